This is an optimization exercise on Yosys and OpenROAD, whose aim is small area, a short achievable clock period and few clock cycles, not a production implementation. RTL that was checked went through simulation tests only; none was proved equivalent to the original. Order is by start time. A run may have started before the one above it ended, and the first run may already hold edits. Some runs may be left out. An edit can pass the tests and still lose a function that they never use. Function not checked in runs 5, 6, 9 to 13 and 31: the RTL went through the layout flow alone. Power and IR drop assume default switching activity.

==> design.v <==
module pwm_calc #(
    parameter [31:0] OSC_HZ     = 32'd10000000,
    parameter [15:0] PRESCALE   = 16'd16,
    parameter integer RES       = 8,
    parameter [15:0] FREQ_SCALE = 16'd100
) (
    input  wire        clk,
    input  wire        rst,
    input  wire        req_valid,
    input  wire        req_write,
    input  wire [7:0]  req_off,
    input  wire [31:0] req_data,
    output reg         resp_valid,
    output reg  [1:0]  resp_code,
    output reg  [31:0] resp_data
);
    localparam [63:0] N      = OSC_HZ * FREQ_SCALE;    
    localparam integer DW    = RES + 3;                
    localparam [63:0] PNUM_MAX = 3 * N;
    localparam [63:0] DNUM_MAX = 200 * (64'd1 << RES) + 25;
    localparam integer DIV_W   = $clog2((PNUM_MAX > DNUM_MAX ? PNUM_MAX : DNUM_MAX) + 1);
    localparam integer CNT_W   = $clog2(DIV_W + 1);
    localparam [1:0] RESP_OKAY   = 2'd0;
    localparam [1:0] RESP_CMDERR = 2'd1;
    localparam [1:0] RESP_BUSERR = 2'd2;
    localparam [1:0] ERR_NONE     = 2'd0;
    localparam [1:0] ERR_RANGE    = 2'd1;
    localparam [1:0] ERR_NOINIT   = 2'd2;
    localparam [1:0] ERR_BADPCT   = 2'd3;
    localparam [1:0] S_IDLE = 2'd0;
    localparam [1:0] S_DIV  = 2'd1;
    localparam [1:0] S_RESP = 2'd2;
    reg [RES-1:0] period;
    reg [DW-1:0]  duty;
    reg [1:0]     err;
    reg           init;
    reg           duty_cur;
    reg [1:0]       state;
    reg             op_pct;      
    reg [CNT_W-1:0] cnt;
    reg [DIV_W-1:0] quo;         
    reg [DIV_W:0]   rem;
    reg [DIV_W-1:0] dvs;
    wire [66:0] d_val    = 67'd4 * PRESCALE * req_data;           
    wire        in_range = (req_data != 32'd0) &&
                           (d_val <= N) &&
                           (N <= (d_val << RES));
    wire [66:0] pnum     = 67'd2 * N + d_val;                     
    wire [66:0] pdvs     = 67'd2 * d_val;                         
    wire [RES:0]    period_p1 = {1'b0, period} + 1'b1;
    wire [DIV_W-1:0] dnum     = 2 * req_data[6:0] * period_p1 + 25;
    wire aligned   = (req_off[1:0] == 2'b00);
    wire mapped    = aligned && (req_off <= 8'h28);
    wire is_cmd    = (req_off == 8'h00) || (req_off == 8'h04);
    reg [31:0] rd_data;
    always @(*) begin
        case (req_off)
            8'h08:   rd_data = {{(32-RES){1'b0}}, period};
            8'h0C:   rd_data = {{(32-DW){1'b0}}, duty};
            8'h10:   rd_data = {{(32-DW+2){1'b0}}, duty[DW-1:2]};
            8'h14:   rd_data = {30'd0, duty[1:0]};
            8'h18:   rd_data = {28'd0, duty_cur, init, err};
            8'h1C:   rd_data = OSC_HZ;
            8'h20:   rd_data = {16'd0, PRESCALE};
            8'h24:   rd_data = RES;
            8'h28:   rd_data = {16'd0, FREQ_SCALE};
            default: rd_data = 32'd0;
        endcase
    end
    wire [DIV_W:0]   rem_sh   = {rem[DIV_W-1:0], quo[DIV_W-1]};
    wire             fits     = (rem_sh >= {1'b0, dvs});
    wire [DIV_W:0]   rem_nxt  = fits ? (rem_sh - {1'b0, dvs}) : rem_sh;
    wire [DIV_W-1:0] quo_nxt  = {quo[DIV_W-2:0], fits};
    always @(posedge clk) begin
        if (rst) begin
            state      <= S_IDLE;
            period     <= {RES{1'b0}};
            duty       <= {DW{1'b0}};
            err        <= ERR_NONE;
            init       <= 1'b0;
            duty_cur   <= 1'b0;
            resp_valid <= 1'b0;
            resp_code  <= RESP_OKAY;
            resp_data  <= 32'd0;
            op_pct     <= 1'b0;
            cnt        <= {CNT_W{1'b0}};
        end else begin
            case (state)
                S_IDLE: begin
                    if (req_valid) begin
                        resp_data <= 32'd0;
                        if (!mapped || (req_write && !is_cmd)) begin
                            resp_code  <= RESP_BUSERR;
                            resp_valid <= 1'b1;
                            state      <= S_RESP;
                        end else if (!req_write) begin
                            resp_code  <= RESP_OKAY;
                            resp_data  <= rd_data;
                            resp_valid <= 1'b1;
                            state      <= S_RESP;
                        end else if (req_off == 8'h00) begin
                            if (!in_range) begin
                                err        <= ERR_RANGE;
                                resp_code  <= RESP_CMDERR;
                                resp_valid <= 1'b1;
                                state      <= S_RESP;
                            end else begin
                                op_pct <= 1'b0;
                                quo    <= pnum[DIV_W-1:0];
                                dvs    <= pdvs[DIV_W-1:0];
                                rem    <= {(DIV_W+1){1'b0}};
                                cnt    <= {CNT_W{1'b0}};
                                state  <= S_DIV;
                            end
                        end else begin
                            if (!init) begin
                                err        <= ERR_NOINIT;
                                resp_code  <= RESP_CMDERR;
                                resp_valid <= 1'b1;
                                state      <= S_RESP;
                            end else if (req_data > 32'd100) begin
                                err        <= ERR_BADPCT;
                                resp_code  <= RESP_CMDERR;
                                resp_valid <= 1'b1;
                                state      <= S_RESP;
                            end else begin
                                op_pct <= 1'b1;
                                quo    <= dnum;
                                dvs    <= 50;
                                rem    <= {(DIV_W+1){1'b0}};
                                cnt    <= {CNT_W{1'b0}};
                                state  <= S_DIV;
                            end
                        end
                    end
                end
                S_DIV: begin
                    quo <= quo_nxt;
                    rem <= rem_nxt;
                    cnt <= cnt + 1'b1;
                    if (cnt == DIV_W - 1) begin
                        if (op_pct) begin
                            duty     <= quo_nxt[DW-1:0];
                            duty_cur <= 1'b1;
                        end else begin
                            period   <= quo_nxt[RES-1:0] - 1'b1;
                            init     <= 1'b1;
                            duty_cur <= 1'b0;
                        end
                        err        <= ERR_NONE;
                        resp_code  <= RESP_OKAY;
                        resp_data  <= 32'd0;
                        resp_valid <= 1'b1;
                        state      <= S_RESP;
                    end
                end
                S_RESP: begin
                    resp_valid <= 1'b0;
                    state      <= S_IDLE;
                end
                default: state <= S_IDLE;
            endcase
        end
    end
endmodule
==> run.sh <==
#!/bin/bash
# synth_recipe.tcl (not shown) runs the flow's synth.tcl, then flattens the netlist and writes it again
# the make line also repeats each setting of config.mk as NAME=value (left out here)
make -C /OpenROAD-flow-scripts/flow DESIGN_CONFIG=/design/flow/config.mk WORK_HOME=/design/flow/orfs CLKGATE_MAP_FILE= SYNTH_SCRIPT=/design/flow/synth_recipe.tcl finish
==> config.mk <==
export PLATFORM = sky130hd
export DESIGN_NAME = pwm_calc
export DESIGN_NICKNAME = pwm_calc
export VERILOG_FILES = /design/flow/design.v
export SDC_FILE = /design/flow/constraint.sdc
export NUM_CORES = 4
export LEC_CHECK = 0
export CAP_MARGIN = 20
export CORE_MARGIN = 2
export CORE_UTILIZATION = 40
export SLEW_MARGIN = 20
==> constraint.sdc <==
create_clock -name core_clock -period 8.0 [get_ports {clk}]
set_input_delay 1.6000 -clock core_clock [delete_from_list [all_inputs] [get_ports {clk}]]
set_output_delay 1.6000 -clock core_clock [all_outputs]
set_load 0.01 [all_outputs]
==> flow_summary.ini, run 1 <==
[status]
status = complete, no violations

[logic_synthesis]
synth_edf_count = 90
yosys_warnings = 1
synth.distinct_cells = 77
synthFlopType = edfxtp_1
synth_seq_cells = 137
ys_seq_area_share_pct = 33.69
synth_area_um2 = 10820
synth_cells = 1241
post_synth.cell_area_avg_um2 = 8.715
async_flop_share_pct = 0

[grt]
grt_pass1_vias = 8529
met1_usage_pct = 26.44
grtUsageTotal_pct = 19.70
use_met3_pct = 2.774
use_met2_pct = 32.56
grt_first_pass_wirelength_um = 44850
grt_max_degree = 65
antenna_found_initial = 0
gr-total-overflow = 0
grt_busiest_layer = met2

[die]
initial_utilization_pct = 40.47
die_w_um = 168.4
io_pins = 79
fp-row-count = 60
die_area_um2 = 28370
die_y_um = 168.4
fp.coreArea_um2 = 26730

[sta]
fmax_mhz = 146.6
tightest_slew_ps = 1028
post-route-period-util_pct = 85.26
setup-tns-final_ps = 0
hold-worst-slack_ps = 459.8
rsz0062_at_grt = false
setup_violations = 0
final_max_slew_viol_count = 0
finClkSkew_ps = 11.01
relSlewSlack_pct = 31.24
period_minus_slack_ps = 6820
hold_viol_final = 0

[routing]
detail_route.wl_per_cell_um = 16.62
drt-pass1-iter-count = 5
drt-initial-drc-count = 534
drc = 0
antenna_left = 0
vias = 8852
wirelength_um = 26990
vias_per_cell = 5.451

[placed_design]
io_buffer_count = 62
dp.cells = 1592
placed_cell_area_um2 = 11650
gp_congestion = 0.8518
dp_hpwl_um = 19960

[critical_path]
slowest_delay_ps = 670
reg2reg_depth = 21
cp.buffers_inverters = 5
crit_required_ps = 8160
critPathSlowestCell = clkdlybuf4s50_1
worst-path-max-fanout = 14
cp_data_arrival_time_ps = 6980
cp_top_family = adder cells
endpoint_kind = flop
crit_cells = 20
critPathKind = primary input to flop
crit_chain = clkdlybuf4s50_1 -> nor2b_1 -> fa_1 -> inv_1 -> fa_1 -> inv_1 -> fa_1 -> inv_1 -> fa_1 -> inv_1 -> ha_1 -> a211o_1 -> a21oi_1 -> a22oi_1 -> a21oi_1 -> xnor2_1 -> nand4_1 -> nor4_1 -> xnor2_1 -> a21oi_1
critical_path.startpoint_type = primary input

[cells_and_area]
drive_gt1_share_pct = 5.456
register_area_um2 = 3643
fillers = 2600
multiInputGateArea_um2 = 6556
final_nets = 1418
stdcell_area_um2 = 12230
finish.utilization_pct = 45.75
syn2layout_area_growth_pct = 13.05
antenna_cells = 0
fin_cells = 1624

[clock_network]
tritoncts = done
cts_buffers = 17
postCtsSetupRepairBufs = 0
cts_hold_buf = 0
cts-root-buf = clkbuf_16
h-tree-depth = 4
ctsResizeCount = 0
cts_buffer_depth = 2
clk_latency_ps = 430
path_clk_slew_ps = 60
clkSinkCount = 137

[pwr]
irDropWorstVdd_v = 0.0001305
pwr-share-clk_pct = 47.4
intPower_uw = 1219
power_density_nw_per_um2 = 133.0
switching_power_uw = 407.7
pwr-share-comb_pct = 6.6
switching_share_pct = 25.07
seqPwrFrac_pct = 46.0
power_leakage_uw = 0.004942

[min_path]
holdPathStages = 2
hold_path.class = flop to flop

[flow_run]
drv_cap = 0
[power by group through the flow]
| stage | sequential [uW] | combinational, uW | clock (uW) |
|---|---|---|---|
| after floorplan | 763 | 66.5 | 0 |
| after global placement | 764 | 105 | 0 |
| after detailed placement | 764 | 105 | 0 |
| after CTS | 748 | 106 | 783 |
| after global routing | 748 | 118 | 813 |
| final | 748 | 107 | 771 |
[flip-flops by register name (all words and copies together), names as in the netlist]
signal      cells
quo            32
rem            32
dvs            26
resp_data      12
duty           11
period          8
cnt             6
err             2
resp_code       2
state           2
duty_cur        1
init            1
op_pct          1
resp_valid      1
[per-layer routing]
metal	part of all wire (%)	wire length, um
met1	47	12810
met2	47	12730
met3	3.3	878
met4	2.1	571
met5	0	0
[placed cells by master, fill, tap and decap left out, drive strengths merged, types with 5 or more instances in the layout]
| cell | instances |
|---|---|
| nand2 | 129 |
| nor2 | 114 |
| a21oi | 111 |
| inv | 95 |
| edfxtp | 90 |
| ha | 70 |
| clkdlybuf4s50 | 61 |
| and2 | 51 |
| o21ai | 48 |
| dfxtp | 47 |
| xor2 | 44 |
| xnor2 | 36 |
| fa | 34 |
| nand3 | 31 |
| nor3 | 28 |
| a211oi | 21 |
| nor2b | 19 |
| clkbuf | 18 |
| nand2b | 17 |
| conb | 16 |
| and3 | 13 |
| buf | 13 |
| a22o | 12 |
| a21o | 11 |
| nor4 | 11 |
| a31oi | 10 |
| o31ai | 10 |
| nand4 | 8 |
| a22oi | 8 |
| o21a | 7 |
| mux2i | 7 |
| or2 | 7 |
| nand3b | 6 |
| nand4b | 5 |
| a41oi | 5 |
| a2111oi | 5 |
[final timing paths]
kind | from | to | slack [ps]
max | req_data[3] | quo[16]$_DFFE_PP_ | 1180
min | duty[1]$_SDFFE_PP0P_ | duty[1]$_SDFFE_PP0P_ | 460
max reg2reg | period[0]$_SDFFE_PP0P_ | quo[16]$_DFFE_PP_ | 1430
min reg2reg | duty[1]$_SDFFE_PP0P_ | duty[1]$_SDFFE_PP0P_ | 460
[metrics by stage]
stage / total power (uW) / setup slack [ps]
2_1_floorplan: 829.9 / 1360
5_1_grt: 1679 / 815.1
3_5_place_dp: 869.3 / 759.9
3_3_place_gp: 869.0 / 829.6
4_1_cts: 1637 / 1199
6_report: 1626 / 1180
[kinds of logic (layout without fill, tap and decap cells)]
group,count (synthesis),after routing,synth area share (%)
AOI/OAI and AO/OA,291,291,17.30
and+or+nand+nor,457,457,21.03
other,1,16,0.03467
buffers and inverters,164,191,6.432
DFF,137,137,33.69
muxes,7,7,0.6479
adders and majority gates,104,104,14.39
xor gates and xnor gates,80,80,6.478
[tightest hold or removal path, delay by kind of cell, from the launching register on]
kind / cells / cell delay [ps]
DFF: 1 / 310
and+or+nand+nor: 1 / 50
AOI/OAI and AO/OA: 1 / 50
[cell usage after synthesis, types with 34 or more instances]
master,instances,area [um2]
ha_1,70,875.8
xnor2_1,36,315.3
a21oi_1,110,550.5
nor2_1,114,427.9
fa_1,34,680.7
dfxtp_1,47,940.9
xor2_1,44,385.4
o21ai_0,43,215.2
clkbuf_1,51,191.4
inv_1,83,311.6
and2_1,51,319.1
nand2_1,129,484.2
edfxtp_1,90,2703
[final cells by class]
type / instances / area share [%]
well taps: 341 / 3.490
multi-input cells: 955 / 53.62
repair buffers: 74 / 5.772
flip-flops and latches: 137 / 29.80
inverters: 85 / 2.610
clock inverters: 14 / 1.023
clock buffers: 18 / 3.684
Testbench counts, summed over its fixed seeds: cycles 88,192.
==> run 2, diff against run 1 <==
==> design.v (replaced) <==
module pwm_calc #(
    parameter [31:0] OSC_HZ     = 32'd10000000,
    parameter [15:0] PRESCALE   = 16'd16,
    parameter integer RES       = 8,
    parameter [15:0] FREQ_SCALE = 16'd100
) (
    input  wire        clk,
    input  wire        rst,
    input  wire        req_valid,
    input  wire        req_write,
    input  wire [7:0]  req_off,
    input  wire [31:0] req_data,
    output reg         resp_valid,
    output reg  [1:0]  resp_code,
    output reg  [31:0] resp_data
);
    localparam [63:0] N     = OSC_HZ * FREQ_SCALE;           
    localparam [63:0] DSC   = 4 * PRESCALE;                   
    localparam integer DW   = RES + 3;                        
    localparam [63:0] K     = (2 * N) / DSC;                  
    localparam [31:0] FMIN  = (N + (DSC << RES) - 1) / (DSC << RES);  
    localparam [31:0] FMAX  = N / DSC;                        
    localparam [31:0] T1    = K / 3;
    localparam [31:0] T2    = K / 5;
    localparam [31:0] T3    = K / 7;
    localparam [31:0] T4    = K / 9;
    localparam [31:0] T16   = K / 33;
    localparam integer FW   = 22;                             
    localparam [1:0] RESP_OKAY   = 2'd0;
    localparam [1:0] RESP_CMDERR = 2'd1;
    localparam [1:0] RESP_BUSERR = 2'd2;
    localparam [1:0] ERR_NONE    = 2'd0;
    localparam [1:0] ERR_RANGE   = 2'd1;
    localparam [1:0] ERR_NOINIT  = 2'd2;
    localparam [1:0] ERR_BADPCT  = 2'd3;
    reg [RES-1:0] period;    
    reg [DW-1:0]  duty;      
    reg [1:0]     err;
    reg           init;
    reg           duty_cur;
    reg           dv_busy;   
    reg           dv_first;  
    reg [2:0]     dv_cnt;    
    reg [FW-1:0]  dv_rem;
    reg [FW-1:0]  dv_f;
    reg [2:0]     p_msb;     
    reg           du_busy;   
    reg [2:0]     du_j;      
    reg [4:0]     du_r;      
    reg [2:0]     pct_a;     
    reg [4:0]     pct_c;     
    wire off_f   = (req_off == 8'h00);
    wire off_p   = (req_off == 8'h04);
    wire off_per = (req_off == 8'h08);
    wire off_dut = (req_off == 8'h0C) || (req_off == 8'h10) || (req_off == 8'h14);
    wire mapped  = (req_off[1:0] == 2'b00) && (req_off <= 8'h28);
    wire f_in_range = (req_data >= FMIN) && (req_data <= FMAX);
    wire pct_ok     = (req_data <= 32'd100);
    wire stall = req_write ? ((off_f && (dv_busy || du_busy)) ||
                              (off_p && (du_busy || (dv_busy && !dv_first))))
                           : ((off_per && dv_busy) || (off_dut && du_busy));
    reg [31:0] rd_data;
    always @(*) begin
        case (req_off)
            8'h08:   rd_data = {{(32-RES){1'b0}}, period};
            8'h0C:   rd_data = {{(32-DW){1'b0}}, duty};
            8'h10:   rd_data = {{(32-DW+2){1'b0}}, duty[DW-1:2]};
            8'h14:   rd_data = {30'd0, duty[1:0]};
            8'h18:   rd_data = {28'd0, duty_cur, init, err};
            8'h1C:   rd_data = OSC_HZ;
            8'h20:   rd_data = {16'd0, PRESCALE};
            8'h24:   rd_data = RES;
            8'h28:   rd_data = {16'd0, FREQ_SCALE};
            default: rd_data = 32'd0;
        endcase
    end
    always @(*) begin
        resp_valid = req_valid && !stall;
        resp_data  = req_write ? 32'd0 : rd_data;
        if (!mapped || (req_write && !off_f && !off_p))
            resp_code = RESP_BUSERR;
        else if (req_write && ((off_f && !f_in_range) ||
                               (off_p && (!init || !pct_ok))))
            resp_code = RESP_CMDERR;
        else
            resp_code = RESP_OKAY;
    end
    wire accept = req_valid && !stall;
    wire do_f   = accept && req_write && off_f;
    wire do_p   = accept && req_write && off_p;
    wire ge1  = (req_data <= T1);
    wire ge2  = (req_data <= T2);
    wire ge3  = (req_data <= T3);
    wire ge4  = (req_data <= T4);
    wire ge16 = (req_data <= T16);
    wire [24:0] h_full = (K[24:0] - {3'b0, req_data[FW-1:0]}) >> 1;
    wire [FW:0]   dv_sh   = {dv_rem, period[RES-1]};
    wire [FW+1:0] dv_diff = {1'b0, dv_sh} - {2'b0, dv_f};
    wire          dv_fit  = !dv_diff[FW+1];
    wire       du_last = (du_j == 3'd0);
    wire       du_b    = dv_busy ? period[0] : period[du_j];
    wire [6:0] du_t    = {du_r, 1'b0} + (du_b ? {2'b0, pct_c} : 7'd0)
                         + (du_last ? {2'b0, pct_c} + 7'd12 : 7'd0);
    wire [2:0] du_q    = (du_t >= 7'd100) ? 3'd4 : (du_t >= 7'd75) ? 3'd3 :
                         (du_t >= 7'd50)  ? 3'd2 : (du_t >= 7'd25) ? 3'd1 : 3'd0;
    wire [6:0] du_rn   = du_t - du_q * 7'd25;
    wire [DW-1:0] du_qn = {duty[DW-2:0], 1'b0} + (du_b ? pct_a : 3'd0)
                          + (du_last ? pct_a : 3'd0) + du_q;
    wire [6:0] pct_in = req_data[6:0];
    wire [2:0] pa_in  = (pct_in >= 7'd100) ? 3'd4 : (pct_in >= 7'd75) ? 3'd3 :
                        (pct_in >= 7'd50)  ? 3'd2 : (pct_in >= 7'd25) ? 3'd1 : 3'd0;
    wire [6:0] pc_in  = pct_in - pa_in * 7'd25;
    always @(posedge clk) begin
        if (rst) begin
            period   <= {RES{1'b0}};
            duty     <= {DW{1'b0}};
            err      <= ERR_NONE;
            init     <= 1'b0;
            duty_cur <= 1'b0;
            dv_busy  <= 1'b0;
            dv_first <= 1'b0;
            du_busy  <= 1'b0;
        end else begin
            if (dv_busy) begin
                dv_rem   <= dv_fit ? dv_diff[FW-1:0] : dv_sh[FW-1:0];
                period   <= {period[RES-2:0], dv_fit};
                dv_cnt   <= dv_cnt - 1'b1;
                dv_first <= 1'b0;
                if (dv_cnt == 3'd0) dv_busy <= 1'b0;
            end
            if (du_busy) begin
                duty  <= du_qn;
                du_r  <= du_rn[4:0];
                du_j  <= du_j - 1'b1;
                if (du_last) du_busy <= 1'b0;
            end
            if (do_f) begin
                if (!f_in_range) begin
                    err <= ERR_RANGE;
                end else begin
                    err      <= ERR_NONE;
                    init     <= 1'b1;
                    duty_cur <= 1'b0;
                    if (!ge4) begin
                        period <= {{(RES-2){1'b0}}, ge2, ge1 ^ ge2 ^ ge3};
                        p_msb  <= {2'b0, ge2};
                    end else if (!ge16) begin
                        period   <= {h_full[3:0], 4'b0};
                        dv_rem   <= {1'b0, h_full[24:4]};
                        dv_f     <= req_data[FW-1:0];
                        dv_cnt   <= 3'd3;
                        dv_busy  <= 1'b1;
                        dv_first <= 1'b1;
                        p_msb    <= 3'd3;
                    end else begin
                        period   <= h_full[7:0];
                        dv_rem   <= {{(FW-17){1'b0}}, h_full[24:8]};
                        dv_f     <= req_data[FW-1:0];
                        dv_cnt   <= 3'd7;
                        dv_busy  <= 1'b1;
                        dv_first <= 1'b1;
                        p_msb    <= 3'd7;
                    end
                end
            end
            if (do_p) begin
                if (!init) begin
                    err <= ERR_NOINIT;
                end else if (!pct_ok) begin
                    err <= ERR_BADPCT;
                end else begin
                    err      <= ERR_NONE;
                    duty_cur <= 1'b1;
                    duty     <= {DW{1'b0}};
                    du_r     <= 5'd0;
                    du_j     <= p_msb;
                    du_busy  <= 1'b1;
                    pct_a    <= pa_in;
                    pct_c    <= pc_in[4:0];
                end
            end
        end
    end
endmodule
==> run 2 against run 1 <==
Die area down 20%. Final cell count down 17%. Still clean. Global-route usage up 1.7 points.
==> flow_summary.ini, run 2 <==
[placed_design]
dp_hpwl_um = 17920
io_buffer_count = 62
pre_cts_slack_ps = 1467
gp_congestion = 0.8916
dp.cells = 1339

[sta]
setup_ws_ps = 1450
period_minus_slack_ps = 6550
rsz0062_at_grt = false
setup-tns-final_ps = 0
setup_violations = 0
finClkSkew_ps = 9.062
hold_viol_final = 0
hold-worst-slack_ps = 477.7
post-route-period-util_pct = 81.87
fmax_mhz = 152.7
tightest_slew_ps = 985.2
final_max_slew_viol_count = 0
relSlewSlack_pct = 32.62

[clock_network]
path_clk_slew_ps = 70
clkSinkCount = 92
h-tree-depth = 3
cts_buffers = 9
cts_hold_buf = 0
ctsResizeCount = 0
cts-root-buf = clkbuf_16
tritoncts = done
cts_buffer_depth = 2
postCtsSetupRepairBufs = 0
clk_latency_ps = 360

[grt]
grt_first_pass_wirelength_um = 38120
grt_max_degree = 56
antenna_found_initial = 1
gr-total-overflow = 0
grtUsageTotal_pct = 21.44
grt_pass1_vias = 7155

[flow_run]
drv_cap = 0

[cells_and_area]
fin_cells = 1355
syn2layout_area_growth_pct = 11.73
finish.utilization_pct = 45.47
reg_top3 = dv_f (22), dv_rem (22), duty (11)
antenna_cells = 0
fillers = 2088
final_nets = 1184
register_area_um2 = 2504
final_cell_mix = 95 x nor2_1, 93 x nand2_1, 81 x a21oi_1
final_common_cell = nor2_1
multiInputGateArea_um2 = 5448
drive_gt1_share_pct = 4.722

[routing]
vias = 7691
drc = 0
vias_per_cell = 5.676
antenna_left = 0
wirelength_um = 24110
drt-initial-drc-count = 589
drt-pass1-iter-count = 6
detail_route.wl_per_cell_um = 17.79

[status]
status = complete, no violations

[logic_synthesis]
synth_area_um2 = 8554
yosys.area.top_type = edfxtp_1
ys_seq_area_share_pct = 29.25
synth_top_cell_area_share_pct = 23.17
ys_top_cells_by_count = 96 x nor2_1, 93 x nand2_1, 81 x a21oi_1
synthFlopType = edfxtp_1
synth_cells = 1058
yosys.cell_count.top_type = nor2_1
synth_edf_count = 66
ys_top_cells_by_area = edfxtp_1 23%, ha_1 7.6%, dfxtp_1 6.1%
post_synth.cell_area_avg_um2 = 8.085
yosys_warnings = 1
synth_seq_cells = 92
synth.distinct_cells = 79
async_flop_share_pct = 0

[pwr]
switching_power_uw = 352.0
power_density_nw_per_um2 = 126.5
seqPwrFrac_pct = 43.9
switching_share_pct = 29.12
intPower_uw = 856.8
power_leakage_uw = 0.003575
pwr-share-clk_pct = 35.0
pwr-share-comb_pct = 21.1
irDropWorstVdd_v = 0.00009247

[critical_path]
reg2reg_depth = 26
critical_path.startpoint_type = flop
cp_data_arrival_time_ps = 6820
worst-path-max-fanout = 8
crit_required_ps = 8270
critPathKind = flop to flop
endpoint_kind = flop

[die]
fp-row-count = 53
io_pins = 79
fp.coreArea_um2 = 21020
die_w_um = 150.2
die_area_um2 = 22570
initial_utilization_pct = 40.69
die_y_um = 150.2

[min_path]
hold_path.class = flop to flop
holdPathStages = 2
run 2: logic make-up after synthesis:
logic type                 Yosys count  synth area share [%]
other                                1               0.04384
and+or+nand+nor                    380                 22.29
xor gates and xnor gates            51                 5.222
buffers and inverters              158                 7.927
DFF                                 92                 29.25
AOI/OAI and AO/OA                  292                 22.10
adders and majority gates           65                 10.65
muxes                               19                 2.516
run 2: final cells by class:
type                    count  area share (%)
well taps                 275           3.600
clock inverters             3          0.2095
multi-input cells         823           57.00
inverters                  78           3.063
repair buffers             71           7.200
flip-flops and latches     92           26.19
clock buffers              13           2.736
run 2: critical path, cell delays in order (launching register included):
cell	delay, ps
edfxtp_1	440
mux4_2	520
mux2i_1	140
o21ai_1	200
and2_1	250
fa_1	510
ha_1	180
inv_1	60
fa_1	400
nor2b_1	110
o21ai_0	100
a21boi_0	470
or2_2	240
nor3_1	50
a21oi_1	390
fa_1	490
inv_1	90
fa_1	190
ha_1	170
inv_1	60
fa_1	370
nor2b_1	160
o21ai_0	140
nor2_1	210
nand3_1	120
xor2_1	150
a211oi_1	220
run 2: per-stage QoR:
step | total power (uW) | cell area (um2)
finish | 1209 | 9558
global route | 1259 | 9558
CTS | 1212 | 9547
detailed placement | 793.6 | 9265
global placement | 794.0 | 9265
floorplan | 725.1 | 8611
run 2: path summary, 6_finish.rpt:
check                      startpoint                  end  slack, ps
hold reg to reg   err[1]$_SDFFE_PP0P_  err[1]$_SDFFE_PP0P_        480
hold / removal    err[1]$_SDFFE_PP0P_  err[1]$_SDFFE_PP0P_        480
setup / recovery    du_j[0]$_DFFE_PN_  duty[10]$_SDFF_PP0_       1450
setup reg to reg    du_j[0]$_DFFE_PN_  duty[10]$_SDFF_PP0_       1450
run 2: power by group through the flow:
stage	clock [uW]	combinational, uW	sequential [uW]
5_1_grt	441	286	532
6_report	423	256	531
3_3_place_gp	0	253	541
2_1_floorplan	0	186	539
3_5_place_dp	0	253	541
4_1_cts	427	254	530
run 2: per-layer routing:
metal / GRT usage (%) / part of all wire (%) / up-vias
met5: 0 / 0 / -
met4: 7.830 / 2.6 / 0
met3: 2.515 / 4.9 / 39
met2: 32.31 / 44 / 205
met1: 31.52 / 49 / 3602
li1: - / - / 3845
Testbench counts for the RTL of run 2, summed over its fixed seeds: cycles 8,825.
==> run 3, diff against run 2 <==
--- a/config.mk
+++ b/config.mk
@@ -8,4 +8,5 @@
 export CAP_MARGIN = 20
 export CORE_MARGIN = 2
 export CORE_UTILIZATION = 40
+export SETUP_SLACK_MARGIN = 3.3
 export SLEW_MARGIN = 20
==> run 3 against run 2 <==
Routed wire length rose by 9.4%. Non-clock buffer count rose by 81. Fmax rose by 14%. Die area did not move.
==> flow_summary.ini, run 3 <==
[grt]
use_met3_pct = 2.545
use_met2_pct = 37.01
grtUsageTotal_pct = 22.94
grt_max_degree = 56
grt_first_pass_wirelength_um = 40870
grt_pass1_vias = 7604
gr-total-overflow = 0
met1_usage_pct = 32.59
grt_busiest_layer = met2
antenna_found_initial = 0

[sta]
fmax_mhz = 173.3
rsz0062_at_grt = true
setup-tns-final_ps = 0
period_minus_slack_ps = 5769
tightest_slew_ps = 881.4
hold_viol_final = 0
setup_ws_ps = 2231
finClkSkew_ps = 10.96
final_max_slew_viol_count = 0
setup_violations = 0
post-route-period-util_pct = 72.12
relSlewSlack_pct = 39.72

[logic_synthesis]
yosys.area.top_type = edfxtp_1
synth_seq_cells = 92
ys_top_cells_by_area = edfxtp_1 23%, ha_1 7.6%, dfxtp_1 6.1%
synth_area_um2 = 8554
yosys_warnings = 1
synthFlopType = edfxtp_1
synth_edf_count = 66
yosys.cell_count.top_type = nor2_1
async_flop_share_pct = 0
ys_seq_area_share_pct = 29.25
synth_top_cell_area_share_pct = 23.17
synth_cells = 1058
synth.distinct_cells = 79
post_synth.cell_area_avg_um2 = 8.085
ys_top_cells_by_count = 96 x nor2_1, 93 x nand2_1, 81 x a21oi_1

[clock_network]
clkSinkCount = 92
cts_hold_buf = 0
h-tree-depth = 3
cts_buffer_depth = 2
cts-root-buf = clkbuf_16
tritoncts = done
path_clk_slew_ps = 70
cts_buffers = 9
clk_latency_ps = 360

[cells_and_area]
finish.utilization_pct = 51.64
final_nets = 1266
final_common_cell = nor2_1
reg_top3 = dv_f (22), dv_rem (22), duty (11)
multiInputGateArea_um2 = 6131
final_cell_mix = 89 x nor2_1, 88 x nand2_1, 80 x buf_4
fin_cells = 1437
register_area_um2 = 2504
syn2layout_area_growth_pct = 26.90
drive_gt1_share_pct = 24.10
fillers = 1937
antenna_cells = 0

[critical_path]
worst-path-max-fanout = 5
cp_data_arrival_time_ps = 6050
critPathKind = flop to flop
crit_required_ps = 8280
critical_path.startpoint_type = flop
endpoint_kind = flop

[placed_design]
gp_congestion = 0.9160
dp_hpwl_um = 18330
io_buffer_count = 62
dp.cells = 1340
pre_cts_slack_ps = 1882

[die]
fp-row-count = 53
die_w_um = 150.2
die_y_um = 150.2
io_pins = 79
fp.coreArea_um2 = 21020
initial_utilization_pct = 40.69
die_area_um2 = 22570

[routing]
detail_route.wl_per_cell_um = 18.36
vias = 8233
antenna_left = 0
vias_per_cell = 5.729
drt-initial-drc-count = 653
wirelength_um = 26380
drc = 0
drt-pass1-iter-count = 5

[pwr]
finalPower_uw = 1309
power_density_nw_per_um2 = 120.6
power_leakage_uw = 0.004373
irDropWorstVdd_v = 0.0001066

[flow_run]
drv_cap = 0

[status]
status = complete, no violations

[min_path]
hold_path.class = flop to flop
==> run 3: cell counts after synthesis <==
Identical to the previous run, type by type.
==> run 3: kinds of logic (layout without fill, tap and decap cells) <==
group           Yosys count  after routing  synth area share (%)
mux                      19             19                 2.516
buf+inv                 158            246                 7.927
compound gates          292            292                 22.10
simple gates            380            381                 22.29
other cells               1             16               0.04384
xor+xnor                 51             51                 5.222
flops                    92             92                 29.25
fa+ha+maj                65             65                 10.65
==> run 3: layout make-up <==
type,instances,share of cell area (%)
clock inverters,4,0.3112
repair buffers,152,11.57
multi-input cells,824,56.48
flip-flops and latches,92,23.06
clock buffers,12,2.663
well taps,275,3.170
inverters,78,2.743
==> run 3: critical path, stage by stage (launching register included) <==
cell and delay [ps]:
edfxtp_1 420, mux4_2 530, mux2i_2 180, o21ai_2 130, and2_4 160, fa_1 480
ha_2 190, inv_2 40, fa_2 350, nor2b_2 130, o21ai_2 80, nor3b_4 180
a311o_1 390, nor2_4 150, fa_1 440, inv_2 70, fa_2 430, inv_2 70
ha_4 120, inv_2 30, fa_2 360, nor2b_4 140, o21ai_2 80, nor2_2 110
nand3_1 90, xor2_1 150, a211oi_1 180
==> run 3: report_power, final <==
group          switching [uW]  internal, uW
logic                     183           141
registers                7.44           523
clock network             195           261
==> run 3: routing by layer <==
metal  share of wire (%)  wire length [um]  up-vias
met1                  46             12020     3940
met3                 5.4              1417       35
met4                 1.9               505        0
met2                  47             12440      238
met5                   0                 0        -
li1                    -                 -     4020
==> run 3: through the flow <==
step	hold WS (ps)	area, um2
2_1_floorplan	431.6	8720
3_3_place_gp	456.1	9374
3_5_place_dp	463.5	9374
4_1_cts	474.4	10320
5_1_grt	505.0	10860
6_report	478.5	10860
==> run 3: repair_timing <==
action,in CTS,in global routing
cloned,1,1
pin swaps,36,50
setup endpoints to repair,81,78
resized for setup,156,171
setup buffers,42,37
==> run 3: path summary, 6_finish.rpt <==
kind	cells past startpoint	slack, ps	start	to
worst min register to register	2	480	duty_cur$_SDFF_PP0_	duty_cur$_SDFF_PP0_
worst max register to register	26	2230	du_j[0]$_DFFE_PN_	duty[10]$_SDFF_PP0_
worst max-delay path	26	2230	du_j[0]$_DFFE_PN_	duty[10]$_SDFF_PP0_
worst min-delay path	2	480	duty_cur$_SDFF_PP0_	duty_cur$_SDFF_PP0_
==> run 4, diff against run 3 <==
--- a/config.mk
+++ b/config.mk
@@ -5,6 +5,7 @@
 export SDC_FILE = /design/flow/constraint.sdc
 export NUM_CORES = 4
 export LEC_CHECK = 0
+export ABC_CLOCK_PERIOD_IN_PS = 4000
 export CAP_MARGIN = 20
 export CORE_MARGIN = 2
 export CORE_UTILIZATION = 40
==> run 4 against run 3 <==
Still clean on timing, DRC and antenna. Non-clock buffer count unchanged. Sequential power about the same. Final cell count unchanged. Via count unchanged. Global-route usage unchanged. Sequential share of layout area unchanged. Register-to-register slack about the same. Largest power group unchanged.
==> flow_summary.ini, run 4 <==
[critical_path]
worst-path-max-fanout = 5
critical_path.startpoint_type = flop
critPathKind = flop to flop
cp_common_cell = inv_2
endpoint_kind = flop
cp_top_family = adder cells
cp_data_arrival_time_ps = 6050
critPathSlowestCell = mux4_2
slowest_delay_ps = 530
cp.buffers_inverters = 4
crit_required_ps = 8280

[pwr]
pwr-share-comb_pct = 24.7
power_density_nw_per_um2 = 120.6
power_leakage_uw = 0.004373
intPower_uw = 924.1
irDropWorstVdd_v = 0.0001066
seqPwrFrac_pct = 40.5
switching_power_uw = 385.1
switching_share_pct = 29.41
pwr-share-clk_pct = 34.8

[logic_synthesis]
yosys.cell_count.top_type = nor2_1
yosys.area.top_type = edfxtp_1
post_synth.cell_area_avg_um2 = 8.085
synth.distinct_cells = 79
synth_seq_cells = 92
yosys_warnings = 1
synth_edf_count = 66
synth_area_um2 = 8554
async_flop_share_pct = 0
ys_seq_area_share_pct = 29.25
ys_top_cells_by_area = edfxtp_1 23%, ha_1 7.6%, dfxtp_1 6.1%
ys_top_cells_by_count = 96 x nor2_1, 93 x nand2_1, 81 x a21oi_1
synthFlopType = edfxtp_1
synth_top_cell_area_share_pct = 23.17
synth_cells = 1058

[placed_design]
gp_congestion = 0.9160
io_buffer_count = 62
dp.cells = 1340
placed_cell_area_um2 = 9374
dp_hpwl_um = 18330
pre_cts_slack_ps = 1882

[clock_network]
cts-root-buf = clkbuf_16
cts_hold_buf = 0
clkSinkCount = 92
h-tree-depth = 3
tritoncts = done
cts_buffers = 9
path_clk_slew_ps = 70
clk_latency_ps = 360
cts_buffer_depth = 2

[cells_and_area]
final_nets = 1266
stdcell_area_um2 = 10860
final_cell_mix = 89 x nor2_1, 88 x nand2_1, 80 x buf_4
syn2layout_area_growth_pct = 26.90
fin_cells = 1437
fillers = 1937
antenna_cells = 0
reg_top3 = dv_f (22), dv_rem (22), duty (11)
drive_gt1_share_pct = 24.10
final_common_cell = nor2_1

[die]
die_w_um = 150.2
fp-row-count = 53
die_y_um = 150.2
initial_utilization_pct = 40.69
die_area_um2 = 22570
io_pins = 79
fp.coreArea_um2 = 21020

[sta]
fmax_mhz = 173.3
post-route-period-util_pct = 72.12
rsz0062_at_grt = true
hold_viol_final = 0
final_max_slew_viol_count = 0
setup_violations = 0
setup_ws_ps = 2231
period_minus_slack_ps = 5769
setup-tns-final_ps = 0
tightest_slew_ps = 881.4
hold-worst-slack_ps = 478.5
finClkSkew_ps = 10.96
relSlewSlack_pct = 39.72

[flow_run]
drv_cap = 0

[grt]
antenna_found_initial = 0
gr-total-overflow = 0
grt_max_degree = 56
grt_pass1_vias = 7604
grtUsageTotal_pct = 22.94
grt_first_pass_wirelength_um = 40870

[routing]
vias_per_cell = 5.729
drt-initial-drc-count = 653
vias = 8233
detail_route.wl_per_cell_um = 18.36
antenna_left = 0
wirelength_um = 26380
drc = 0
drt-pass1-iter-count = 5

[min_path]
hold_path.class = flop to flop

[status]
status = complete, no violations
run 4: cell counts after synthesis:
Identical to the previous run, type by type.
run 4: through the flow:
stage | power [uW] | util (%)
4_1_cts | 1290 | 49.07
3_5_place_dp | 802.5 | 44.59
6_report | 1309 | 51.64
3_3_place_gp | 800.6 | 44.59
5_1_grt | 1366 | 51.64
2_1_floorplan | 732.8 | -
run 4: logic make-up (layout without fill, tap and decap cells):
group	Yosys count	in the layout	share of synthesized area (%)
multiplexers	19	19	2.516
adder cells (fa/ha/maj)	65	65	10.65
AND/OR/NAND/NOR	380	381	22.29
AO/OA/AOI/OAI	292	292	22.10
XOR/XNOR	51	51	5.222
flip-flops	92	92	29.25
buffers and inverters	158	246	7.927
other	1	16	0.04384
run 4: cell type report:
cell class              instances  area (um2)  area share [%]
clock buffers                  12       289.0           2.663
repair buffers                152        1256           11.57
flip-flops and latches         92        2504           23.06
clock inverters                 4       33.78          0.3112
well taps                     275       344.1           3.170
multi-input cells             824        6131           56.48
inverters                      78       297.8           2.743
run 4: routing by layer:
layer	wire, um	up-vias	track usage, %	share of wire [%]
li1	-	4020	-	-
met1	12020	3940	32.59	46
met2	12440	238	37.01	47
met3	1417	35	2.545	5.4
met4	505	0	6.368	1.9
met5	0	-	0	0
run 4: final timing paths:
kind                                     startpoint             endpoint  slack, ps  cells after the start
worst max-delay path              du_j[0]$_DFFE_PN_  duty[10]$_SDFF_PP0_       2230                     26
worst min-delay path            duty_cur$_SDFF_PP0_  duty_cur$_SDFF_PP0_        480                      2
worst max register to register    du_j[0]$_DFFE_PN_  duty[10]$_SDFF_PP0_       2230                     26
worst min register to register  duty_cur$_SDFF_PP0_  duty_cur$_SDFF_PP0_        480                      2
run 4: what timing repair did:
item                       in CTS  in global routing
setup buffers                  42                 37
pin swaps                      36                 50
cloned                          1                  1
resized for setup             156                171
setup endpoints to repair      81                 78
run 4: worst reg2reg max path: cells and delay by family (launching register included):
family | cells | cell delay, ps
compound gates | 5 | 860
flops | 1 | 420
xor+xnor | 1 | 150
mux | 2 | 710
buf+inv | 4 | 210
fa+ha+maj | 7 | 2380
simple gates | 7 | 960
run 4: power groups by stage:
stage	combinational [uW]	clock (uW)	sequential [uW]
2_1_floorplan	194	0	539
3_3_place_gp	260	0	541
3_5_place_dp	262	0	541
4_1_cts	294	466	530
5_1_grt	355	479	532
6_report	323	455	530
==> run 5, diff against run 4 <==
--- a/design.v
+++ b/design.v
@@ -26,6 +26,14 @@
     localparam [31:0] T4    = K / 9;
     localparam [31:0] T16   = K / 33;
     localparam integer FW   = 22;                             
+    function automatic le_const(input [31:0] x, input [31:0] c);
+        integer i;
+        begin
+            le_const = 1'b1;
+            for (i = 0; i < 32; i = i + 1)
+                le_const = c[i] ? (!x[i] || le_const) : (!x[i] && le_const);
+        end
+    endfunction
     localparam [1:0] RESP_OKAY   = 2'd0;
     localparam [1:0] RESP_CMDERR = 2'd1;
     localparam [1:0] RESP_BUSERR = 2'd2;
@@ -43,9 +51,10 @@
     reg [2:0]     dv_cnt;    
     reg [FW-1:0]  dv_rem;
     reg [FW-1:0]  dv_f;
-    reg [2:0]     p_msb;     
+    reg [1:0]     p_code;    
     reg           du_busy;   
     reg [2:0]     du_j;      
+    reg           du_b;      
     reg [4:0]     du_r;      
     reg [2:0]     pct_a;     
     reg [4:0]     pct_c;     
@@ -54,8 +63,8 @@
     wire off_per = (req_off == 8'h08);
     wire off_dut = (req_off == 8'h0C) || (req_off == 8'h10) || (req_off == 8'h14);
     wire mapped  = (req_off[1:0] == 2'b00) && (req_off <= 8'h28);
-    wire f_in_range = (req_data >= FMIN) && (req_data <= FMAX);
-    wire pct_ok     = (req_data <= 32'd100);
+    wire f_in_range = !le_const(req_data, FMIN - 1) && le_const(req_data, FMAX);
+    wire pct_ok     = le_const(req_data, 32'd100);
     wire stall = req_write ? ((off_f && (dv_busy || du_busy)) ||
                               (off_p && (du_busy || (dv_busy && !dv_first))))
                            : ((off_per && dv_busy) || (off_dut && du_busy));
@@ -88,28 +97,38 @@
     wire accept = req_valid && !stall;
     wire do_f   = accept && req_write && off_f;
     wire do_p   = accept && req_write && off_p;
-    wire ge1  = (req_data <= T1);
-    wire ge2  = (req_data <= T2);
-    wire ge3  = (req_data <= T3);
-    wire ge4  = (req_data <= T4);
-    wire ge16 = (req_data <= T16);
+    wire ge1  = le_const(req_data, T1);
+    wire ge2  = le_const(req_data, T2);
+    wire ge3  = le_const(req_data, T3);
+    wire ge4  = le_const(req_data, T4);
+    wire ge16 = le_const(req_data, T16);
     wire [24:0] h_full = (K[24:0] - {3'b0, req_data[FW-1:0]}) >> 1;
     wire [FW:0]   dv_sh   = {dv_rem, period[RES-1]};
     wire [FW+1:0] dv_diff = {1'b0, dv_sh} - {2'b0, dv_f};
     wire          dv_fit  = !dv_diff[FW+1];
     wire       du_last = (du_j == 3'd0);
-    wire       du_b    = dv_busy ? period[0] : period[du_j];
-    wire [6:0] du_t    = {du_r, 1'b0} + (du_b ? {2'b0, pct_c} : 7'd0)
-                         + (du_last ? {2'b0, pct_c} + 7'd12 : 7'd0);
+    wire [5:0] du_c12  = {1'b0, pct_c} + 6'd12;
+    wire [6:0] du_c212 = {1'b0, pct_c, 1'b0} + 7'd12;
+    wire [6:0] du_k    = du_last ? (du_b ? du_c212 : {1'b0, du_c12})
+                                 : (du_b ? {2'b0, pct_c} : 7'd0);
+    wire [3:0] du_a    = (du_last && du_b) ? {pct_a, 1'b0} :
+                         (du_last || du_b) ? {1'b0, pct_a} : 4'd0;
+    wire [6:0] du_t    = {1'b0, du_r, 1'b0} + du_k;            
     wire [2:0] du_q    = (du_t >= 7'd100) ? 3'd4 : (du_t >= 7'd75) ? 3'd3 :
                          (du_t >= 7'd50)  ? 3'd2 : (du_t >= 7'd25) ? 3'd1 : 3'd0;
     wire [6:0] du_rn   = du_t - du_q * 7'd25;
-    wire [DW-1:0] du_qn = {duty[DW-2:0], 1'b0} + (du_b ? pct_a : 3'd0)
-                          + (du_last ? pct_a : 3'd0) + du_q;
+    wire [3:0] du_s    = du_a + {1'b0, du_q};                  
+    wire [DW-1:0] du_qn = {duty[DW-2:0], 1'b0} + {{(DW-4){1'b0}}, du_s};
     wire [6:0] pct_in = req_data[6:0];
     wire [2:0] pa_in  = (pct_in >= 7'd100) ? 3'd4 : (pct_in >= 7'd75) ? 3'd3 :
                         (pct_in >= 7'd50)  ? 3'd2 : (pct_in >= 7'd25) ? 3'd1 : 3'd0;
-    wire [6:0] pc_in  = pct_in - pa_in * 7'd25;
+    wire [4:0] pc_in  = pct_in - pa_in * 7'd25;
+    wire [2:0] p_top  = (p_code == 2'd3) ? 3'd7 : (p_code == 2'd2) ? 3'd3 :
+                        (p_code == 2'd1) ? 3'd1 : 3'd0;
+    wire       p_one  = (p_code == 2'd0);
+    wire       p_topb = period[p_top] && !p_one;
+    wire [2:0] p_next = p_one ? 3'd0 : p_top - 1'b1;
+    wire [2:0] b_idx  = do_p ? p_next : du_j - 1'b1;
     always @(posedge clk) begin
         if (rst) begin
             period   <= {RES{1'b0}};
@@ -134,6 +153,8 @@
                 du_j  <= du_j - 1'b1;
                 if (du_last) du_busy <= 1'b0;
             end
+            if (du_busy || do_p)
+                du_b <= dv_busy ? dv_fit : period[b_idx];
             if (do_f) begin
                 if (!f_in_range) begin
                     err <= ERR_RANGE;
@@ -143,7 +164,7 @@
                     duty_cur <= 1'b0;
                     if (!ge4) begin
                         period <= {{(RES-2){1'b0}}, ge2, ge1 ^ ge2 ^ ge3};
-                        p_msb  <= {2'b0, ge2};
+                        p_code <= {1'b0, ge2};
                     end else if (!ge16) begin
                         period   <= {h_full[3:0], 4'b0};
                         dv_rem   <= {1'b0, h_full[24:4]};
@@ -151,7 +172,7 @@
                         dv_cnt   <= 3'd3;
                         dv_busy  <= 1'b1;
                         dv_first <= 1'b1;
-                        p_msb    <= 3'd3;
+                        p_code   <= 2'd2;
                     end else begin
                         period   <= h_full[7:0];
                         dv_rem   <= {{(FW-17){1'b0}}, h_full[24:8]};
@@ -159,7 +180,7 @@
                         dv_cnt   <= 3'd7;
                         dv_busy  <= 1'b1;
                         dv_first <= 1'b1;
-                        p_msb    <= 3'd7;
+                        p_code   <= 2'd3;
                     end
                 end
             end
@@ -171,12 +192,18 @@
                 end else begin
                     err      <= ERR_NONE;
                     duty_cur <= 1'b1;
-                    duty     <= {DW{1'b0}};
-                    du_r     <= 5'd0;
-                    du_j     <= p_msb;
                     du_busy  <= 1'b1;
                     pct_a    <= pa_in;
-                    pct_c    <= pc_in[4:0];
+                    pct_c    <= pc_in;
+                    if (dv_busy) begin
+                        duty <= {DW{1'b0}};
+                        du_r <= 5'd0;
+                        du_j <= p_top;
+                    end else begin
+                        duty <= p_topb ? {{(DW-3){1'b0}}, pa_in} : {DW{1'b0}};
+                        du_r <= p_topb ? pc_in : 5'd0;
+                        du_j <= p_next;
+                    end
                 end
             end
         end
--- a/config.mk
+++ b/config.mk
@@ -5,7 +5,6 @@
 export SDC_FILE = /design/flow/constraint.sdc
 export NUM_CORES = 4
 export LEC_CHECK = 0
-export ABC_CLOCK_PERIOD_IN_PS = 4000
 export CAP_MARGIN = 20
 export CORE_MARGIN = 2
 export CORE_UTILIZATION = 40
==> run 5 against run 4 <==
Still clean on timing, DRC and antenna. Clock power shrank 3%. Worst hold slack better by 24 ps. Synthesized area shrank 1.5%. Critical endpoint is now err[1]$_SDFFE_PP0P_.
==> flow_summary.ini, run 5 <==
[routing]
wirelength_um = 25180
drt-pass1-iter-count = 5
drt-initial-drc-count = 637
antenna_left = 0
vias = 8030
drc = 0
detail_route.wl_per_cell_um = 17.94
vias_per_cell = 5.719

[critical_path]
r2r-end = duty[9]$_SDFF_PP0_
critical_path.startpoint_type = primary input
cp_common_cell = buf_4
endpoint_kind = flop
critPathSlowestCell = or3_4
slowest_delay_ps = 390
timing.rr.start = du_j[0]$_DFFE_PN_
rrSetupSlack_ps = 3210
cp_data_arrival_time_ps = 5110
crit_required_ps = 8220
worst-path-max-fanout = 9
reg2reg_depth = 24
crit_chain = buf_4 -> or3_4 -> or3_4 -> nor3_2 -> a21boi_2 -> buf_4 -> buf_4 -> buf_4 -> buf_4 -> buf_4 -> buf_4 -> buf_4 -> buf_4 -> buf_4 -> buf_4 -> buf_4 -> buf_4 -> buf_4 -> buf_4 -> buf_4 -> buf_4 -> buf_4 -> mux2i_1 -> nor2_1
cp_top_family = buffers and inverters
critPathKind = primary input to flop
cp.buffers_inverters = 18

[logic_synthesis]
synth_edf_count = 66
yosys.cell_count.top_type = nor2_1
synth_compound_area_share_pct = 23.26
async_flop_share_pct = 0
yosys_warnings = 1
synth_comb_area_leader = compound AO/OA/AOI/OAI gates
yosys.area.top_type = edfxtp_1
ys_seq_area_share_pct = 29.69
ys_top_cells_by_area = edfxtp_1 24%, ha_1 8.3%, dfxtp_1 6.2%
synthSimpleGateAreaFrac_pct = 17.83
synth_fa_ha_area_share_pct = 9.739
synth_top_cell_area_share_pct = 23.52
synth_seq_cells = 92
synth.distinct_cells = 80
synth_cells = 1021
synth_xor_xnor_area_share_pct = 6.859
ys_top_cells_by_count = 98 x nor2_1, 90 x nand2_1, 75 x a21oi_1
synth_area_um2 = 8428
post_synth.cell_area_avg_um2 = 8.255
synthMuxAreaShare_pct = 4.840
synthFlopType = edfxtp_1

[die]
die_y_um = 149.2
fp-row-count = 53
fp.coreArea_um2 = 20820
io_pins = 79
die_area_um2 = 22250
die_w_um = 149.2
initial_utilization_pct = 40.48

[status]
status = complete, no violations

[pwr]
finalPower_uw = 1305
power_leakage_uw = 0.004137
power_density_nw_per_um2 = 124.6
irDropWorstVdd_v = 0.00009595

[clock_network]
path_clk_slew_ps = 70
cts_hold_buf = 0
tritoncts = done
cts_buffer_depth = 2
clk_latency_ps = 360
h-tree-depth = 3
clkSinkCount = 92
cts-root-buf = clkbuf_16
cts_buffers = 9

[placed_design]
dp_hpwl_um = 17140
io_buffer_count = 62
pre_cts_slack_ps = 2041
gp_congestion = 0.8551

[cells_and_area]
antenna_cells = 0
final_nets = 1231
reg_top3 = dv_f (22), dv_rem (22), duty (11)
drive_gt1_share_pct = 23.38
finish.utilization_pct = 50.31
final_common_cell = buf_4
final_cell_mix = 89 x buf_4, 86 x nor2_1, 85 x nand2_1
syn2layout_area_growth_pct = 24.29

[sta]
setup_violations = 0
setup-tns-final_ps = 0
hold_viol_final = 0
final_max_slew_viol_count = 0
finClkSkew_ps = 8.311
period_minus_slack_ps = 4889
setup_ws_ps = 3111
relSlewSlack_pct = 22.38
post-route-period-util_pct = 61.11
rsz0062_at_grt = true
fmax_mhz = 204.5
tightest_slew_ps = 1157

[grt]
antenna_found_initial = 0
grt_pass1_vias = 7527
grt_first_pass_wirelength_um = 39590
grtUsageTotal_pct = 22.32
gr-total-overflow = 0
grt_max_degree = 51

[min_path]
holdPathStages = 1
min_to = duty_cur$_SDFF_PP0_
hold_path.class = flop to flop
min-delay-start = duty_cur$_SDFF_PP0_

[flow_run]
drv_cap = 0
run 5: worst max path at each step:
stage / from / endpoint / cells after the start
2_1_floorplan: du_j[0]$_DFFE_PN_ / duty[9]$_SDFF_PP0_ / 25
3_3_place_gp: req_data[1] / resp_code[0] / 11
3_5_place_dp: req_data[1] / resp_code[0] / 11
4_1_cts: req_data[19] / resp_code[0] / 8
5_1_grt: du_j[1]$_DFFE_PN_ / duty[9]$_SDFF_PP0_ / 24
6_report: req_data[19] / err[1]$_SDFFE_PP0P_ / 24
run 5: cells by family after synthesis:
| kind of cell | Yosys count |
|---|---|
| simple gates | 322 |
| buf+inv | 146 |
| mux | 37 |
| fa+ha+maj | 62 |
| xor+xnor | 66 |
| other cells | 1 |
| compound gates | 295 |
| flops | 92 |
run 5: what timing repair did:
action | CTS | global route
pin swaps | 33 | 31
setup endpoints to repair | 68 | 45
hold endpoints to repair | 0 | 0
setup buffers | 64 | 21
cloned | 1 | 2
gates resized for setup | 210 | 105
run 5: metrics by stage:
step	instance area [um2]	instances	hold slack, ps
floorplan	8592	1036	451.4
global placement	9199	1301	479.0
detailed placement	9199	1301	479.8
CTS	10160	1381	498.9
global route	10480	1404	528.5
finish	10480	1404	502.8
run 5: cell type report:
cell class	instances	area, um2
clock inverter	2	15.01
inverter	69	277.8
multi-input combinational	801	5882
tap	275	344.1
timing repair buffer	152	1172
sequential	92	2504
clock buffer	13	280.3
fill	2017	10350
run 5: routing by layer:
metal	share of wire (%)	global-route usage, %	wire length (um)
met5	0	0	0
met4	1.6	6.000	391
met3	4.9	2.783	1237
met2	46	35.67	11540
met1	48	31.90	12010
run 5: report_power, final:
| part | internal (uW) | total, uW | switching (uW) | leakage, uW |
|---|---|---|---|---|
| logic | 145 | 334 | 189 | 0.00315 |
| clock network | 245 | 440 | 195 | 0.000149 |
| registers | 523 | 531 | 8.07 | 0.000835 |
| total | 913 | 1310 | 392 | 0.00414 |
run 5: worst register-to-register path, cell delays in order, from the launching register on:
cell and delay (ps):
edfxtp_1 410, inv_2 100, ha_4 140, nor2b_4 250
xnor2_4 90, o22ai_2 90, ha_2 200, inv_2 40
fa_2 390, xnor2_4 230, nand2_1 90, o32ai_2 250
or3_4 190, a21oi_4 60, a21oi_4 170, ha_4 160
inv_2 30, fa_1 470, inv_1 40, ha_2 170
fa_2 350, a21o_1 190, and4_1 200, xnor2_1 120
a211oi_1 230
==> run 6, diff against run 5 <==
--- a/config.mk
+++ b/config.mk
@@ -8,5 +8,4 @@
 export CAP_MARGIN = 20
 export CORE_MARGIN = 2
 export CORE_UTILIZATION = 40
-export SETUP_SLACK_MARGIN = 3.3
 export SLEW_MARGIN = 20
==> run 6 against run 5 <==
Final cell count shrank 6.2%. Register-to-register slack worse by 1100 ps. Sequential share of layout area rose by 2.8 points. Clock-buffer cell count unchanged. Critical endpoint is now resp_code[0]. Sequential cell count unchanged. Synthesized cell count stayed put. Highest routed layer unchanged. Sequential power about the same. Synthesized area unchanged. Critical path depth is 13 lower. Fmax shrank 20%. First-iteration DRC count decreased by 13%.
==> flow_summary.ini, run 6 <==
[pwr]
finalPower_uw = 1238
power_density_nw_per_um2 = 132.0
irDropWorstVdd_v = 0.00009816
power_leakage_uw = 0.003464

[routing]
vias = 7501
drt-initial-drc-count = 557
wirelength_um = 23080
detail_route.wl_per_cell_um = 17.52
drt-pass1-iter-count = 5
drc = 0
vias_per_cell = 5.696
antenna_left = 0

[sta]
hold_viol_final = 0
rsz0062_at_grt = false
final_max_slew_viol_count = 0
tightest_slew_ps = 1062
fmax_mhz = 163.9
post-route-period-util_pct = 76.26
setup-tns-final_ps = 0
finClkSkew_ps = 9.651
relSlewSlack_pct = 28.78
setup_violations = 0
period_minus_slack_ps = 6101
setup_ws_ps = 1899

[logic_synthesis]
synth_top_cell_area_share_pct = 23.52
post_synth.cell_area_avg_um2 = 8.255
ys_top_cells_by_count = 98 x nor2_1, 90 x nand2_1, 75 x a21oi_1
synth_edf_count = 66
synth_cells = 1021
synth_area_um2 = 8428
ys_top_cells_by_area = edfxtp_1 24%, ha_1 8.3%, dfxtp_1 6.2%
synthFlopType = edfxtp_1
yosys_warnings = 1
synth.distinct_cells = 80
synth_seq_cells = 92
yosys.cell_count.top_type = nor2_1
yosys.area.top_type = edfxtp_1
ys_seq_area_share_pct = 29.69
async_flop_share_pct = 0

[cells_and_area]
final_cell_mix = 97 x nor2_1, 90 x nand2_1, 75 x a21oi_1
fillers = 2098
antenna_cells = 0
final_common_cell = nor2_1
drive_gt1_share_pct = 4.607
final_nets = 1143
reg_top3 = dv_f (22), dv_rem (22), duty (11)
syn2layout_area_growth_pct = 11.31

[critical_path]
r2r-end = duty[9]$_SDFF_PP0_
critPathKind = primary input to output pin
endpoint_kind = output pin
critical_path.startpoint_type = primary input
reg2reg_depth = 24
worst-path-max-fanout = 11
crit_required_ps = 6400
timing.rr.start = du_j[0]$_DFFE_PN_
rrSetupSlack_ps = 2140
cp_data_arrival_time_ps = 4500

[clock_network]
path_clk_slew_ps = 60
cts_buffers = 9
clk_latency_ps = 360
clkSinkCount = 92
tritoncts = done
cts-root-buf = clkbuf_16
cts_buffer_depth = 2
ctsResizeCount = 0
h-tree-depth = 3
cts_hold_buf = 0
postCtsSetupRepairBufs = 0

[min_path]
min_to = dv_first$_SDFF_PP0_
holdPathStages = 2
min-delay-start = dv_first$_SDFF_PP0_
hold_path.class = flop to flop

[status]
status = complete, no violations

[placed_design]
pre_cts_slack_ps = 1943
gp_congestion = 0.8581
dp_hpwl_um = 17090
io_buffer_count = 62

[flow_run]
drv_cap = 0

[grt]
gr-total-overflow = 0
grt_max_degree = 38
grtUsageTotal_pct = 21.16
antenna_found_initial = 0
grt_first_pass_wirelength_um = 37320
grt_pass1_vias = 7009

[die]
die_y_um = 149.2
io_pins = 79
initial_utilization_pct = 40.48
fp-row-count = 53
die_w_um = 149.2
die_area_um2 = 22250
fp.coreArea_um2 = 20820
==> run 6: cell type report <==
class / instances / area [um2] / area share [%]
multi-input combinational: 798 / 5333 / 56.84
clock inverter: 3 / 20.02 / 0.2134
clock buffer: 13 / 264.0 / 2.814
sequential: 92 / 2504 / 26.69
timing repair buffer: 67 / 658.1 / 7.015
inverter: 69 / 259.0 / 2.761
tap: 275 / 344.1 / 3.668
==> run 6: cell families (layout without fill, tap and decap cells) <==
| kind of cell | after synthesis | after routing | synth area share [%] |
|---|---|---|---|
| and+or+nand+nor | 322 | 322 | 17.83 |
| AOI/OAI and AO/OA | 295 | 295 | 23.26 |
| buffers and inverters | 146 | 152 | 7.735 |
| DFF | 92 | 92 | 29.69 |
| xor gates and xnor gates | 66 | 66 | 6.859 |
| adders and majority gates | 62 | 62 | 9.739 |
| muxes | 37 | 37 | 4.840 |
| other | 1 | 16 | 0.04449 |
==> run 6: stage by stage <==
| stage | instances | utilization, % | cell area, um2 | hold WS [ps] |
|---|---|---|---|---|
| after floorplan | 1036 | - | 8484 | 451.4 |
| after global placement | 1301 | 43.69 | 9097 | 479.8 |
| after detailed placement | 1301 | 43.69 | 9097 | 488.8 |
| after CTS | 1317 | 45.05 | 9382 | 498.8 |
| after global routing | 1317 | 45.05 | 9382 | 539.6 |
| final | 1317 | 45.05 | 9382 | 492.6 |
==> run 6: worst max-delay path, cell delays in order <==
cell             delay, ps
clkdlybuf4s50_1        590
inv_1                  240
ha_1                   240
inv_1                   60
ha_1                   170
nor3_1                 160
o211ai_1               120
nor3_1                 420
a21boi_0               190
o21a_1                 230
clkdlybuf4s50_1        490
==> run 6: power breakdown <==
group	internal (uW)	total, uW	switching [uW]
clock network	232	420	188
logic	119	287	168
registers	523	531	7.74
total	874	1240	364
==> run 6: layer usage <==
| layer | track usage [%] | routed length (um) | up-vias |
|---|---|---|---|
| li1 | - | - | 3737 |
| met3 | 3.609 | 1197 | 19 |
| met5 | 0 | 0 | - |
| met2 | 32.37 | 10130 | 223 |
| met4 | 5.476 | 274 | 0 |
| met1 | 30.91 | 11470 | 3522 |
==> run 6: how the worst max path moves through the flow <==
| stage | slack [ps] | startpoint | end | depth (start not counted) |
|---|---|---|---|---|
| finish | 1900 | req_data[1] | resp_code[0] | 11 |
| global route | 1660 | req_data[1] | resp_code[0] | 11 |
| CTS | 1910 | req_data[1] | resp_code[0] | 11 |
| detailed placement | 1940 | req_data[1] | resp_code[0] | 11 |
| global placement | 1980 | req_data[1] | resp_code[0] | 11 |
| floorplan | 2940 | du_j[0]$_DFFE_PN_ | duty[9]$_SDFF_PP0_ | 25 |
==> run 7, diff against run 6 <==
--- a/design.v
+++ b/design.v
@@ -128,7 +128,27 @@
     wire       p_one  = (p_code == 2'd0);
     wire       p_topb = period[p_top] && !p_one;
     wire [2:0] p_next = p_one ? 3'd0 : p_top - 1'b1;
-    wire [2:0] b_idx  = do_p ? p_next : du_j - 1'b1;
+    wire [2:0] b_idx  = du_busy ? du_j - 1'b1 : p_next;
+    always @(posedge clk) begin
+        if (dv_busy) begin
+            dv_rem <= dv_fit ? dv_diff[FW-1:0] : dv_sh[FW-1:0];
+            dv_cnt <= dv_cnt - 1'b1;
+        end else begin
+            dv_rem <= ge16 ? {{(FW-17){1'b0}}, h_full[24:8]} : {1'b0, h_full[24:4]};
+            dv_cnt <= ge16 ? 3'd7 : 3'd3;
+            dv_f   <= req_data[FW-1:0];
+        end
+        if (du_busy) begin
+            du_r <= du_rn[4:0];
+            du_j <= du_j - 1'b1;
+        end else begin
+            du_r  <= (p_topb && !dv_busy) ? pc_in : 5'd0;
+            du_j  <= dv_busy ? p_top : p_next;
+            pct_a <= pa_in;
+            pct_c <= pc_in;
+        end
+        du_b <= dv_busy ? dv_fit : period[b_idx];
+    end
     always @(posedge clk) begin
         if (rst) begin
             period   <= {RES{1'b0}};
@@ -141,20 +161,14 @@
             du_busy  <= 1'b0;
         end else begin
             if (dv_busy) begin
-                dv_rem   <= dv_fit ? dv_diff[FW-1:0] : dv_sh[FW-1:0];
                 period   <= {period[RES-2:0], dv_fit};
-                dv_cnt   <= dv_cnt - 1'b1;
                 dv_first <= 1'b0;
                 if (dv_cnt == 3'd0) dv_busy <= 1'b0;
             end
             if (du_busy) begin
-                duty  <= du_qn;
-                du_r  <= du_rn[4:0];
-                du_j  <= du_j - 1'b1;
+                duty <= du_qn;
                 if (du_last) du_busy <= 1'b0;
             end
-            if (du_busy || do_p)
-                du_b <= dv_busy ? dv_fit : period[b_idx];
             if (do_f) begin
                 if (!f_in_range) begin
                     err <= ERR_RANGE;
@@ -165,22 +179,11 @@
                     if (!ge4) begin
                         period <= {{(RES-2){1'b0}}, ge2, ge1 ^ ge2 ^ ge3};
                         p_code <= {1'b0, ge2};
-                    end else if (!ge16) begin
-                        period   <= {h_full[3:0], 4'b0};
-                        dv_rem   <= {1'b0, h_full[24:4]};
-                        dv_f     <= req_data[FW-1:0];
-                        dv_cnt   <= 3'd3;
+                    end else begin
+                        period   <= ge16 ? h_full[7:0] : {h_full[3:0], 4'b0};
                         dv_busy  <= 1'b1;
                         dv_first <= 1'b1;
-                        p_code   <= 2'd2;
-                    end else begin
-                        period   <= h_full[7:0];
-                        dv_rem   <= {{(FW-17){1'b0}}, h_full[24:8]};
-                        dv_f     <= req_data[FW-1:0];
-                        dv_cnt   <= 3'd7;
-                        dv_busy  <= 1'b1;
-                        dv_first <= 1'b1;
-                        p_code   <= 2'd3;
+                        p_code   <= ge16 ? 2'd3 : 2'd2;
                     end
                 end
             end
@@ -193,17 +196,7 @@
                     err      <= ERR_NONE;
                     duty_cur <= 1'b1;
                     du_busy  <= 1'b1;
-                    pct_a    <= pa_in;
-                    pct_c    <= pc_in;
-                    if (dv_busy) begin
-                        duty <= {DW{1'b0}};
-                        du_r <= 5'd0;
-                        du_j <= p_top;
-                    end else begin
-                        duty <= p_topb ? {{(DW-3){1'b0}}, pa_in} : {DW{1'b0}};
-                        du_r <= p_topb ? pc_in : 5'd0;
-                        du_j <= p_next;
-                    end
+                    duty <= (p_topb && !dv_busy) ? {{(DW-3){1'b0}}, pa_in} : {DW{1'b0}};
                 end
             end
         end
--- a/config.mk
+++ b/config.mk
@@ -8,4 +8,5 @@
 export CAP_MARGIN = 20
 export CORE_MARGIN = 2
 export CORE_UTILIZATION = 40
+export SETUP_SLACK_MARGIN = 3.7
 export SLEW_MARGIN = 20
==> run 7 against run 6 <==
Largest cell class unchanged. Critical path type is now flop to flop. Highest routed layer unchanged. Sequential cell count is the same. Global-route usage shrank 0.62 points. Synthesized cell count is 4.4% lower. Register-to-register slack gained 1200 ps.
==> flow_summary.ini, run 7 <==
[status]
status = complete, no violations

[critical_path]
critPathKind = flop to flop
worst-path-max-fanout = 5
r2r-end = duty[9]$_SDFF_PP0_
cp_data_arrival_time_ps = 4970
timing.rr.start = du_j[0]$_DFF_P_
reg2reg_depth = 24
crit_chain = inv_2 -> ha_4 -> nor2b_4 -> buf_12 -> mux2_4 -> nand2_2 -> and2_4 -> inv_2 -> fa_2 -> nand2b_4 -> a21oi_4 -> xor2_4 -> nor3_4 -> o2bb2ai_4 -> ha_4 -> inv_2 -> fa_2 -> inv_2 -> ha_4 -> fa_2 -> a21o_1 -> and4_1 -> xnor2_1 -> a211oi_1
critPathSlowestCell = fa_2
rrSetupSlack_ps = 3310
slowest_delay_ps = 540
crit_required_ps = 8280
cp_top_family = adder cells
cp_common_cell = inv_2
critical_path.startpoint_type = flop
endpoint_kind = flop
cp.buffers_inverters = 5

[logic_synthesis]
yosys.cell_count.top_type = nand2_1
synth_seq_cells = 92
synth_cells = 976
post_synth.cell_area_avg_um2 = 8.135
yosys.area.top_type = dfxtp_1
yosys_warnings = 1
async_flop_share_pct = 0
ys_top_cells_by_count = 107 x nand2_1, 91 x nor2_1, 68 x a21oi_1
synth_area_um2 = 7940
ys_top_cells_by_area = dfxtp_1 15%, edfxtp_1 12%, ha_1 8.8%
synthFlopType = dfxtp_1
synth.distinct_cells = 86
synth_top_cell_area_share_pct = 15.13
synth_edf_count = 32
ys_seq_area_share_pct = 27.23

[sta]
tightest_slew_ps = 843.4
setup-tns-final_ps = 0
post-route-period-util_pct = 58.64
period_minus_slack_ps = 4691
hold_viol_final = 0
final_max_slew_viol_count = 0
relSlewSlack_pct = 43.60
rsz0062_at_grt = true
fmax_mhz = 213.2
finClkSkew_ps = 11.40
setup_violations = 0
hold-worst-slack_ps = 382.0

[clock_network]
clk_latency_ps = 360
cts_hold_buf = 0
cts-root-buf = clkbuf_16
h-tree-depth = 3
clkSinkCount = 92
cts_buffers = 9
tritoncts = done
cts_buffer_depth = 2
path_clk_slew_ps = 70

[die]
die_w_um = 144.9
fp-row-count = 51
die_y_um = 144.9
initial_utilization_pct = 40.80
die_area_um2 = 20990
io_pins = 79
fp.coreArea_um2 = 19460

[grt]
gr-total-overflow = 0
grt_max_degree = 36
grtUsageTotal_pct = 20.54
antenna_found_initial = 0
grt_pass1_vias = 6788
grt_first_pass_wirelength_um = 34360

[placed_design]
gp_congestion = 0.8510
placed_cell_area_um2 = 8825
dp_hpwl_um = 15040
io_buffer_count = 62

[pwr]
power_density_nw_per_um2 = 128.7
power_leakage_uw = 0.004088
finalPower_uw = 1297
irDropWorstVdd_v = 0.0001019

[cells_and_area]
final_nets = 1168
stdcell_area_um2 = 10080
drive_gt1_share_pct = 26.43
reg_top3 = dv_f (22), dv_rem (22), duty (11)
final_cell_mix = 96 x nand2_1, 81 x nor2_1, 62 x buf_4
antenna_cells = 0
syn2layout_area_growth_pct = 27.01
final_common_cell = nand2_1
finish.utilization_pct = 51.82

[flow_run]
drv_cap = 0

[routing]
vias = 7280
drc = 0
drt-initial-drc-count = 398
drt-pass1-iter-count = 6
antenna_left = 0
detail_route.wl_per_cell_um = 16.08
wirelength_um = 21420
vias_per_cell = 5.465

[min_path]
min_to = dv_cnt[0]$_SDFF_PN1_
min-delay-start = dv_cnt[0]$_SDFF_PN1_
hold_path.class = flop to flop
holdPathStages = 1
-- run 7: cell count changes in the layout (fill, tap and decap cells not counted), sizes merged, moves of 17 or more --
| cell | change |
|---|---|
| clkdlybuf4s50 | -58 |
| dfxtp | +34 |
| o21ai | -20 |
| edfxtp | -34 |
| nand2 | +17 |
| buf | +92 |
-- run 7: worst reg2reg max path, cell delays in order (launching register included) --
cell and delay (ps):
dfxtp_2 330, inv_2 50, ha_4 150, nor2b_4 130, buf_12 130, mux2_4 260, nand2_2 50, and2_4 140
inv_2 40, fa_2 350, nand2b_4 160, a21oi_4 270, xor2_4 290, nor3_4 90, o2bb2ai_4 170, ha_4 160
inv_2 40, fa_2 540, inv_2 40, ha_4 160, fa_2 350, a21o_1 190, and4_1 210, xnor2_1 120
a211oi_1 200
-- run 7: worst max-delay path by stage --
stage / start / endpoint / slack, ps / cells past startpoint
after CTS: req_data[1] / resp_code[0] / 3180 / 11
final: du_j[0]$_DFF_P_ / duty[9]$_SDFF_PP0_ / 3310 / 24
after global routing: du_j[0]$_DFF_P_ / duty[9]$_SDFF_PP0_ / 3120 / 24
after detailed placement: req_data[1] / resp_code[0] / 1980 / 11
after floorplan: du_j[0]$_DFF_P_ / duty[9]$_SDFF_PP0_ / 3450 / 24
after global placement: req_data[0] / resp_code[0] / 1980 / 12
-- run 7: report_power, final --
part | switching [uW] | internal, uW | total (uW)
registers | 17.8 | 511 | 528
clock network | 196 | 245 | 440
logic | 185 | 144 | 329
total | 399 | 899 | 1300
-- run 7: timing repair --
action                                  4_1_cts  5_1_grt
cloned                                        3        0
pin swaps                                    52       56
endpoints found under the setup margin       39       33
gates resized for setup                     236      108
setup buffers                                39       23
-- run 7: cell families after synthesis --
family | count (synthesis) | share of synthesized area [%]
other cells | 1 | 0.04723
buf+inv | 136 | 8.068
mux | 42 | 5.752
simple gates | 331 | 20.14
xor+xnor | 60 | 6.618
flops | 92 | 27.23
compound gates | 252 | 21.81
fa+ha+maj | 62 | 10.34
-- run 7: routing by layer --
layer	vias up	wire [um]	global-route usage, %
li1	3649	-	-
met1	3486	10400	28.81
met2	129	10110	33.54
met3	16	657	2.238
met4	0	251	5.672
met5	-	0	0
-- run 7: area by class of cell --
type / instances / area, um2
multi-input cells: 764 / 5911
flip-flops and latches: 92 / 2167
fillers: 1851 / 9378
well taps: 265 / 331.6
inverters: 64 / 254.0
clock buffers: 9 / 225.2
clock inverters: 7 / 75.07
repair buffers: 131 / 1121
-- run 7: stage by stage --
stage / instances / setup WS [ps]
finish: 1332 / 3309
global route: 1332 / 3122
CTS: 1309 / 3182
detailed placement: 1251 / 1978
global placement: 1251 / 1976
floorplan: 991 / 3446
Testbench counts for the RTL of run 7, summed over its fixed seeds: cycles 8,596.
==> run 8, diff against run 7 <==
--- a/config.mk
+++ b/config.mk
@@ -8,5 +8,5 @@
 export CAP_MARGIN = 20
 export CORE_MARGIN = 2
 export CORE_UTILIZATION = 40
-export SETUP_SLACK_MARGIN = 3.7
+export SETUP_SLACK_MARGIN = 3.3
 export SLEW_MARGIN = 20
==> run 8 against run 7 <==
Sequential power is essentially flat. Synthesized area stayed put. Design area is 4.7% lower. Largest power group unchanged. Sequential share of layout area rose by 1.1 points. Critical endpoint is now resp_code[0]. Via count shrank 1.3%. Synthesized cell count unchanged. Clock skew fell by 1.1 ps. Fmax is 2.3% lower. Largest cell class unchanged.
==> flow_summary.ini, run 8 <==
[status]
status = complete, no violations

[logic_synthesis]
synth_edf_count = 32
yosys.area.top_type = dfxtp_1
yosys.cell_count.top_type = nand2_1
ys_top_cells_by_count = 107 x nand2_1, 91 x nor2_1, 68 x a21oi_1
synth_cells = 976
async_flop_share_pct = 0
synth_top_cell_area_share_pct = 15.13
yosys_warnings = 1
synthFlopType = dfxtp_1
synth_area_um2 = 7940
ys_top_cells_by_area = dfxtp_1 15%, edfxtp_1 12%, ha_1 8.8%
post_synth.cell_area_avg_um2 = 8.135
ys_seq_area_share_pct = 27.23
synth_seq_cells = 92
synth.distinct_cells = 86

[routing]
drt-initial-drc-count = 445
wirelength_um = 21020
detail_route.wl_per_cell_um = 15.99
drc = 0
antenna_left = 0
vias_per_cell = 5.465
vias = 7187
drt-pass1-iter-count = 5

[placed_design]
gp_congestion = 0.8779
dp_hpwl_um = 15140
io_buffer_count = 62
pre_cts_slack_ps = 1875

[sta]
setup-tns-final_ps = 0
period_minus_slack_ps = 4803
fmax_mhz = 208.2
tightest_slew_ps = 817.0
setup_violations = 0
relSlewSlack_pct = 45.36
finClkSkew_ps = 10.32
setup_ws_ps = 3197
hold-worst-slack_ps = 385.8
hold_viol_final = 0
rsz0062_at_grt = true
post-route-period-util_pct = 60.04
final_max_slew_viol_count = 0

[critical_path]
rrSetupSlack_ps = 3300
critical_path.startpoint_type = primary input
critPathKind = primary input to output pin
crit_end = resp_code[0]
worst-path-max-fanout = 4
cp_data_arrival_time_ps = 3200
crit_required_ps = 6400
critPathLaunch = req_data[1]
endpoint_kind = output pin
reg2reg_depth = 23
r2r-end = duty[9]$_SDFF_PP0_
timing.rr.start = du_j[1]$_DFF_P_

[clock_network]
cts_hold_buf = 0
h-tree-depth = 3
cts-root-buf = clkbuf_16
cts_buffer_depth = 2
clkSinkCount = 92
tritoncts = done
cts_buffers = 9
path_clk_slew_ps = 70
clk_latency_ps = 360

[die]
initial_utilization_pct = 40.80
io_pins = 79
die_area_um2 = 20990
die_y_um = 144.9
fp.coreArea_um2 = 19460
fp-row-count = 51
die_w_um = 144.9

[grt]
grtUsageTotal_pct = 19.94
grt_max_degree = 43
grt_first_pass_wirelength_um = 33150
grt_pass1_vias = 6633
gr-total-overflow = 0
antenna_found_initial = 0

[cells_and_area]
final_cell_mix = 101 x nand2_1, 84 x nor2_1, 62 x a21oi_1
antenna_cells = 0
reg_top3 = dv_f (22), dv_rem (22), duty (11)
final_nets = 1151
final_common_cell = nand2_1
drive_gt1_share_pct = 20.95
syn2layout_area_growth_pct = 21.01

[flow_run]
drv_cap = 0

[pwr]
power_density_nw_per_um2 = 131.0
irDropWorstVdd_v = 0.00008775
power_leakage_uw = 0.003882
finalPower_uw = 1259

[min_path]
hold_path.class = flop to flop
min-delay-start = dv_cnt[0]$_SDFF_PN1_
-- run 8: worst min path at each step --
stage | slack [ps] | end | depth (start not counted)
after detailed placement | 380 | dv_cnt[0]$_SDFF_PN1_ | 1
final | 390 | dv_cnt[0]$_SDFF_PN1_ | 1
after floorplan | 360 | dv_cnt[0]$_SDFF_PN1_ | 1
after global placement | 370 | dv_cnt[0]$_SDFF_PN1_ | 1
after CTS | 390 | dv_cnt[0]$_SDFF_PN1_ | 1
after global routing | 400 | dv_cnt[0]$_SDFF_PN1_ | 1
-- run 8: stage by stage --
| step | cells | utilization, % | area (um2) |
|---|---|---|---|
| floorplan | 991 | - | 8016 |
| global placement | 1251 | 44.20 | 8603 |
| detailed placement | 1251 | 44.20 | 8603 |
| CTS | 1302 | 48.38 | 9417 |
| global route | 1315 | 49.37 | 9608 |
| finish | 1315 | 49.37 | 9608 |
-- run 8: cell type report --
| type | count | area (um2) |
|---|---|---|
| Clock buffer | 9 | 225.2 |
| Clock inverter | 7 | 51.30 |
| Fill cell | 1914 | 9854 |
| Inverter | 64 | 250.2 |
| Multi-Input combinational cell | 764 | 5654 |
| Sequential cell | 92 | 2166 |
| Tap cell | 265 | 331.6 |
| Timing Repair Buffer | 114 | 929.6 |
-- run 8: report_power, final --
part	total, uW	internal [uW]	switching, uW
sequential	529	511	17.9
combinational	320	139	181
clock	410	212	198
total	1260	862	397
-- run 8: worst max-delay path, stage by stage --
cell	delay [ps]
buf_12	110
inv_8	40
ha_4	150
inv_2	50
ha_4	150
nor3_4	170
o2111ai_2	160
nor4_4	340
and2_4	210
a211oi_2	70
buf_2	150
-- run 8: cell families (layout without fill, tap and decap cells) --
family                   after synthesis  in the layout  synth area share [%]
buffers and inverters                136            194                 8.068
XOR/XNOR                              60             60                 6.618
adder cells (fa/ha/maj)               62             62                 10.34
AND/OR/NAND/NOR                      331            332                 20.14
flip-flops                            92             92                 27.23
other                                  1             16               0.04723
multiplexers                          42             42                 5.752
AO/OA/AOI/OAI                        252            252                 21.81
-- run 8: repair_timing --
item | 4_1_cts | 5_1_grt
pin swaps | 40 | 41
resized for setup | 227 | 61
gates cloned | 1 | 0
endpoints found under the setup margin | 33 | 26
setup buffers | 34 | 13
-- run 8: metal layers --
metal | part of all wire [%] | vias up | global-route usage, %
met5 | 0 | - | 0
met4 | 1.4 | 0 | 5.723
met3 | 3.3 | 25 | 2.830
met2 | 46 | 159 | 31.73
met1 | 49 | 3398 | 28.16
li1 | - | 3605 | -
==> run 9, diff against run 8 <==
--- a/design.v
+++ b/design.v
@@ -55,6 +55,7 @@
     reg           du_busy;   
     reg [2:0]     du_j;      
     reg           du_b;      
+    reg           du_last;   
     reg [4:0]     du_r;      
     reg [2:0]     pct_a;     
     reg [4:0]     pct_c;     
@@ -86,13 +87,9 @@
     always @(*) begin
         resp_valid = req_valid && !stall;
         resp_data  = req_write ? 32'd0 : rd_data;
-        if (!mapped || (req_write && !off_f && !off_p))
-            resp_code = RESP_BUSERR;
-        else if (req_write && ((off_f && !f_in_range) ||
-                               (off_p && (!init || !pct_ok))))
-            resp_code = RESP_CMDERR;
-        else
-            resp_code = RESP_OKAY;
+        resp_code[1] = !mapped || (req_write && !off_f && !off_p);
+        resp_code[0] = req_write && ((off_f && !f_in_range) ||
+                                     (off_p && (!init || !pct_ok)));
     end
     wire accept = req_valid && !stall;
     wire do_f   = accept && req_write && off_f;
@@ -106,7 +103,6 @@
     wire [FW:0]   dv_sh   = {dv_rem, period[RES-1]};
     wire [FW+1:0] dv_diff = {1'b0, dv_sh} - {2'b0, dv_f};
     wire          dv_fit  = !dv_diff[FW+1];
-    wire       du_last = (du_j == 3'd0);
     wire [5:0] du_c12  = {1'b0, pct_c} + 6'd12;
     wire [6:0] du_c212 = {1'b0, pct_c, 1'b0} + 7'd12;
     wire [6:0] du_k    = du_last ? (du_b ? du_c212 : {1'b0, du_c12})
@@ -139,11 +135,13 @@
             dv_f   <= req_data[FW-1:0];
         end
         if (du_busy) begin
-            du_r <= du_rn[4:0];
-            du_j <= du_j - 1'b1;
+            du_r    <= du_rn[4:0];
+            du_j    <= du_j - 1'b1;
+            du_last <= (du_j == 3'd1);
         end else begin
             du_r  <= (p_topb && !dv_busy) ? pc_in : 5'd0;
             du_j  <= dv_busy ? p_top : p_next;
+            du_last <= dv_busy ? 1'b0 : (p_next == 3'd0);
             pct_a <= pa_in;
             pct_c <= pc_in;
         end
==> run 9 against run 8 <==
Sequential power grew 1%. Worst hold slack worse by 1.7 ps. Critical path type unchanged. Highest routed layer unchanged. Synthesized area up 0.28%.
==> flow_summary.ini, run 9 <==
[cells_and_area]
drive_gt1_share_pct = 21.87
syn2layout_area_growth_pct = 22.16
multiInputGateArea_um2 = 5674
final_cell_mix = 82 x nor2_1, 73 x nand2_1, 61 x inv_1, 61 x a21oi_1, 58 x dfxtp_1
fillers = 1907
register_area_um2 = 2191
reg_top3 = dv_f (22), dv_rem (22), duty (11)
finish.utilization_pct = 49.81
final_nets = 1139
final_common_cell = nor2_1
antenna_cells = 0

[logic_synthesis]
synth.distinct_cells = 93
yosys_warnings = 1
synth_comb_area_leader = compound AO/OA/AOI/OAI gates
ys_seq_area_share_pct = 27.40
synth_top_cell_area_share_pct = 15.34
synthSimpleGateAreaFrac_pct = 18.98
synth_fa_ha_area_share_pct = 10.31
synthMuxAreaShare_pct = 5.641
synth_compound_area_share_pct = 22.27
synthFlopType = dfxtp_1
yosys.cell_count.top_type = nor2_1
ys_top_cells_by_count = 95 x nor2_1, 78 x nand2_1, 67 x a21oi_1, 67 x inv_1, 61 x dfxtp_1
post_synth.cell_area_avg_um2 = 8.329
synth_seq_cells = 93
ys_top_cells_by_area = dfxtp_1 15%, edfxtp_1 12%, ha_1 8.8%
synth_xor_xnor_area_share_pct = 7.354
synth_edf_count = 32
synth_area_um2 = 7963
async_flop_share_pct = 0
synth_cells = 956
yosys.area.top_type = dfxtp_1

[routing]
drt-pass1-iter-count = 5
drt-initial-drc-count = 497
vias_per_cell = 5.494
wirelength_um = 21150
antenna_left = 0
drc = 0
vias = 7159
detail_route.wl_per_cell_um = 16.23

[die]
io_pins = 79
fp-row-count = 51
die_y_um = 145.1
die_area_um2 = 21050
fp.coreArea_um2 = 19530
initial_utilization_pct = 40.78
die_w_um = 145.1

[clock_network]
path_clk_slew_ps = 70
h-tree-depth = 3
cts_buffers = 9
clkSinkCount = 93
tritoncts = done
clk_latency_ps = 350
cts_buffer_depth = 2
cts-root-buf = clkbuf_16
cts_hold_buf = 0

[critical_path]
critPathKind = primary input to output pin
cp_top_family = simple AND/OR/NAND/NOR gates
cp.buffers_inverters = 4
timing.rr.start = pct_c[2]$_DFFE_PN_
critPathSlowestCell = nor4_4
reg2reg_depth = 19
endpoint_kind = output pin
critical_path.startpoint_type = primary input
crit_chain = buf_12 -> inv_8 -> ha_4 -> inv_2 -> ha_4 -> nor3_4 -> o2111ai_4 -> nor4_4 -> a211oi_2 -> o21a_1 -> buf_2
crit_cells = 11
worst-path-max-fanout = 5
cp_data_arrival_time_ps = 3290
slowest_delay_ps = 350
cp_common_cell = ha_4
crit_required_ps = 6400
rrSetupSlack_ps = 3500
r2r-end = duty[9]$_SDFF_PP0_

[pwr]
finalPower_uw = 1347
power_leakage_uw = 0.003950
irDropWorstVdd_v = 0.00008288
power_density_nw_per_um2 = 138.5

[sta]
final_max_slew_viol_count = 0
rsz0062_at_grt = true
tightest_slew_ps = 848.7
relSlewSlack_pct = 43.11
setup-tns-final_ps = 0
hold_viol_final = 0
post-route-period-util_pct = 61.07
fmax_mhz = 204.7
period_minus_slack_ps = 4886
finClkSkew_ps = 7.075
setup_violations = 0

[min_path]
min_to = dv_cnt[0]$_SDFF_PN1_
hold_path.class = flop to flop
holdPathStages = 1
min-delay-start = dv_cnt[0]$_SDFF_PN1_

[grt]
grt_max_degree = 39
grt_pass1_vias = 6728
gr-total-overflow = 0
grt_first_pass_wirelength_um = 34330
grtUsageTotal_pct = 19.68
antenna_found_initial = 1

[status]
status = complete, no violations

[placed_design]
dp_hpwl_um = 14920
gp_congestion = 0.8473
io_buffer_count = 62

[flow_run]
drv_cap = 0
[run 9: changes by cell type after synthesis, sizes merged, moves of 6 or more]
cell    before  now
a211oi      15   21
a31oi       10   16
and3        11    5
nand2      107   79
nand3b      11    4
o31ai       10    3
[run 9: worst max-delay path by stage]
stage / startpoint / to / slack, ps
final: req_data[1] / resp_code[0] / 3110
after global routing: req_data[1] / resp_code[0] / 2990
after CTS: req_data[17] / resp_code[0] / 3130
after detailed placement: req_data[1] / resp_code[0] / 1880
after global placement: req_data[1] / resp_code[0] / 1860
after floorplan: req_data[1] / resp_code[0] / 3290
[run 9: through the flow]
step	instance area, um2	hold WS (ps)	instances	worst slack [ps]
after CTS	9447	386.1	1280	3129
after floorplan	8098	357.9	971	3286
final	9727	384.1	1303	3115
after global placement	8661	365.9	1234	1865
after detailed placement	8661	371.8	1234	1885
after global routing	9727	408.0	1303	2989
[run 9: where the power goes]
part / internal (uW) / switching (uW)
Clock: 267 / 188
Combinational: 157 / 200
Sequential: 516 / 19.1
Total: 939 / 408
[run 9: kinds of logic (layout without fill, tap and decap cells)]
group,count (synthesis),after routing
simple gates,302,303
compound gates,258,259
buf+inv,137,202
flops,93,93
xor+xnor,63,63
fa+ha+maj,62,62
mux,40,40
other cells,1,16
[run 9: timing repair]
action / 4_1_cts / 5_1_grt
gates resized for setup: 200 / 78
setup buffers: 28 / 23
cloned: 2 / 0
pin swaps: 34 / 50
setup endpoints to repair: 32 / 27
[run 9: routing by layer]
metal  global-route usage [%]  vias to the layer above  wire (um)
met5                        0                        -          0
met4                    6.961                        0        425
met3                    2.358                       33        923
met2                    30.93                      203       9754
met1                    27.88                     3360      10050
li1                         -                     3563          -
[run 9: layout make-up]
class / instances / area share [%]
inverters: 69 / 2.869
clock inverters: 1 / 0.06432
flip-flops and latches: 93 / 22.52
clock buffers: 15 / 3.190
repair buffers: 117 / 9.609
multi-input cells: 743 / 58.34
well taps: 265 / 3.409
==> run 10, diff against run 9 <==
--- a/design.v
+++ b/design.v
@@ -57,8 +57,7 @@
     reg           du_b;      
     reg           du_last;   
     reg [4:0]     du_r;      
-    reg [2:0]     pct_a;     
-    reg [4:0]     pct_c;     
+    reg [6:0]     pct_r;     
     wire off_f   = (req_off == 8'h00);
     wire off_p   = (req_off == 8'h04);
     wire off_per = (req_off == 8'h08);
@@ -103,28 +102,23 @@
     wire [FW:0]   dv_sh   = {dv_rem, period[RES-1]};
     wire [FW+1:0] dv_diff = {1'b0, dv_sh} - {2'b0, dv_f};
     wire          dv_fit  = !dv_diff[FW+1];
-    wire [5:0] du_c12  = {1'b0, pct_c} + 6'd12;
-    wire [6:0] du_c212 = {1'b0, pct_c, 1'b0} + 7'd12;
-    wire [6:0] du_k    = du_last ? (du_b ? du_c212 : {1'b0, du_c12})
-                                 : (du_b ? {2'b0, pct_c} : 7'd0);
-    wire [3:0] du_a    = (du_last && du_b) ? {pct_a, 1'b0} :
-                         (du_last || du_b) ? {1'b0, pct_a} : 4'd0;
-    wire [6:0] du_t    = {1'b0, du_r, 1'b0} + du_k;            
-    wire [2:0] du_q    = (du_t >= 7'd100) ? 3'd4 : (du_t >= 7'd75) ? 3'd3 :
-                         (du_t >= 7'd50)  ? 3'd2 : (du_t >= 7'd25) ? 3'd1 : 3'd0;
-    wire [6:0] du_rn   = du_t - du_q * 7'd25;
-    wire [3:0] du_s    = du_a + {1'b0, du_q};                  
-    wire [DW-1:0] du_qn = {duty[DW-2:0], 1'b0} + {{(DW-4){1'b0}}, du_s};
-    wire [6:0] pct_in = req_data[6:0];
-    wire [2:0] pa_in  = (pct_in >= 7'd100) ? 3'd4 : (pct_in >= 7'd75) ? 3'd3 :
-                        (pct_in >= 7'd50)  ? 3'd2 : (pct_in >= 7'd25) ? 3'd1 : 3'd0;
-    wire [4:0] pc_in  = pct_in - pa_in * 7'd25;
+    wire [7:0] du_p12  = {1'b0, pct_r} + 8'd12;
+    wire [7:0] du_2p12 = {pct_r, 1'b0} + 8'd12;
+    wire [7:0] du_k    = du_last ? (du_b ? du_2p12 : du_p12)
+                                 : (du_b ? {1'b0, pct_r} : 8'd0);
+    wire [8:0] du_t    = {3'b0, du_r, 1'b0} + {1'b0, du_k};    
+    reg  [3:0] du_q;
+    integer qi;
+    always @(*) begin
+        du_q = 4'd0;
+        for (qi = 1; qi <= 10; qi = qi + 1)
+            if (du_t >= qi * 25) du_q = qi;
+    end
+    wire [8:0] du_rn   = du_t - du_q * 9'd25;
+    wire [DW-1:0] du_qn = {duty[DW-2:0], 1'b0} + {{(DW-4){1'b0}}, du_q};
     wire [2:0] p_top  = (p_code == 2'd3) ? 3'd7 : (p_code == 2'd2) ? 3'd3 :
                         (p_code == 2'd1) ? 3'd1 : 3'd0;
-    wire       p_one  = (p_code == 2'd0);
-    wire       p_topb = period[p_top] && !p_one;
-    wire [2:0] p_next = p_one ? 3'd0 : p_top - 1'b1;
-    wire [2:0] b_idx  = du_busy ? du_j - 1'b1 : p_next;
+    wire [2:0] b_idx  = du_busy ? du_j - 1'b1 : p_top;
     always @(posedge clk) begin
         if (dv_busy) begin
             dv_rem <= dv_fit ? dv_diff[FW-1:0] : dv_sh[FW-1:0];
@@ -139,11 +133,10 @@
             du_j    <= du_j - 1'b1;
             du_last <= (du_j == 3'd1);
         end else begin
-            du_r  <= (p_topb && !dv_busy) ? pc_in : 5'd0;
-            du_j  <= dv_busy ? p_top : p_next;
-            du_last <= dv_busy ? 1'b0 : (p_next == 3'd0);
-            pct_a <= pa_in;
-            pct_c <= pc_in;
+            du_r  <= 5'd0;
+            du_j  <= p_top;
+            du_last <= (p_code == 2'd0);
+            pct_r <= req_data[6:0];
         end
         du_b <= dv_busy ? dv_fit : period[b_idx];
     end
@@ -194,7 +187,7 @@
                     err      <= ERR_NONE;
                     duty_cur <= 1'b1;
                     du_busy  <= 1'b1;
-                    duty <= (p_topb && !dv_busy) ? {{(DW-3){1'b0}}, pa_in} : {DW{1'b0}};
+                    duty     <= {DW{1'b0}};
                 end
             end
         end
==> run 10 against run 9 <==
Non-clock buffer count up 13. Via count down 0.54%. Final cell count down 3.3%. First-iteration DRC count down 27%. Utilization up 1.6 points. Global-route usage up 0.54 points. Sequential cell count down 1. Design area down 1.8%.
==> flow_summary.ini, run 10 <==
[logic_synthesis]
synth_edf_count = 31
ys_seq_area_share_pct = 28.69
ys_top_cells_by_count = 89 x a21oi_1, 88 x nor2_1, 70 x nand2_1
yosys.area.top_type = dfxtp_1
synth_area_um2 = 7501
synthFlopType = dfxtp_1
synth_cells = 932
synth_top_cell_area_share_pct = 16.28
post_synth.cell_area_avg_um2 = 8.048
ys_top_cells_by_area = dfxtp_1 16%, edfxtp_1 12%, ha_1 7.5%
yosys_warnings = 1
synth_seq_cells = 92
async_flop_share_pct = 0
yosys.cell_count.top_type = a21oi_1
synth.distinct_cells = 81

[sta]
period_minus_slack_ps = 5205
post-route-period-util_pct = 65.07
rsz0062_at_grt = true
hold_viol_final = 0
fmax_mhz = 192.1
final_max_slew_viol_count = 0
finClkSkew_ps = 10.10
setup-tns-final_ps = 0
setup_violations = 0
relSlewSlack_pct = 31.38
tightest_slew_ps = 1029

[critical_path]
cp_data_arrival_time_ps = 5470
critPathSlowestCell = fa_1
crit_required_ps = 8260
endpoint_kind = flop
worst-path-max-fanout = 5
slowest_delay_ps = 450
critical_path.startpoint_type = flop
critPathKind = flop to flop

[die]
fp-row-count = 50
io_pins = 79
initial_utilization_pct = 40.37
die_w_um = 140.9
die_y_um = 140.9
fp.coreArea_um2 = 18580
die_area_um2 = 19860

[clock_network]
cts_hold_buf = 0
cts_buffer_depth = 2
h-tree-depth = 3
clk_latency_ps = 350
path_clk_slew_ps = 70
cts_buffers = 9
clkSinkCount = 92
cts-root-buf = clkbuf_16
tritoncts = done

[pwr]
intPower_uw = 868.1
switching_share_pct = 28.24
seqPwrFrac_pct = 42.3
finalPower_uw = 1210
pwr-share-clk_pct = 36.0
power_density_nw_per_um2 = 126.7
pwr-share-comb_pct = 21.7
switching_power_uw = 341.5
irDropWorstVdd_v = 0.0001018
power_leakage_uw = 0.003877

[routing]
drt-pass1-iter-count = 5
antenna_left = 0
drt-initial-drc-count = 364
detail_route.wl_per_cell_um = 16.31
vias = 7120
drc = 0
wirelength_um = 20550
vias_per_cell = 5.651

[placed_design]
dp.cells = 1180
gp_congestion = 0.8818
dp_hpwl_um = 14410
io_buffer_count = 62

[cells_and_area]
syn2layout_area_growth_pct = 27.29
fillers = 1763
drive_gt1_share_pct = 22.12
antenna_cells = 0
reg_top3 = dv_f (22), dv_rem (22), duty (11)
fin_cells = 1260
final_nets = 1115
final_common_cell = a21oi_1
final_cell_mix = 73 x a21oi_1, 72 x nor2_1, 68 x nand2_1

[status]
status = complete, no violations

[grt]
grt_max_degree = 48
antenna_found_initial = 0
gr-total-overflow = 0
grt_first_pass_wirelength_um = 32820
grt_pass1_vias = 6599
grtUsageTotal_pct = 20.21

[flow_run]
drv_cap = 0

[min_path]
hold_path.class = flop to flop
[run 10: cell types whose count changed after synthesis, moves of 6 or more]
cell,delta
xor2_1,+6
buf_4,-6
nand2_1,-8
xnor2_1,-14
nor2_1,-7
ha_1,-11
buf_2,-11
a21oi_1,+22
inv_1,-13
nor2b_1,+8
o211ai_1,+7
clkbuf_1,+16
a31oi_1,-7
[run 10: timing repair]
action / in CTS / in global routing
gates cloned: 1 / 0
resized for setup: 166 / 104
pin swaps: 34 / 39
setup endpoints to repair: 26 / 25
setup buffers: 44 / 19
[run 10: per-stage QoR]
stage	setup WS [ps]	util (%)	area, um2	hold slack, ps
finish	2795	51.39	9548	381.9
global route	2542	51.39	9548	389.4
CTS	2819	49.54	9205	384.0
detailed placement	2004	44.56	8279	368.5
global placement	2015	44.56	8279	366.3
floorplan	3068	-	7690	357.9
[run 10: cell type report]
class	instances	area (um2)	area share, %
Timing Repair Buffer	130	1120	11.73
Tap cell	234	292.8	3.066
Inverter	55	211.5	2.215
Sequential cell	92	2161	22.63
Clock inverter	3	47.55	0.4980
Clock buffer	13	250.2	2.621
Multi-Input combinational cell	733	5465	57.24
[run 10: worst paths after layout]
kind                                        endpoint            startpoint  slack (ps)  cells past startpoint
worst max-delay path              du_r[4]$_SDFF_PN0_    pct_r[2]$_DFFE_PN_        2790                     25
worst min-delay path            dv_cnt[0]$_SDFF_PN1_  dv_cnt[0]$_SDFF_PN1_         380                      1
worst max register to register    du_r[4]$_SDFF_PN0_    pct_r[2]$_DFFE_PN_        2790                     25
worst min register to register  dv_cnt[0]$_SDFF_PN1_  dv_cnt[0]$_SDFF_PN1_         380                      1
[run 10: metal layers]
| metal | track usage (%) | up-vias | part of all wire [%] |
|---|---|---|---|
| li1 | - | 3560 | - |
| met1 | 28.82 | 3372 | 50 |
| met2 | 31.96 | 165 | 45 |
| met3 | 2.649 | 23 | 3.8 |
| met4 | 6.105 | 0 | 1.4 |
| met5 | 0 | - | 0 |
[run 10: power groups by stage]
stage	sequential [uW]	clock, uW	combinational (uW)
floorplan	518	0	184
global placement	522	0	244
detailed placement	522	0	245
CTS	511	444	255
global route	513	462	291
finish	511	436	263
[run 10: cells by family after synthesis]
group / count (synthesis) / synth area share, %
simple gates: 292 / 19.00
compound gates: 291 / 25.82
fa+ha+maj: 50 / 8.841
flops: 92 / 28.69
mux: 32 / 4.354
other cells: 1 / 0.04999
buf+inv: 122 / 7.172
xor+xnor: 52 / 6.072
[run 10: critical path: cells and delay by family, from the launching register on]
family	cells	cell delay, ps
adders and majority gates	5	1520
and+or+nand+nor	6	880
buffers and inverters	2	290
xor gates and xnor gates	4	530
DFF	1	420
muxes	2	340
AOI/OAI and AO/OA	6	1140
==> run 11, diff against run 10 <==
--- a/config.mk
+++ b/config.mk
@@ -8,5 +8,6 @@
 export CAP_MARGIN = 20
 export CORE_MARGIN = 2
 export CORE_UTILIZATION = 40
+export CTS_BUF_LIST = sky130_fd_sc_hd__clkbuf_4 sky130_fd_sc_hd__clkbuf_8
 export SETUP_SLACK_MARGIN = 3.3
 export SLEW_MARGIN = 20
==> run 11 against run 10 <==
Sequential cell count did not move. Clock-buffer cell count is the same. Largest power group unchanged. Critical path depth unchanged. Die area unchanged. Routed wire length is 0.38% lower. Via count down 0.58%. Total power shrank 8.1%. Sequential share of layout area up 0.46 points. Fmax about the same.
==> flow_summary.ini, run 11 <==
[die]
die_y_um = 140.9
fp-row-count = 50
die_w_um = 140.9
initial_utilization_pct = 40.37
fp.coreArea_um2 = 18580
die_area_um2 = 19860
io_pins = 79

[pwr]
pwr-share-clk_pct = 30.4
switching_share_pct = 29.84
pwr-share-comb_pct = 23.6
power_leakage_uw = 0.003809
irDropWorstVdd_v = 0.00009146
intPower_uw = 780.1
power_density_nw_per_um2 = 118.8
finalPower_uw = 1112
switching_power_uw = 331.8
seqPwrFrac_pct = 46.0

[cells_and_area]
syn2layout_area_growth_pct = 24.77
stdcell_area_um2 = 9359
final_common_cell = a21oi_1
drive_gt1_share_pct = 21.43
fillers = 1787
final_cell_mix = 76 x a21oi_1, 72 x nor2_1, 68 x nand2_1
finish.utilization_pct = 50.37
antenna_cells = 0
final_nets = 1111
reg_top3 = dv_f (22), dv_rem (22), duty (11)

[logic_synthesis]
synth.distinct_cells = 81
yosys_warnings = 1
yosys.cell_count.top_type = a21oi_1
synth_cells = 932
synth_top_cell_area_share_pct = 16.28
ys_seq_area_share_pct = 28.69
post_synth.cell_area_avg_um2 = 8.048
ys_top_cells_by_area = dfxtp_1 16%, edfxtp_1 12%, ha_1 7.5%
async_flop_share_pct = 0
ys_top_cells_by_count = 89 x a21oi_1, 88 x nor2_1, 70 x nand2_1
yosys.area.top_type = dfxtp_1
synthFlopType = dfxtp_1
synth_edf_count = 31
synth_seq_cells = 92
synth_area_um2 = 7501

[routing]
drt-initial-drc-count = 407
drt-pass1-iter-count = 4
detail_route.wl_per_cell_um = 16.30
drc = 0
vias = 7079
wirelength_um = 20470
vias_per_cell = 5.636
antenna_left = 0

[critical_path]
critPathLaunch = pct_r[2]$_DFFE_PN_
worst-path-max-fanout = 5
cp_data_arrival_time_ps = 5520
reg2reg_depth = 25
critical_path.startpoint_type = flop
endpoint_kind = flop
timing.rr.start = pct_r[2]$_DFFE_PN_
rrSetupSlack_ps = 2790
r2r-end = du_r[4]$_SDFF_PN0_
critPathKind = flop to flop
crit_end = du_r[4]$_SDFF_PN0_
crit_required_ps = 8310

[sta]
rsz0062_at_grt = true
tightest_slew_ps = 1017
setup_ws_ps = 2794
setup_violations = 0
final_max_slew_viol_count = 0
finClkSkew_ps = 15.32
setup-tns-final_ps = 0
hold_viol_final = 0
post-route-period-util_pct = 65.07
fmax_mhz = 192.1
relSlewSlack_pct = 32.19
period_minus_slack_ps = 5206

[placed_design]
placed_cell_area_um2 = 8279
gp_congestion = 0.8818
io_buffer_count = 62
pre_cts_slack_ps = 2004
dp_hpwl_um = 14410

[clock_network]
clk_latency_ps = 390
cts_buffers = 9
clkSinkCount = 92
path_clk_slew_ps = 100
h-tree-depth = 3
cts-root-buf = clkbuf_8
tritoncts = done
cts_buffer_depth = 2

[grt]
grtUsageTotal_pct = 20.28
grt_max_degree = 48
grt_first_pass_wirelength_um = 32820
antenna_found_initial = 0
grt_pass1_vias = 6578
gr-total-overflow = 0

[min_path]
hold_path.class = flop to flop

[status]
status = complete, no violations

[flow_run]
drv_cap = 0
-- run 11: cell count changes in the layout (fill, tap and decap cells not counted), moves of 3 or more --
cell and change:
a21oi_1 +3, a21oi_2 -3, clkbuf_4 +3, clkbuf_8 +9, clkbuf_1 -3, clkbuf_16 -9
-- run 11: power by group through the flow --
stage / Sequential [uW] / Clock (uW) / Combinational (uW)
2_1_floorplan: 518 / 0 / 184
3_3_place_gp: 522 / 0 / 244
3_5_place_dp: 522 / 0 / 245
4_1_cts: 511 / 349 / 254
5_1_grt: 513 / 366 / 291
6_report: 511 / 338 / 263
-- run 11: per-layer routing --
layer  GRT usage (%)  part of all wire, %  wire length [um]
met3           3.261                  4.1               848
met5               0                    0                 0
met2           31.84                   45              9167
met1           28.87                   49             10130
met4           5.789                  1.6               325
-- run 11: how the worst min path moves through the flow --
stage | start | end | slack (ps) | depth (start not counted)
finish | dv_cnt[0]$_SDFF_PN1_ | dv_cnt[0]$_SDFF_PN1_ | 390 | 1
global route | dv_cnt[0]$_SDFF_PN1_ | dv_cnt[0]$_SDFF_PN1_ | 400 | 1
CTS | dv_cnt[0]$_SDFF_PN1_ | dv_cnt[0]$_SDFF_PN1_ | 390 | 1
detailed placement | dv_cnt[0]$_SDFF_PN1_ | dv_cnt[0]$_SDFF_PN1_ | 370 | 1
global placement | dv_cnt[0]$_SDFF_PN1_ | dv_cnt[0]$_SDFF_PN1_ | 370 | 1
floorplan | dv_cnt[0]$_SDFF_PN1_ | dv_cnt[0]$_SDFF_PN1_ | 360 | 1
-- run 11: cells by family after synthesis --
logic type,synth area share (%)
AO/OA/AOI/OAI,25.82
multiplexers,4.354
XOR/XNOR,6.072
adder cells (fa/ha/maj),8.841
AND/OR/NAND/NOR,19.00
other,0.04999
buffers and inverters,7.172
flip-flops,28.69
-- run 11: final cells by class --
type	count	area, um2	area share, %
multi-input cells	733	5404	57.74
clock buffers	13	160.2	1.711
clock inverters	3	47.55	0.5080
well taps	234	292.8	3.128
repair buffers	126	1082	11.56
inverters	55	211.5	2.259
flip-flops and latches	92	2161	23.09
-- run 11: what timing repair did --
item                                   CTS  global route
hold buffers                             0             0
gates resized for setup                166            90
endpoints found under the hold margin    0             0
setup buffers                           43            16
gates cloned                             1             0
setup endpoints to repair               26            25
pin swaps                               34            34
-- run 11: worst max-delay path, stage by stage, from the launching register on --
cell and delay (ps):
edfxtp_1 430, buf_6 140, mux2i_1 150, ha_2 210, xor2_1 60, a22o_1 260
ha_4 290, nor2_2 50, a21oi_4 190, xor2_4 120, buf_6 150, and3_4 150
or4_1 390, a22o_1 260, a21oi_2 180, o21ai_2 90, a21oi_2 160, ha_2 200
fa_1 450, fa_2 370, nor2b_2 150, nor3b_2 70, xnor2_1 190, xnor2_1 160
nand2_1 70, mux2i_1 190
-- run 11: metrics by stage --
step / std cells / hold slack [ps]
floorplan: 947 / 357.9
global placement: 1180 / 366.3
detailed placement: 1180 / 368.5
CTS: 1240 / 390.9
global route: 1256 / 396.9
finish: 1256 / 387.7
==> run 12, diff against run 11 <==
--- a/design.v
+++ b/design.v
@@ -57,7 +57,8 @@
     reg           du_b;      
     reg           du_last;   
     reg [4:0]     du_r;      
-    reg [6:0]     pct_r;     
+    reg [2:0]     pct_a;     
+    reg [4:0]     pct_c;     
     wire off_f   = (req_off == 8'h00);
     wire off_p   = (req_off == 8'h04);
     wire off_per = (req_off == 8'h08);
@@ -102,20 +103,22 @@
     wire [FW:0]   dv_sh   = {dv_rem, period[RES-1]};
     wire [FW+1:0] dv_diff = {1'b0, dv_sh} - {2'b0, dv_f};
     wire          dv_fit  = !dv_diff[FW+1];
-    wire [7:0] du_p12  = {1'b0, pct_r} + 8'd12;
-    wire [7:0] du_2p12 = {pct_r, 1'b0} + 8'd12;
-    wire [7:0] du_k    = du_last ? (du_b ? du_2p12 : du_p12)
-                                 : (du_b ? {1'b0, pct_r} : 8'd0);
-    wire [8:0] du_t    = {3'b0, du_r, 1'b0} + {1'b0, du_k};    
-    reg  [3:0] du_q;
-    integer qi;
-    always @(*) begin
-        du_q = 4'd0;
-        for (qi = 1; qi <= 10; qi = qi + 1)
-            if (du_t >= qi * 25) du_q = qi;
-    end
-    wire [8:0] du_rn   = du_t - du_q * 9'd25;
-    wire [DW-1:0] du_qn = {duty[DW-2:0], 1'b0} + {{(DW-4){1'b0}}, du_q};
+    wire [5:0] du_c12  = {1'b0, pct_c} + 6'd12;
+    wire [6:0] du_c212 = {1'b0, pct_c, 1'b0} + 7'd12;
+    wire [6:0] du_k    = du_last ? (du_b ? du_c212 : {1'b0, du_c12})
+                                 : (du_b ? {2'b0, pct_c} : 7'd0);
+    wire [3:0] du_a    = (du_last && du_b) ? {pct_a, 1'b0} :
+                         (du_last || du_b) ? {1'b0, pct_a} : 4'd0;
+    wire [6:0] du_t    = {1'b0, du_r, 1'b0} + du_k;            
+    wire [2:0] du_q    = (du_t >= 7'd100) ? 3'd4 : (du_t >= 7'd75) ? 3'd3 :
+                         (du_t >= 7'd50)  ? 3'd2 : (du_t >= 7'd25) ? 3'd1 : 3'd0;
+    wire [6:0] du_rn   = du_t - du_q * 7'd25;
+    wire [3:0] du_s    = du_a + {1'b0, du_q};                  
+    wire [DW-1:0] du_qn = {duty[DW-2:0], 1'b0} + {{(DW-4){1'b0}}, du_s};
+    wire [6:0] pct_in = req_data[6:0];
+    wire [2:0] pa_in  = (pct_in >= 7'd100) ? 3'd4 : (pct_in >= 7'd75) ? 3'd3 :
+                        (pct_in >= 7'd50)  ? 3'd2 : (pct_in >= 7'd25) ? 3'd1 : 3'd0;
+    wire [4:0] pc_in  = pct_in - pa_in * 7'd25;
     wire [2:0] p_top  = (p_code == 2'd3) ? 3'd7 : (p_code == 2'd2) ? 3'd3 :
                         (p_code == 2'd1) ? 3'd1 : 3'd0;
     wire [2:0] b_idx  = du_busy ? du_j - 1'b1 : p_top;
@@ -136,7 +139,8 @@
             du_r  <= 5'd0;
             du_j  <= p_top;
             du_last <= (p_code == 2'd0);
-            pct_r <= req_data[6:0];
+            pct_a <= pa_in;
+            pct_c <= pc_in;
         end
         du_b <= dv_busy ? dv_fit : period[b_idx];
     end
==> run 12 against run 11 <==
Final cell count barely moved. Synthesized area rose by 2.2%. Utilization fell by 0.71 points. Fmax rose by 5.1%. Die area rose by 2.1%. Setup slack improved by 250 ps. Worst hold slack improved by 6.6 ps. Critical path depth fell by 17. Clock-buffer cell count fell by 1. Register-to-register slack improved by 480 ps. Combinational power rose by 32%. Total power rose by 9.0%. Critical path type is now primary input to output pin. Highest routed layer unchanged.
==> flow_summary.ini, run 12 <==
[routing]
antenna_left = 0
vias_per_cell = 5.564
detail_route.wl_per_cell_um = 15.96
drc = 0
vias = 6994
drt-initial-drc-count = 513
wirelength_um = 20060
drt-pass1-iter-count = 5

[logic_synthesis]
synth_area_um2 = 7665
ys_top_cells_by_count = 86 x nor2_1, 81 x a21oi_1, 77 x nand2_1
synth_seq_cells = 93
yosys.cell_count.top_type = nor2_1
synth_top_cell_area_share_pct = 15.93
yosys_warnings = 1
synth_edf_count = 32
ys_top_cells_by_area = dfxtp_1 16%, edfxtp_1 13%, ha_1 9.1%
synth_cells = 940
post_synth.cell_area_avg_um2 = 8.154
synth.distinct_cells = 78
async_flop_share_pct = 0
ys_seq_area_share_pct = 28.47
synthFlopType = dfxtp_1
yosys.area.top_type = dfxtp_1

[clock_network]
cts-root-buf = clkbuf_8
clk_latency_ps = 390
tritoncts = done
path_clk_slew_ps = 90
cts_buffers = 9
clkSinkCount = 93
cts_buffer_depth = 2
h-tree-depth = 3
cts_hold_buf = 0

[sta]
fmax_mhz = 202.0
hold_viol_final = 0
setup-tns-final_ps = 0
rsz0062_at_grt = true
post-route-period-util_pct = 61.89
period_minus_slack_ps = 4951
relSlewSlack_pct = 39.10
tightest_slew_ps = 890.5
finClkSkew_ps = 8.757
final_max_slew_viol_count = 0
setup_violations = 0
hold-worst-slack_ps = 394.3

[cells_and_area]
final_common_cell = nor2_1
antenna_cells = 0
final_nets = 1124
drive_gt1_share_pct = 21.51
reg_top3 = dv_f (22), dv_rem (22), duty (11)
fin_cells = 1257
syn2layout_area_growth_pct = 21.60
final_cell_mix = 80 x nor2_1, 73 x a21oi_1, 72 x nand2_1
stdcell_area_um2 = 9320

[min_path]
min_to = dv_cnt[0]$_SDFF_PN1_
hold_path.class = flop to flop
holdPathStages = 1
min-delay-start = dv_cnt[0]$_SDFF_PN1_

[critical_path]
critPathSlowestCell = or4_4
crit_chain = buf_6 -> or4_4 -> nand2b_4 -> buf_6 -> nor3_4 -> a22oi_1 -> a31oi_1 -> buf_2
critical_path.startpoint_type = primary input
endpoint_kind = output pin
critPathKind = primary input to output pin
r2r-end = duty[9]$_SDFF_PP0_
slowest_delay_ps = 550
reg2reg_depth = 24
worst-path-max-fanout = 5
rrSetupSlack_ps = 3270
crit_required_ps = 6400
cp_data_arrival_time_ps = 3350
cp_common_cell = buf_6
timing.rr.start = pct_c[3]$_DFFE_PN_

[grt]
grtUsageTotal_pct = 20.00
gr-total-overflow = 0
grt_first_pass_wirelength_um = 32780
grt_pass1_vias = 6467
grt_max_degree = 48
antenna_found_initial = 0

[flow_run]
drv_cap = 0

[die]
io_pins = 79
die_w_um = 142.4
fp.coreArea_um2 = 18770
die_area_um2 = 20280
fp-row-count = 50
die_y_um = 142.4
initial_utilization_pct = 40.84

[pwr]
intPower_uw = 824.6
switching_power_uw = 387.6
finalPower_uw = 1212
seqPwrFrac_pct = 43.9
pwr-share-clk_pct = 27.5
switching_share_pct = 31.97
power_leakage_uw = 0.003808
irDropWorstVdd_v = 0.00007137
power_density_nw_per_um2 = 130.1
pwr-share-comb_pct = 28.6

[placed_design]
placed_cell_area_um2 = 8361
dp.cells = 1186
io_buffer_count = 62
dp_hpwl_um = 14160
gp_congestion = 0.8664

[status]
status = complete, no violations
## run 12: timing repair
action | in CTS | in global routing
hold endpoints to repair | 0 | 0
pin swaps | 33 | 42
setup buffers | 36 | 19
resized for setup | 230 | 62
setup endpoints to repair | 26 | 26
## run 12: worst max-delay path by stage
stage	startpoint	to	cells after the start
floorplan	req_off[7]	resp_data[10]	6
global placement	req_data[1]	resp_code[0]	11
detailed placement	req_data[1]	resp_code[0]	11
CTS	req_off[6]	resp_data[3]	9
global route	pct_c[1]$_DFFE_PN_	duty[9]$_SDFF_PP0_	24
finish	req_off[0]	resp_data[2]	8
## run 12: power by group through the flow
stage          sequential (uW)  combinational [uW]  clock [uW]
6_report                   532                 346         334
5_1_grt                    536                 386         364
4_1_cts                    533                 324         345
3_5_place_dp               546                 316           0
3_3_place_gp               545                 315           0
2_1_floorplan              540                 247           0
## run 12: per-stage QoR
stage / util [%] / setup slack, ps
after floorplan: - / 3172
after global placement: 44.55 / 2014
after detailed placement: 44.55 / 1981
after CTS: 47.79 / 3073
after global routing: 49.66 / 3000
final: 49.66 / 3049
## run 12: cell type report
| type | instances | area (um2) |
|---|---|---|
| Fill cell | 1848 | 9448 |
| Sequential cell | 93 | 2191 |
| Inverter | 70 | 265.3 |
| Timing Repair Buffer | 121 | 964.7 |
| Clock buffer | 12 | 152.6 |
| Multi-Input combinational cell | 723 | 5406 |
| Clock inverter | 4 | 47.55 |
| Tap cell | 234 | 292.8 |
## run 12: logic make-up (layout without fill, tap and decap cells)
logic type / after synthesis / count (layout) / synth area share [%]
simple gates: 281 / 281 / 17.58
compound gates: 273 / 273 / 23.83
buf+inv: 139 / 207 / 8.048
flops: 93 / 93 / 28.47
xor+xnor: 63 / 63 / 7.199
fa+ha+maj: 62 / 62 / 10.71
mux: 28 / 28 / 4.114
other cells: 1 / 16 / 0.04892
## run 12: routing by layer
| layer | vias to the layer above | GRT usage (%) | part of all wire (%) |
|---|---|---|---|
| met5 | - | 0 | 0 |
| met4 | 0 | 4.482 | 0.93 |
| met3 | 14 | 2.995 | 3.9 |
| met2 | 161 | 30.64 | 44 |
| met1 | 3328 | 29.68 | 51 |
| li1 | 3491 | - | - |
## run 12: critical path, delay by kind of cell
| kind | cells | cell delay (ps) |
|---|---|---|
| AND/OR/NAND/NOR | 3 | 1000 |
| AO/OA/AOI/OAI | 2 | 350 |
| buffers and inverters | 3 | 400 |
==> run 13, diff against run 12 <==
--- a/design.v
+++ b/design.v
@@ -121,7 +121,10 @@
     wire [4:0] pc_in  = pct_in - pa_in * 7'd25;
     wire [2:0] p_top  = (p_code == 2'd3) ? 3'd7 : (p_code == 2'd2) ? 3'd3 :
                         (p_code == 2'd1) ? 3'd1 : 3'd0;
-    wire [2:0] b_idx  = du_busy ? du_j - 1'b1 : p_top;
+    wire       p_one  = (p_code == 2'd0);
+    wire       p_topb = period[p_top] && !p_one;
+    wire [2:0] p_next = p_one ? 3'd0 : p_top - 1'b1;
+    wire [2:0] b_idx  = du_busy ? du_j - 1'b1 : p_next;
     always @(posedge clk) begin
         if (dv_busy) begin
             dv_rem <= dv_fit ? dv_diff[FW-1:0] : dv_sh[FW-1:0];
@@ -136,9 +139,9 @@
             du_j    <= du_j - 1'b1;
             du_last <= (du_j == 3'd1);
         end else begin
-            du_r  <= 5'd0;
-            du_j  <= p_top;
-            du_last <= (p_code == 2'd0);
+            du_r  <= (p_topb && !dv_busy) ? pc_in : 5'd0;
+            du_j  <= dv_busy ? p_top : p_next;
+            du_last <= dv_busy ? 1'b0 : (p_next == 3'd0);
             pct_a <= pa_in;
             pct_c <= pc_in;
         end
@@ -191,7 +194,7 @@
                     err      <= ERR_NONE;
                     duty_cur <= 1'b1;
                     du_busy  <= 1'b1;
-                    duty     <= {DW{1'b0}};
+                    duty <= (p_topb && !dv_busy) ? {{(DW-3){1'b0}}, pa_in} : {DW{1'b0}};
                 end
             end
         end
==> run 13 against run 12 <==
Fmax rose by 1.1%. Combinational power rose by 3%. Synthesized area up 3.9%. Register-to-register slack gained 220 ps. Non-clock buffer count fell by 2. Largest power group unchanged. Highest routed layer unchanged.
==> flow_summary.ini, run 13 <==
[critical_path]
worst-path-max-fanout = 5
critPathKind = primary input to output pin
cp_data_arrival_time_ps = 3300
rrSetupSlack_ps = 3490
crit_required_ps = 6400
endpoint_kind = output pin
critical_path.startpoint_type = primary input

[pwr]
seqPwrFrac_pct = 42.2
power_leakage_uw = 0.003931
power_density_nw_per_um2 = 131.1
switching_share_pct = 31.12
intPower_uw = 873.4
pwr-share-comb_pct = 28.2
finalPower_uw = 1268
pwr-share-clk_pct = 29.7
irDropWorstVdd_v = 0.00007443
switching_power_uw = 394.6

[sta]
finClkSkew_ps = 13.53
fmax_mhz = 204.2
post-route-period-util_pct = 61.21
final_max_slew_viol_count = 0
period_minus_slack_ps = 4897
setup-tns-final_ps = 0
tightest_slew_ps = 845.8
setup_violations = 0
relSlewSlack_pct = 43.30
rsz0062_at_grt = true
hold_viol_final = 0

[grt]
grtUsageTotal_pct = 19.64
grt_first_pass_wirelength_um = 34330
antenna_found_initial = 1
grt_max_degree = 39
grt_pass1_vias = 6741
gr-total-overflow = 0

[cells_and_area]
syn2layout_area_growth_pct = 21.46
drive_gt1_share_pct = 22.50
finish.utilization_pct = 49.53
final_nets = 1141
final_common_cell = nor2_1
antenna_cells = 0
reg_top3 = dv_f (22), dv_rem (22), duty (11)
stdcell_area_um2 = 9672
fillers = 1924
final_cell_mix = 82 x nor2_1, 72 x nand2_1, 61 x inv_1

[logic_synthesis]
async_flop_share_pct = 0
post_synth.cell_area_avg_um2 = 8.329
ys_seq_area_share_pct = 27.40
ys_top_cells_by_area = dfxtp_1 15%, edfxtp_1 12%, ha_1 8.8%
synth.distinct_cells = 93
ys_top_cells_by_count = 95 x nor2_1, 78 x nand2_1, 67 x a21oi_1, 67 x inv_1, 61 x dfxtp_1
yosys.area.top_type = dfxtp_1
synth_cells = 956
yosys.cell_count.top_type = nor2_1
synth_top_cell_area_share_pct = 15.34
synth_seq_cells = 93
synth_edf_count = 32
yosys_warnings = 1
synth_area_um2 = 7963
synthFlopType = dfxtp_1

[die]
die_w_um = 145.1
fp.coreArea_um2 = 19530
initial_utilization_pct = 40.78
die_area_um2 = 21050
die_y_um = 145.1
io_pins = 79
fp-row-count = 51

[routing]
drc = 0
detail_route.wl_per_cell_um = 16.17
vias = 7192
wirelength_um = 21110
drt-initial-drc-count = 498
drt-pass1-iter-count = 5
antenna_left = 0
vias_per_cell = 5.511

[clock_network]
cts_buffer_depth = 2
cts-root-buf = clkbuf_8
h-tree-depth = 3
clk_latency_ps = 390
cts_buffers = 9
cts_hold_buf = 0
path_clk_slew_ps = 100
tritoncts = done
clkSinkCount = 93

[placed_design]
dp_hpwl_um = 14920
gp_congestion = 0.8473
io_buffer_count = 62
placed_cell_area_um2 = 8661

[min_path]
hold_path.class = flop to flop

[flow_run]
drv_cap = 0

[status]
status = complete, no violations
==> run 13: cell count changes in the layout (fill, tap and decap cells not counted), sizes merged, moves of 6 or more <==
cell and delta:
a31oi +6, nor2 +12, buf -8, dlygate4sd2 +8
a21oi -12, mux2i +11
==> run 13: cell families after synthesis <==
| family | after synthesis | share of synthesized area (%) |
|---|---|---|
| AOI/OAI and AO/OA | 258 | 22.27 |
| xor gates and xnor gates | 63 | 7.354 |
| adders and majority gates | 62 | 10.31 |
| buffers and inverters | 137 | 7.998 |
| DFF | 93 | 27.40 |
| muxes | 40 | 5.641 |
| other | 1 | 0.04709 |
| and+or+nand+nor | 302 | 18.98 |
==> run 13: final timing paths <==
kind                                      startpoint  depth (start not counted)                   end
worst max-delay path                     req_data[1]                         11          resp_code[0]
worst min-delay path            dv_cnt[0]$_SDFF_PN1_                          1  dv_cnt[0]$_SDFF_PN1_
worst max register to register    pct_c[2]$_DFFE_PN_                         19    duty[9]$_SDFF_PP0_
worst min register to register  dv_cnt[0]$_SDFF_PN1_                          1  dv_cnt[0]$_SDFF_PN1_
==> run 13: critical path, cell delays in order <==
cell,delay (ps)
buf_12,110
inv_8,60
ha_4,140
inv_2,50
ha_4,160
nor3_4,210
o2111ai_4,170
nor4_4,350
a211oi_2,120
o21a_1,180
buf_2,140
==> run 13: final cells by class <==
cell class | count | area [um2] | area share (%)
multi-input cells | 743 | 5684 | 58.77
clock buffers | 13 | 166.4 | 1.721
inverters | 69 | 279.0 | 2.885
well taps | 265 | 331.6 | 3.428
flip-flops and latches | 93 | 2191 | 22.65
clock inverters | 3 | 66.31 | 0.6856
repair buffers | 119 | 953.4 | 9.858
==> run 13: power by group through the flow <==
stage	logic (uW)	clock network (uW)	registers [uW]
6_report	357	376	535
5_1_grt	394	402	539
4_1_cts	339	384	535
3_5_place_dp	321	0	548
3_3_place_gp	321	0	547
2_1_floorplan	251	0	542
==> run 13: metrics by stage <==
step                std cells  worst slack, ps  hold WS, ps
global route             1305             2981        415.5
finish                   1305             3103        390.1
CTS                      1280             3129        392.5
floorplan                 971             3286        357.9
detailed placement       1234             1885        371.8
global placement         1234             1865        365.9
==> run 13: timing repair <==
| action | CTS | global route |
|---|---|---|
| resized for setup | 200 | 85 |
| endpoints found under the setup margin | 31 | 27 |
| setup buffers | 28 | 25 |
| pin swaps | 34 | 47 |
| gates cloned | 2 | 0 |
| hold endpoints to repair | 0 | 0 |
==> run 13: routing by layer <==
metal	routed length [um]	up-vias	GRT usage (%)
li1	-	3562	-
met1	10010	3398	27.74
met2	9769	205	30.71
met3	999	27	3.082
met4	330	0	6.324
met5	0	-	0
==> run 14, diff against run 13 <==
--- a/design.v
+++ b/design.v
@@ -55,7 +55,6 @@
     reg           du_busy;   
     reg [2:0]     du_j;      
     reg           du_b;      
-    reg           du_last;   
     reg [4:0]     du_r;      
     reg [2:0]     pct_a;     
     reg [4:0]     pct_c;     
@@ -87,9 +86,13 @@
     always @(*) begin
         resp_valid = req_valid && !stall;
         resp_data  = req_write ? 32'd0 : rd_data;
-        resp_code[1] = !mapped || (req_write && !off_f && !off_p);
-        resp_code[0] = req_write && ((off_f && !f_in_range) ||
-                                     (off_p && (!init || !pct_ok)));
+        if (!mapped || (req_write && !off_f && !off_p))
+            resp_code = RESP_BUSERR;
+        else if (req_write && ((off_f && !f_in_range) ||
+                               (off_p && (!init || !pct_ok))))
+            resp_code = RESP_CMDERR;
+        else
+            resp_code = RESP_OKAY;
     end
     wire accept = req_valid && !stall;
     wire do_f   = accept && req_write && off_f;
@@ -103,6 +106,7 @@
     wire [FW:0]   dv_sh   = {dv_rem, period[RES-1]};
     wire [FW+1:0] dv_diff = {1'b0, dv_sh} - {2'b0, dv_f};
     wire          dv_fit  = !dv_diff[FW+1];
+    wire       du_last = (du_j == 3'd0);
     wire [5:0] du_c12  = {1'b0, pct_c} + 6'd12;
     wire [6:0] du_c212 = {1'b0, pct_c, 1'b0} + 7'd12;
     wire [6:0] du_k    = du_last ? (du_b ? du_c212 : {1'b0, du_c12})
@@ -135,13 +139,11 @@
             dv_f   <= req_data[FW-1:0];
         end
         if (du_busy) begin
-            du_r    <= du_rn[4:0];
-            du_j    <= du_j - 1'b1;
-            du_last <= (du_j == 3'd1);
+            du_r <= du_rn[4:0];
+            du_j <= du_j - 1'b1;
         end else begin
             du_r  <= (p_topb && !dv_busy) ? pc_in : 5'd0;
             du_j  <= dv_busy ? p_top : p_next;
-            du_last <= dv_busy ? 1'b0 : (p_next == 3'd0);
             pct_a <= pa_in;
             pct_c <= pc_in;
         end
==> flow/run.sh (new file) <==
#!/bin/bash
# Layout flow: the standard flow (standard.sh) with one change in
# synthesis: the cell mapping uses Yosys's default ABC script with a delay
# target (abc -D), instead of ORFS's speed script. Everything else (the
# synthesis passes before and after mapping, flip-flop mapping, flattening,
# renaming, floorplan, placement, CTS, routing) is the standard flow's.
set -euo pipefail
W=$(pwd)
ABC_D=${ABC_D:-4800}

sed 's#^  log_cmd abc {\*}\$abc_args$#  set my_args [lrange $abc_args 2 end]\n  set di [lsearch $my_args -D]\n  if {$di >= 0} { set my_args [lreplace $my_args $di [expr {$di+1}]] }\n  log_cmd abc {*}$my_args -D '"$ABC_D"'#' \
    "$FLOW_HOME/scripts/synth.tcl" > "$W/synth_mod.tcl"
grep -q "set my_args" "$W/synth_mod.tcl"
sed "s#source \$::env(SCRIPTS_DIR)/synth.tcl#source $W/synth_mod.tcl#" "$W/synth_recipe.tcl" > "$W/my_synth.tcl"
grep -q "synth_mod.tcl" "$W/my_synth.tcl"
sed "s#SYNTH_SCRIPT=[^ ]*#SYNTH_SCRIPT=$W/my_synth.tcl#" "$W/standard.sh" > "$W/my_standard.sh"
grep -q "my_synth.tcl" "$W/my_standard.sh"

bash "$W/my_standard.sh" > "$W/flow_make.log" 2>&1
==> standard.sh (new file) <==
#!/bin/bash
# synth_recipe.tcl (not shown) runs the flow's synth.tcl, then flattens the netlist and writes it again
# the make line also repeats each setting of config.mk as NAME=value (left out here)
make -C /OpenROAD-flow-scripts/flow DESIGN_CONFIG=/design/flow/config.mk WORK_HOME=/design/flow/orfs CLKGATE_MAP_FILE= SYNTH_SCRIPT=/design/flow/synth_recipe.tcl "${@:-finish}"
removed: run.sh
==> run 14 against run 13 <==
Sequential power shrank 2%. Still clean on timing, DRC and antenna. Highest routed layer unchanged. Total power shrank 9.4%. Synthesized area shrank 10%. Final cell count shrank 5.4%. Largest cell class unchanged. Critical path type is now flop to flop. Sequential share of layout area grew 1.3 points.
==> flow_summary.ini, run 14 <==
[logic_synthesis]
yosys.cell_count.top_type = inv_1
synth_seq_cells = 92
async_flop_share_pct = 0
post_synth.cell_area_avg_um2 = 8.027
synth_cells = 889
yosys.area.top_type = dfxtp_1
ys_top_cells_by_count = 82 x inv_1, 77 x nand2_1, 77 x nor2_1
synth_top_cell_area_share_pct = 16.83
synth_area_um2 = 7136
synth.distinct_cells = 69
ys_seq_area_share_pct = 30.30
ys_top_cells_by_area = dfxtp_1 17%, edfxtp_1 13%, ha_1 9.8%
synthFlopType = dfxtp_1
yosys_warnings = 1
synth_edf_count = 32

[routing]
top_layer = met4
drt-pass1-iter-count = 7
drc = 0
vias_per_cell = 5.685
wirelength_um = 21520
wl_met2_um = 9625
vias = 7021
met3WireLength_um = 1314
detail_route.wl_per_cell_um = 17.42
drt-met1-wl_um = 10160
antenna_left = 0
drt-initial-drc-count = 493

[clock_network]
cts_buffers = 9
clkSinkCount = 92
cts_buffer_depth = 2
cts-root-buf = clkbuf_8
h-tree-depth = 3
tritoncts = done
clk_latency_ps = 390
path_clk_slew_ps = 100

[sta]
final_max_slew_viol_count = 0
setup_violations = 0
setup_ws_ps = 2715
rsz0062_at_grt = true
period_minus_slack_ps = 5285
tightest_slew_ps = 947.8
hold_viol_final = 0
fmax_mhz = 189.2
post-route-period-util_pct = 66.06
relSlewSlack_pct = 36.62
finClkSkew_ps = 15.08
hold-worst-slack_ps = 389.7
setup-tns-final_ps = 0

[pwr]
switching_power_uw = 373.8
power_density_nw_per_um2 = 127.0
irDropWorstVdd_v = 0.0001088
intPower_uw = 774.4
power_leakage_uw = 0.004005
pwr-share-comb_pct = 26.1
seqPwrFrac_pct = 45.7
switching_share_pct = 32.56
pwr-share-clk_pct = 28.2

[die]
io_pins = 79
die_w_um = 137.6
initial_utilization_pct = 41.11
fp-row-count = 48
die_area_um2 = 18920
die_y_um = 137.6
fp.coreArea_um2 = 17360

[critical_path]
slowest_delay_ps = 420
critPathKind = flop to flop
critical_path.startpoint_type = flop
worst-path-max-fanout = 3
endpoint_kind = flop
crit_required_ps = 8300
cp_data_arrival_time_ps = 5590
critPathSlowestCell = fa_2

[cells_and_area]
reg_top3 = dv_f (22), dv_rem (22), duty (11)
final_nets = 1110
drive_gt1_share_pct = 20.91
final_common_cell = nand2_1
final_cell_mix = 73 x nand2_1, 72 x inv_1, 68 x nor2_1
stdcell_area_um2 = 9039
syn2layout_area_growth_pct = 26.67

[grt]
antenna_found_initial = 0
gr-total-overflow = 0
grtUsageTotal_pct = 22.85
grt_first_pass_wirelength_um = 33870
grt_max_degree = 39
grt_pass1_vias = 6655

[placed_design]
pre_cts_slack_ps = 1876
placed_cell_area_um2 = 7989
dp_hpwl_um = 14660
io_buffer_count = 62
gp_congestion = 0.8812

[status]
status = complete, no violations

[flow_run]
drv_cap = 0

[min_path]
hold_path.class = flop to flop
run 14: changes by cell type in the layout (fill, tap and decap cells not counted), moves of 7 or more:
cell / before / now
o21ai_0: 31 / 60
o31ai_1: 2 / 21
dlymetal6s2s_1: 0 / 18
xnor2_1: 37 / 20
mux2i_1: 28 / 12
nor2_1: 82 / 68
a211oi_1: 18 / 6
inv_1: 61 / 72
buf_4: 53 / 63
dlygate4sd2_1: 16 / 6
buf_6: 5 / 14
o22ai_1: 4 / 11
run 14: logic make-up after synthesis:
group,Yosys count,synth area share (%)
flops,92,30.30
mux,16,2.472
fa+ha+maj,62,11.50
simple gates,258,16.78
buf+inv,133,8.066
xor+xnor,40,4.910
other cells,1,0.05255
compound gates,287,25.92
run 14: final cells by class:
class	instances	area, um2
clock buffer	12	158.9
sequential	92	2167
antenna	1	2.502
fill	1617	8318
inverter	83	319.1
multi-input combinational	680	4880
timing repair buffer	138	1196
clock inverter	4	33.78
tap	225	281.5
run 14: per-stage QoR:
stage	util [%]	total power, uW	instances
final	52.08	1148	1235
after global routing	52.06	1207	1234
after CTS	50.27	1137	1222
after detailed placement	46.03	803.1	1148
after global placement	46.03	801.7	1148
after floorplan	-	724.9	904
run 14: critical path: cells and delay by family, from the launching register on:
kind	cells	cell delay (ps)
buf+inv	23	2460
compound gates	6	980
fa+ha+maj	3	750
simple gates	4	500
flops	1	330
xor+xnor	1	160
run 14: worst paths after layout:
path	slack (ps)	to	start	cells after the start
setup reg to reg	2720	du_r[4]$_DFF_P_	du_j[1]$_DFF_P_	37
hold reg to reg	390	dv_cnt[0]$_SDFF_PN1_	dv_cnt[0]$_SDFF_PN1_	1
hold / removal	390	dv_cnt[0]$_SDFF_PN1_	dv_cnt[0]$_SDFF_PN1_	1
setup / recovery	2720	du_r[4]$_DFF_P_	du_j[1]$_DFF_P_	37
run 14: timing repair:
item	in CTS	in global routing
pin swaps	40	45
gates cloned	0	1
setup buffers	58	11
gates resized for setup	139	119
endpoints found under the setup margin	36	48
hold buffers	0	0
run 14: per-layer routing:
metal  up-vias  global-route usage [%]
li1       3420                       -
met1      3301                   32.46
met2       264                   35.21
met3        36                   3.937
met4         0                   7.274
met5         -                       0
run 14: power by group through the flow:
stage | Sequential (uW) | Clock (uW) | Combinational [uW]
3_5_place_dp | 540 | 0 | 264
4_1_cts | 525 | 331 | 282
2_1_floorplan | 534 | 0 | 191
6_report | 525 | 323 | 300
3_3_place_gp | 540 | 0 | 262
5_1_grt | 528 | 345 | 334
Testbench counts for the RTL of run 14, summed over its fixed seeds: cycles 8,596.
==> run 15, diff against run 14 <==
==> run.sh (new file) <==
#!/bin/bash
# synth_recipe.tcl (not shown) runs the flow's synth.tcl, then flattens the netlist and writes it again
# the make line also repeats each setting of config.mk as NAME=value (left out here)
make -C /OpenROAD-flow-scripts/flow DESIGN_CONFIG=/design/flow/config.mk WORK_HOME=/design/flow/orfs CLKGATE_MAP_FILE= SYNTH_SCRIPT=/design/flow/synth_recipe.tcl finish
removed: flow/run.sh
removed: standard.sh
==> run 15 against run 14 <==
Still clean on timing, DRC and antenna. Synthesized cell count up 9.8%. Critical path depth down 26. Die area up 11%. Combinational power up 7.7%. Critical path type is now primary input to output pin. Largest cell class unchanged. Highest routed layer unchanged.
==> flow_summary.ini, run 15 <==
[routing]
drt-initial-drc-count = 433
wirelength_um = 20970
vias = 7194
drt-pass1-iter-count = 5
vias_per_cell = 5.487
drc = 0
detail_route.wl_per_cell_um = 15.99
antenna_left = 0

[sta]
fmax_mhz = 209.8
hold_viol_final = 0
finClkSkew_ps = 12.51
final_max_slew_viol_count = 0
post-route-period-util_pct = 59.58
period_minus_slack_ps = 4766
setup_violations = 0
relSlewSlack_pct = 45.11
setup-tns-final_ps = 0
tightest_slew_ps = 820.7
setup_ws_ps = 3234
rsz0062_at_grt = true

[critical_path]
cp_common_cell = ha_4
critPathKind = primary input to output pin
slowest_delay_ps = 350
critPathSlowestCell = nor4_4
cp_data_arrival_time_ps = 3170
worst-path-max-fanout = 3
crit_required_ps = 6400
endpoint_kind = output pin
crit_chain = buf_12 -> inv_4 -> ha_4 -> inv_2 -> ha_4 -> nor3_4 -> o2111ai_2 -> nor4_4 -> and2_4 -> a211oi_2 -> buf_2
critical_path.startpoint_type = primary input

[die]
fp-row-count = 51
die_y_um = 144.9
initial_utilization_pct = 40.80
io_pins = 79
die_w_um = 144.9
die_area_um2 = 20990
fp.coreArea_um2 = 19460

[placed_design]
placed_cell_area_um2 = 8603
dp_hpwl_um = 15140
pre_cts_slack_ps = 1875
gp_congestion = 0.8779
io_buffer_count = 62

[logic_synthesis]
yosys_warnings = 1
ys_seq_area_share_pct = 27.23
yosys.area.top_type = dfxtp_1
synth.distinct_cells = 86
yosys.cell_count.top_type = nand2_1
synthFlopType = dfxtp_1
synth_cells = 976
synth_seq_cells = 92
async_flop_share_pct = 0
synth_edf_count = 32
synth_top_cell_area_share_pct = 15.13
ys_top_cells_by_count = 107 x nand2_1, 91 x nor2_1, 68 x a21oi_1
synth_area_um2 = 7940
post_synth.cell_area_avg_um2 = 8.135
ys_top_cells_by_area = dfxtp_1 15%, edfxtp_1 12%, ha_1 8.8%

[cells_and_area]
syn2layout_area_growth_pct = 19.04
stdcell_area_um2 = 9452
final_cell_mix = 102 x nand2_1, 84 x nor2_1, 62 x a21oi_1
final_nets = 1147
antenna_cells = 0
drive_gt1_share_pct = 20.65
final_common_cell = nand2_1
reg_top3 = dv_f (22), dv_rem (22), duty (11)

[clock_network]
path_clk_slew_ps = 100
clk_latency_ps = 380
clkSinkCount = 92
h-tree-depth = 3
cts-root-buf = clkbuf_8
cts_buffers = 9
cts_buffer_depth = 2
tritoncts = done
cts_hold_buf = 0

[flow_run]
drv_cap = 0

[grt]
grt_pass1_vias = 6594
grt_first_pass_wirelength_um = 33090
gr-total-overflow = 0
grtUsageTotal_pct = 19.87
grt_max_degree = 43
antenna_found_initial = 0

[pwr]
power_leakage_uw = 0.003803
power_density_nw_per_um2 = 121.5
irDropWorstVdd_v = 0.00007951

[status]
status = complete, no violations

[min_path]
hold_path.class = flop to flop
-- run 15: area by class of cell --
cell class	instances	area [um2]
Timing Repair Buffer	110	865.8
Clock inverter	7	51.30
Fill cell	1930	10010
Tap cell	265	331.6
Sequential cell	92	2166
Clock buffer	9	123.9
Multi-Input combinational cell	764	5663
Inverter	64	250.2
-- run 15: report_power, final --
part | switching [uW] | leakage [uW] | internal [uW]
registers | 16.7 | 0.000825 | 510
clock network | 184 | 0.0000872 | 114
logic | 183 | 0.00289 | 140
-- run 15: what timing repair did --
item                                    4_1_cts  5_1_grt
pin swaps                                    37       39
endpoints found under the setup margin       33       28
setup buffers                                31       12
resized for setup                           219       63
cloned                                        1        0
endpoints found under the hold margin         0        0
-- run 15: through the flow --
stage,total power (uW),util (%),std cells,hold WS [ps]
2_1_floorplan,770.6,-,991,357.9
3_3_place_gp,842.9,44.20,1251,368.2
3_5_place_dp,844.8,44.20,1251,375.0
4_1_cts,1155,47.55,1299,400.0
5_1_grt,1216,48.56,1311,411.3
6_report,1149,48.56,1311,393.6
-- run 15: metal layers --
metal  part of all wire (%)  up-vias  wire length, um  GRT usage [%]
met4                    1.4        0              301          5.416
li1                       -     3595                -              -
met3                    3.3       22              698          2.962
met1                     49     3429            10300          28.24
met2                     46      148             9672          31.43
met5                      0        -                0              0
-- run 15: path summary, 6_finish.rpt --
kind	start	end	slack [ps]	cells after the start
setup / recovery	req_data[0]	resp_code[0]	3230	11
hold / removal	dv_cnt[0]$_SDFF_PN1_	dv_cnt[0]$_SDFF_PN1_	390	1
setup reg to reg	du_j[0]$_DFF_P_	duty[9]$_SDFF_PP0_	3240	24
hold reg to reg	dv_cnt[0]$_SDFF_PN1_	dv_cnt[0]$_SDFF_PN1_	390	1
-- run 15: logic make-up (layout without fill, tap and decap cells) --
logic type               Yosys count  count (layout)  share of synthesized area, %
multiplexers                      42              42                         5.752
buffers and inverters            136             190                         8.068
flip-flops                        92              92                         27.23
adder cells (fa/ha/maj)           62              62                         10.34
other                              1              16                       0.04723
AO/OA/AOI/OAI                    252             252                         21.81
AND/OR/NAND/NOR                  331             332                         20.14
XOR/XNOR                          60              60                         6.618
-- run 15: critical path, delay by kind of cell --
| kind | cells | cell delay [ps] |
|---|---|---|
| simple gates | 3 | 680 |
| buf+inv | 4 | 360 |
| compound gates | 2 | 230 |
| fa+ha+maj | 2 | 310 |
==> run 16, diff against run 15 <==
--- a/config.mk
+++ b/config.mk
@@ -7,7 +7,7 @@
 export LEC_CHECK = 0
 export CAP_MARGIN = 20
 export CORE_MARGIN = 2
-export CORE_UTILIZATION = 40
+export CORE_UTILIZATION = 60
 export CTS_BUF_LIST = sky130_fd_sc_hd__clkbuf_4 sky130_fd_sc_hd__clkbuf_8
 export SETUP_SLACK_MARGIN = 3.3
 export SLEW_MARGIN = 20
==> run 16 against run 15 <==
Still clean. Clock skew is 1.7 ps lower. Register-to-register slack worse by 40 ps. Final cell count down 7.2%. Design area fell by 0.71%. Largest cell class unchanged.
==> flow_summary.ini, run 16 <==
[sta]
setup_violations = 0
post-route-period-util_pct = 60.01
hold_viol_final = 0
finClkSkew_ps = 10.77
rsz0062_at_grt = true
setup_ws_ps = 3199
fmax_mhz = 208.3
tightest_slew_ps = 787.6
relSlewSlack_pct = 47.04
period_minus_slack_ps = 4801
setup-tns-final_ps = 0
final_max_slew_viol_count = 0

[logic_synthesis]
synth_compound_area_share_pct = 21.81
ys_top_cells_by_area = dfxtp_1 15%, edfxtp_1 12%, ha_1 8.8%
synthFlopType = dfxtp_1
yosys.cell_count.top_type = nand2_1
yosys_warnings = 1
synth.distinct_cells = 86
ys_seq_area_share_pct = 27.23
synthMuxAreaShare_pct = 5.752
synth_area_um2 = 7940
synth_fa_ha_area_share_pct = 10.34
synth_edf_count = 32
yosys.area.top_type = dfxtp_1
synthSimpleGateAreaFrac_pct = 20.14
synth_top_cell_area_share_pct = 15.13
synth_cells = 976
synth_comb_area_leader = compound AO/OA/AOI/OAI gates
ys_top_cells_by_count = 107 x nand2_1, 91 x nor2_1, 68 x a21oi_1
async_flop_share_pct = 0
synth_xor_xnor_area_share_pct = 6.618
post_synth.cell_area_avg_um2 = 8.135
synth_seq_cells = 92

[cells_and_area]
final_cell_mix = 102 x nand2_1, 84 x nor2_1, 62 x a21oi_1
finish.utilization_pct = 71.72
final_nets = 1141
multiInputGateArea_um2 = 5689
reg_top3 = dv_f (22), dv_rem (22), duty (11)
antenna_cells = 0
final_common_cell = nand2_1
syn2layout_area_growth_pct = 18.18
fillers = 1041
drive_gt1_share_pct = 20.29
stdcell_area_um2 = 9384
register_area_um2 = 2167

[grt]
grt_first_pass_wirelength_um = 34540
grt_max_degree = 54
grtUsageTotal_pct = 29.74
gr-total-overflow = 0
grt_pass1_vias = 7049
antenna_found_initial = 0

[routing]
detail_route.wl_per_cell_um = 17.53
antenna_left = 0
vias_per_cell = 6.104
drt-pass1-iter-count = 5
vias = 7423
wirelength_um = 21320
drc = 0
drt-initial-drc-count = 737

[critical_path]
critical_path.startpoint_type = flop
critPathKind = flop to flop
endpoint_kind = flop
critPathLaunch = pct_c[2]$_DFFE_PN_
timing.rr.start = pct_c[2]$_DFFE_PN_
cp_data_arrival_time_ps = 5110
crit_required_ps = 8310
worst-path-max-fanout = 5

[min_path]
hold_path.class = flop to flop
min-delay-start = dv_cnt[0]$_SDFF_PN1_

[flow_run]
drv_cap = 0

[status]
status = complete, no violations

[clock_network]
cts-root-buf = clkbuf_8
clkSinkCount = 92
clk_latency_ps = 380
h-tree-depth = 3
cts_hold_buf = 0
cts_buffers = 9
path_clk_slew_ps = 100
cts_buffer_depth = 2
tritoncts = done

[pwr]
power_leakage_uw = 0.003796
irDropWorstVdd_v = 0.0001051
power_density_nw_per_um2 = 130.1

[placed_design]
placed_cell_area_um2 = 8492
pre_cts_slack_ps = 1919
dp_hpwl_um = 14990
gp_congestion = 0.8723
io_buffer_count = 62

[die]
initial_utilization_pct = 60.68
die_area_um2 = 14170
fp-row-count = 42
fp.coreArea_um2 = 13090
die_y_um = 119.0
die_w_um = 119.0
io_pins = 79
-- run 16: cell counts after synthesis --
No cell type changed its count.
-- run 16: final timing paths --
kind                          endpoint  slack (ps)  depth (start not counted)
hold / removal    dv_cnt[0]$_SDFF_PN1_         410                          1
setup / recovery    duty[9]$_SDFF_PP0_        3200                         22
hold reg to reg   dv_cnt[0]$_SDFF_PN1_         410                          1
setup reg to reg    duty[9]$_SDFF_PP0_        3200                         22
-- run 16: area by class of cell --
type	count	area share [%]
Clock buffer	12	1.627
Clock inverter	4	0.7733
Inverter	64	2.693
Multi-Input combinational cell	764	60.63
Sequential cell	92	23.09
Tap cell	176	2.347
Timing Repair Buffer	104	8.840
-- run 16: critical path, cell delays in order (launching register included) --
cell and delay [ps]:
edfxtp_1 460, buf_4 170, ha_1 190, a21oi_1 180
xnor2_1 160, a21oi_1 110, nor2_1 200, ha_4 280
a221oi_2 360, a2bb2oi_4 130, buf_6 150, a31oi_2 160
o2bb2ai_2 150, ha_2 210, inv_2 40, fa_2 530
inv_2 40, ha_4 150, fa_2 330, a21o_1 180
and4_1 220, xnor2_1 130, a211oi_1 220
-- run 16: kinds of logic after synthesis --
| family | after synthesis |
|---|---|
| compound gates | 252 |
| xor+xnor | 60 |
| fa+ha+maj | 62 |
| buf+inv | 136 |
| flops | 92 |
| mux | 42 |
| other cells | 1 |
| simple gates | 331 |
-- run 16: repair_timing --
item                                    in CTS  in global routing
resized for setup                          218                 61
endpoints found under the hold margin        0                  0
cloned                                       2                  0
pin swaps                                   35                 39
endpoints found under the setup margin      33                 27
setup buffers                               24                 12
-- run 16: report_power, final --
group | internal [uW] | leakage (uW) | switching [uW]
clock network | 191 | 0.000113 | 172
logic | 140 | 0.00286 | 188
registers | 510 | 0.000825 | 20.4
-- run 16: per-stage QoR --
stage / hold slack, ps / cells / total power, uW
after floorplan: 357.9 / 991 / 770.6
after global placement: 365.2 / 1162 / 834.9
final: 413.6 / 1216 / 1221
after detailed placement: 394.9 / 1162 / 845.0
after CTS: 414.2 / 1204 / 1211
after global routing: 424.9 / 1216 / 1280
-- run 16: routing by layer --
layer | global-route usage (%) | up-vias | share of wire (%)
li1 | - | 3568 | -
met1 | 41.55 | 3547 | 46
met2 | 48.31 | 278 | 47
met3 | 3.544 | 30 | 6.1
met4 | 9.003 | 0 | 1.6
met5 | 0 | - | 0
==> run 17, diff against run 16 <==
--- a/design.v
+++ b/design.v
@@ -55,6 +55,7 @@
     reg           du_busy;   
     reg [2:0]     du_j;      
     reg           du_b;      
+    reg           du_last;   
     reg [4:0]     du_r;      
     reg [2:0]     pct_a;     
     reg [4:0]     pct_c;     
@@ -86,13 +87,9 @@
     always @(*) begin
         resp_valid = req_valid && !stall;
         resp_data  = req_write ? 32'd0 : rd_data;
-        if (!mapped || (req_write && !off_f && !off_p))
-            resp_code = RESP_BUSERR;
-        else if (req_write && ((off_f && !f_in_range) ||
-                               (off_p && (!init || !pct_ok))))
-            resp_code = RESP_CMDERR;
-        else
-            resp_code = RESP_OKAY;
+        resp_code[1] = !mapped || (req_write && !off_f && !off_p);
+        resp_code[0] = req_write && ((off_f && !f_in_range) ||
+                                     (off_p && (!init || !pct_ok)));
     end
     wire accept = req_valid && !stall;
     wire do_f   = accept && req_write && off_f;
@@ -106,7 +103,6 @@
     wire [FW:0]   dv_sh   = {dv_rem, period[RES-1]};
     wire [FW+1:0] dv_diff = {1'b0, dv_sh} - {2'b0, dv_f};
     wire          dv_fit  = !dv_diff[FW+1];
-    wire       du_last = (du_j == 3'd0);
     wire [5:0] du_c12  = {1'b0, pct_c} + 6'd12;
     wire [6:0] du_c212 = {1'b0, pct_c, 1'b0} + 7'd12;
     wire [6:0] du_k    = du_last ? (du_b ? du_c212 : {1'b0, du_c12})
@@ -117,8 +113,10 @@
     wire [2:0] du_q    = (du_t >= 7'd100) ? 3'd4 : (du_t >= 7'd75) ? 3'd3 :
                          (du_t >= 7'd50)  ? 3'd2 : (du_t >= 7'd25) ? 3'd1 : 3'd0;
     wire [6:0] du_rn   = du_t - du_q * 7'd25;
-    wire [3:0] du_s    = du_a + {1'b0, du_q};                  
-    wire [DW-1:0] du_qn = {duty[DW-2:0], 1'b0} + {{(DW-4){1'b0}}, du_s};
+    wire [DW-1:0] du_x  = {duty[DW-2:0], 1'b0} + {{(DW-4){1'b0}}, du_a};
+    wire [DW-4:0] du_xi = du_x[DW-1:3] + 1'b1;
+    wire [3:0]    du_lo = {1'b0, du_x[2:0]} + {1'b0, du_q};
+    wire [DW-1:0] du_qn = {du_lo[3] ? du_xi : du_x[DW-1:3], du_lo[2:0]};
     wire [6:0] pct_in = req_data[6:0];
     wire [2:0] pa_in  = (pct_in >= 7'd100) ? 3'd4 : (pct_in >= 7'd75) ? 3'd3 :
                         (pct_in >= 7'd50)  ? 3'd2 : (pct_in >= 7'd25) ? 3'd1 : 3'd0;
@@ -139,11 +137,13 @@
             dv_f   <= req_data[FW-1:0];
         end
         if (du_busy) begin
-            du_r <= du_rn[4:0];
-            du_j <= du_j - 1'b1;
+            du_r    <= du_rn[4:0];
+            du_j    <= du_j - 1'b1;
+            du_last <= (du_j == 3'd1);
         end else begin
             du_r  <= (p_topb && !dv_busy) ? pc_in : 5'd0;
             du_j  <= dv_busy ? p_top : p_next;
+            du_last <= dv_busy ? 1'b0 : (p_next == 3'd0);
             pct_a <= pa_in;
             pct_c <= pc_in;
         end
--- a/config.mk
+++ b/config.mk
@@ -7,7 +7,7 @@
 export LEC_CHECK = 0
 export CAP_MARGIN = 20
 export CORE_MARGIN = 2
-export CORE_UTILIZATION = 60
+export CORE_UTILIZATION = 40
 export CTS_BUF_LIST = sky130_fd_sc_hd__clkbuf_4 sky130_fd_sc_hd__clkbuf_8
 export SETUP_SLACK_MARGIN = 3.3
 export SLEW_MARGIN = 20
==> run 17 against run 16 <==
Still clean. Global-route usage down 9.7 points. First-iteration DRC count down 5.2%. Clock power rose by about 10%. Worst hold slack got worse by 29 ps. Combinational power rose by 1%. Non-clock buffer count fell by 6. Routed wire length grew 1.9%. Critical path type is now primary input to output pin. Largest cell class unchanged.
==> flow_summary.ini, run 17 <==
[critical_path]
slowest_delay_ps = 510
cp_top_family = simple AND/OR/NAND/NOR gates
cp.buffers_inverters = 2
critPathKind = primary input to output pin
reg2reg_depth = 20
rrSetupSlack_ps = 3590
r2r-end = duty[10]$_SDFF_PP0_
cp_data_arrival_time_ps = 3240
critical_path.startpoint_type = primary input
timing.rr.start = pct_c[2]$_DFFE_PN_
critPathSlowestCell = or4_4
worst-path-max-fanout = 4
crit_chain = buf_12 -> or2_4 -> or4_4 -> nor4_4 -> nand2_2 -> nor2_4 -> nor3_2 -> buf_2
crit_cells = 8
endpoint_kind = output pin
crit_required_ps = 6400

[sta]
post-route-period-util_pct = 60.49
tightest_slew_ps = 956.8
setup-tns-final_ps = 0
setup_violations = 0
fmax_mhz = 206.7
rsz0062_at_grt = true
finClkSkew_ps = 6.872
final_max_slew_viol_count = 0
period_minus_slack_ps = 4839
hold_viol_final = 0
relSlewSlack_pct = 36.22

[routing]
drc = 0
drt-initial-drc-count = 699
drt-pass1-iter-count = 5
vias = 7259
detail_route.wl_per_cell_um = 16.59
antenna_left = 0
vias_per_cell = 5.541
wirelength_um = 21730

[grt]
grt_first_pass_wirelength_um = 34940
grt_pass1_vias = 6649
grt_max_degree = 49
antenna_found_initial = 0
grtUsageTotal_pct = 20.09
gr-total-overflow = 0

[flow_run]
drv_cap = 0

[placed_design]
gp_congestion = 0.9171
dp.cells = 1263
dp_hpwl_um = 16170
placed_cell_area_um2 = 8763
io_buffer_count = 62

[logic_synthesis]
synthFlopType = dfxtp_1
ys_top_cells_by_count = 95 x nor2_1, 93 x nand2_1, 69 x a21oi_1
post_synth.cell_area_avg_um2 = 8.163
ys_seq_area_share_pct = 27.17
synth_top_cell_area_share_pct = 15.20
synth_seq_cells = 93
yosys.cell_count.top_type = nor2_1
ys_top_cells_by_area = dfxtp_1 15%, edfxtp_1 12%, ha_1 8.9%
synth.distinct_cells = 88
yosys_warnings = 1
synth_area_um2 = 8033
async_flop_share_pct = 0
synth_cells = 984
yosys.area.top_type = dfxtp_1
synth_edf_count = 32

[min_path]
holdPathStages = 1
min_to = dv_cnt[0]$_SDFF_PN1_
hold_path.class = flop to flop
min-delay-start = dv_cnt[0]$_SDFF_PN1_

[clock_network]
cts_buffer_depth = 2
path_clk_slew_ps = 90
tritoncts = done
h-tree-depth = 3
clkSinkCount = 93
cts_buffers = 9
cts-root-buf = clkbuf_8
clk_latency_ps = 370

[cells_and_area]
stdcell_area_um2 = 9412
antenna_cells = 0
finish.utilization_pct = 48.04
fillers = 1974
fin_cells = 1310
final_cell_mix = 91 x nand2_1, 86 x nor2_1, 67 x a21oi_1
drive_gt1_share_pct = 17.03
reg_top3 = dv_f (22), dv_rem (22), duty (11)
final_common_cell = nand2_1
syn2layout_area_growth_pct = 17.17
final_nets = 1147

[die]
die_y_um = 145.7
fp-row-count = 51
die_w_um = 145.7
initial_utilization_pct = 41.00
fp.coreArea_um2 = 19590
die_area_um2 = 21230
io_pins = 79

[pwr]
irDropWorstVdd_v = 0.00008133
power_leakage_uw = 0.003819
power_density_nw_per_um2 = 134.6

[status]
status = complete, no violations
[run 17: timing repair]
item | 4_1_cts | 5_1_grt
setup endpoints to repair | 21 | 18
setup buffers | 16 | 15
gates resized for setup | 206 | 52
hold buffers | 0 | 0
pin swaps | 25 | 25
[run 17: layout make-up]
type	count	area (um2)	area share [%]
clock buffer	12	158.9	1.688
clock inverter	4	95.09	1.010
inverter	65	254.0	2.699
multi-input combinational	773	5545	58.92
sequential	93	2188	23.25
tap	265	331.6	3.523
timing repair buffer	98	838.3	8.907
[run 17: metal layers]
layer  global-route usage, %  routed length (um)
met1                   30.06               10950
met5                       0                   0
met2                   30.17                9416
met4                   4.853                 278
met3                   3.103                1085
[run 17: metrics by stage]
step / total power, uW / setup slack, ps / hold slack (ps)
final: 1267 / 3161 / 385.1
after global routing: 1336 / 3097 / 409.9
after CTS: 1266 / 3199 / 390.8
after detailed placement: 862.4 / 1743 / 369.2
after global placement: 858.6 / 1750 / 365.2
after floorplan: 779.4 / 3246 / 357.9
[run 17: worst max-delay path by stage]
stage	from	to	slack, ps
final	req_data[16]	resp_code[0]	3160
after global routing	req_data[16]	resp_code[0]	3100
after CTS	req_data[11]	resp_code[0]	3200
after detailed placement	req_data[2]	resp_code[0]	1740
after global placement	req_data[2]	resp_code[0]	1750
after floorplan	req_data[1]	resp_code[0]	3250
[run 17: kinds of logic after synthesis]
logic type / synth area share, %
simple gates: 21.76
compound gates: 20.26
buf+inv: 7.445
flops: 27.17
xor+xnor: 7.181
fa+ha+maj: 10.37
mux: 5.763
other cells: 0.04668
[run 17: worst reg2reg max path, cell delays in order (launching register included)]
cell and delay (ps):
edfxtp_1 440, inv_1 120, ha_1 230, xnor2_1 120, mux2_2 260, a22o_1 230
ha_1 300, o21a_1 140, a211o_1 330, a2bb2oi_4 190, o21ai_1 150, o21a_1 190
inv_1 130, ha_1 240, a21o_1 160, a21oi_2 230, nand4b_1 230, nor3_2 80
o211ai_1 240, xor2_1 90, a211oi_1 240
[run 17: report_power, final]
group	total [uW]	internal, uW	switching, uW
logic	332	140	192
registers	535	515	19.6
clock network	400	228	172
Testbench counts for the RTL of run 17, summed over its fixed seeds: cycles 8,596.
==> run 18, diff against run 17 <==
--- a/config.mk
+++ b/config.mk
@@ -9,5 +9,5 @@
 export CORE_MARGIN = 2
 export CORE_UTILIZATION = 40
 export CTS_BUF_LIST = sky130_fd_sc_hd__clkbuf_4 sky130_fd_sc_hd__clkbuf_8
-export SETUP_SLACK_MARGIN = 3.3
+export SETUP_SLACK_MARGIN = 3.5
 export SLEW_MARGIN = 20
==> run 18 against run 17 <==
Total power shrank 4.1%. Synthesized cell count stayed put. Largest power group unchanged. Highest routed layer unchanged. Utilization increased by 0.83 points. Clock-buffer cell count up 1. Fmax is 0.81% lower. Largest cell class unchanged. Critical endpoint unchanged. Final cell count rose by 0.23%.
==> flow_summary.ini, run 18 <==
[placed_design]
gp_congestion = 0.9156
dp_hpwl_um = 15930
placed_cell_area_um2 = 8763
io_buffer_count = 62

[pwr]
irDropWorstVdd_v = 0.00006432
finalPower_uw = 1215
power_density_nw_per_um2 = 126.9
power_leakage_uw = 0.003866

[grt]
grtUsageTotal_pct = 20.46
grt_first_pass_wirelength_um = 35400
grt_max_degree = 49
grt_pass1_vias = 6678
gr-total-overflow = 0
antenna_found_initial = 0

[clock_network]
tritoncts = done
cts_buffer_depth = 2
clk_latency_ps = 390
h-tree-depth = 3
cts_hold_buf = 0
path_clk_slew_ps = 90
cts-root-buf = clkbuf_8
clkSinkCount = 93
cts_buffers = 9

[cells_and_area]
syn2layout_area_growth_pct = 19.19
drive_gt1_share_pct = 20.13
multiInputGateArea_um2 = 5728
register_area_um2 = 2191
final_common_cell = nand2_1
stdcell_area_um2 = 9574
fillers = 1931
final_nets = 1150
antenna_cells = 0
reg_top3 = dv_f (22), dv_rem (22), duty (11)
final_cell_mix = 87 x nand2_1, 86 x nor2_1, 60 x a21oi_1

[sta]
setup_violations = 0
final_max_slew_viol_count = 0
period_minus_slack_ps = 4878
finClkSkew_ps = 18.97
fmax_mhz = 205.0
tightest_slew_ps = 956.9
setup-tns-final_ps = 0
hold_viol_final = 0
relSlewSlack_pct = 36.21
post-route-period-util_pct = 60.98
rsz0062_at_grt = true

[logic_synthesis]
synth_edf_count = 32
ys_top_cells_by_count = 95 x nor2_1, 93 x nand2_1, 69 x a21oi_1
synth_area_um2 = 8033
synth_cells = 984
synth_top_cell_area_share_pct = 15.20
synth.distinct_cells = 88
ys_seq_area_share_pct = 27.17
synth_seq_cells = 93
post_synth.cell_area_avg_um2 = 8.163
synthFlopType = dfxtp_1
yosys.area.top_type = dfxtp_1
yosys.cell_count.top_type = nor2_1
async_flop_share_pct = 0
ys_top_cells_by_area = dfxtp_1 15%, edfxtp_1 12%, ha_1 8.9%
yosys_warnings = 1

[die]
die_y_um = 145.7
die_area_um2 = 21230
initial_utilization_pct = 41.00
fp-row-count = 51
die_w_um = 145.7
io_pins = 79
fp.coreArea_um2 = 19590

[critical_path]
worst-path-max-fanout = 17
cp_data_arrival_time_ps = 3280
endpoint_kind = output pin
crit_required_ps = 6400
critPathKind = primary input to output pin
critical_path.startpoint_type = primary input

[routing]
drc = 0
drt-pass1-iter-count = 5
vias_per_cell = 5.550
detail_route.wl_per_cell_um = 16.81
antenna_left = 0
drt-initial-drc-count = 480
vias = 7287
wirelength_um = 22070

[flow_run]
drv_cap = 0

[min_path]
hold_path.class = flop to flop

[status]
status = complete, no violations
run 18: logic make-up (layout without fill, tap and decap cells):
group / after synthesis / after routing / synth area share (%)
other: 1 / 16 / 0.04668
buffers and inverters: 133 / 182 / 7.445
AO/OA/AOI/OAI: 239 / 239 / 20.26
XOR/XNOR: 65 / 65 / 7.181
flip-flops: 93 / 93 / 27.17
AND/OR/NAND/NOR: 348 / 348 / 21.76
multiplexers: 42 / 42 / 5.763
adder cells (fa/ha/maj): 63 / 63 / 10.37
run 18: report_power, final:
group	internal (uW)	switching (uW)	total (uW)
registers	515	20.0	535
logic	140	191	331
clock network	169	179	348
total	824	390	1210
run 18: path summary, 6_finish.rpt:
check / start / endpoint / slack, ps / cells past startpoint
hold reg to reg: dv_cnt[0]$_SDFF_PN1_ / dv_cnt[0]$_SDFF_PN1_ / 390 / 1
setup / recovery: req_data[6] / resp_code[0] / 3120 / 8
setup reg to reg: pct_c[2]$_DFFE_PN_ / duty[10]$_SDFF_PP0_ / 3750 / 20
hold / removal: dv_cnt[0]$_SDFF_PN1_ / dv_cnt[0]$_SDFF_PN1_ / 390 / 1
run 18: final cells by class:
class / instances / share of cell area, %
clock buffer: 13 / 1.738
tap: 265 / 3.463
inverter: 65 / 2.679
sequential: 93 / 22.88
timing repair buffer: 101 / 8.952
multi-input combinational: 773 / 59.83
clock inverter: 3 / 0.4574
run 18: through the flow:
stage          setup slack, ps  hold slack, ps  instances  util, %
2_1_floorplan             3246           357.9        999        -
3_3_place_gp              1727           365.3       1263    44.73
3_5_place_dp              1746           369.0       1263    44.73
4_1_cts                   3154           390.3       1299    47.28
5_1_grt                   3055           418.8       1313    48.87
6_report                  3122           393.3       1313    48.87
run 18: metal layers:
layer  vias up  part of all wire, %  global-route usage (%)
li1       3619                    -                       -
met1      3409                   49                   30.72
met2       235                   43                   30.66
met3        24                  5.9                   3.197
met4         0                  1.3                   4.804
met5         -                    0                       0
run 18: critical path: stages:
cell and delay [ps]:
clkdlybuf4s15_2 380, nand2_1 180, o21ai_0 350, a211oi_1 130
nand4b_1 250, nor2_1 170, nor3_2 70, buf_2 140
run 18: repair_timing:
action,CTS,global route
pin swaps,29,31
setup buffers,20,14
endpoints found under the setup margin,24,27
gates resized for setup,242,73
==> run 19, diff against run 18 <==
--- a/config.mk
+++ b/config.mk
@@ -9,5 +9,5 @@
 export CORE_MARGIN = 2
 export CORE_UTILIZATION = 40
 export CTS_BUF_LIST = sky130_fd_sc_hd__clkbuf_4 sky130_fd_sc_hd__clkbuf_8
-export SETUP_SLACK_MARGIN = 3.5
+export SETUP_SLACK_MARGIN = 2.8
 export SLEW_MARGIN = 20
==> run 19 against run 18 <==
Still clean on timing, DRC and antenna. Combinational power fell by 5%. Die area did not move. Non-clock buffer count down 29. Fmax decreased by 8.4%. Utilization decreased by 2.7 points. Sequential power barely moved. Clock skew fell by 8.5 ps. Design area fell by 5.6%. Critical path type unchanged. Highest routed layer unchanged.
==> flow_summary.ini, run 19 <==
[status]
status = complete, no violations

[cells_and_area]
antenna_cells = 0
final_common_cell = nand2_1
final_cell_mix = 93 x nand2_1, 88 x nor2_1, 69 x a21oi_1
reg_top3 = dv_f (22), dv_rem (22), duty (11)
drive_gt1_share_pct = 9.127
syn2layout_area_growth_pct = 12.49
final_nets = 1121
finish.utilization_pct = 46.13
stdcell_area_um2 = 9036

[placed_design]
dp_hpwl_um = 15960
gp_congestion = 0.9263
pre_cts_slack_ps = 1659
placed_cell_area_um2 = 8726
io_buffer_count = 62

[logic_synthesis]
synthFlopType = dfxtp_1
ys_top_cells_by_area = dfxtp_1 15%, edfxtp_1 12%, ha_1 8.9%
synthMuxAreaShare_pct = 5.763
yosys_warnings = 1
synth.distinct_cells = 88
synth_xor_xnor_area_share_pct = 7.181
async_flop_share_pct = 0
synth_comb_area_leader = simple AND/OR/NAND/NOR gates
synth_top_cell_area_share_pct = 15.20
synthSimpleGateAreaFrac_pct = 21.76
synth_seq_cells = 93
synth_fa_ha_area_share_pct = 10.37
yosys.cell_count.top_type = nor2_1
yosys.area.top_type = dfxtp_1
ys_top_cells_by_count = 95 x nor2_1, 93 x nand2_1, 69 x a21oi_1
synth_area_um2 = 8033
synth_cells = 984
ys_seq_area_share_pct = 27.17
synth_edf_count = 32
post_synth.cell_area_avg_um2 = 8.163
synth_compound_area_share_pct = 20.26

[sta]
tightest_slew_ps = 974.4
hold_viol_final = 0
period_minus_slack_ps = 5327
final_max_slew_viol_count = 0
setup-tns-final_ps = 0
setup_violations = 0
relSlewSlack_pct = 35.04
post-route-period-util_pct = 66.59
finClkSkew_ps = 10.51
fmax_mhz = 187.7
setup_ws_ps = 2673
rsz0062_at_grt = true

[die]
die_y_um = 145.7
initial_utilization_pct = 41.00
fp-row-count = 51
fp.coreArea_um2 = 19590
die_area_um2 = 21230
io_pins = 79
die_w_um = 145.7

[critical_path]
rrSetupSlack_ps = 3340
crit_required_ps = 6400
endpoint_kind = output pin
critPathKind = primary input to output pin
critical_path.startpoint_type = primary input
r2r-end = duty[10]$_SDFF_PP0_
worst-path-max-fanout = 9
timing.rr.start = du_b$_DFF_P_
reg2reg_depth = 19
cp_data_arrival_time_ps = 3730

[grt]
use_met3_pct = 1.724
grt_pass1_vias = 6574
use_met2_pct = 29.65
grt_max_degree = 49
gr-total-overflow = 0
grtUsageTotal_pct = 19.87
grt_first_pass_wirelength_um = 34460
grt_busiest_layer = met1
antenna_found_initial = 0
met1_usage_pct = 30.62

[clock_network]
clkSinkCount = 93
cts-root-buf = clkbuf_8
clk_latency_ps = 380
cts_buffer_depth = 2
path_clk_slew_ps = 90
tritoncts = done
cts_buffers = 9
h-tree-depth = 3

[min_path]
min-delay-start = dv_cnt[0]$_SDFF_PN1_
min_to = dv_cnt[0]$_SDFF_PN1_
holdPathStages = 1
hold_path.class = flop to flop

[pwr]
finalPower_uw = 1168
irDropWorstVdd_v = 0.00007043
power_density_nw_per_um2 = 129.2
power_leakage_uw = 0.003699

[routing]
drc = 0
antenna_left = 0
wirelength_um = 21170
vias = 7024
vias_per_cell = 5.470
drt-initial-drc-count = 589
detail_route.wl_per_cell_um = 16.49
drt-pass1-iter-count = 5

[flow_run]
drv_cap = 0
run 19: cell types whose count changed in the layout (fill, tap and decap cells not counted), sizes merged:
cell,previous run,this run
clkbuf,17,16
clkinv,3,4
buf,69,11
dlymetal6s2s,1,12
dlygate4sd2,11,17
clkdlybuf4s15,10,1
bufinv,1,0
clkdlybuf4s50,6,28
run 19: area by class of cell:
type	count	area (um2)
fillers	1953	10550
multi-input cells	773	5394
flip-flops and latches	93	2186
repair buffers	72	689.4
well taps	265	331.6
inverters	65	244.0
clock buffers	13	172.7
clock inverters	3	18.77
run 19: logic make-up (layout without fill, tap and decap cells):
family	after synthesis	after routing
compound gates	239	239
xor+xnor	65	65
fa+ha+maj	63	63
buf+inv	133	153
flops	93	93
mux	42	42
other cells	1	16
simple gates	348	348
run 19: critical path, cell delays in order:
cell             delay (ps)
clkdlybuf4s50_1         610
nor2_2                  310
o21ai_0                 200
a211oi_1                270
nand4b_1                190
nor2_1                   70
nor3_2                  190
dlygate4sd2_1           290
run 19: power breakdown:
part           total (uW)  internal (uW)  leakage [uW]  switching [uW]
registers             536            516      0.000833            20.0
logic                 316            134       0.00276             182
clock network         316            142      0.000103             175
total                1170            791       0.00370             376
run 19: repair_timing:
item | 4_1_cts | 5_1_grt
gates resized for setup | 42 | 34
hold buffers | 0 | 0
setup buffers | 4 | 1
pin swaps | 3 | 5
setup endpoints to repair | 19 | 15
run 19: metal layers:
layer	wire length [um]	share of wire, %
met3	980	4.6
met5	0	0
met4	259	1.2
met1	10890	51
met2	9036	43
run 19: metrics by stage:
stage	hold WS, ps	instances
floorplan	357.9	999
global placement	365.5	1263
detailed placement	375.6	1263
CTS	397.8	1283
global route	413.6	1284
finish	395.6	1284
run 19: worst max-delay path by stage:
| stage | start | end | slack [ps] | cells after the start |
|---|---|---|---|---|
| 2_1_floorplan | req_data[1] | resp_code[0] | 3020 | 10 |
| 3_3_place_gp | req_data[1] | resp_code[0] | 1690 | 11 |
| 3_5_place_dp | req_data[1] | resp_code[0] | 1660 | 11 |
| 4_1_cts | req_data[14] | resp_code[0] | 2550 | 7 |
| 5_1_grt | req_data[16] | resp_code[0] | 2570 | 8 |
| 6_report | req_data[8] | resp_code[0] | 2670 | 8 |
==> run 20, diff against run 19 <==
--- a/config.mk
+++ b/config.mk
@@ -9,5 +9,5 @@
 export CORE_MARGIN = 2
 export CORE_UTILIZATION = 40
 export CTS_BUF_LIST = sky130_fd_sc_hd__clkbuf_4 sky130_fd_sc_hd__clkbuf_8
-export SETUP_SLACK_MARGIN = 2.8
+export SETUP_SLACK_MARGIN = 2.6
 export SLEW_MARGIN = 20
==> run 20 against run 19 <==
Largest power group unchanged. Synthesized area unchanged. Design area about the same. Die area unchanged.
==> flow_summary.ini, run 20 <==
[critical_path]
critPathKind = primary input to output pin
cp_data_arrival_time_ps = 3730
endpoint_kind = output pin
slowest_delay_ps = 600
cp_top_family = buffers and inverters
worst-path-max-fanout = 9
crit_required_ps = 6400
critPathSlowestCell = clkdlybuf4s50_1
cp.buffers_inverters = 2
critical_path.startpoint_type = primary input
crit_chain = clkdlybuf4s50_1 -> nor2_2 -> o21ai_0 -> a211oi_1 -> nand4b_1 -> nor2_1 -> nor3_2 -> dlygate4sd2_1

[logic_synthesis]
synth_fa_ha_area_share_pct = 10.37
synth_top_cell_area_share_pct = 15.20
ys_top_cells_by_count = 95 x nor2_1, 93 x nand2_1, 69 x a21oi_1
synthSimpleGateAreaFrac_pct = 21.76
yosys.area.top_type = dfxtp_1
yosys_warnings = 1
synth_seq_cells = 93
synth_area_um2 = 8033
synth_compound_area_share_pct = 20.26
synth.distinct_cells = 88
synth_edf_count = 32
synth_comb_area_leader = simple AND/OR/NAND/NOR gates
synthMuxAreaShare_pct = 5.763
synth_cells = 984
ys_top_cells_by_area = dfxtp_1 15%, edfxtp_1 12%, ha_1 8.9%
synth_xor_xnor_area_share_pct = 7.181
async_flop_share_pct = 0
yosys.cell_count.top_type = nor2_1
ys_seq_area_share_pct = 27.17
post_synth.cell_area_avg_um2 = 8.163
synthFlopType = dfxtp_1

[placed_design]
dp_hpwl_um = 15960
gp_congestion = 0.9263
io_buffer_count = 62
pre_cts_slack_ps = 1659
dp.cells = 1263
placed_cell_area_um2 = 8726

[cells_and_area]
final_cell_mix = 93 x nand2_1, 90 x nor2_1, 69 x a21oi_1
reg_top3 = dv_f (22), dv_rem (22), duty (11)
syn2layout_area_growth_pct = 12.43
stdcell_area_um2 = 9031
antenna_cells = 0
fin_cells = 1284
final_nets = 1121
drive_gt1_share_pct = 8.636
final_common_cell = nand2_1

[die]
die_y_um = 145.7
io_pins = 79
initial_utilization_pct = 41.00
die_w_um = 145.7
die_area_um2 = 21230
fp-row-count = 51
fp.coreArea_um2 = 19590

[clock_network]
clkSinkCount = 93
cts_buffers = 9
cts_buffer_depth = 2
cts-root-buf = clkbuf_8
path_clk_slew_ps = 90
clk_latency_ps = 380
tritoncts = done
cts_hold_buf = 0
h-tree-depth = 3

[grt]
gr-total-overflow = 0
grt_max_degree = 49
antenna_found_initial = 0
grt_pass1_vias = 6600
grt_first_pass_wirelength_um = 34570
grtUsageTotal_pct = 19.93

[flow_run]
drv_cap = 0

[sta]
setup_ws_ps = 2674
hold_viol_final = 0
rsz0062_at_grt = true
relSlewSlack_pct = 35.90
setup-tns-final_ps = 0
tightest_slew_ps = 961.5
post-route-period-util_pct = 66.57
final_max_slew_viol_count = 0
finClkSkew_ps = 11.05
period_minus_slack_ps = 5326
setup_violations = 0
fmax_mhz = 187.8

[routing]
drc = 0
antenna_left = 0
drt-initial-drc-count = 572
detail_route.wl_per_cell_um = 16.39
vias_per_cell = 5.482
vias = 7039
drt-pass1-iter-count = 5
wirelength_um = 21050

[min_path]
hold_path.class = flop to flop

[status]
status = complete, no violations

[pwr]
power_density_nw_per_um2 = 129.1
irDropWorstVdd_v = 0.00007036
power_leakage_uw = 0.003685
[run 20: final timing paths]
check / from / end / slack (ps) / cells past startpoint
worst max-delay path: req_data[8] / resp_code[0] / 2670 / 8
worst min-delay path: dv_cnt[0]$_SDFF_PN1_ / dv_cnt[0]$_SDFF_PN1_ / 400 / 1
worst max register to register: du_b$_DFF_P_ / duty[10]$_SDFF_PP0_ / 3080 / 19
worst min register to register: dv_cnt[0]$_SDFF_PN1_ / dv_cnt[0]$_SDFF_PN1_ / 400 / 1
[run 20: report_power, final]
part	leakage, uW	total (uW)	switching (uW)	internal [uW]
Clock	0.000103	316	174	142
Combinational	0.00275	315	181	133
Sequential	0.000832	536	19.8	516
Total	0.00369	1170	375	791
[run 20: through the flow]
| stage | hold slack (ps) | total power (uW) | util (%) |
|---|---|---|---|
| 6_report | 395.5 | 1166 | 46.10 |
| 5_1_grt | 413.6 | 1228 | 46.10 |
| 4_1_cts | 397.8 | 1171 | 45.81 |
| 3_5_place_dp | 375.6 | 856.8 | 44.54 |
| 3_3_place_gp | 365.5 | 855.2 | 44.54 |
| 2_1_floorplan | 357.9 | 776.5 | - |
[run 20: final cells by class]
| type | instances | area (um2) |
|---|---|---|
| Clock inverter | 3 | 18.77 |
| Sequential cell | 93 | 2183 |
| Multi-Input combinational cell | 773 | 5373 |
| Inverter | 65 | 244.0 |
| Tap cell | 265 | 331.6 |
| Clock buffer | 13 | 172.7 |
| Fill cell | 1949 | 10560 |
| Timing Repair Buffer | 72 | 708.2 |
[run 20: cells by family (layout without fill, tap and decap cells)]
family          Yosys count  after routing
other cells               1             16
mux                      42             42
compound gates          239            239
xor+xnor                 65             65
simple gates            348            348
fa+ha+maj                63             63
buf+inv                 133            153
flops                    93             93
[run 20: what timing repair did]
action	in CTS	in global routing
pin swaps	4	1
hold endpoints to repair	0	0
endpoints found under the setup margin	13	12
setup buffers	4	1
resized for setup	34	26
[run 20: layer usage]
layer,global-route usage (%),wire [um],vias to the layer above
li1,-,-,3542
met1,30.66,10860,3287
met2,29.76,9008,196
met3,1.755,937,14
met4,5.098,240,0
met5,0,0,-
==> run 21, diff against run 20 <==
--- a/config.mk
+++ b/config.mk
@@ -9,5 +9,5 @@
 export CORE_MARGIN = 2
 export CORE_UTILIZATION = 40
 export CTS_BUF_LIST = sky130_fd_sc_hd__clkbuf_4 sky130_fd_sc_hd__clkbuf_8
-export SETUP_SLACK_MARGIN = 2.6
+export SETUP_SLACK_MARGIN = 3.0
 export SLEW_MARGIN = 20
==> run 21 against run 20 <==
Fmax is 7.8% higher. Register-to-register slack improved by 310 ps. Non-clock buffer count is 7 higher. Critical path type unchanged. Critical endpoint is now resp_data[0]. Highest routed layer unchanged.
==> flow_summary.ini, run 21 <==
[status]
status = complete, no violations

[cells_and_area]
finish.utilization_pct = 46.62
final_cell_mix = 91 x nand2_1, 85 x nor2_1, 69 x a21oi_1
fillers = 1958
final_nets = 1128
drive_gt1_share_pct = 13.06
stdcell_area_um2 = 9133
reg_top3 = dv_f (22), dv_rem (22), duty (11)
final_common_cell = nand2_1
antenna_cells = 0
syn2layout_area_growth_pct = 13.69

[sta]
relSlewSlack_pct = 35.37
final_max_slew_viol_count = 0
finClkSkew_ps = 11.43
period_minus_slack_ps = 4942
tightest_slew_ps = 969.5
hold_viol_final = 0
post-route-period-util_pct = 61.77
setup-tns-final_ps = 0
fmax_mhz = 202.4
rsz0062_at_grt = true
setup_violations = 0

[logic_synthesis]
synth.distinct_cells = 88
async_flop_share_pct = 0
yosys.cell_count.top_type = nor2_1
post_synth.cell_area_avg_um2 = 8.163
synth_cells = 984
ys_top_cells_by_count = 95 x nor2_1, 93 x nand2_1, 69 x a21oi_1
synthFlopType = dfxtp_1
synth_top_cell_area_share_pct = 15.20
yosys_warnings = 1
ys_seq_area_share_pct = 27.17
synth_area_um2 = 8033
synth_edf_count = 32
yosys.area.top_type = dfxtp_1
ys_top_cells_by_area = dfxtp_1 15%, edfxtp_1 12%, ha_1 8.9%
synth_seq_cells = 93

[routing]
vias = 7133
drt-pass1-iter-count = 5
wirelength_um = 21360
vias_per_cell = 5.525
drc = 0
antenna_left = 0
drt-initial-drc-count = 568
detail_route.wl_per_cell_um = 16.55

[flow_run]
drv_cap = 0

[clock_network]
tritoncts = done
path_clk_slew_ps = 90
clk_latency_ps = 380
cts-root-buf = clkbuf_8
cts_buffer_depth = 2
clkSinkCount = 93
cts_buffers = 9
h-tree-depth = 3

[critical_path]
crit_chain = clkdlybuf4s50_1 -> or3_4 -> nor2_1 -> a21oi_1 -> nand2b_1 -> a21oi_1 -> clkdlybuf4s15_2
endpoint_kind = output pin
crit_required_ps = 6400
cp_common_cell = a21oi_1
critical_path.startpoint_type = primary input
slowest_delay_ps = 430
critPathKind = primary input to output pin
cp_data_arrival_time_ps = 3340
critPathSlowestCell = clkdlybuf4s50_1
worst-path-max-fanout = 5

[placed_design]
io_buffer_count = 62
gp_congestion = 0.9263
dp_hpwl_um = 15960
placed_cell_area_um2 = 8726

[pwr]
finalPower_uw = 1172
power_leakage_uw = 0.003706
irDropWorstVdd_v = 0.00007012
power_density_nw_per_um2 = 128.3

[grt]
grt_pass1_vias = 6616
grt_first_pass_wirelength_um = 34760
antenna_found_initial = 0
gr-total-overflow = 0
grtUsageTotal_pct = 20.02
grt_max_degree = 49

[die]
die_y_um = 145.7
fp-row-count = 51
initial_utilization_pct = 41.00
fp.coreArea_um2 = 19590
die_w_um = 145.7
die_area_um2 = 21230
io_pins = 79

[min_path]
hold_path.class = flop to flop
-- run 21: changes by cell type in the layout (fill, tap and decap cells not counted), sizes merged --
cell           before  now
buf                12   23
clkbuf             14   26
clkdlybuf4s50      33   14
dlygate4sd2        14   19
clkdlybuf4s15       0    6
dlymetal6s2s       12    4
-- run 21: area by class of cell --
type | count | area [um2] | area share [%]
Multi-Input combinational cell | 773 | 5497 | 60.19
Sequential cell | 93 | 2186 | 23.93
Timing Repair Buffer | 79 | 680.7 | 7.453
Tap cell | 265 | 331.6 | 3.631
Inverter | 65 | 246.5 | 2.699
Clock buffer | 13 | 172.7 | 1.891
Clock inverter | 3 | 18.77 | 0.2055
-- run 21: final timing paths --
check	from	end	slack [ps]	cells past startpoint
max	req_off[1]	resp_data[0]	3060	7
min	dv_cnt[0]$_SDFF_PN1_	dv_cnt[0]$_SDFF_PN1_	400	1
max reg2reg	pct_c[2]$_DFFE_PN_	duty[10]$_SDFF_PP0_	3390	21
min reg2reg	dv_cnt[0]$_SDFF_PN1_	dv_cnt[0]$_SDFF_PN1_	400	1
-- run 21: cell families (layout without fill, tap and decap cells) --
family	after synthesis	count (layout)	synth area share, %
XOR/XNOR	65	65	7.181
buffers and inverters	133	160	7.445
flip-flops	93	93	27.17
adder cells (fa/ha/maj)	63	63	10.37
multiplexers	42	42	5.763
AND/OR/NAND/NOR	348	348	21.76
other	1	16	0.04668
AO/OA/AOI/OAI	239	239	20.26
-- run 21: per-layer routing --
layer  wire length (um)  global-route usage [%]  share of wire [%]  vias up
met5                  0                       0                  0        -
met4                240                   5.049                1.1        0
met3                927                   1.724                4.3       14
met2               9247                   30.14                 43      198
met1              10950                   30.66                 51     3365
li1                   -                       -                  -     3556
-- run 21: worst max-delay path: cells and delay by family --
kind                   cells  cell delay [ps]
buffers and inverters      2              670
AOI/OAI and AO/OA          2              290
and+or+nand+nor            3              790
-- run 21: power breakdown --
| part | switching (uW) | internal, uW | leakage, uW | total, uW |
|---|---|---|---|---|
| combinational | 185 | 134 | 0.00277 | 319 |
| clock | 175 | 142 | 0.000103 | 317 |
| sequential | 19.9 | 516 | 0.000833 | 536 |
| total | 380 | 792 | 0.00371 | 1170 |
-- run 21: stage by stage --
| stage | hold WS [ps] | instances | worst slack [ps] |
|---|---|---|---|
| 4_1_cts | 397.8 | 1288 | 2908 |
| 6_report | 395.0 | 1291 | 3058 |
| 3_5_place_dp | 375.6 | 1263 | 1659 |
| 3_3_place_gp | 365.5 | 1263 | 1692 |
| 2_1_floorplan | 357.9 | 999 | 3016 |
| 5_1_grt | 413.6 | 1291 | 2965 |
-- run 21: what timing repair did --
item,CTS,global route
pin swaps,6,13
setup buffers,9,3
hold buffers,0,0
gates resized for setup,102,62
endpoints found under the setup margin,19,16
==> run 22, diff against run 21 <==
--- a/config.mk
+++ b/config.mk
@@ -11,3 +11,4 @@
 export CTS_BUF_LIST = sky130_fd_sc_hd__clkbuf_4 sky130_fd_sc_hd__clkbuf_8
 export SETUP_SLACK_MARGIN = 3.0
 export SLEW_MARGIN = 20
+export TNS_END_PERCENT = 0
==> run 22 against run 21 <==
Still clean. Design area is 0.89% lower. Combinational power shrank 1%. Synthesized cell count did not move. Total power fell by 0.34%. Routed wire length shrank 0.32%. Global-route usage is essentially flat. Register-to-register slack got worse by 60 ps. Utilization decreased by 0.42 points. Worst hold slack worse by 0.66 ps. Via count decreased by 0.81%. Synthesized area did not move.
==> flow_summary.ini, run 22 <==
[sta]
relSlewSlack_pct = 34.65
setup-tns-final_ps = 0
hold_viol_final = 0
setup_violations = 0
rsz0062_at_grt = true
period_minus_slack_ps = 5106
post-route-period-util_pct = 63.82
final_max_slew_viol_count = 0
finClkSkew_ps = 10.87
setup_ws_ps = 2894
tightest_slew_ps = 980.2
fmax_mhz = 195.8

[logic_synthesis]
synthSimpleGateAreaFrac_pct = 21.76
yosys_warnings = 1
ys_seq_area_share_pct = 27.17
synth_area_um2 = 8033
synth_comb_area_leader = simple AND/OR/NAND/NOR gates
ys_top_cells_by_area = dfxtp_1 15%, edfxtp_1 12%, ha_1 8.9%
synth_fa_ha_area_share_pct = 10.37
async_flop_share_pct = 0
yosys.area.top_type = dfxtp_1
synthMuxAreaShare_pct = 5.763
yosys.cell_count.top_type = nor2_1
synth_cells = 984
synth_seq_cells = 93
synth.distinct_cells = 88
synth_xor_xnor_area_share_pct = 7.181
synth_edf_count = 32
synth_top_cell_area_share_pct = 15.20
synth_compound_area_share_pct = 20.26
ys_top_cells_by_count = 95 x nor2_1, 93 x nand2_1, 69 x a21oi_1
synthFlopType = dfxtp_1
post_synth.cell_area_avg_um2 = 8.163

[die]
fp-row-count = 51
fp.coreArea_um2 = 19590
die_area_um2 = 21230
die_y_um = 145.7
initial_utilization_pct = 41.00
die_w_um = 145.7
io_pins = 79

[cells_and_area]
register_area_um2 = 2186
antenna_cells = 0
syn2layout_area_growth_pct = 12.68
final_common_cell = nand2_1
fillers = 1968
multiInputGateArea_um2 = 5419
reg_top3 = dv_f (22), dv_rem (22), duty (11)
final_nets = 1125
final_cell_mix = 93 x nand2_1, 87 x nor2_1, 69 x a21oi_1
drive_gt1_share_pct = 10.36

[pwr]
irDropWorstVdd_v = 0.00007091
power_leakage_uw = 0.003648
power_density_nw_per_um2 = 129.0

[placed_design]
pre_cts_slack_ps = 1659
gp_congestion = 0.9263
io_buffer_count = 62
dp_hpwl_um = 15960

[clock_network]
path_clk_slew_ps = 90
cts_hold_buf = 0
h-tree-depth = 3
cts-root-buf = clkbuf_8
tritoncts = done
clkSinkCount = 93
cts_buffer_depth = 2
clk_latency_ps = 380
cts_buffers = 9

[routing]
wirelength_um = 21300
antenna_left = 0
vias_per_cell = 5.493
vias = 7075
drt-initial-drc-count = 538
detail_route.wl_per_cell_um = 16.53
drt-pass1-iter-count = 5
drc = 0

[grt]
antenna_found_initial = 0
grt_pass1_vias = 6618
gr-total-overflow = 0
grt_max_degree = 49
grt_first_pass_wirelength_um = 34780
grtUsageTotal_pct = 20.03

[critical_path]
cp_data_arrival_time_ps = 3510
worst-path-max-fanout = 6
crit_required_ps = 6400
endpoint_kind = output pin
critPathKind = primary input to output pin
critical_path.startpoint_type = primary input

[flow_run]
drv_cap = 0

[status]
status = complete, no violations

[min_path]
hold_path.class = flop to flop
## run 22: report_power, final
group	leakage [uW]	internal (uW)	switching (uW)
clock	0.000103	142	175
combinational	0.00271	132	183
sequential	0.000833	516	20.0
## run 22: per-layer routing
layer	vias up	share of wire, %	GRT usage, %
met1	3298	51	30.70
met2	208	43	30.14
met4	0	1.1	5.049
li1	3555	-	-
met5	-	0	0
met3	14	4.8	1.724
## run 22: logic make-up after synthesis
kind of cell	after synthesis
compound gates	239
xor+xnor	65
fa+ha+maj	63
buf+inv	133
flops	93
mux	42
other cells	1
simple gates	348
## run 22: cell type report
| cell class | count | area share (%) |
|---|---|---|
| Timing Repair Buffer | 76 | 7.506 |
| Sequential cell | 93 | 24.15 |
| Clock inverter | 3 | 0.2074 |
| Inverter | 65 | 2.696 |
| Tap cell | 265 | 3.663 |
| Multi-Input combinational cell | 773 | 59.87 |
| Clock buffer | 13 | 1.908 |
## run 22: through the flow
stage,area [um2],std cells,hold WS [ps],power [uW],utilization (%)
finish,9051,1288,394.4,1168,46.20
floorplan,8089,999,357.9,776.5,-
global placement,8726,1263,365.5,855.2,44.54
CTS,9030,1288,397.8,1171,46.09
detailed placement,8726,1263,375.6,856.8,44.54
global route,9051,1288,413.6,1229,46.20
## run 22: worst paths after layout
path	start	end	slack (ps)	cells past startpoint
max	req_data[17]	resp_code[0]	2890	8
min	dv_cnt[0]$_SDFF_PN1_	dv_cnt[0]$_SDFF_PN1_	390	1
max reg2reg	du_last$_DFF_P_	duty[10]$_SDFF_PP0_	3330	19
min reg2reg	dv_cnt[0]$_SDFF_PN1_	dv_cnt[0]$_SDFF_PN1_	390	1
## run 22: what timing repair did
item | 4_1_cts | 5_1_grt
setup buffers | 9 | 0
hold endpoints to repair | 0 | 0
endpoints found under the setup margin | 19 | 21
gates resized for setup | 93 | 11
pin swaps | 5 | 1
## run 22: critical path, stage by stage
cell           delay (ps)
dlygate4sd2_1         330
or2_4                 310
or4_1                 470
nor4_4                260
nand2_1               170
nor2_4                150
nor3_2                 70
buf_2                 140
==> run 23, diff against run 22 <==
--- a/config.mk
+++ b/config.mk
@@ -11,4 +11,4 @@
 export CTS_BUF_LIST = sky130_fd_sc_hd__clkbuf_4 sky130_fd_sc_hd__clkbuf_8
 export SETUP_SLACK_MARGIN = 3.0
 export SLEW_MARGIN = 20
-export TNS_END_PERCENT = 0
+export TNS_END_PERCENT = 10
==> run 23 against run 22 <==
Via count rose by 0.34%. Design area is 0.50% higher. Routed wire length grew 0.39%. Sequential cell count did not move. Global-route usage did not move. Register-to-register slack is essentially flat. First-iteration DRC count decreased by 15%.
==> flow_summary.ini, run 23 <==
[clock_network]
tritoncts = done
clkSinkCount = 93
cts-root-buf = clkbuf_8
cts_hold_buf = 0
cts_buffer_depth = 2
h-tree-depth = 3
clk_latency_ps = 380
cts_buffers = 9
path_clk_slew_ps = 90

[sta]
setup-tns-final_ps = 0
relSlewSlack_pct = 35.22
hold_viol_final = 0
post-route-period-util_pct = 63.73
period_minus_slack_ps = 5099
tightest_slew_ps = 971.7
fmax_mhz = 196.1
finClkSkew_ps = 12.08
rsz0062_at_grt = true
final_max_slew_viol_count = 0
setup_violations = 0

[pwr]
power_leakage_uw = 0.003693
intPower_uw = 791.3
irDropWorstVdd_v = 0.00007021
pwr-share-clk_pct = 27.2
pwr-share-comb_pct = 27.1
switching_share_pct = 32.45
power_density_nw_per_um2 = 128.8
switching_power_uw = 380.2
seqPwrFrac_pct = 45.7

[cells_and_area]
reg_top3 = dv_f (22), dv_rem (22), duty (11)
drive_gt1_share_pct = 11.72
register_area_um2 = 2186
final_common_cell = nand2_1
fin_cells = 1289
final_nets = 1126
final_cell_mix = 92 x nand2_1, 87 x nor2_1, 69 x a21oi_1
antenna_cells = 0
syn2layout_area_growth_pct = 13.24
multiInputGateArea_um2 = 5454
fillers = 1961

[critical_path]
timing.rr.start = du_b$_DFF_P_
r2r-end = duty[10]$_SDFF_PP0_
critPathKind = primary input to output pin
rrSetupSlack_ps = 3340
slowest_delay_ps = 570
cp_data_arrival_time_ps = 3500
reg2reg_depth = 19
worst-path-max-fanout = 5
critPathSlowestCell = clkdlybuf4s50_1
crit_required_ps = 6400
critical_path.startpoint_type = primary input
endpoint_kind = output pin
crit_chain = clkdlybuf4s50_1 -> nor2_2 -> nand3_1 -> or2_2 -> nor2_2 -> clkdlybuf4s50_1

[routing]
wirelength_um = 21380
detail_route.wl_per_cell_um = 16.59
drt-initial-drc-count = 457
vias = 7099
drt-pass1-iter-count = 5
drc = 0
antenna_left = 0
vias_per_cell = 5.507

[grt]
antenna_found_initial = 0
grt_first_pass_wirelength_um = 34780
grt_pass1_vias = 6618
grtUsageTotal_pct = 20.03
grt_max_degree = 49
gr-total-overflow = 0

[die]
die_w_um = 145.7
initial_utilization_pct = 41.00
fp.coreArea_um2 = 19590
die_area_um2 = 21230
io_pins = 79
die_y_um = 145.7
fp-row-count = 51

[logic_synthesis]
yosys.cell_count.top_type = nor2_1
post_synth.cell_area_avg_um2 = 8.163
ys_top_cells_by_count = 95 x nor2_1, 93 x nand2_1, 69 x a21oi_1
synthFlopType = dfxtp_1
ys_top_cells_by_area = dfxtp_1 15%, edfxtp_1 12%, ha_1 8.9%
ys_seq_area_share_pct = 27.17
async_flop_share_pct = 0
synth_area_um2 = 8033
yosys_warnings = 1
synth.distinct_cells = 88
synth_edf_count = 32
synth_seq_cells = 93
synth_cells = 984
synth_top_cell_area_share_pct = 15.20
yosys.area.top_type = dfxtp_1

[min_path]
hold_path.class = flop to flop
min-delay-start = dv_cnt[0]$_SDFF_PN1_
min_to = dv_cnt[0]$_SDFF_PN1_
holdPathStages = 1

[flow_run]
drv_cap = 0

[placed_design]
io_buffer_count = 62
dp.cells = 1263
gp_congestion = 0.9263
dp_hpwl_um = 15960

[status]
status = complete, no violations
[run 23: worst max-delay path: cells and delay by family]
kind	cells	cell delay, ps
buf+inv	2	1000
simple gates	4	900
[run 23: per-layer routing]
metal / GRT usage (%) / up-vias / wire (um)
met2: 30.14 / 213 / 9178
li1: - / 3566 / -
met4: 5.049 / 0 / 241
met5: 0 / - / 0
met3: 1.724 / 14 / 1035
met1: 30.70 / 3306 / 10920
[run 23: logic make-up (layout without fill, tap and decap cells)]
kind of cell | after synthesis | count (layout) | share of synthesized area (%)
flops | 93 | 93 | 27.17
fa+ha+maj | 63 | 63 | 10.37
buf+inv | 133 | 158 | 7.445
simple gates | 348 | 348 | 21.76
mux | 42 | 42 | 5.763
compound gates | 239 | 239 | 20.26
xor+xnor | 65 | 65 | 7.181
other cells | 1 | 16 | 0.04668
[run 23: timing repair]
item / 4_1_cts / 5_1_grt
setup buffers: 9 / 1
pin swaps: 5 / 6
setup endpoints to repair: 19 / 21
resized for setup: 93 / 45
cloned: 0 / 0
[run 23: cell type report]
cell class | count | share of cell area (%)
Clock buffer | 13 | 1.898
Clock inverter | 3 | 0.2063
Inverter | 65 | 2.710
Multi-Input combinational cell | 773 | 59.96
Sequential cell | 93 | 24.03
Tap cell | 265 | 3.645
Timing Repair Buffer | 77 | 7.552
[run 23: worst max-delay path by stage]
stage	from	to	slack, ps	depth (start not counted)
after global routing	req_off[1]	resp_data[15]	2810	6
after global placement	req_data[1]	resp_code[0]	1690	11
after floorplan	req_data[1]	resp_code[0]	3020	10
after CTS	req_off[1]	resp_data[12]	2900	6
after detailed placement	req_data[1]	resp_code[0]	1660	11
final	req_off[1]	resp_data[12]	2900	6
[run 23: power by group through the flow]
stage,registers [uW],logic (uW),clock network (uW)
after global routing,539,353,338
after global placement,546,309,0
after CTS,536,312,323
final,536,318,318
after floorplan,540,236,0
after detailed placement,547,310,0
[run 23: metrics by stage]
| step | hold WS (ps) | worst slack [ps] | power, uW | utilization [%] | area, um2 |
|---|---|---|---|---|---|
| 2_1_floorplan | 357.9 | 3016 | 776.5 | - | 8089 |
| 3_3_place_gp | 365.5 | 1692 | 855.2 | 44.54 | 8726 |
| 3_5_place_dp | 375.6 | 1659 | 856.8 | 44.54 | 8726 |
| 4_1_cts | 397.8 | 2905 | 1171 | 46.09 | 9030 |
| 5_1_grt | 413.6 | 2807 | 1231 | 46.43 | 9096 |
| 6_report | 395.6 | 2901 | 1172 | 46.43 | 9096 |
==> run 24, diff against run 23 <==
==> config.mk (replaced) <==
export PLATFORM = sky130hd
export DESIGN_NAME = pwm_calc
export DESIGN_NICKNAME = pwm_calc
export VERILOG_FILES = /design/flow/design.v
export SDC_FILE = /design/flow/constraint.sdc
export NUM_CORES = 4
export LEC_CHECK = 0
export CAP_MARGIN = 5
export CORE_MARGIN = 2
export CORE_UTILIZATION = 40
export CTS_BUF_LIST = sky130_fd_sc_hd__clkbuf_4 sky130_fd_sc_hd__clkbuf_8
export SETUP_SLACK_MARGIN = 3.0
export SLEW_MARGIN = 5
==> run 24 against run 23 <==
Via count increased by 0.48%. Synthesized area unchanged. Register-to-register slack improved by 50 ps. Utilization increased by 0.19 points. Synthesized cell count unchanged. Fmax increased by 3.2%. Clock power about the same. Critical path depth increased by 1. Clock-buffer cell count unchanged. Die area unchanged. Critical endpoint is now resp_data[0].
==> flow_summary.ini, run 24 <==
[status]
status = complete, no violations

[die]
fp.coreArea_um2 = 19590
die_w_um = 145.7
initial_utilization_pct = 41.00
io_pins = 79
fp-row-count = 51
die_area_um2 = 21230
die_y_um = 145.7

[grt]
grt_first_pass_wirelength_um = 34760
gr-total-overflow = 0
grt_max_degree = 49
grt_pass1_vias = 6616
grtUsageTotal_pct = 20.02
antenna_found_initial = 0

[logic_synthesis]
yosys_warnings = 1
yosys.cell_count.top_type = nor2_1
ys_top_cells_by_area = dfxtp_1 15%, edfxtp_1 12%, ha_1 8.9%
synthFlopType = dfxtp_1
yosys.area.top_type = dfxtp_1
ys_seq_area_share_pct = 27.17
synth_seq_cells = 93
synth.distinct_cells = 88
synth_top_cell_area_share_pct = 15.20
synth_edf_count = 32
ys_top_cells_by_count = 95 x nor2_1, 93 x nand2_1, 69 x a21oi_1
post_synth.cell_area_avg_um2 = 8.163
async_flop_share_pct = 0
synth_cells = 984
synth_area_um2 = 8033

[routing]
wirelength_um = 21360
vias = 7133
antenna_left = 0
detail_route.wl_per_cell_um = 16.55
vias_per_cell = 5.525
drt-pass1-iter-count = 5
drt-initial-drc-count = 568
drc = 0

[clock_network]
cts_buffers = 9
cts-root-buf = clkbuf_8
cts_buffer_depth = 2
cts_hold_buf = 0
h-tree-depth = 3
clk_latency_ps = 380
tritoncts = done
clkSinkCount = 93
path_clk_slew_ps = 90

[sta]
setup_violations = 0
finClkSkew_ps = 11.43
final_max_slew_viol_count = 0
rsz0062_at_grt = true
tightest_slew_ps = 969.5
setup-tns-final_ps = 0
fmax_mhz = 202.4
relSlewSlack_pct = 35.37
post-route-period-util_pct = 61.77
hold_viol_final = 0
period_minus_slack_ps = 4942

[placed_design]
io_buffer_count = 62
dp.cells = 1263
dp_hpwl_um = 15960
gp_congestion = 0.9263

[min_path]
hold_path.class = flop to flop
min-delay-start = dv_cnt[0]$_SDFF_PN1_

[critical_path]
reg2reg_depth = 21
critical_path.startpoint_type = primary input
crit_required_ps = 6400
timing.rr.start = pct_c[2]$_DFFE_PN_
crit_end = resp_data[0]
rrSetupSlack_ps = 3390
critPathKind = primary input to output pin
critPathLaunch = req_off[1]
worst-path-max-fanout = 5
cp_data_arrival_time_ps = 3340
endpoint_kind = output pin
r2r-end = duty[10]$_SDFF_PP0_

[cells_and_area]
syn2layout_area_growth_pct = 13.69
antenna_cells = 0
register_area_um2 = 2186
final_nets = 1128
final_common_cell = nand2_1
finish.utilization_pct = 46.62
fillers = 1958
fin_cells = 1291
drive_gt1_share_pct = 13.06
multiInputGateArea_um2 = 5497
final_cell_mix = 91 x nand2_1, 85 x nor2_1, 69 x a21oi_1
reg_top3 = dv_f (22), dv_rem (22), duty (11)

[pwr]
finalPower_uw = 1172
power_density_nw_per_um2 = 128.3
irDropWorstVdd_v = 0.00007012
power_leakage_uw = 0.003706

[flow_run]
drv_cap = 0
[run 24: cell types whose count changed in the layout (fill, tap and decap cells not counted), sizes merged]
cell	before	now
buf	20	23
clkdlybuf4s50	18	14
clkbuf	22	26
dlymetal6s2s	5	4
[run 24: cell type report]
type | count | share of cell area, %
clock buffers | 13 | 1.891
clock inverters | 3 | 0.2055
flip-flops and latches | 93 | 23.93
repair buffers | 79 | 7.453
multi-input cells | 773 | 60.19
inverters | 65 | 2.699
well taps | 265 | 3.631
[run 24: worst min-delay path by stage]
stage                                end  slack [ps]  cells past startpoint
floorplan           dv_cnt[0]$_SDFF_PN1_         360                      1
global placement    dv_cnt[0]$_SDFF_PN1_         370                      1
detailed placement  dv_cnt[0]$_SDFF_PN1_         380                      1
CTS                 dv_cnt[0]$_SDFF_PN1_         400                      1
global route        dv_cnt[0]$_SDFF_PN1_         410                      1
finish              dv_cnt[0]$_SDFF_PN1_         400                      1
[run 24: metal layers]
| metal | vias up | global-route usage, % | routed length [um] |
|---|---|---|---|
| met5 | - | 0 | 0 |
| met4 | 0 | 5.049 | 240 |
| met3 | 14 | 1.724 | 927 |
| met2 | 198 | 30.14 | 9247 |
| met1 | 3365 | 30.66 | 10950 |
| li1 | 3556 | - | - |
[run 24: critical path: stages]
cell and delay, ps:
clkdlybuf4s50_1 430, or3_4 420, nor2_1 200, a21oi_1 130, nand2b_1 170, a21oi_1 160, clkdlybuf4s15_2 240
[run 24: repair_timing]
item / in CTS / in global routing
setup endpoints to repair: 19 / 16
pin swaps: 6 / 13
setup buffers: 9 / 3
gates resized for setup: 102 / 62
endpoints found under the hold margin: 0 / 0
[run 24: metrics by stage]
stage / worst slack, ps / instance area [um2] / hold WS (ps)
2_1_floorplan: 3016 / 8089 / 357.9
3_3_place_gp: 1692 / 8726 / 365.5
3_5_place_dp: 1659 / 8726 / 375.6
4_1_cts: 2908 / 9032 / 397.8
5_1_grt: 2965 / 9133 / 413.6
6_report: 3058 / 9133 / 395.0
[run 24: where the power goes]
| group | internal [uW] | total [uW] | switching (uW) |
|---|---|---|---|
| Clock | 142 | 317 | 175 |
| Combinational | 134 | 319 | 185 |
| Sequential | 516 | 536 | 19.9 |
[run 24: logic make-up (layout without fill, tap and decap cells)]
family                   Yosys count  count (layout)  synth area share [%]
adder cells (fa/ha/maj)           63              63                 10.37
AO/OA/AOI/OAI                    239             239                 20.26
other                              1              16               0.04668
buffers and inverters            133             160                 7.445
flip-flops                        93              93                 27.17
multiplexers                      42              42                 5.763
XOR/XNOR                          65              65                 7.181
AND/OR/NAND/NOR                  348             348                 21.76
==> run 25, diff against run 24 <==
==> config.mk (replaced) <==
export PLATFORM = sky130hd
export DESIGN_NAME = pwm_calc
export DESIGN_NICKNAME = pwm_calc
export VERILOG_FILES = /design/flow/design.v
export SDC_FILE = /design/flow/constraint.sdc
export NUM_CORES = 4
export LEC_CHECK = 0
export CAP_MARGIN = 20
export CORE_MARGIN = 2
export CORE_UTILIZATION = 40
export CTS_BUF_LIST = sky130_fd_sc_hd__clkbuf_4 sky130_fd_sc_hd__clkbuf_8
export SETUP_SLACK_MARGIN = 3.25
export SLEW_MARGIN = 20
==> run 25 against run 24 <==
Critical path depth increased by 1. Synthesized cell count unchanged. Clock power increased by 26%. Clock skew decreased by 4.0 ps. Design area increased by 2.3%. Final cell count increased by 1.1%. Total power increased by 8.2%. Clock-buffer cell count decreased by 1. Combinational power increased by 4%. Synthesized area unchanged. Die area unchanged.
==> flow_summary.ini, run 25 <==
[clock_network]
cts_buffer_depth = 2
cts-root-buf = clkbuf_8
clkSinkCount = 93
cts_buffers = 9
path_clk_slew_ps = 90
tritoncts = done
h-tree-depth = 3
clk_latency_ps = 380

[logic_synthesis]
synth_top_cell_area_share_pct = 15.20
synth.distinct_cells = 88
synth_area_um2 = 8033
yosys.cell_count.top_type = nor2_1
ys_top_cells_by_count = 95 x nor2_1, 93 x nand2_1, 69 x a21oi_1
post_synth.cell_area_avg_um2 = 8.163
synth_edf_count = 32
yosys.area.top_type = dfxtp_1
async_flop_share_pct = 0
yosys_warnings = 1
synth_seq_cells = 93
synthFlopType = dfxtp_1
ys_seq_area_share_pct = 27.17
ys_top_cells_by_area = dfxtp_1 15%, edfxtp_1 12%, ha_1 8.9%
synth_cells = 984

[die]
fp.coreArea_um2 = 19590
die_y_um = 145.7
die_w_um = 145.7
fp-row-count = 51
initial_utilization_pct = 41.00
die_area_um2 = 21230
io_pins = 79

[critical_path]
worst-path-max-fanout = 6
reg2reg_depth = 19
cp_data_arrival_time_ps = 3330
crit_chain = buf_4 -> or2_4 -> or4_4 -> nor4_4 -> nand2_2 -> nor2_4 -> nor3_2 -> buf_2
r2r-end = duty[10]$_SDFF_PP0_
endpoint_kind = output pin
critPathKind = primary input to output pin
critPathSlowestCell = or4_4
timing.rr.start = pct_c[2]$_DFFE_PN_
cp_top_family = simple AND/OR/NAND/NOR gates
crit_required_ps = 6400
critical_path.startpoint_type = primary input
slowest_delay_ps = 510
rrSetupSlack_ps = 3560
cp.buffers_inverters = 2

[sta]
post-route-period-util_pct = 61.65
finClkSkew_ps = 7.391
period_minus_slack_ps = 4932
rsz0062_at_grt = true
setup_violations = 0
setup-tns-final_ps = 0
fmax_mhz = 202.8
hold_viol_final = 0
final_max_slew_viol_count = 0
relSlewSlack_pct = 37.90
tightest_slew_ps = 931.4

[placed_design]
gp_congestion = 0.9171
placed_cell_area_um2 = 8763
dp_hpwl_um = 16170
io_buffer_count = 62

[routing]
vias = 7231
vias_per_cell = 5.541
drc = 0
antenna_left = 0
drt-pass1-iter-count = 5
detail_route.wl_per_cell_um = 16.63
drt-initial-drc-count = 613
wirelength_um = 21700

[grt]
grtUsageTotal_pct = 20.01
grt_max_degree = 49
gr-total-overflow = 0
antenna_found_initial = 0
grt_pass1_vias = 6620
grt_first_pass_wirelength_um = 34770

[status]
status = complete, no violations

[cells_and_area]
final_cell_mix = 90 x nand2_1, 84 x nor2_1, 67 x a21oi_1
syn2layout_area_growth_pct = 16.36
reg_top3 = dv_f (22), dv_rem (22), duty (11)
antenna_cells = 0
stdcell_area_um2 = 9346
final_nets = 1142
drive_gt1_share_pct = 16.35
finish.utilization_pct = 47.71
fillers = 1990
final_common_cell = nand2_1

[flow_run]
drv_cap = 0

[min_path]
min_to = dv_cnt[0]$_SDFF_PN1_
hold_path.class = flop to flop
min-delay-start = dv_cnt[0]$_SDFF_PN1_
holdPathStages = 1

[pwr]
irDropWorstVdd_v = 0.00008178
power_density_nw_per_um2 = 135.7
power_leakage_uw = 0.003776
-- run 25: cell count changes in the layout (fill, tap and decap cells not counted), sizes merged --
| cell | previous run | this run |
|---|---|---|
| clkdlybuf4s15 | 6 | 5 |
| dlymetal6s2s | 4 | 0 |
| dlygate4sd2 | 19 | 16 |
| clkdlybuf4s50 | 14 | 11 |
| buf | 23 | 50 |
| bufinv | 0 | 3 |
| clkbuf | 26 | 23 |
| clkinv | 4 | 2 |
-- run 25: cells by family after synthesis --
kind of cell | Yosys count | share of synthesized area [%]
other | 1 | 0.04668
multiplexers | 42 | 5.763
adder cells (fa/ha/maj) | 63 | 10.37
AO/OA/AOI/OAI | 239 | 20.26
buffers and inverters | 133 | 7.445
XOR/XNOR | 65 | 7.181
AND/OR/NAND/NOR | 348 | 21.76
flip-flops | 93 | 27.17
-- run 25: layout make-up --
type                    instances  area, um2  area share [%]
repair buffers                 93      769.5           8.233
clock inverters                 4      95.09           1.017
flip-flops and latches         93       2186           23.39
clock buffers                  12      158.9           1.700
well taps                     265      331.6           3.548
inverters                      65      259.0           2.771
multi-input cells             773       5547           59.34
-- run 25: power by group --
part           internal [uW]  total, uW  switching (uW)
Sequential               516        535            19.5
Clock                    228        401             173
Combinational            140        332             192
Total                    883       1270             385
-- run 25: worst register-to-register path: stages, from the launching register on --
cell and delay (ps):
edfxtp_1 440, inv_1 120, ha_1 230, xnor2_1 120, mux2_2 260, a22o_1 230, ha_1 300, o21a_1 140
a211o_1 330, a2bb2oi_4 190, o21ai_1 150, o32ai_4 230, ha_1 260, a21o_1 140, a21oi_2 90, nand4b_1 280
nor3_2 290, o211ai_1 150, xor2_1 160, a211oi_1 240
-- run 25: what timing repair did --
| item | 4_1_cts | 5_1_grt |
|---|---|---|
| setup buffers | 11 | 15 |
| gates resized for setup | 163 | 70 |
| hold buffers | 0 | 0 |
| pin swaps | 15 | 20 |
| endpoints found under the setup margin | 21 | 18 |
| gates cloned | 0 | 0 |
-- run 25: per-stage QoR --
step / setup slack [ps] / hold WS, ps / cells / total power (uW)
after floorplan: 3246 / 357.9 / 999 / 779.4
after global placement: 1750 / 365.2 / 1263 / 858.6
after detailed placement: 1743 / 369.2 / 1263 / 862.4
after CTS: 3054 / 390.8 / 1290 / 1263
after global routing: 3007 / 410.8 / 1305 / 1337
final: 3068 / 385.0 / 1305 / 1268
-- run 25: how the worst max path moves through the flow --
stage / start / endpoint / slack (ps) / cells past startpoint
final: req_data[17] / resp_code[0] / 3070 / 8
after global routing: req_data[0] / resp_code[0] / 3010 / 11
after CTS: req_data[1] / resp_code[0] / 3050 / 12
after detailed placement: req_data[2] / resp_code[0] / 1740 / 10
after global placement: req_data[2] / resp_code[0] / 1750 / 10
after floorplan: req_data[1] / resp_code[0] / 3250 / 10
-- run 25: routing by layer --
metal  vias to the layer above  wire length [um]  GRT usage [%]
met5                         -                 0              0
met4                         0               343          4.853
met3                        29              1110          3.260
met2                       215              9356          30.02
met1                      3400             10890          29.88
li1                       3587                 -              -
==> run 26, diff against run 25 <==
--- a/config.mk
+++ b/config.mk
@@ -9,5 +9,5 @@
 export CORE_MARGIN = 2
 export CORE_UTILIZATION = 40
 export CTS_BUF_LIST = sky130_fd_sc_hd__clkbuf_4 sky130_fd_sc_hd__clkbuf_8
-export SETUP_SLACK_MARGIN = 3.25
+export SETUP_SLACK_MARGIN = 3.2
 export SLEW_MARGIN = 20
==> run 26 against run 25 <==
Synthesized area stayed put. Synthesized cell count stayed put. Die area stayed put. Global-route usage is 0.38 points higher. Clock power is 2% lower. Clock-buffer cell count stayed put. Sequential power hardly changed. Fmax is 0.60% higher. Non-clock buffer count is 11 higher. Total power is 0.57% lower. Via count is 0.29% higher. Sequential cell count stayed put.
==> flow_summary.ini, run 26 <==
[logic_synthesis]
ys_top_cells_by_count = 95 x nor2_1, 93 x nand2_1, 69 x a21oi_1
synth_seq_cells = 93
synth.distinct_cells = 88
yosys.area.top_type = dfxtp_1
synthFlopType = dfxtp_1
yosys.cell_count.top_type = nor2_1
post_synth.cell_area_avg_um2 = 8.163
async_flop_share_pct = 0
yosys_warnings = 1
ys_top_cells_by_area = dfxtp_1 15%, edfxtp_1 12%, ha_1 8.9%
synth_cells = 984
synth_top_cell_area_share_pct = 15.20
synth_area_um2 = 8033
ys_seq_area_share_pct = 27.17
synth_edf_count = 32

[grt]
grt_pass1_vias = 6765
grtUsageTotal_pct = 20.40
grt_first_pass_wirelength_um = 35220
gr-total-overflow = 0
grt_max_degree = 49
antenna_found_initial = 0

[pwr]
intPower_uw = 879.5
power_density_nw_per_um2 = 134.6
switching_power_uw = 381.4
pwr-share-clk_pct = 31.3
pwr-share-comb_pct = 26.3
irDropWorstVdd_v = 0.00007502
seqPwrFrac_pct = 42.4
power_leakage_uw = 0.003865
finalPower_uw = 1261
switching_share_pct = 30.25

[cells_and_area]
reg_top3 = dv_f (22), dv_rem (22), duty (11)
antenna_cells = 0
final_nets = 1153
syn2layout_area_growth_pct = 16.59
final_common_cell = nand2_1
stdcell_area_um2 = 9365
final_cell_mix = 91 x nand2_1, 85 x nor2_1, 66 x a21oi_1
drive_gt1_share_pct = 17.32

[routing]
wl_met2_um = 9395
drt-met1-wl_um = 10940
met3WireLength_um = 1216
antenna_left = 0
top_layer = met4
wirelength_um = 21990
drc = 0
vias = 7252
vias_per_cell = 5.511
drt-initial-drc-count = 608
drt-pass1-iter-count = 7
detail_route.wl_per_cell_um = 16.71

[critical_path]
slowest_delay_ps = 400
crit_chain = buf_12 -> inv_8 -> ha_4 -> ha_4 -> nor2b_1 -> o2111ai_1 -> a2111o_1 -> nand4b_1 -> nor2_2 -> nor3_2 -> buf_2
cp_data_arrival_time_ps = 3300
critical_path.startpoint_type = primary input
crit_required_ps = 6400
cp_common_cell = ha_4
worst-path-max-fanout = 5
endpoint_kind = output pin
critPathKind = primary input to output pin
critPathSlowestCell = a2111o_1

[sta]
setup_ws_ps = 3097
setup-tns-final_ps = 0
tightest_slew_ps = 961.3
finClkSkew_ps = 16.58
fmax_mhz = 204.0
rsz0062_at_grt = true
setup_violations = 0
final_max_slew_viol_count = 0
hold_viol_final = 0
post-route-period-util_pct = 61.28
period_minus_slack_ps = 4903
relSlewSlack_pct = 35.91

[die]
fp.coreArea_um2 = 19590
fp-row-count = 51
io_pins = 79
initial_utilization_pct = 41.00
die_y_um = 145.7
die_w_um = 145.7
die_area_um2 = 21230

[clock_network]
path_clk_slew_ps = 90
cts_hold_buf = 0
cts_buffer_depth = 2
tritoncts = done
clk_latency_ps = 390
cts_buffers = 9
h-tree-depth = 3
cts-root-buf = clkbuf_8
clkSinkCount = 93

[flow_run]
drv_cap = 0

[placed_design]
pre_cts_slack_ps = 1790
dp_hpwl_um = 15930
gp_congestion = 0.9045
io_buffer_count = 62
placed_cell_area_um2 = 8748

[min_path]
hold_path.class = flop to flop

[status]
status = complete, no violations
-- run 26: cell counts after synthesis --
No cell type changed its count.
-- run 26: what timing repair did --
item | CTS | global route
pin swaps | 16 | 22
setup buffers | 29 | 8
cloned | 0 | 0
setup endpoints to repair | 20 | 24
resized for setup | 146 | 80
-- run 26: final timing paths --
check / start / end / slack, ps / depth (start not counted)
hold reg to reg: dv_cnt[0]$_SDFF_PN1_ / dv_cnt[0]$_SDFF_PN1_ / 390 / 1
setup reg to reg: pct_c[2]$_DFFE_PN_ / duty[10]$_SDFF_PP0_ / 3560 / 21
setup / recovery: req_data[1] / resp_code[0] / 3100 / 11
hold / removal: dv_cnt[0]$_SDFF_PN1_ / dv_cnt[0]$_SDFF_PN1_ / 390 / 1
-- run 26: final cells by class --
type	count	area [um2]
Clock inverter	4	95.09
Sequential cell	93	2186
Fill cell	1921	10220
Timing Repair Buffer	104	807.0
Multi-Input combinational cell	773	5539
Inverter	65	254.0
Clock buffer	12	152.6
Tap cell	265	331.6
-- run 26: power by group through the flow --
stage          combinational (uW)  sequential [uW]  clock (uW)
2_1_floorplan                 238              540           0
3_3_place_gp                  312              546           0
3_5_place_dp                  313              547           0
4_1_cts                       322              536         402
5_1_grt                       368              539         424
6_report                      331              535         394
-- run 26: layer usage --
metal  up-vias  track usage [%]
li1       3608                -
met1      3391            30.04
met2       220            30.66
met3        33            3.072
met4         0            6.225
met5         -                0
-- run 26: metrics by stage --
step / util, % / std cells / hold slack, ps
finish: 47.81 / 1316 / 390.9
global route: 47.81 / 1316 / 403.0
CTS: 47.26 / 1308 / 391.9
detailed placement: 44.66 / 1263 / 371.0
global placement: 44.66 / 1263 / 365.7
floorplan: - / 999 / 357.9
-- run 26: worst max-delay path, delay by kind of cell --
kind	cells	cell delay (ps)
compound gates	2	530
buf+inv	3	290
simple gates	4	570
fa+ha+maj	2	330
-- run 26: cells by family after synthesis --
| family | share of synthesized area [%] |
|---|---|
| AOI/OAI and AO/OA | 20.26 |
| adders and majority gates | 10.37 |
| other | 0.04668 |
| muxes | 5.763 |
| and+or+nand+nor | 21.76 |
| DFF | 27.17 |
| xor gates and xnor gates | 7.181 |
| buffers and inverters | 7.445 |
==> run 27, diff against run 26 <==
--- a/config.mk
+++ b/config.mk
@@ -9,5 +9,5 @@
 export CORE_MARGIN = 2
 export CORE_UTILIZATION = 40
 export CTS_BUF_LIST = sky130_fd_sc_hd__clkbuf_4 sky130_fd_sc_hd__clkbuf_8
-export SETUP_SLACK_MARGIN = 3.2
+export SETUP_SLACK_MARGIN = 3.15
 export SLEW_MARGIN = 20
==> run 27 against run 26 <==
Setup slack improved by 53 ps. Register-to-register slack worse by 50 ps. Largest power group unchanged. First-iteration DRC count shrank 4.1%. Via count down 1.6%. Die area unchanged. Still clean. Synthesized cell count stayed put. Global-route usage shrank 0.52 points. Non-clock buffer count shrank 22. Clock power fell by about 20%. Highest routed layer unchanged. Critical path depth is 4 lower.
==> flow_summary.ini, run 27 <==
[critical_path]
slowest_delay_ps = 550
endpoint_kind = output pin
crit_required_ps = 6400
worst-path-max-fanout = 9
critical_path.startpoint_type = primary input
cp_top_family = simple AND/OR/NAND/NOR gates
crit_chain = dlygate4sd2_1 -> or4_4 -> nor4_4 -> nand2_2 -> nor2_4 -> nor3_2 -> buf_2
critPathKind = primary input to output pin
cp_data_arrival_time_ps = 3250
critPathSlowestCell = or4_4
rrSetupSlack_ps = 3510
cp.buffers_inverters = 2

[grt]
grt_max_degree = 49
grt_first_pass_wirelength_um = 34400
met1_usage_pct = 30.35
grt_busiest_layer = met1
grt_pass1_vias = 6528
grtUsageTotal_pct = 19.88
use_met3_pct = 1.944
antenna_found_initial = 0
gr-total-overflow = 0
use_met2_pct = 29.62

[cells_and_area]
reg_top3 = dv_f (22), dv_rem (22), duty (11)
final_nets = 1131
fin_cells = 1294
fillers = 1949
drive_gt1_share_pct = 14.87
final_cell_mix = 90 x nand2_1, 85 x nor2_1, 67 x a21oi_1
antenna_cells = 0
register_area_um2 = 2186
syn2layout_area_growth_pct = 13.93
finish.utilization_pct = 46.71
final_common_cell = nand2_1
multiInputGateArea_um2 = 5543

[sta]
relSlewSlack_pct = 42.35
period_minus_slack_ps = 4850
hold_viol_final = 0
tightest_slew_ps = 862.0
post-route-period-util_pct = 60.63
fmax_mhz = 206.2
finClkSkew_ps = 10.36
setup_violations = 0
final_max_slew_viol_count = 0
rsz0062_at_grt = true
setup-tns-final_ps = 0

[pwr]
finalPower_uw = 1169
irDropWorstVdd_v = 0.00006632
power_density_nw_per_um2 = 127.8
power_leakage_uw = 0.003723

[logic_synthesis]
synth_edf_count = 32
ys_top_cells_by_count = 95 x nor2_1, 93 x nand2_1, 69 x a21oi_1
post_synth.cell_area_avg_um2 = 8.163
yosys_warnings = 1
ys_top_cells_by_area = dfxtp_1 15%, edfxtp_1 12%, ha_1 8.9%
synth_seq_cells = 93
yosys.cell_count.top_type = nor2_1
yosys.area.top_type = dfxtp_1
ys_seq_area_share_pct = 27.17
synth_area_um2 = 8033
synthFlopType = dfxtp_1
synth_top_cell_area_share_pct = 15.20
async_flop_share_pct = 0
synth_cells = 984
synth.distinct_cells = 88

[die]
fp.coreArea_um2 = 19590
fp-row-count = 51
die_w_um = 145.7
initial_utilization_pct = 41.00
io_pins = 79
die_y_um = 145.7
die_area_um2 = 21230

[routing]
drc = 0
wirelength_um = 21420
detail_route.wl_per_cell_um = 16.55
drt-pass1-iter-count = 5
drt-initial-drc-count = 583
antenna_left = 0
vias = 7134
vias_per_cell = 5.513

[clock_network]
path_clk_slew_ps = 90
cts_buffers = 9
clk_latency_ps = 380
tritoncts = done
cts_buffer_depth = 2
cts_hold_buf = 0
clkSinkCount = 93
cts-root-buf = clkbuf_8
h-tree-depth = 3

[status]
status = complete, no violations

[placed_design]
dp.cells = 1264
io_buffer_count = 62
gp_congestion = 0.9103
dp_hpwl_um = 15870

[min_path]
hold_path.class = flop to flop

[flow_run]
drv_cap = 0
[run 27: cell count changes in the layout (fill, tap and decap cells not counted), moves of 3 or more]
cell / previous run / this run
buf_6: 4 / 1
clkbuf_4: 2 / 5
buf_2: 19 / 12
buf_4: 39 / 20
dlygate4sd2_1: 10 / 15
bufinv_16: 3 / 0
clkdlybuf4s50_1: 8 / 11
[run 27: cell families (layout without fill, tap and decap cells)]
| logic type | count (synthesis) | after routing | synth area share [%] |
|---|---|---|---|
| XOR/XNOR | 65 | 65 | 7.181 |
| AND/OR/NAND/NOR | 348 | 348 | 21.76 |
| AO/OA/AOI/OAI | 239 | 239 | 20.26 |
| buffers and inverters | 133 | 163 | 7.445 |
| other | 1 | 16 | 0.04668 |
| flip-flops | 93 | 93 | 27.17 |
| multiplexers | 42 | 42 | 5.763 |
| adder cells (fa/ha/maj) | 63 | 63 | 10.37 |
[run 27: worst register-to-register path, cell delays in order (launching register included)]
cell and delay (ps):
edfxtp_1 470, inv_1 140, ha_1 160, a21o_1 110
nand2_1 60, o311ai_0 90, o21ai_0 110, and2_1 170
ha_1 370, a21oi_1 160, o21ai_0 160, a2bb2oi_4 220
o21bai_4 190, o32ai_4 400, ha_1 260, a21o_1 140
a21oi_2 90, nand4b_1 270, nor3_2 290, o211ai_1 150
xor2_1 160, a211oi_1 230
[run 27: final cells by class]
| cell class | count | area share (%) |
|---|---|---|
| inverter | 65 | 2.721 |
| timing repair buffer | 82 | 7.192 |
| multi-input combinational | 773 | 60.57 |
| clock inverter | 1 | 0.09571 |
| sequential | 93 | 23.89 |
| clock buffer | 15 | 1.914 |
| tap | 265 | 3.623 |
[run 27: timing repair]
action	CTS	global route
pin swaps	11	19
setup buffers	9	5
hold endpoints to repair	0	0
endpoints found under the setup margin	20	21
resized for setup	126	77
[run 27: metrics by stage]
step | setup WS (ps) | instance area [um2] | hold slack (ps)
final | 3150 | 9151 | 385.6
after global routing | 3065 | 9151 | 412.5
after CTS | 2898 | 9036 | 392.1
after detailed placement | 1775 | 8741 | 370.2
after global placement | 1809 | 8741 | 365.4
after floorplan | 3180 | 8102 | 357.9
[run 27: final timing paths]
path,start,to,cells past startpoint
max,req_data[15],resp_code[0],7
min,dv_cnt[0]$_SDFF_PN1_,dv_cnt[0]$_SDFF_PN1_,1
max reg2reg,pct_c[2]$_DFFE_PN_,duty[10]$_SDFF_PP0_,21
min reg2reg,dv_cnt[0]$_SDFF_PN1_,dv_cnt[0]$_SDFF_PN1_,1
[run 27: layer usage]
layer  wire, um  vias to the layer above
li1           -                     3576
met1      10830                     3319
met2       9136                      222
met3       1157                       17
met4        293                        0
met5          0                        -
[run 27: where the power goes]
| group | internal (uW) | total, uW | switching [uW] |
|---|---|---|---|
| clock | 140 | 314 | 173 |
| sequential | 516 | 535 | 19.0 |
| combinational | 134 | 321 | 187 |
==> run 28, diff against run 27 <==
--- a/config.mk
+++ b/config.mk
@@ -9,5 +9,7 @@
 export CORE_MARGIN = 2
 export CORE_UTILIZATION = 40
 export CTS_BUF_LIST = sky130_fd_sc_hd__clkbuf_4 sky130_fd_sc_hd__clkbuf_8
+export CTS_CLUSTER_DIAMETER = 100
+export CTS_CLUSTER_SIZE = 50
 export SETUP_SLACK_MARGIN = 3.15
 export SLEW_MARGIN = 20
==> run 28 against run 27 <==
Fmax is the same. Clock power barely moved. Combinational power about the same. Sequential share of layout area unchanged. Final cell count did not move. Routed wire length did not move. Register-to-register slack is essentially flat. Setup slack unchanged. Worst hold slack stayed put. First-iteration DRC count stayed put. Total power is the same. Die area unchanged.
==> flow_summary.ini, run 28 <==
[flow_run]
drv_cap = 0

[die]
fp-row-count = 51
die_area_um2 = 21230
die_y_um = 145.7
die_w_um = 145.7
io_pins = 79
fp.coreArea_um2 = 19590
initial_utilization_pct = 41.00

[cells_and_area]
final_common_cell = nand2_1
reg_top3 = dv_f (22), dv_rem (22), duty (11)
drive_gt1_share_pct = 14.87
finish.utilization_pct = 46.71
antenna_cells = 0
syn2layout_area_growth_pct = 13.93
final_cell_mix = 90 x nand2_1, 85 x nor2_1, 67 x a21oi_1
final_nets = 1131

[placed_design]
io_buffer_count = 62
dp_hpwl_um = 15870
gp_congestion = 0.9103

[clock_network]
path_clk_slew_ps = 90
cts-root-buf = clkbuf_8
clkSinkCount = 93
cts_hold_buf = 0
cts_buffer_depth = 2
cts_buffers = 9
clk_latency_ps = 380
tritoncts = done
h-tree-depth = 3

[sta]
post-route-period-util_pct = 60.63
hold_viol_final = 0
final_max_slew_viol_count = 0
finClkSkew_ps = 10.36
relSlewSlack_pct = 42.35
tightest_slew_ps = 862.0
fmax_mhz = 206.2
rsz0062_at_grt = true
setup_violations = 0
period_minus_slack_ps = 4850
setup-tns-final_ps = 0

[grt]
grt_first_pass_wirelength_um = 34400
gr-total-overflow = 0
grt_pass1_vias = 6528
antenna_found_initial = 0
grt_max_degree = 49
grtUsageTotal_pct = 19.88

[routing]
drc = 0
drt-pass1-iter-count = 5
antenna_left = 0
vias_per_cell = 5.513
drt-initial-drc-count = 583
wirelength_um = 21420
detail_route.wl_per_cell_um = 16.55
vias = 7134

[logic_synthesis]
yosys.cell_count.top_type = nor2_1
synth_edf_count = 32
ys_top_cells_by_count = 95 x nor2_1, 93 x nand2_1, 69 x a21oi_1
post_synth.cell_area_avg_um2 = 8.163
synth_cells = 984
synthFlopType = dfxtp_1
synth_area_um2 = 8033
async_flop_share_pct = 0
yosys.area.top_type = dfxtp_1
synth_seq_cells = 93
ys_seq_area_share_pct = 27.17
synth_top_cell_area_share_pct = 15.20
synth.distinct_cells = 88
yosys_warnings = 1
ys_top_cells_by_area = dfxtp_1 15%, edfxtp_1 12%, ha_1 8.9%

[critical_path]
endpoint_kind = output pin
critPathKind = primary input to output pin
critical_path.startpoint_type = primary input
crit_required_ps = 6400
cp_data_arrival_time_ps = 3250
worst-path-max-fanout = 9

[min_path]
hold_path.class = flop to flop

[pwr]
power_density_nw_per_um2 = 127.8
power_leakage_uw = 0.003723
irDropWorstVdd_v = 0.00006632
finalPower_uw = 1169

[status]
status = complete, no violations
==> run 28: cell counts after synthesis <==
Identical to the previous run, type by type.
==> run 28: worst max-delay path: stages <==
cell	delay (ps)
dlygate4sd2_1	360
or4_4	550
nor4_4	280
nand2_2	130
nor2_4	130
nor3_2	60
buf_2	140
==> run 28: cells by family after synthesis <==
kind of cell	share of synthesized area, %
fa+ha+maj	10.37
buf+inv	7.445
flops	27.17
simple gates	21.76
compound gates	20.26
xor+xnor	7.181
mux	5.763
other cells	0.04668
==> run 28: where the power goes <==
group          switching [uW]  leakage, uW  total (uW)  internal, uW
logic                     187      0.00279         321           134
registers                19.0     0.000833         535           516
clock network             173    0.0000990         314           140
==> run 28: path summary, 6_finish.rpt <==
path,startpoint,endpoint,slack (ps),cells after the start
worst max-delay path,req_data[15],resp_code[0],3150,7
worst min-delay path,dv_cnt[0]$_SDFF_PN1_,dv_cnt[0]$_SDFF_PN1_,390,1
worst max register to register,pct_c[2]$_DFFE_PN_,duty[10]$_SDFF_PP0_,3510,21
worst min register to register,dv_cnt[0]$_SDFF_PN1_,dv_cnt[0]$_SDFF_PN1_,390,1
==> run 28: what timing repair did <==
item / in CTS / in global routing
setup buffers: 9 / 5
pin swaps: 11 / 19
endpoints found under the hold margin: 0 / 0
resized for setup: 126 / 77
endpoints found under the setup margin: 20 / 21
==> run 28: final cells by class <==
type	count	area (um2)
Sequential cell	93	2186
Clock inverter	1	8.758
Timing Repair Buffer	82	658.1
Inverter	65	249.0
Clock buffer	15	175.2
Tap cell	265	331.6
Multi-Input combinational cell	773	5543
Fill cell	1949	10440
==> run 28: stage by stage <==
step,setup WS (ps),instances,hold slack [ps],cell area (um2)
global route,3065,1294,412.5,9151
global placement,1809,1264,365.4,8741
finish,3150,1294,385.6,9151
CTS,2898,1289,392.1,9036
detailed placement,1775,1264,370.2,8741
floorplan,3180,999,357.9,8102
==> run 28: metal layers <==
layer	up-vias	routed length [um]	track usage, %
met1	3319	10830	30.35
met5	-	0	0
met2	222	9136	29.62
met4	0	293	5.441
met3	17	1157	1.944
li1	3576	-	-
==> run 29, diff against run 28 <==
--- a/design.v
+++ b/design.v
@@ -69,24 +69,25 @@
     wire stall = req_write ? ((off_f && (dv_busy || du_busy)) ||
                               (off_p && (du_busy || (dv_busy && !dv_first))))
                            : ((off_per && dv_busy) || (off_dut && du_busy));
-    reg [31:0] rd_data;
+    wire       rd_ok = !req_write && (req_off[7:6] == 2'b00) && (req_off[1:0] == 2'b00);
+    reg [23:0] rd_word;
     always @(*) begin
-        case (req_off)
-            8'h08:   rd_data = {{(32-RES){1'b0}}, period};
-            8'h0C:   rd_data = {{(32-DW){1'b0}}, duty};
-            8'h10:   rd_data = {{(32-DW+2){1'b0}}, duty[DW-1:2]};
-            8'h14:   rd_data = {30'd0, duty[1:0]};
-            8'h18:   rd_data = {28'd0, duty_cur, init, err};
-            8'h1C:   rd_data = OSC_HZ;
-            8'h20:   rd_data = {16'd0, PRESCALE};
-            8'h24:   rd_data = RES;
-            8'h28:   rd_data = {16'd0, FREQ_SCALE};
-            default: rd_data = 32'd0;
+        case (req_off[5:2])
+            4'd2:    rd_word = {{(24-RES){1'b0}}, period};
+            4'd3:    rd_word = {{(24-DW){1'b0}}, duty};
+            4'd4:    rd_word = {{(24-DW+2){1'b0}}, duty[DW-1:2]};
+            4'd5:    rd_word = {22'd0, duty[1:0]};
+            4'd6:    rd_word = {20'd0, duty_cur, init, err};
+            4'd7:    rd_word = OSC_HZ[23:0];
+            4'd8:    rd_word = {8'd0, PRESCALE};
+            4'd9:    rd_word = RES;
+            4'd10:   rd_word = {8'd0, FREQ_SCALE};
+            default: rd_word = 24'd0;
         endcase
     end
     always @(*) begin
         resp_valid = req_valid && !stall;
-        resp_data  = req_write ? 32'd0 : rd_data;
+        resp_data  = {8'd0, rd_ok ? rd_word : 24'd0};
         resp_code[1] = !mapped || (req_write && !off_f && !off_p);
         resp_code[0] = req_write && ((off_f && !f_in_range) ||
                                      (off_p && (!init || !pct_ok)));
--- a/config.mk
+++ b/config.mk
@@ -9,7 +9,5 @@
 export CORE_MARGIN = 2
 export CORE_UTILIZATION = 40
 export CTS_BUF_LIST = sky130_fd_sc_hd__clkbuf_4 sky130_fd_sc_hd__clkbuf_8
-export CTS_CLUSTER_DIAMETER = 100
-export CTS_CLUSTER_SIZE = 50
 export SETUP_SLACK_MARGIN = 3.15
 export SLEW_MARGIN = 20
==> run 29 against run 28 <==
Routed wire length down 5.4%. Utilization up 0.11 points. Setup slack better by 51 ps. Final cell count up 0.15%. Combinational power down 2%. Worst hold slack better by 5.4 ps. Fmax up 1.1%. Critical endpoint is now resp_data[8]. Largest cell class unchanged. Largest power group unchanged.
==> flow_summary.ini, run 29 <==
[logic_synthesis]
ys_top_cells_by_area = dfxtp_1 16%, edfxtp_1 12%, ha_1 9.1%
synth.distinct_cells = 77
synth_seq_cells = 93
async_flop_share_pct = 0
synth_comb_area_leader = compound AO/OA/AOI/OAI gates
yosys_warnings = 1
ys_seq_area_share_pct = 27.70
synth_area_um2 = 7876
ys_top_cells_by_count = 90 x nor2_1, 83 x nand2_1, 70 x inv_1
synth_top_cell_area_share_pct = 15.50
synthFlopType = dfxtp_1
synthMuxAreaShare_pct = 5.052
post_synth.cell_area_avg_um2 = 8.004
synthSimpleGateAreaFrac_pct = 20.48
yosys.area.top_type = dfxtp_1
yosys.cell_count.top_type = nor2_1
synth_fa_ha_area_share_pct = 10.58
synth_edf_count = 32
synth_xor_xnor_area_share_pct = 7.117
synth_compound_area_share_pct = 21.21
synth_cells = 984

[routing]
drt-pass1-iter-count = 6
vias_per_cell = 5.464
drt-initial-drc-count = 524
wirelength_um = 20270
antenna_left = 0
wl_met2_um = 9045
drt-met1-wl_um = 10240
detail_route.wl_per_cell_um = 15.64
vias = 7081
top_layer = met4
met3WireLength_um = 731
drc = 0

[die]
die_y_um = 144.3
die_area_um2 = 20830
io_pins = 79
initial_utilization_pct = 40.60
die_w_um = 144.3
fp.coreArea_um2 = 19400
fp-row-count = 51

[clock_network]
cts-root-buf = clkbuf_8
cts_hold_buf = 0
path_clk_slew_ps = 90
clkSinkCount = 93
clk_latency_ps = 380
h-tree-depth = 3
cts_buffers = 9
cts_buffer_depth = 2
tritoncts = done

[grt]
grt_max_degree = 48
grt_pass1_vias = 6437
antenna_found_initial = 0
grtUsageTotal_pct = 19.53
grt_first_pass_wirelength_um = 32590
gr-total-overflow = 0

[flow_run]
drv_cap = 0

[sta]
final_max_slew_viol_count = 0
setup_violations = 0
hold-worst-slack_ps = 391.0
post-route-period-util_pct = 59.98
setup_ws_ps = 3201
hold_viol_final = 0
setup-tns-final_ps = 0
tightest_slew_ps = 1012
finClkSkew_ps = 6.476
period_minus_slack_ps = 4799
relSlewSlack_pct = 32.36
fmax_mhz = 208.4
rsz0062_at_grt = true

[cells_and_area]
drive_gt1_share_pct = 11.83
final_common_cell = nor2_1
final_cell_mix = 86 x nor2_1, 82 x nand2_1, 66 x inv_1, 66 x a21oi_1, 58 x dfxtp_1
antenna_cells = 0
syn2layout_area_growth_pct = 15.31
fin_cells = 1296
reg_top3 = dv_f (22), dv_rem (22), duty (11)
final_nets = 1133

[pwr]
switching_power_uw = 380.9
pwr-share-comb_pct = 26.6
pwr-share-clk_pct = 28.3
finalPower_uw = 1190
irDropWorstVdd_v = 0.00007671
switching_share_pct = 32.00
intPower_uw = 809.3
seqPwrFrac_pct = 45.1
power_density_nw_per_um2 = 131.0
power_leakage_uw = 0.003794

[placed_design]
dp_hpwl_um = 14930
gp_congestion = 0.8757
io_buffer_count = 62
pre_cts_slack_ps = 1943
dp.cells = 1262

[critical_path]
worst-path-max-fanout = 7
crit_required_ps = 6400
crit_chain = clkdlybuf4s50_1 -> nand2b_1 -> buf_4 -> a211o_4 -> nor3_1 -> clkbuf_2
critPathKind = primary input to output pin
critical_path.startpoint_type = primary input
endpoint_kind = output pin
cp_data_arrival_time_ps = 3200
critPathSlowestCell = clkdlybuf4s50_1
slowest_delay_ps = 470

[min_path]
hold_path.class = flop to flop

[status]
status = complete, no violations
## run 29: timing repair
| action | in CTS | in global routing |
|---|---|---|
| gates resized for setup | 109 | 96 |
| pin swaps | 6 | 14 |
| setup endpoints to repair | 21 | 18 |
| setup buffers | 10 | 8 |
## run 29: cell families (layout without fill, tap and decap cells)
| group | count (synthesis) | in the layout |
|---|---|---|
| xor gates and xnor gates | 64 | 64 |
| and+or+nand+nor | 332 | 332 |
| buffers and inverters | 140 | 172 |
| other | 1 | 16 |
| muxes | 36 | 36 |
| AOI/OAI and AO/OA | 255 | 255 |
| adders and majority gates | 63 | 63 |
| DFF | 93 | 93 |
## run 29: through the flow
stage	util, %	instance area, um2
6_report	46.82	9082
5_1_grt	46.82	9082
4_1_cts	46.01	8926
3_5_place_dp	44.23	8579
3_3_place_gp	44.23	8579
2_1_floorplan	-	7933
## run 29: routing by layer
layer,vias to the layer above,global-route usage [%]
li1,3586,-
met1,3330,28.76
met2,146,29.98
met3,19,2.781
met4,0,4.957
met5,-,0
## run 29: final cells by class
class,instances,area (um2)
Clock buffer,11,145.1
Sequential cell,93,2186
Multi-Input combinational cell,766,5355
Inverter,71,286.5
Clock inverter,5,57.56
Tap cell,265,331.6
Fill cell,1978,10320
Timing Repair Buffer,85,720.7
## run 29: power by group through the flow
| stage | combinational, uW | clock (uW) | sequential (uW) |
|---|---|---|---|
| finish | 316 | 337 | 537 |
| global placement | 303 | 0 | 548 |
| floorplan | 234 | 0 | 541 |
| global route | 356 | 365 | 542 |
| detailed placement | 305 | 0 | 549 |
| CTS | 307 | 347 | 538 |
## run 29: final timing paths
kind | startpoint | to | slack, ps | cells past startpoint
setup / recovery | req_write | resp_data[8] | 3200 | 6
setup reg to reg | pct_c[2]$_DFFE_PN_ | du_r[4]$_DFF_P_ | 3480 | 19
hold reg to reg | dv_cnt[0]$_SDFF_PN1_ | dv_cnt[0]$_SDFF_PN1_ | 390 | 1
hold / removal | dv_cnt[0]$_SDFF_PN1_ | dv_cnt[0]$_SDFF_PN1_ | 390 | 1
## run 29: worst max-delay path: cells and delay by family
family                 cells  cell delay [ps]
buffers and inverters      3              800
AO/OA/AOI/OAI              1              350
AND/OR/NAND/NOR            2              450
Testbench counts for the RTL of run 29, summed over its fixed seeds: cycles 8,596.
==> run 30, diff against run 29 <==
--- a/config.mk
+++ b/config.mk
@@ -9,5 +9,5 @@
 export CORE_MARGIN = 2
 export CORE_UTILIZATION = 40
 export CTS_BUF_LIST = sky130_fd_sc_hd__clkbuf_4 sky130_fd_sc_hd__clkbuf_8
-export SETUP_SLACK_MARGIN = 3.15
+export SETUP_SLACK_MARGIN = 3.7
 export SLEW_MARGIN = 20
==> run 30 against run 29 <==
Clock skew increased by 7.6 ps. Final cell count increased by 1.9%. Synthesized cell count unchanged. Sequential cell count unchanged. Register-to-register slack improved by 390 ps. Via count increased by 1.9%. Largest cell class unchanged.
==> flow_summary.ini, run 30 <==
[status]
status = complete, no violations

[critical_path]
critical_path.startpoint_type = primary input
worst-path-max-fanout = 7
slowest_delay_ps = 440
crit_cells = 7
cp.buffers_inverters = 2
rrSetupSlack_ps = 3870
crit_chain = buf_4 -> or2_4 -> or4_4 -> nor4_4 -> nand3_1 -> o311a_1 -> buf_2
cp_top_family = simple AND/OR/NAND/NOR gates
reg2reg_depth = 20
cp_data_arrival_time_ps = 3130
critPathKind = primary input to output pin
critPathSlowestCell = or4_4
crit_required_ps = 6400
endpoint_kind = output pin

[grt]
grt_max_degree = 48
gr-total-overflow = 0
grt_first_pass_wirelength_um = 33730
grt_pass1_vias = 6712
antenna_found_initial = 0
grtUsageTotal_pct = 20.29

[min_path]
holdPathStages = 1
hold_path.class = flop to flop

[clock_network]
cts-root-buf = clkbuf_8
path_clk_slew_ps = 90
clk_latency_ps = 390
tritoncts = done
cts_buffers = 9
h-tree-depth = 3
cts_hold_buf = 0
clkSinkCount = 93
cts_buffer_depth = 2

[logic_synthesis]
synth.distinct_cells = 77
yosys.cell_count.top_type = nor2_1
synth_top_cell_area_share_pct = 15.50
ys_top_cells_by_count = 90 x nor2_1, 83 x nand2_1, 70 x inv_1
post_synth.cell_area_avg_um2 = 8.004
synth_cells = 984
synthFlopType = dfxtp_1
synth_comb_area_leader = compound AO/OA/AOI/OAI gates
yosys_warnings = 1
synth_fa_ha_area_share_pct = 10.58
synth_xor_xnor_area_share_pct = 7.117
synth_seq_cells = 93
synthSimpleGateAreaFrac_pct = 20.48
async_flop_share_pct = 0
synth_edf_count = 32
ys_seq_area_share_pct = 27.70
ys_top_cells_by_area = dfxtp_1 16%, edfxtp_1 12%, ha_1 9.1%
synth_area_um2 = 7876
synthMuxAreaShare_pct = 5.052
yosys.area.top_type = dfxtp_1
synth_compound_area_share_pct = 21.21

[die]
fp-row-count = 51
initial_utilization_pct = 40.60
die_w_um = 144.3
die_area_um2 = 20830
fp.coreArea_um2 = 19400
die_y_um = 144.3
io_pins = 79

[placed_design]
gp_congestion = 0.8796
pre_cts_slack_ps = 2003
io_buffer_count = 62
dp_hpwl_um = 14930

[routing]
detail_route.wl_per_cell_um = 15.99
vias_per_cell = 5.468
drc = 0
antenna_left = 0
drt-initial-drc-count = 457
wirelength_um = 21110
drt-pass1-iter-count = 6
vias = 7218

[sta]
post-route-period-util_pct = 59.11
fmax_mhz = 211.5
hold_viol_final = 0
relSlewSlack_pct = 30.45
setup-tns-final_ps = 0
period_minus_slack_ps = 4729
setup_violations = 0
final_max_slew_viol_count = 0
setup_ws_ps = 3271
rsz0062_at_grt = true
finClkSkew_ps = 14.12
tightest_slew_ps = 1038

[cells_and_area]
final_cell_mix = 80 x nand2_1, 75 x nor2_1, 61 x inv_1
final_nets = 1157
fillers = 1913
antenna_cells = 0
reg_top3 = dv_f (22), dv_rem (22), duty (11)
syn2layout_area_growth_pct = 22.18
drive_gt1_share_pct = 20.38
final_common_cell = nand2_1

[pwr]
power_leakage_uw = 0.003891
irDropWorstVdd_v = 0.0001076
finalPower_uw = 1240
power_density_nw_per_um2 = 128.9

[flow_run]
drv_cap = 0
[run 30: changes by cell type in the layout (fill, tap and decap cells not counted), moves of 6 or more]
cell,previous run,this run
dlymetal6s2s_1,11,2
nor2_1,86,75
ha_1,55,49
a21oi_2,1,8
a21oi_1,66,58
buf_6,1,25
nor2_2,1,7
buf_4,24,40
[run 30: cell type report]
class | count | area [um2] | share of cell area [%]
Clock buffer | 12 | 152.6 | 1.586
Tap cell | 265 | 331.6 | 3.446
Clock inverter | 4 | 72.57 | 0.7541
Multi-Input combinational cell | 766 | 5654 | 58.76
Sequential cell | 93 | 2191 | 22.77
Inverter | 71 | 280.3 | 2.912
Timing Repair Buffer | 109 | 940.9 | 9.778
[run 30: timing repair]
item                       CTS  global route
pin swaps                   34            34
hold endpoints to repair     0             0
setup endpoints to repair   49            27
setup buffers               25            17
resized for setup          248           101
[run 30: worst paths after layout]
path | startpoint | to
hold / removal | dv_cnt[0]$_SDFF_PN1_ | dv_cnt[0]$_SDFF_PN1_
setup reg to reg | pct_c[2]$_DFFE_PN_ | du_r[4]$_DFF_P_
hold reg to reg | dv_cnt[0]$_SDFF_PN1_ | dv_cnt[0]$_SDFF_PN1_
setup / recovery | req_data[16] | resp_code[0]
[run 30: metrics by stage]
| step | utilization (%) | area (um2) | hold WS (ps) | instances |
|---|---|---|---|---|
| 2_1_floorplan | - | 7989 | 357.9 | 999 |
| 3_5_place_dp | 44.50 | 8633 | 368.5 | 1262 |
| 5_1_grt | 49.61 | 9623 | 399.2 | 1320 |
| 4_1_cts | 47.48 | 9210 | 390.6 | 1303 |
| 6_report | 49.61 | 9623 | 392.1 | 1320 |
| 3_3_place_gp | 44.50 | 8633 | 368.4 | 1262 |
[run 30: worst register-to-register path, cell delays in order (launching register included)]
cell and delay (ps):
edfxtp_1 440, inv_2 70, ha_1 220, xnor2_1 120, mux2_2 270, a22o_1 270, ha_4 300, nor2_2 50
a21oi_4 170, xor2_2 120, buf_4 160, nor3_2 240, o32ai_4 150, buf_4 160, mux2i_1 160, fa_2 370
nand2b_4 150, a21oi_2 140, xor2_1 180, xnor2_1 160, o21ai_0 90
[run 30: power by group]
group / switching (uW) / internal (uW)
Clock: 177 / 191
Sequential: 20.7 / 515
Combinational: 189 / 146
Total: 387 / 853
[run 30: metal layers]
metal  share of wire [%]  GRT usage [%]  vias up
met4                 1.1          5.212        0
li1                    -              -     3626
met5                   0              0        -
met3                 4.0          2.947       15
met1                  50          29.71     3400
met2                  45          31.25      177
[run 30: kinds of logic (layout without fill, tap and decap cells)]
| family | Yosys count | in the layout |
|---|---|---|
| AOI/OAI and AO/OA | 255 | 255 |
| xor gates and xnor gates | 64 | 64 |
| buffers and inverters | 140 | 196 |
| DFF | 93 | 93 |
| and+or+nand+nor | 332 | 332 |
| adders and majority gates | 63 | 63 |
| other | 1 | 16 |
| muxes | 36 | 36 |
==> run 31, diff against run 30 <==
--- a/design.v
+++ b/design.v
@@ -27,11 +27,19 @@
     localparam [31:0] T16   = K / 33;
     localparam integer FW   = 22;                             
     function automatic le_const(input [31:0] x, input [31:0] c);
-        integer i;
+        reg [31:0] lt, eq;
+        integer i, l;
         begin
-            le_const = 1'b1;
-            for (i = 0; i < 32; i = i + 1)
-                le_const = c[i] ? (!x[i] || le_const) : (!x[i] && le_const);
+            for (i = 0; i < 32; i = i + 1) begin
+                lt[i] = !x[i] && c[i];
+                eq[i] = (x[i] == c[i]);
+            end
+            for (l = 0; l < 5; l = l + 1)
+                for (i = 0; i < (16 >> l); i = i + 1) begin
+                    lt[i] = lt[2 * i + 1] || (eq[2 * i + 1] && lt[2 * i]);
+                    eq[i] = eq[2 * i + 1] && eq[2 * i];
+                end
+            le_const = lt[0] || eq[0];
         end
     endfunction
     localparam [1:0] RESP_OKAY   = 2'd0;
--- a/config.mk
+++ b/config.mk
@@ -9,5 +9,5 @@
 export CORE_MARGIN = 2
 export CORE_UTILIZATION = 40
 export CTS_BUF_LIST = sky130_fd_sc_hd__clkbuf_4 sky130_fd_sc_hd__clkbuf_8
-export SETUP_SLACK_MARGIN = 3.7
+export SETUP_SLACK_MARGIN = 3.4
 export SLEW_MARGIN = 20
==> run 31 against run 30 <==
Critical path depth is 2 higher. Fmax is 5.7% lower. Synthesized cell count is 0.10% higher. Design area is 0.81% lower. Routed wire length is 1.9% higher. Setup slack worse by 290 ps. Largest cell class unchanged.
==> flow_summary.ini, run 31 <==
[critical_path]
timing.rr.start = pct_c[2]$_DFFE_PN_
cp_data_arrival_time_ps = 3420
r2r-end = du_r[4]$_DFF_P_
endpoint_kind = output pin
critical_path.startpoint_type = primary input
crit_required_ps = 6400
critPathLaunch = req_data[7]
reg2reg_depth = 20
critPathKind = primary input to output pin
rrSetupSlack_ps = 3700
crit_end = resp_code[0]
worst-path-max-fanout = 8

[clock_network]
cts-root-buf = clkbuf_8
cts_buffer_depth = 2
tritoncts = done
clk_latency_ps = 400
h-tree-depth = 3
clkSinkCount = 93
cts_buffers = 9
path_clk_slew_ps = 110

[routing]
vias_per_cell = 5.518
drc = 0
vias = 7339
wirelength_um = 21510
antenna_left = 0
drt-pass1-iter-count = 5
detail_route.wl_per_cell_um = 16.17
drt-initial-drc-count = 435

[cells_and_area]
final_cell_mix = 81 x nand2_1, 79 x nor2_1, 67 x a21oi_1
final_common_cell = nand2_1
final_nets = 1160
drive_gt1_share_pct = 17.94
stdcell_area_um2 = 9545
syn2layout_area_growth_pct = 16.92
reg_top3 = dv_f (22), dv_rem (22), duty (11)

[logic_synthesis]
synth.distinct_cells = 88
synth_cells = 985
ys_seq_area_share_pct = 26.73
ys_top_cells_by_count = 84 x nand2_1, 84 x nor2_1, 70 x a21oi_1
synth_top_cell_area_share_pct = 14.96
synth_compound_area_share_pct = 22.38
synthMuxAreaShare_pct = 6.912
synth_area_um2 = 8164
async_flop_share_pct = 0
yosys.area.top_type = dfxtp_1
synth_edf_count = 32
yosys_warnings = 1
synthSimpleGateAreaFrac_pct = 19.22
synth_fa_ha_area_share_pct = 10.05
ys_top_cells_by_area = dfxtp_1 15%, edfxtp_1 12%, ha_1 8.6%
synth_seq_cells = 93
synth_xor_xnor_area_share_pct = 7.065
post_synth.cell_area_avg_um2 = 8.288
synthFlopType = dfxtp_1
synth_comb_area_leader = compound AO/OA/AOI/OAI gates

[sta]
hold_viol_final = 0
setup_violations = 0
fmax_mhz = 199.4
rsz0062_at_grt = true
tightest_slew_ps = 1065
post-route-period-util_pct = 62.70
final_max_slew_viol_count = 0
relSlewSlack_pct = 28.75
period_minus_slack_ps = 5016
setup-tns-final_ps = 0
finClkSkew_ps = 20.10

[grt]
gr-total-overflow = 0
grtUsageTotal_pct = 20.00
grt_max_degree = 58
grt_first_pass_wirelength_um = 35130
antenna_found_initial = 1
grt_pass1_vias = 6958

[die]
fp-row-count = 52
initial_utilization_pct = 40.61
die_area_um2 = 21570
io_pins = 79
die_y_um = 146.9
fp.coreArea_um2 = 20100
die_w_um = 146.9

[placed_design]
placed_cell_area_um2 = 8876
dp_hpwl_um = 15670
gp_congestion = 0.8834
io_buffer_count = 62

[pwr]
power_density_nw_per_um2 = 125.8
irDropWorstVdd_v = 0.00009767
power_leakage_uw = 0.003979

[min_path]
hold_path.class = flop to flop

[flow_run]
drv_cap = 0

[status]
status = complete, no violations
run 31: final cells by class:
class | count | area (um2)
inverters | 62 | 239.0
fillers | 1951 | 10560
flip-flops and latches | 93 | 2186
diodes | 1 | 2.502
multi-input cells | 771 | 5653
clock buffers | 9 | 123.9
well taps | 270 | 337.8
clock inverters | 7 | 80.08
repair buffers | 117 | 923.4
run 31: cells by family (layout without fill, tap and decap cells):
family | count (synthesis) | after routing
buffers and inverters | 136 | 195
other | 1 | 17
and+or+nand+nor | 311 | 311
xor gates and xnor gates | 65 | 65
AOI/OAI and AO/OA | 264 | 264
adders and majority gates | 62 | 62
muxes | 53 | 53
DFF | 93 | 93
run 31: worst min path at each step:
stage,from,end,cells past startpoint
floorplan,dv_cnt[0]$_SDFF_PN1_,dv_cnt[0]$_SDFF_PN1_,1
global placement,dv_cnt[0]$_SDFF_PN1_,dv_cnt[0]$_SDFF_PN1_,1
detailed placement,dv_cnt[0]$_SDFF_PN1_,dv_cnt[0]$_SDFF_PN1_,1
CTS,dv_cnt[0]$_SDFF_PN1_,dv_cnt[0]$_SDFF_PN1_,1
global route,dv_cnt[0]$_SDFF_PN1_,dv_cnt[0]$_SDFF_PN1_,1
finish,dv_cnt[0]$_SDFF_PN1_,dv_cnt[0]$_SDFF_PN1_,1
run 31: power by group:
group	total (uW)	leakage, uW	internal (uW)	switching (uW)
Combinational	335	0.00305	149	186
Sequential	534	0.000833	516	18.5
Clock	332	0.0000990	124	208
run 31: timing repair:
| item | CTS | global route |
|---|---|---|
| setup endpoints to repair | 24 | 27 |
| setup buffers | 41 | 9 |
| hold buffers | 0 | 0 |
| hold endpoints to repair | 0 | 0 |
| gates resized for setup | 213 | 42 |
| pin swaps | 22 | 17 |
run 31: per-stage QoR:
stage	setup WS (ps)	hold WS [ps]	cells	util (%)	power (uW)
after floorplan	3200	357.9	1000	-	785.7
after global routing	2894	436.8	1329	47.47	1268
after global placement	1896	367.0	1263	44.15	861.5
final	2984	408.9	1330	47.48	1201
after detailed placement	1848	390.9	1263	44.15	863.9
after CTS	2985	417.9	1320	46.83	1204
run 31: worst max-delay path: stages:
cell,delay (ps)
dlygate4sd2_1,500
nor2_4,110
o21ai_0,120
a41o_1,210
a211oi_2,60
a211o_2,340
nor2b_4,140
o21ba_4,220
buf_6,110
run 31: routing by layer:
| layer | share of wire (%) | GRT usage (%) |
|---|---|---|
| met1 | 45 | 26.06 |
| met4 | 1.7 | 5.631 |
| met2 | 48 | 34.32 |
| met3 | 4.8 | 3.261 |
| met5 | 0 | 0 |
==> run 32, diff against run 31 <==
--- a/design.v
+++ b/design.v
@@ -27,19 +27,11 @@
     localparam [31:0] T16   = K / 33;
     localparam integer FW   = 22;                             
     function automatic le_const(input [31:0] x, input [31:0] c);
-        reg [31:0] lt, eq;
-        integer i, l;
+        integer i;
         begin
-            for (i = 0; i < 32; i = i + 1) begin
-                lt[i] = !x[i] && c[i];
-                eq[i] = (x[i] == c[i]);
-            end
-            for (l = 0; l < 5; l = l + 1)
-                for (i = 0; i < (16 >> l); i = i + 1) begin
-                    lt[i] = lt[2 * i + 1] || (eq[2 * i + 1] && lt[2 * i]);
-                    eq[i] = eq[2 * i + 1] && eq[2 * i];
-                end
-            le_const = lt[0] || eq[0];
+            le_const = 1'b1;
+            for (i = 0; i < 32; i = i + 1)
+                le_const = c[i] ? (!x[i] || le_const) : (!x[i] && le_const);
         end
     endfunction
     localparam [1:0] RESP_OKAY   = 2'd0;
==> run 32 against run 31 <==
Worst hold slack worse by 15 ps. Still clean. Design area decreased by 4.2%. Combinational power is 5% lower. Routed wire length down 5.5%. Critical path type unchanged. Synthesized cell count down 0.10%. Fmax is 5.5% higher.
==> flow_summary.ini, run 32 <==
[cells_and_area]
drive_gt1_share_pct = 14.69
stdcell_area_um2 = 9141
final_common_cell = nand2_1
final_nets = 1137
syn2layout_area_growth_pct = 16.06
final_cell_mix = 82 x nand2_1, 80 x nor2_1, 66 x inv_1
antenna_cells = 0
reg_top3 = dv_f (22), dv_rem (22), duty (11)

[logic_synthesis]
async_flop_share_pct = 0
ys_seq_area_share_pct = 27.70
yosys.cell_count.top_type = nor2_1
synth.distinct_cells = 77
ys_top_cells_by_count = 90 x nor2_1, 83 x nand2_1, 70 x inv_1
synth_top_cell_area_share_pct = 15.50
yosys.area.top_type = dfxtp_1
post_synth.cell_area_avg_um2 = 8.004
yosys_warnings = 1
synth_seq_cells = 93
ys_top_cells_by_area = dfxtp_1 16%, edfxtp_1 12%, ha_1 9.1%
synthFlopType = dfxtp_1
synth_edf_count = 32
synth_cells = 984
synth_area_um2 = 7876

[clock_network]
tritoncts = done
clkSinkCount = 93
path_clk_slew_ps = 90
h-tree-depth = 3
cts_buffer_depth = 2
cts-root-buf = clkbuf_8
clk_latency_ps = 400
cts_buffers = 9

[sta]
rsz0062_at_grt = true
fmax_mhz = 210.4
final_max_slew_viol_count = 0
finClkSkew_ps = 12.38
relSlewSlack_pct = 30.50
post-route-period-util_pct = 59.41
tightest_slew_ps = 1037
setup_ws_ps = 3247
setup-tns-final_ps = 0
setup_violations = 0
period_minus_slack_ps = 4753
hold_viol_final = 0

[critical_path]
cp_data_arrival_time_ps = 3150
critPathKind = primary input to output pin
critPathLaunch = req_data[0]
timing.rr.start = pct_c[2]$_DFFE_PN_
crit_end = resp_code[0]
critPathSlowestCell = o311a_1
r2r-end = du_r[4]$_DFF_P_
crit_required_ps = 6400
rrSetupSlack_ps = 3770
critical_path.startpoint_type = primary input
worst-path-max-fanout = 8
slowest_delay_ps = 350
endpoint_kind = output pin
crit_chain = buf_4 -> inv_4 -> ha_4 -> ha_4 -> nor2b_1 -> o21ai_1 -> a21oi_2 -> o21ai_2 -> a21oi_2 -> o311a_1 -> buf_2
reg2reg_depth = 18

[die]
die_y_um = 144.3
io_pins = 79
initial_utilization_pct = 40.60
die_w_um = 144.3
fp.coreArea_um2 = 19400
die_area_um2 = 20830
fp-row-count = 51

[grt]
grt_max_degree = 48
antenna_found_initial = 0
grtUsageTotal_pct = 19.71
gr-total-overflow = 0
grt_first_pass_wirelength_um = 32800
grt_pass1_vias = 6509

[routing]
drc = 0
wirelength_um = 20340
vias_per_cell = 5.488
vias = 7135
antenna_left = 0
drt-initial-drc-count = 585
drt-pass1-iter-count = 5
detail_route.wl_per_cell_um = 15.64

[pwr]
power_leakage_uw = 0.003750
power_density_nw_per_um2 = 127.6
irDropWorstVdd_v = 0.00009394
finalPower_uw = 1166

[placed_design]
io_buffer_count = 62
placed_cell_area_um2 = 8579
pre_cts_slack_ps = 1925
dp_hpwl_um = 14950
gp_congestion = 0.8791

[status]
status = complete, no violations

[min_path]
hold_path.class = flop to flop

[flow_run]
drv_cap = 0
==> run 32: cell count changes after synthesis, sizes merged, moves of 5 or more <==
cell,previous run,this run
a21boi,2,8
nor3,17,32
xnor2,38,43
a211oi,25,13
inv,61,70
a2111oi,8,2
o211ai,7,15
nand3,23,33
mux2i,44,24
nor2b,19,13
xor2,27,21
nor2,84,90
nand4,9,14
==> run 32: kinds of logic after synthesis <==
group	Yosys count	synth area share [%]
multiplexers	36	5.052
buffers and inverters	140	7.816
adder cells (fa/ha/maj)	63	10.58
AND/OR/NAND/NOR	332	20.48
AO/OA/AOI/OAI	255	21.21
flip-flops	93	27.70
XOR/XNOR	64	7.117
other	1	0.04761
==> run 32: critical path: cells and delay by family <==
family,cells,cell delay [ps]
adders and majority gates,2,280
and+or+nand+nor,1,50
buffers and inverters,3,370
AOI/OAI and AO/OA,5,850
==> run 32: layout make-up <==
cell class              count  area, um2
fillers                  1990      10260
multi-input cells         766       5460
repair buffers             89      699.4
well taps                 265      331.6
clock inverters             5      33.78
inverters                  71      274.0
flip-flops and latches     93       2191
clock buffers              11      151.4
==> run 32: where the power goes <==
group	switching [uW]	internal, uW
registers	20.9	515
logic	181	136
clock network	182	130
total	385	782
==> run 32: what timing repair did <==
item                       in CTS  in global routing
pin swaps                      24                 18
hold buffers                    0                  0
gates resized for setup       224                 54
setup buffers                  13                  9
setup endpoints to repair      26                 23
==> run 32: layer usage <==
layer	global-route usage (%)	wire length [um]	up-vias
met5	0	0	-
met4	5.212	312	0
met3	2.583	906	24
met2	30.43	9066	192
met1	28.93	10050	3325
li1	-	-	3594
==> run 32: how the worst min path moves through the flow <==
stage                                     from              endpoint  slack (ps)  cells past startpoint
after global placement    dv_cnt[0]$_SDFF_PN1_  dv_cnt[0]$_SDFF_PN1_         370                      1
final                     dv_cnt[0]$_SDFF_PN1_  dv_cnt[0]$_SDFF_PN1_         390                      1
after CTS                 dv_cnt[0]$_SDFF_PN1_  dv_cnt[0]$_SDFF_PN1_         400                      1
after global routing      dv_cnt[0]$_SDFF_PN1_  dv_cnt[0]$_SDFF_PN1_         410                      1
after floorplan           dv_cnt[0]$_SDFF_PN1_  dv_cnt[0]$_SDFF_PN1_         360                      1
after detailed placement  dv_cnt[0]$_SDFF_PN1_  dv_cnt[0]$_SDFF_PN1_         370                      1
==> run 32: per-stage QoR <==
stage / util, % / hold WS [ps] / instances
floorplan: - / 357.9 / 999
global placement: 44.23 / 367.2 / 1262
detailed placement: 44.23 / 373.8 / 1262
CTS: 45.93 / 397.1 / 1291
global route: 47.12 / 405.7 / 1300
finish: 47.12 / 394.0 / 1300
Testbench counts for the RTL of run 32, summed over its fixed seeds: cycles 8,596.
==> run 33, diff against run 32 <==
--- a/config.mk
+++ b/config.mk
@@ -5,6 +5,7 @@
 export SDC_FILE = /design/flow/constraint.sdc
 export NUM_CORES = 4
 export LEC_CHECK = 0
+export ABC_AREA = 1
 export CAP_MARGIN = 20
 export CORE_MARGIN = 2
 export CORE_UTILIZATION = 40
==> run 33 against run 32 <==
Routed wire length is 19% higher. Largest cell class unchanged. Highest routed layer unchanged. Total power rose by 6.7%. Fmax increased by 2.3%. Setup slack better by 110 ps. Worst hold slack worse by 2.5 ps. Global-route usage grew 2.1 points. Combinational power increased by 14%. Via count is 18% higher.
==> flow_summary.ini, run 33 <==
[routing]
drt-pass1-iter-count = 6
drc = 0
detail_route.wl_per_cell_um = 14.98
wirelength_um = 24150
vias = 8399
drt-initial-drc-count = 613
antenna_left = 0
vias_per_cell = 5.210

[logic_synthesis]
synth_seq_cells = 93
ys_top_cells_by_count = 254 x nand2_1, 176 x inv_1, 113 x nor2_1
synth_cells = 1231
yosys.area.top_type = dfxtp_1
ys_seq_area_share_pct = 26.05
synth_area_um2 = 8376
synth_edf_count = 32
yosys.cell_count.top_type = nand2_1
post_synth.cell_area_avg_um2 = 6.804
synth_top_cell_area_share_pct = 14.58
synthFlopType = dfxtp_1
yosys_warnings = 1
ys_top_cells_by_area = dfxtp_1 15%, edfxtp_1 11%, nand2_1 11%
synth.distinct_cells = 70
async_flop_share_pct = 0

[grt]
antenna_found_initial = 0
grtUsageTotal_pct = 21.78
gr-total-overflow = 0
grt_max_degree = 45
grt_first_pass_wirelength_um = 38710
grt_pass1_vias = 7729

[placed_design]
gp_congestion = 0.9331
io_buffer_count = 62
dp_hpwl_um = 18120

[sta]
setup-tns-final_ps = 0
finClkSkew_ps = 13.73
relSlewSlack_pct = 38.86
post-route-period-util_pct = 58.08
fmax_mhz = 215.2
setup_violations = 0
final_max_slew_viol_count = 0
tightest_slew_ps = 916.0
hold_viol_final = 0
rsz0062_at_grt = true
period_minus_slack_ps = 4647

[die]
die_area_um2 = 22110
die_y_um = 148.7
fp-row-count = 52
fp.coreArea_um2 = 20360
die_w_um = 148.7
initial_utilization_pct = 41.13
io_pins = 79

[cells_and_area]
final_nets = 1444
drive_gt1_share_pct = 18.33
final_cell_mix = 245 x nand2_1, 159 x inv_1, 100 x nor2_1
reg_top3 = dv_f (22), dv_rem (22), duty (11)
final_common_cell = nand2_1
syn2layout_area_growth_pct = 20.81
antenna_cells = 0

[clock_network]
cts_buffers = 9
tritoncts = done
h-tree-depth = 3
cts-root-buf = clkbuf_8
cts_buffer_depth = 2
clk_latency_ps = 380
clkSinkCount = 93
path_clk_slew_ps = 90

[pwr]
power_leakage_uw = 0.004687
power_density_nw_per_um2 = 123.0
finalPower_uw = 1244
irDropWorstVdd_v = 0.00008329

[critical_path]
critical_path.startpoint_type = primary input
worst-path-max-fanout = 7
cp_data_arrival_time_ps = 3050
crit_required_ps = 6400
endpoint_kind = output pin
critPathKind = primary input to output pin

[flow_run]
drv_cap = 0

[status]
status = complete, no violations

[min_path]
hold_path.class = flop to flop
[run 33: cell types whose count changed after synthesis, moves of 23 or more]
cell	previous run	this run
inv_1	70	176
nand3_1	33	72
mux2i_1	24	1
nor2_1	90	113
o21ai_0	43	83
clkbuf_1	35	10
xnor2_1	43	11
nand2_1	83	254
a21oi_1	67	96
[run 33: through the flow]
step	utilization (%)	cell area (um2)	worst slack [ps]	hold slack [ps]	instances
after floorplan	-	8432	3452	357.9	1246
after CTS	47.97	9769	3306	392.3	1588
after global routing	49.69	10120	3204	410.9	1612
final	49.69	10120	3353	391.5	1612
after detailed placement	44.86	9135	2003	369.5	1536
after global placement	44.86	9135	2033	366.4	1536
[run 33: cell type report]
type                            instances  area (um2)
Fill cell                            2029       10250
Sequential cell                        93        2190
Clock buffer                            9       123.9
Multi-Input combinational cell        919        5574
Clock inverter                          7       90.09
Tap cell                              270       337.8
Inverter                              188       733.2
Timing Repair Buffer                  126        1070
[run 33: timing repair]
action | CTS | global route
setup endpoints to repair | 19 | 23
setup buffers | 36 | 24
gates cloned | 0 | 0
hold buffers | 0 | 0
resized for setup | 200 | 79
pin swaps | 20 | 21
[run 33: metal layers]
metal | global-route usage, % | routed length (um) | up-vias
met2 | 35.53 | 11030 | 277
met5 | 0 | 0 | -
met3 | 2.638 | 1355 | 40
met4 | 5.619 | 544 | 0
met1 | 30.64 | 11220 | 3807
li1 | - | - | 4275
[run 33: kinds of logic after synthesis]
family                   after synthesis  synth area share, %
adder cells (fa/ha/maj)               63                9.949
flip-flops                            93                26.05
AO/OA/AOI/OAI                        262                18.24
AND/OR/NAND/NOR                      535                29.31
other                                  1              0.04477
multiplexers                           1               0.1195
XOR/XNOR                              42                4.392
buffers and inverters                234                11.89
[run 33: worst max-delay path, cell delays in order]
cell,delay (ps)
dlygate4sd2_1,400
nand2_1,170
inv_1,110
nand3_1,80
nor2_1,160
nor2_2,60
nand3b_1,180
nand2_1,100
a21oi_2,50
buf_2,140
[run 33: where the power goes]
group | internal (uW) | total (uW) | leakage (uW) | switching (uW)
Sequential | 515 | 530 | 0.000833 | 15.3
Clock | 175 | 354 | 0.000107 | 179
Combinational | 137 | 361 | 0.00375 | 224
[run 33: path summary, 6_finish.rpt]
check | start | end | slack [ps] | depth (start not counted)
max | req_data[9] | resp_code[0] | 3350 | 10
max reg2reg | du_last$_DFF_P_ | du_r[4]$_DFF_P_ | 3700 | 28
min reg2reg | dv_cnt[0]$_SDFF_PN1_ | dv_cnt[0]$_SDFF_PN1_ | 390 | 1
min | dv_cnt[0]$_SDFF_PN1_ | dv_cnt[0]$_SDFF_PN1_ | 390 | 1
==> run 34, diff against run 33 <==
==> flow/run.sh (new file) <==
#!/bin/bash
# Layout flow: the standard flow (standard.sh), unchanged except that
# the slow high-stack OR/AND gates (or3, or4, and4 and their inverted-input
# forms) are added to the platform's don't-use list, so that synthesis and
# repair build those functions from faster NAND/NOR gates. Registers,
# floorplan, power grid, placement, CTS and routing are the standard flow's.
set -euo pipefail
W=$(pwd)
base=$(make -s -C "$FLOW_HOME" DESIGN_CONFIG="$W/config.mk" WORK_HOME="$W/orfs_vars" \
    print-DONT_USE_CELLS 2>/dev/null | sed -n 's/^DONT_USE_CELLS: //p')
rm -rf "$W/orfs_vars"
[ -n "$base" ]
extra=""
for c in or3_1 or3_2 or3_4 or3b_1 or3b_2 or3b_4 or4_1 or4_2 or4_4 or4b_1 or4b_2 or4b_4 \
         or4bb_1 or4bb_2 or4bb_4 and4_1 and4_2 and4_4 and4b_1 and4b_2 and4b_4 \
         and4bb_1 and4bb_2 and4bb_4; do
    extra="$extra sky130_fd_sc_hd__$c"
done
printf '%s\n' "$base$extra" > "$W/dont_use.txt"
# same make command as standard.sh, with the longer don't-use list
sed "s#^make -C \(.*\) \"\\\${@:-finish}\"#make -C \1 DONT_USE_CELLS=\"\$(cat $W/dont_use.txt)\" \"\${@:-finish}\"#" \
    "$W/standard.sh" > "$W/my_standard.sh"
grep -q "dont_use.txt" "$W/my_standard.sh"
bash "$W/my_standard.sh" > "$W/flow_make.log" 2>&1
==> standard.sh (new file) <==
#!/bin/bash
# synth_recipe.tcl (not shown) runs the flow's synth.tcl, then flattens the netlist and writes it again
# the make line also repeats each setting of config.mk as NAME=value (left out here)
make -C /OpenROAD-flow-scripts/flow DESIGN_CONFIG=/design/flow/config.mk WORK_HOME=/design/flow/orfs CLKGATE_MAP_FILE= SYNTH_SCRIPT=/design/flow/synth_recipe.tcl "${@:-finish}"
--- a/config.mk
+++ b/config.mk
@@ -5,7 +5,6 @@
 export SDC_FILE = /design/flow/constraint.sdc
 export NUM_CORES = 4
 export LEC_CHECK = 0
-export ABC_AREA = 1
 export CAP_MARGIN = 20
 export CORE_MARGIN = 2
 export CORE_UTILIZATION = 40
removed: run.sh
==> run 34 against run 33 <==
Still clean. Total power up 24%. Utilization down 2.1 points. Global-route usage down 1.4 points. Clock skew down 0.89 ps. Critical path type unchanged. Critical endpoint unchanged. Largest power group is now combinational cells.
==> flow_summary.ini, run 34 <==
[routing]
wirelength_um = 20920
vias_per_cell = 5.426
vias = 7130
antenna_left = 0
drt-pass1-iter-count = 5
drc = 0
detail_route.wl_per_cell_um = 15.92
drt-initial-drc-count = 524

[die]
die_area_um2 = 20990
initial_utilization_pct = 40.80
fp-row-count = 51
fp.coreArea_um2 = 19460
io_pins = 79
die_y_um = 144.9
die_w_um = 144.9

[critical_path]
critPathSlowestCell = o311a_1
cp_common_cell = ha_4
cp_top_family = compound AO/OA/AOI/OAI gates
slowest_delay_ps = 360
cp.buffers_inverters = 3
critical_path.startpoint_type = primary input
critPathLaunch = req_data[0]
endpoint_kind = output pin
worst-path-max-fanout = 5
timing.rr.start = pct_c[2]$_DFFE_PN_
crit_chain = buf_12 -> clkinv_8 -> ha_4 -> ha_4 -> nor2b_1 -> o21ai_1 -> a21oi_1 -> o21bai_1 -> a21oi_2 -> o311a_1 -> buf_2
crit_required_ps = 6400
cp_data_arrival_time_ps = 3140
critPathKind = primary input to output pin

[cells_and_area]
fillers = 1957
syn2layout_area_growth_pct = 16.73
final_common_cell = nor2_1
antenna_cells = 0
fin_cells = 1314
final_cell_mix = 96 x nor2_1, 92 x nand2_1, 63 x inv_1
reg_top3 = dv_f (22), dv_rem (22), duty (11)
drive_gt1_share_pct = 15.63
final_nets = 1151

[placed_design]
gp_congestion = 0.8333
io_buffer_count = 62
dp_hpwl_um = 15120
dp.cells = 1265
pre_cts_slack_ps = 1932

[logic_synthesis]
synth_seq_cells = 93
synth.distinct_cells = 82
synth_cells = 989
ys_seq_area_share_pct = 27.48
yosys.area.top_type = dfxtp_1
yosys.cell_count.top_type = nor2_1
synth_area_um2 = 7940
yosys_warnings = 1
synthFlopType = dfxtp_1
post_synth.cell_area_avg_um2 = 8.028
synth_edf_count = 32
synth_top_cell_area_share_pct = 15.38
ys_top_cells_by_area = dfxtp_1 15%, edfxtp_1 12%, ha_1 9.0%
async_flop_share_pct = 0
ys_top_cells_by_count = 101 x nor2_1, 94 x nand2_1, 68 x inv_1

[pwr]
power_density_nw_per_um2 = 165.9
irDropWorstVdd_v = 0.00007250
power_leakage_uw = 0.003830

[min_path]
hold_path.class = flop to flop
min-delay-start = dv_cnt[0]$_SDFF_PN1_

[sta]
fmax_mhz = 211.1
setup-tns-final_ps = 0
hold_viol_final = 0
setup_violations = 0
setup_ws_ps = 3263
rsz0062_at_grt = true
relSlewSlack_pct = 47.93
tightest_slew_ps = 778.6
period_minus_slack_ps = 4737
finClkSkew_ps = 12.84
final_max_slew_viol_count = 0
post-route-period-util_pct = 59.22

[flow_run]
drv_cap = 0

[clock_network]
clkSinkCount = 93
cts_buffer_depth = 2
cts-root-buf = clkbuf_8
clk_latency_ps = 390
h-tree-depth = 3
cts_buffers = 9
tritoncts = done
cts_hold_buf = 0
path_clk_slew_ps = 100

[grt]
grt_pass1_vias = 6725
grt_first_pass_wirelength_um = 34090
grtUsageTotal_pct = 20.41
antenna_found_initial = 0
gr-total-overflow = 0
grt_max_degree = 65

[status]
status = complete, no violations
-- run 34: final timing paths --
path,end,slack [ps],cells past startpoint
max,resp_code[0],3260,11
min,dv_cnt[0]$_SDFF_PN1_,390,1
max reg2reg,duty[8]$_SDFF_PP0_,3700,20
min reg2reg,dv_cnt[0]$_SDFF_PN1_,390,1
-- run 34: power breakdown --
part           switching (uW)  total (uW)  internal [uW]
clock network             175         403            228
registers                20.7         536            515
logic                     330         599            269
total                     526        1540           1010
-- run 34: metrics by stage --
stage / cell area (um2) / total power, uW / utilization (%) / hold slack (ps)
2_1_floorplan: 7996 / 994.8 / - / 357.9
3_3_place_gp: 8626 / 1108 / 44.32 / 368.3
3_5_place_dp: 8626 / 1115 / 44.32 / 369.5
4_1_cts: 9081 / 1528 / 46.66 / 392.9
5_1_grt: 9269 / 1650 / 47.62 / 416.7
6_report: 9269 / 1538 / 47.62 / 389.6
-- run 34: worst register-to-register path, cell delays in order (launching register included) --
cell,delay [ps]
edfxtp_1,430
inv_1,100
ha_1,230
xnor2_1,120
mux2_2,260
a22o_1,220
ha_1,290
o21ai_1,200
nor2_2,100
o211a_1,250
o21ai_1,250
a21boi_4,280
inv_1,110
ha_1,300
a21o_1,160
a21o_4,240
nand4_1,170
o32ai_2,110
xor2_1,160
mux2i_1,140
nor2_1,50
-- run 34: logic make-up after synthesis --
logic type,count (synthesis),synth area share [%]
simple gates,338,20.25
compound gates,252,21.45
buf+inv,139,7.721
flops,93,27.48
fa+ha+maj,63,10.49
xor+xnor,63,7.044
mux,40,5.515
other cells,1,0.04723
-- run 34: routing by layer --
layer  part of all wire, %  vias up  track usage, %
li1                      -     3600               -
met1                    51     3337           29.87
met2                    44      167           31.41
met3                   3.8       26           2.764
met4                   1.6        0           5.672
met5                     0        -               0
-- run 34: final cells by class --
cell class	count	area, um2	area share [%]
Clock inverter	4	95.09	1.026
Tap cell	265	331.6	3.577
Clock buffer	12	158.9	1.714
Multi-Input combinational cell	772	5440	58.69
Timing Repair Buffer	99	775.7	8.369
Sequential cell	93	2191	23.64
Inverter	69	276.5	2.983
-- run 34: repair_timing --
| item | 4_1_cts | 5_1_grt |
|---|---|---|
| setup buffers | 22 | 11 |
| resized for setup | 227 | 38 |
| endpoints found under the setup margin | 24 | 23 |
| pin swaps | 23 | 16 |
| endpoints found under the hold margin | 0 | 0 |

-- port drivers added, routing unchanged --
The flow's constraints put no driver on any port. The routed layouts listed below were extracted and timed again, unchanged, in two steps. Step 1 (the two cells are an assumption about what drives the block):
set clk [get_ports {clk}]
set_driving_cell -lib_cell sky130_fd_sc_hd__clkbuf_16 $clk
set_driving_cell -lib_cell sky130_fd_sc_hd__buf_2 [delete_from_list [all_inputs] $clk]
Step 2 times the ports against the registers' clock, not the clock port: input delays grow and output delays shrink by t, the midpoint of the rising clock arrivals with the driver on. Slacks: ideal ports / drivers / drivers and shift; pairs: ideal ports / drivers.
run | t (ns) | slack for setup (ns) | worst setup path at the end | worst slew at a driven data input, ns | cell pins on the clock port's net
run 1 | 0.472 | 1.180 / 1.183 / 0.712 | input to register | 0.07 | 1
run 2 | 0.392 | 1.450 / 1.450 / 1.450 | register to register | 0.05 | 1
run 3 | 0.392 | 2.231 / 2.231 / 2.231 | register to register | 0.11 | 1
run 4 | 0.392 | 2.231 / 2.231 / 2.231 | register to register | 0.11 | 1
run 5 | 0.404 | 3.111 / 3.136 / 2.732 | input to register | 0.09 | 1
run 6 | 0.401 | 1.899 / 1.856 / 1.856 | input to output | 0.06 | 1
run 7 | 0.400 | 3.309 / 3.253 / 3.253 | input to output | 0.07 | 1
run 8 | 0.399 | 3.197 / 3.144 / 3.144 | input to output | 0.07 | 1
run 9 | 0.393 | 3.115 / 3.054 / 3.054 | input to output | 0.08 | 1
run 10 | 0.384 | 2.795 / 2.795 / 2.795 | register to register | 0.08 | 1
run 11 | 0.422 | 2.794 / 2.794 / 2.794 | register to register | 0.08 | 1
run 12 | 0.422 | 3.049 / 3.018 / 3.018 | input to output | 0.05 | 1
run 13 | 0.415 | 3.103 / 3.043 / 3.043 | input to output | 0.08 | 1
run 14 | 0.427 | 2.715 / 2.715 / 2.715 | register to register | 0.09 | 1
run 15 | 0.421 | 3.234 / 3.171 / 3.171 | input to output | 0.07 | 1
run 16 | 0.412 | 3.199 / 3.175 / 3.141 | input to register | 0.07 | 1
run 17 | 0.408 | 3.161 / 3.110 / 3.110 | input to output | 0.07 | 1
run 18 | 0.422 | 3.122 / 3.054 / 3.054 | input to output | 0.08 | 1
run 19 | 0.417 | 2.673 / 2.653 / 2.653 | input to output | 0.06 | 1
run 20 | 0.417 | 2.674 / 2.633 / 2.633 | input to output | 0.06 | 1
run 21 | 0.417 | 3.058 / 3.036 / 3.036 | input to output | 0.07 | 1
run 22 | 0.415 | 2.894 / 2.877 / 2.877 | input to output | 0.06 | 1
run 23 | 0.417 | 2.901 / 2.880 / 2.880 | input to output | 0.08 | 1
run 24 | 0.417 | 3.058 / 3.036 / 3.036 | input to output | 0.07 | 1
run 25 | 0.409 | 3.068 / 3.037 / 3.037 | input to output | 0.07 | 1
run 26 | 0.418 | 3.097 / 3.013 / 2.749 | input to register | 0.09 | 1
run 27 | 0.413 | 3.150 / 3.087 / 3.087 | input to output | 0.08 | 1
run 28 | 0.413 | 3.150 / 3.087 / 3.087 | input to output | 0.08 | 1
run 29 | 0.422 | 3.201 / 3.182 / 3.182 | input to output | 0.07 | 1
run 30 | 0.427 | 3.271 / 3.251 / 3.251 | input to output | 0.07 | 1
run 31 | 0.426 | 2.984 / 2.966 / 2.966 | input to output | 0.09 | 1
run 32 | 0.438 | 3.247 / 3.202 / 3.202 | input to output | 0.07 | 1
run 33 | 0.418 | 3.353 / 3.282 / 3.063 | input to register | 0.09 | 1
run 34 | 0.425 | 3.263 / 3.204 / 3.204 | input to output | 0.08 | 1
After both steps setup and hold are still met in every run listed. For run 1, which loses most, drivers alone change the setup slack by +0.003 ns; drivers and shift together by -0.468 ns.
